What follows belongs to an exercise in optimizing a design on an open flow for small area, a short achievable clock period and few clock cycles per item; a production flow would make more cautious choices.
Function was checked by simulation only, so behaviour that the tests miss may differ from the original.
The runs stand in the order in which they began. Some may have run side by side, so a run need not build on the results above it, and the first need not be the original design.
Some runs may be left out. An edit can pass the tests and still lose a function that they never use.

**config.mk**
```make
export PLATFORM = sky130hd
export DESIGN_NAME = ntt_forward_butterfly_stage
export DESIGN_NICKNAME = ntt_forward_butterfly_stage
export VERILOG_FILES = /design/flow/design.v
export SDC_FILE = /design/flow/constraint.sdc
export NUM_CORES = 4
export LEC_CHECK = 0
export CAP_MARGIN = 20
export CORE_MARGIN = 2
export CORE_UTILIZATION = 40
export SLEW_MARGIN = 20
```
**constraint.sdc**
```tcl
create_clock -name core_clock -period 60.0 [get_ports {clk}]
set_input_delay 12.0000 -clock core_clock [delete_from_list [all_inputs] [get_ports {clk}]]
set_output_delay 12.0000 -clock core_clock [all_outputs]
set_load 0.01 [all_outputs]
```
**design.v**
```verilog
module modular_add_sub_unit #(
    parameter integer Q  = 3329,
    parameter integer DW = 12
) (
    input  wire [DW-1:0] a,
    input  wire [DW-1:0] b,
    input  wire [1:0]    fn,
    output reg  [DW-1:0] r
);
    wire [DW:0] sum  = {1'b0, a} + {1'b0, b};
    wire [DW:0] diff = {1'b0, a} - {1'b0, b};
    wire [DW:0] hsum = {1'b0, a} + Q;
    always @(*) begin
        case (fn)
            2'd0: r = (sum >= Q) ? (sum - Q) : sum[DW-1:0];
            2'd1: r = diff[DW] ? (diff + Q) : diff[DW-1:0];
            2'd2: r = a[0] ? hsum[DW:1] : {1'b0, a[DW-1:1]};
            default: r = {DW{1'b0}};
        endcase
    end
endmodule
module modular_mult_unit #(
    parameter integer Q  = 3329,
    parameter integer DW = 12
) (
    input  wire [DW-1:0] a,
    input  wire [DW-1:0] b,
    output wire [DW-1:0] r
);
    wire [2*DW-1:0] p = a * b;
    wire [2*DW-1:0] m = p % Q;
    assign r = m[DW-1:0];
endmodule
module twiddle_rom (
    input  wire [1:0]  tbl,      
    input  wire [2:0]  idx,
    output reg  [11:0] data
);
    always @(*) begin
        case ({tbl, idx})
            5'b00_000: data = 12'd1;
            5'b00_001: data = 12'd1729;
            5'b00_010: data = 12'd749;
            5'b00_011: data = 12'd40;
            5'b00_100: data = 12'd630;
            5'b00_101: data = 12'd687;
            5'b00_110: data = 12'd2481;
            5'b00_111: data = 12'd1897;
            5'b01_000: data = 12'd1432;
            5'b01_001: data = 12'd848;
            5'b01_010: data = 12'd2642;
            5'b01_011: data = 12'd2699;
            5'b01_100: data = 12'd3289;
            5'b01_101: data = 12'd2580;
            5'b01_110: data = 12'd1600;
            5'b01_111: data = 12'd3328;
            5'b10_000: data = 12'd630;
            5'b10_001: data = 12'd2699;
            5'b10_010: data = 12'd687;
            5'b10_011: data = 12'd2642;
            5'b10_100: data = 12'd2481;
            5'b10_101: data = 12'd848;
            5'b10_110: data = 12'd1897;
            5'b10_111: data = 12'd1432;
            default:   data = 12'd0;
        endcase
    end
endmodule
module ntt_forward_butterfly #(
    parameter integer Q  = 3329,
    parameter integer DW = 12
) (
    input  wire [DW-1:0] a,
    input  wire [DW-1:0] b,
    input  wire [DW-1:0] wt,
    output wire [DW-1:0] a_out,
    output wire [DW-1:0] b_out
);
    wire [DW-1:0] t;
    modular_mult_unit    #(.Q(Q), .DW(DW)) u_mul (.a(wt), .b(b), .r(t));
    modular_add_sub_unit #(.Q(Q), .DW(DW)) u_add (.a(a), .b(t), .fn(2'd0), .r(a_out));
    modular_add_sub_unit #(.Q(Q), .DW(DW)) u_sub (.a(a), .b(t), .fn(2'd1), .r(b_out));
endmodule
module ntt_inverse_butterfly_stage #(
    parameter integer Q  = 3329,
    parameter integer DW = 12
) (
    input  wire [DW-1:0] a,
    input  wire [DW-1:0] b,
    input  wire [DW-1:0] wt,
    output wire [DW-1:0] a_out,
    output wire [DW-1:0] b_out
);
    wire [DW-1:0] e, d, o;
    modular_add_sub_unit #(.Q(Q), .DW(DW)) u_add  (.a(a), .b(b), .fn(2'd0), .r(e));
    modular_add_sub_unit #(.Q(Q), .DW(DW)) u_sub  (.a(a), .b(b), .fn(2'd1), .r(d));
    modular_mult_unit    #(.Q(Q), .DW(DW)) u_mul  (.a(d), .b(wt), .r(o));
    modular_add_sub_unit #(.Q(Q), .DW(DW)) u_hlv0 (.a(e), .b({DW{1'b0}}), .fn(2'd2), .r(a_out));
    modular_add_sub_unit #(.Q(Q), .DW(DW)) u_hlv1 (.a(o), .b({DW{1'b0}}), .fn(2'd2), .r(b_out));
endmodule
module negative_wrapped_pointwise_multiply_controller #(
    parameter integer Q  = 3329,
    parameter integer DW = 12
) (
    input  wire [DW-1:0] a0,
    input  wire [DW-1:0] a1,
    input  wire [DW-1:0] b0,
    input  wire [DW-1:0] b1,
    input  wire [DW-1:0] z,
    output wire [DW-1:0] c0,
    output wire [DW-1:0] c1
);
    wire [DW-1:0] p00, p11, p11z, p01, p10;
    modular_mult_unit #(.Q(Q), .DW(DW)) u_m00  (.a(a0),  .b(b0), .r(p00));
    modular_mult_unit #(.Q(Q), .DW(DW)) u_m11  (.a(a1),  .b(b1), .r(p11));
    modular_mult_unit #(.Q(Q), .DW(DW)) u_m11z (.a(p11), .b(z),  .r(p11z));
    modular_mult_unit #(.Q(Q), .DW(DW)) u_m01  (.a(a0),  .b(b1), .r(p01));
    modular_mult_unit #(.Q(Q), .DW(DW)) u_m10  (.a(a1),  .b(b0), .r(p10));
    modular_add_sub_unit #(.Q(Q), .DW(DW)) u_add0 (.a(p00), .b(p11z), .fn(2'd0), .r(c0));
    modular_add_sub_unit #(.Q(Q), .DW(DW)) u_add1 (.a(p01), .b(p10),  .fn(2'd0), .r(c1));
endmodule
module ntt_forward_butterfly_stage (
    input  wire        clk,
    input  wire        rst,
    input  wire        cmd_valid,
    input  wire [31:0] cmd_word,
    output wire        cmd_ready,
    output wire        busy,
    output wire        rsp_valid,
    output wire [15:0] rsp_data
);
    localparam integer Q    = 3329;
    localparam integer N    = 16;
    localparam integer LOGN = 4;
    localparam integer L    = LOGN - 1;    
    localparam integer H    = N / 2;       
    localparam integer DW   = 12;
    localparam integer NW   = 4 * N;       
    localparam integer AW   = 2 + LOGN;    
    localparam [3:0] OP_NOP  = 4'h0, OP_LDC  = 4'h1, OP_RDC  = 4'h2, OP_RDT  = 4'h3,
                     OP_RDS  = 4'h4, OP_NTT  = 4'h5, OP_INTT = 4'h6, OP_PWM  = 4'h7,
                     OP_MADD = 4'h8, OP_MSUB = 4'h9, OP_MMUL = 4'hA, OP_MHLV = 4'hB,
                     OP_FSTG = 4'hC, OP_ISTG = 4'hD;
    wire [3:0]  c_op  = cmd_word[31:28];
    wire [1:0]  c_d   = cmd_word[27:26];
    wire [1:0]  c_a   = cmd_word[25:24];
    wire [7:0]  c_idx = cmd_word[23:16];
    wire [15:0] c_imm = cmd_word[15:0];
    reg [31:0] c_mask;
    always @(*) begin
        case (c_op)
            OP_NOP, OP_RDS:                     c_mask = 32'hFFFF_FFFF;
            OP_LDC:                             c_mask = 32'hF300_0000;
            OP_RDC, OP_RDT:                     c_mask = 32'hFC00_FFFF;
            OP_NTT, OP_INTT:                    c_mask = 32'hF3FF_FFFF;
            OP_PWM, OP_MADD, OP_MSUB, OP_MMUL:  c_mask = 32'hF03F_FFFF;
            OP_MHLV:                            c_mask = 32'hF0FF_FFFF;
            OP_FSTG, OP_ISTG:                   c_mask = 32'hF300_FFFF;
            default:                            c_mask = 32'hF000_0000;
        endcase
    end
    wire c_err_op = (c_op >= 4'hE) || ((cmd_word & c_mask) != {c_op, 28'd0});
    reg c_err_idx;
    always @(*) begin
        case (c_op)
            OP_LDC, OP_RDC:   c_err_idx = (c_idx >= N);
            OP_RDT:           c_err_idx = (c_a == 2'd3) || (c_idx >= H);
            OP_FSTG, OP_ISTG: c_err_idx = (c_idx >= L);
            default:          c_err_idx = 1'b0;
        endcase
    end
    wire c_err_range = (c_op == OP_LDC) && (c_imm >= Q);
    wire accept    = cmd_valid && cmd_ready;
    wire fault_op  = c_err_op;
    wire fault_idx = !c_err_op && c_err_idx;
    wire fault_rng = !c_err_op && !c_err_idx && c_err_range;
    wire c_ok      = !c_err_op && !c_err_idx && !c_err_range;
    wire c_multi = (c_op >= OP_NTT) && (c_op <= OP_ISTG);
    reg        run_q;
    reg [3:0]  op_q;
    reg [1:0]  d_q, a_q, b_q;
    reg [1:0]  stg_q, last_q;
    reg [LOGN-1:0] step_q;
    wire is_fwd = (op_q == OP_NTT)  || (op_q == OP_FSTG);
    wire is_inv = (op_q == OP_INTT) || (op_q == OP_ISTG);
    wire is_bfly = is_fwd || is_inv;
    wire is_pwm = (op_q == OP_PWM);
    wire is_ew  = (op_q >= OP_MADD) && (op_q <= OP_MHLV);
    wire [2:0] lm = is_fwd ? (3'd3 - {1'b0, stg_q}) : (3'd1 + {1'b0, stg_q});
    wire [LOGN-1:0] bf_c  = step_q >> lm;
    wire [LOGN-1:0] bf_jj = step_q & ((4'd1 << lm) - 4'd1);
    wire [LOGN-1:0] bf_j  = (bf_c << (lm + 3'd1)) | bf_jj;
    wire [LOGN-1:0] bf_jm = bf_j + (4'd1 << lm);
    wire [LOGN-1:0] bf_k4 = is_fwd ? ((4'd1 << stg_q) + bf_c)
                                   : (4'd8 - (4'd8 >> stg_q) + bf_c);
    wire [2:0] bf_k = bf_k4[2:0];
    wire [LOGN-1:0] last_step = (is_bfly || is_pwm) ? (H - 1) : (N - 1);
    wire step_done = (step_q == last_step);
    always @(posedge clk) begin
        if (rst) begin
            run_q  <= 1'b0;
            op_q   <= OP_NOP;
            d_q    <= 2'd0;
            a_q    <= 2'd0;
            b_q    <= 2'd0;
            stg_q  <= 2'd0;
            last_q <= 2'd0;
            step_q <= {LOGN{1'b0}};
        end else if (!run_q) begin
            if (accept && c_ok && c_multi) begin
                run_q  <= 1'b1;
                op_q   <= c_op;
                d_q    <= c_d;
                a_q    <= c_a;
                b_q    <= cmd_word[23:22];
                step_q <= {LOGN{1'b0}};
                if (c_op == OP_FSTG || c_op == OP_ISTG) begin
                    stg_q  <= c_idx[1:0];
                    last_q <= c_idx[1:0];
                end else begin
                    stg_q  <= 2'd0;
                    last_q <= L - 1;
                end
            end
        end else begin
            if (step_done) begin
                step_q <= {LOGN{1'b0}};
                if (is_bfly && stg_q != last_q)
                    stg_q <= stg_q + 2'd1;
                else
                    run_q <= 1'b0;
            end else begin
                step_q <= step_q + 1'b1;
            end
        end
    end
    reg [NW*DW-1:0] mem_q;
    reg  [AW-1:0] ra0, ra1, ra2, ra3;
    wire [DW-1:0] rd0 = mem_q[ra0*DW +: DW];
    wire [DW-1:0] rd1 = mem_q[ra1*DW +: DW];
    wire [DW-1:0] rd2 = mem_q[ra2*DW +: DW];
    wire [DW-1:0] rd3 = mem_q[ra3*DW +: DW];
    wire [LOGN-1:0] pw_lo = {step_q[LOGN-2:0], 1'b0};
    wire [LOGN-1:0] pw_hi = {step_q[LOGN-2:0], 1'b1};
    always @(*) begin
        ra0 = {c_a, c_idx[LOGN-1:0]};
        ra1 = {a_q, pw_hi};
        ra2 = {b_q, pw_lo};
        ra3 = {b_q, pw_hi};
        if (is_bfly) begin
            ra0 = {d_q, bf_j};
            ra1 = {d_q, bf_jm};
        end else if (is_pwm) begin
            ra0 = {a_q, pw_lo};
            ra1 = {a_q, pw_hi};
        end else if (is_ew) begin
            ra0 = {a_q, step_q};
            ra1 = {b_q, step_q};
        end
        if (!run_q)
            ra0 = {c_a, c_idx[LOGN-1:0]};
    end
    wire [DW-1:0] wt_fwd, wt_inv, wt_wq;
    twiddle_rom u_rom_fwd (.tbl(2'd0), .idx(bf_k),                .data(wt_fwd));
    twiddle_rom u_rom_inv (.tbl(2'd1), .idx(bf_k),                .data(wt_inv));
    twiddle_rom u_rom_wq  (.tbl(2'd2), .idx(step_q[2:0]),         .data(wt_wq));
    wire [DW-1:0] rdt_data;
    twiddle_rom u_rom_host (.tbl(c_a), .idx(c_idx[2:0]), .data(rdt_data));
    wire [DW-1:0] fwd_a, fwd_b, inv_a, inv_b, pwm_c0, pwm_c1, ew_as, ew_mul;
    ntt_forward_butterfly #(.Q(Q), .DW(DW)) u_fwd (
        .a(rd0), .b(rd1), .wt(wt_fwd), .a_out(fwd_a), .b_out(fwd_b));
    ntt_inverse_butterfly_stage #(.Q(Q), .DW(DW)) u_inv (
        .a(rd0), .b(rd1), .wt(wt_inv), .a_out(inv_a), .b_out(inv_b));
    negative_wrapped_pointwise_multiply_controller #(.Q(Q), .DW(DW)) u_pwm (
        .a0(rd0), .a1(rd1), .b0(rd2), .b1(rd3), .z(wt_wq), .c0(pwm_c0), .c1(pwm_c1));
    wire [1:0] ew_fn = (op_q == OP_MADD) ? 2'd0 : (op_q == OP_MSUB) ? 2'd1 : 2'd2;
    modular_add_sub_unit #(.Q(Q), .DW(DW)) u_ew_as  (.a(rd0), .b(rd1), .fn(ew_fn), .r(ew_as));
    modular_mult_unit    #(.Q(Q), .DW(DW)) u_ew_mul (.a(rd0), .b(rd1), .r(ew_mul));
    reg          we0, we1;
    reg [AW-1:0] wa0, wa1;
    reg [DW-1:0] wd0, wd1;
    always @(*) begin
        we0 = 1'b0;
        we1 = 1'b0;
        wa0 = {c_d, c_idx[LOGN-1:0]};
        wa1 = {d_q, bf_jm};
        wd0 = c_imm[DW-1:0];
        wd1 = fwd_b;
        if (run_q) begin
            if (is_fwd) begin
                we0 = 1'b1; wa0 = {d_q, bf_j};  wd0 = fwd_a;
                we1 = 1'b1; wa1 = {d_q, bf_jm}; wd1 = fwd_b;
            end else if (is_inv) begin
                we0 = 1'b1; wa0 = {d_q, bf_j};  wd0 = inv_a;
                we1 = 1'b1; wa1 = {d_q, bf_jm}; wd1 = inv_b;
            end else if (is_pwm) begin
                we0 = 1'b1; wa0 = {d_q, pw_lo}; wd0 = pwm_c0;
                we1 = 1'b1; wa1 = {d_q, pw_hi}; wd1 = pwm_c1;
            end else if (is_ew) begin
                we0 = 1'b1; wa0 = {d_q, step_q};
                wd0 = (op_q == OP_MMUL) ? ew_mul : ew_as;
            end
        end else if (accept && c_ok && c_op == OP_LDC) begin
            we0 = 1'b1;
        end
    end
    genvar gw;
    generate
        for (gw = 0; gw < NW; gw = gw + 1) begin : g_word
            always @(posedge clk) begin
                if (we0 && wa0 == gw)
                    mem_q[gw*DW +: DW] <= wd0;
                else if (we1 && wa1 == gw)
                    mem_q[gw*DW +: DW] <= wd1;
            end
        end
    endgenerate
    reg [2:0]  status_q;
    reg        rsp_v_q;
    reg [15:0] rsp_d_q;
    always @(posedge clk) begin
        if (rst) begin
            status_q <= 3'd0;
            rsp_v_q  <= 1'b0;
            rsp_d_q  <= 16'd0;
        end else begin
            rsp_v_q <= 1'b0;
            if (accept) begin
                if (fault_op)  status_q[0] <= 1'b1;
                if (fault_idx) status_q[1] <= 1'b1;
                if (fault_rng) status_q[2] <= 1'b1;
                if (!c_err_op) begin
                    case (c_op)
                        OP_RDC: begin
                            rsp_v_q <= 1'b1;
                            rsp_d_q <= c_err_idx ? 16'hFFFF : {{(16-DW){1'b0}}, rd0};
                        end
                        OP_RDT: begin
                            rsp_v_q <= 1'b1;
                            rsp_d_q <= c_err_idx ? 16'hFFFF : {{(16-DW){1'b0}}, rdt_data};
                        end
                        OP_RDS: begin
                            rsp_v_q <= 1'b1;
                            rsp_d_q <= {13'd0, status_q};
                        end
                        default: ;
                    endcase
                end
            end
        end
    end
    assign cmd_ready = !run_q && !rst;
    assign busy      = run_q;
    assign rsp_valid = rsp_v_q && !rst;
    assign rsp_data  = rsp_d_q;
endmodule
```
**run.sh**
```bash
#!/bin/bash
# synth_recipe.tcl (not shown) runs the flow's synth.tcl, then flattens the netlist and writes it again
# the make line also repeats each setting of config.mk as NAME=value (left out here)
make -C /OpenROAD-flow-scripts/flow DESIGN_CONFIG=/design/flow/config.mk WORK_HOME=/design/flow/orfs CLKGATE_MAP_FILE= SYNTH_SCRIPT=/design/flow/synth_recipe.tcl finish
```
==> metrics.log, run 1 <==
INFO  metric layout-drive-gt1-share = 9.609%
INFO  metric globalRoute.totalOverflow = 0
INFO  metric drt_pass1_iterations = 6
INFO  metric die_width = 612.4 um
INFO  metric critPathMaxFanout = 64
INFO  metric maxCapViolations = 0
INFO  metric die_h = 612.4 um
INFO  metric initial_standard_cell_utilization_of_the_core = 40.14%
INFO  metric grt_max_degree = 181
INFO  metric post_synth_inst_count = 17813
INFO  metric synth_ff_type = edfxtp_1
INFO  metric global_route_wire_length_before_repair = 853900 um
INFO  metric crit-reg2reg-capture = mem_q[737]
INFO  metric floorplan.io_pins = 54
INFO  metric worst-slew-pin-transition = 1.262 ns
INFO  metric average_wire_per_cell_in_the_routed_design = 25.60 um
INFO  metric leading_cell_type_by_number_of_instances_after_synthesis = nand2_1
INFO  metric worst_hold_path_type = flop to flop
INFO  metric synthesis.area_per_instance = 8.313 um2
INFO  metric clock_insertion_delay_worst_skew = 0.83 ns
INFO  metric layout_min_cycle_time = 55.85 ns
INFO  metric crit_path_frequent_cell = inv_1
INFO  metric floorplan.die_area = 375100 um2
INFO  metric viasPerCell = 6.472
INFO  metric synthesis.nets = 19293
INFO  metric final_min_period_over_clock_period = 93.08%
INFO  metric first_iter_violations = 17528
INFO  metric r2r.worst_path.cells = 174
INFO  metric synth.area.top_cells = edfxtp_1, fa_1, mux4_2
INFO  metric synth_enable_flop_cells = 768
INFO  metric crit-reg2reg-launch = stg_q[0]
INFO  metric ys_ff_latch = 816
INFO  metric critPathArrivalTime = 56.35 ns
INFO  metric critical_path.slowest_cell = or4b_2
INFO  metric synth_top_cell_by_area = edfxtp_1
INFO  metric std_cell_rows = 223
INFO  metric dr_total_vias = 143922
INFO  metric synth.cells.most_frequent = nand2_1, nor2_1, inv_1
INFO  metric maxSlewHeadroom = 15.72%
INFO  metric synthesis.area = 148100 um2
INFO  metric io_buffer_count = 53
INFO  metric cts_buffers = 98
INFO  metric core_region_area = 368900 um2
INFO  metric synth.yosys.seq_area_share = 16.22%
INFO  metric asyncSetResetFlopFracSynth = 0%
INFO  metric setup_tns = 0 ns
INFO  metric final_nets = 18672
INFO  metric synth.distinct_cells = 190
INFO  metric globalRouteTotalUtil = 29.31%
INFO  metric dp_hpwl = 422100 um
INFO  metric postRouteWirelength = 569300 um
INFO  metric fmaxAchievable = 17.91 MHz
INFO  metric max_stage_delay = 0.78 ns
INFO  metric r2r_setup_slack = 4.15 ns
INFO  metric cp.buffers_inverters = 17
INFO  metric crit_path_start_kind = flop
INFO  metric critical_path_class = flop to flop
INFO  metric worstPathRequired = 60.50 ns
INFO  metric min_to = status_q[1]
INFO  metric htreeDepth = 3
INFO  metric clock-sinks = 816
INFO  metric cts_root_buf = clkbuf_16
INFO  metric place.gp.congestion = 0.9924
INFO  metric outcome = timing/DRC/antenna clean
INFO  metric critical-path-top-delay-family = compound AO/OA/AOI/OAI gates
INFO  metric grt_antenna_before_repair = 22
INFO  metric hold_start = status_q[1]
INFO  metric max_clock_skew = 0.1202 ns
INFO  metric rsz0062_at_grt = no
INFO  metric whs_path_depth = 2
INFO  metric slew_viol_final = 0
INFO  metric vias_in_the_first_global_route = 134297
INFO  metric synth_warnings = 3
INFO  metric netlist.area_leader.share = 15.57%
INFO  metric areaGrowthSynthToFinish = 5.582%
INFO  metric postRouteAntennaNets = 0
INFO  metric setup_violations = 0
INFO  metric clk_path_buf_depth = 3
INFO  metric drc = 0
INFO  metric cts_tree = built
INFO  metric timing.final.hold_violations = 0
INFO  metric crit_path_end_kind = flop
INFO  metric clkTransAtPathRegs = 0.06 ns
flip-flops by register name, indices dropped and copies added, names as in the netlist:
name,flops
status_q,3
last_q,2
rsp_v_q,1
b_q,2
step_q,4
stg_q,2
mem_q,768
a_q,2
run_q,1
op_q,4
d_q,2
u_pwm.u_m11z.b,12
rsp_d_q,13
layout make-up:
class | count | area (um2)
Tap cell | 4950 | 6193
Fill cell | 37060 | 212500
Multi-Input combinational cell | 14725 | 115400
Clock inverter | 69 | 735.7
Timing Repair Buffer | 356 | 2942
Sequential cell | 816 | 24040
Inverter | 1195 | 4486
Clock buffer | 114 | 2532
Antenna cell | 11 | 27.53
cell families (layout without fill, tap and decap cells):
family,Yosys count,after routing,synth area share [%]
AOI/OAI and AO/OA,4872,4872,23.40
xor gates and xnor gates,923,923,5.524
adders and majority gates,1462,1462,16.37
buffers and inverters,2272,1734,6.538
DFF,816,816,16.22
muxes,1105,1105,11.23
other,0,11,0
and+or+nand+nor,6363,6363,20.72
worst max path at each step:
stage | startpoint | slack [ns] | end | cells after the start
final | stg_q[0] | 4.15 | mem_q[737] | 174
after global routing | stg_q[0] | 0.004 | mem_q[737] | 174
after CTS | stg_q[0] | 3.74 | mem_q[732] | 172
after detailed placement | stg_q[0] | 3.87 | mem_q[600] | 172
after global placement | stg_q[0] | 4.57 | mem_q[420] | 175
after floorplan | stg_q[0] | 14.42 | mem_q[102] | 186
worst min-delay path, cell delays in order, from the launching register on:
cell	delay (ns)
dfxtp_1	0.31
inv_1	0.05
a21oi_1	0.05
metrics by stage:
stage | hold WS [ns] | instance area (um2) | setup WS [ns] | std cells | util, %
3_3_place_gp | 0.4421 | 152900 | 4.568 | 22039 | 41.45
5_1_grt | 0.4755 | 156300 | 0.003816 | 22229 | 42.38
3_5_place_dp | 0.4414 | 152900 | 3.870 | 22039 | 41.45
4_1_cts | 0.4528 | 156200 | 3.740 | 22222 | 42.34
6_report | 0.4564 | 156300 | 4.151 | 22236 | 42.38
2_1_floorplan | 0.4256 | 148100 | 14.42 | 17813 | -
layer usage:
metal	GRT usage (%)	vias up	share of wire, %
li1	-	64397	-
met2	44.36	7853	43
met3	6.620	1323	11
met5	0	-	0.010
met4	13.16	10	5.3
met1	39.75	70339	41
cell usage in the layout (no fill, tap or decap), drive strengths merged, types with 225 or more instances in the layout:
cell / n
o31ai: 234
fa: 797
a31oi: 304
a21oi: 871
edfxtp: 768
nand2: 2381
and2: 605
mux4: 433
mux2i: 578
buf: 304
xnor2: 648
nor3: 451
xor2: 274
nand3: 449
o22ai: 225
nor2: 1236
ha: 648
o21ai: 913
inv: 1192
a211oi: 487
timing repair:
action / 4_1_cts / 5_1_grt
setup buffers: 0 / 3
gates resized for setup: 0 / 5
setup endpoints to repair: 0 / 768
hold buffers: 0 / 0
hold endpoints to repair: 0 / 0
Testbench counts, summed over its fixed seeds: cycles 25,352, items 192.
Power of run 1 is left out: the tool's default activity adds up to more than one toggle a clock period on the data nets, which glitch-free logic cannot reach.
==> inputs of run 2 (changes only) <==
==> design.v (replaced) <==
module modular_add_sub_unit #(
    parameter integer Q  = 3329,
    parameter integer DW = 12
) (
    input  wire [DW-1:0] a,
    input  wire [DW-1:0] b,
    input  wire          fn,
    output wire [DW-1:0] r
);
    wire [DW:0] sum  = {1'b0, a} + {1'b0, b};
    wire [DW:0] sumq = sum - Q;
    wire [DW:0] diff = {1'b0, a} - {1'b0, b};
    wire [DW:0] difq = diff + Q;
    assign r = fn ? (diff[DW] ? difq[DW-1:0] : diff[DW-1:0])
                  : (sumq[DW] ? sum[DW-1:0] : sumq[DW-1:0]);
endmodule
module modular_mult_unit #(
    parameter integer Q  = 3329,
    parameter integer DW = 12
) (
    input  wire [DW-1:0] a,
    input  wire [DW-1:0] b,
    output wire [DW-1:0] r
);
    wire [23:0] p  = a * b;
    wire [27:0] qm = p[23:10] * 14'd5039;
    wire [11:0] q  = qm[27:14];
    wire [12:0] r0 = p[12:0] - q * 13'd3329;
    wire [12:0] r1 = r0 - 13'd3329;
    assign r = r1[12] ? r0[11:0] : r1[11:0];
endmodule
module twiddle_rom (
    input  wire [1:0]  tbl,      
    input  wire [2:0]  idx,
    output reg  [11:0] data
);
    always @(*) begin
        case ({tbl, idx})
            5'b00_000: data = 12'd1;
            5'b00_001: data = 12'd1729;
            5'b00_010: data = 12'd749;
            5'b00_011: data = 12'd40;
            5'b00_100: data = 12'd630;
            5'b00_101: data = 12'd687;
            5'b00_110: data = 12'd2481;
            5'b00_111: data = 12'd1897;
            5'b01_000: data = 12'd1432;
            5'b01_001: data = 12'd848;
            5'b01_010: data = 12'd2642;
            5'b01_011: data = 12'd2699;
            5'b01_100: data = 12'd3289;
            5'b01_101: data = 12'd2580;
            5'b01_110: data = 12'd1600;
            5'b01_111: data = 12'd3328;
            5'b10_000: data = 12'd630;
            5'b10_001: data = 12'd2699;
            5'b10_010: data = 12'd687;
            5'b10_011: data = 12'd2642;
            5'b10_100: data = 12'd2481;
            5'b10_101: data = 12'd848;
            5'b10_110: data = 12'd1897;
            5'b10_111: data = 12'd1432;
            5'b11_000: data = 12'd716;
            5'b11_001: data = 12'd424;
            5'b11_010: data = 12'd1321;
            5'b11_011: data = 12'd3014;
            5'b11_100: data = 12'd3309;
            5'b11_101: data = 12'd1290;
            5'b11_110: data = 12'd800;
            5'b11_111: data = 12'd1664;
            default:   data = 12'd0;
        endcase
    end
endmodule
module ntt_forward_butterfly #(
    parameter integer Q  = 3329,
    parameter integer DW = 12
) (
    input  wire [DW-1:0] p,         
    input  wire [DW-1:0] r,         
    input  wire [DW-1:0] x,         
    input  wire [DW-1:0] y,
    input  wire [DW-1:0] z,         
    input  wire          m_fwd,     
    input  wire          m_tz,      
    input  wire          m_r0,      
    input  wire          m_hlv,     
    input  wire          m_sub,     
    output wire [DW-1:0] d,         
    output wire [DW-1:0] t,         
    output wire [DW-1:0] oa,
    output wire [DW-1:0] ob
);
    modular_mult_unit #(.Q(Q), .DW(DW)) u_mul (.a(x), .b(y), .r(t));
    wire [DW-1:0] u, v;
    wire [DW-1:0] u1 = m_tz ? z : p;
    wire [DW-1:0] u2 = (m_fwd || m_tz) ? t : (m_r0 ? {DW{1'b0}} : r);
    modular_add_sub_unit #(.Q(Q), .DW(DW)) u_u (.a(u1), .b(u2), .fn(1'b0), .r(u));
    modular_add_sub_unit #(.Q(Q), .DW(DW)) u_v (.a(p),  .b(t),  .fn(1'b1), .r(v));
    modular_add_sub_unit #(.Q(Q), .DW(DW)) u_d (.a(p),  .b(r),  .fn(1'b1), .r(d));
    wire [DW-1:0] uh = {1'b0, u[DW-1:1]} + (u[0] ? (Q + 1) / 2 : 0);
    assign oa = m_sub ? d : (m_hlv ? uh : u);
    assign ob = m_fwd ? v : t;
endmodule
module ntt_forward_butterfly_stage (
    input  wire        clk,
    input  wire        rst,
    input  wire        cmd_valid,
    input  wire [31:0] cmd_word,
    output wire        cmd_ready,
    output wire        busy,
    output wire        rsp_valid,
    output wire [15:0] rsp_data
);
    localparam integer Q    = 3329;
    localparam integer N    = 16;
    localparam integer L    = 3;           
    localparam integer H    = N / 2;
    localparam integer DW   = 12;
    localparam integer NH   = 32;          
    localparam [3:0] OP_NOP  = 4'h0, OP_LDC  = 4'h1, OP_RDC  = 4'h2, OP_RDT  = 4'h3,
                     OP_RDS  = 4'h4, OP_NTT  = 4'h5, OP_INTT = 4'h6, OP_PWM  = 4'h7,
                     OP_MADD = 4'h8, OP_MSUB = 4'h9, OP_MMUL = 4'hA, OP_MHLV = 4'hB,
                     OP_FSTG = 4'hC, OP_ISTG = 4'hD;
    wire [3:0]  c_op  = cmd_word[31:28];
    wire [1:0]  c_d   = cmd_word[27:26];
    wire [1:0]  c_a   = cmd_word[25:24];
    wire [7:0]  c_idx = cmd_word[23:16];
    wire [15:0] c_imm = cmd_word[15:0];
    reg [31:0] c_mask;
    always @(*) begin
        case (c_op)
            OP_NOP, OP_RDS:                     c_mask = 32'hFFFF_FFFF;
            OP_LDC:                             c_mask = 32'hF300_0000;
            OP_RDC, OP_RDT:                     c_mask = 32'hFC00_FFFF;
            OP_NTT, OP_INTT:                    c_mask = 32'hF3FF_FFFF;
            OP_PWM, OP_MADD, OP_MSUB, OP_MMUL:  c_mask = 32'hF03F_FFFF;
            OP_MHLV:                            c_mask = 32'hF0FF_FFFF;
            OP_FSTG, OP_ISTG:                   c_mask = 32'hF300_FFFF;
            default:                            c_mask = 32'hF000_0000;
        endcase
    end
    wire c_err_op = (c_op >= 4'hE) || ((cmd_word & c_mask) != {c_op, 28'd0});
    reg c_err_idx;
    always @(*) begin
        case (c_op)
            OP_LDC, OP_RDC:   c_err_idx = (c_idx >= N);
            OP_RDT:           c_err_idx = (c_a == 2'd3) || (c_idx >= H);
            OP_FSTG, OP_ISTG: c_err_idx = (c_idx >= L);
            default:          c_err_idx = 1'b0;
        endcase
    end
    wire c_err_range = (c_op == OP_LDC) && (c_imm >= Q);
    wire accept    = cmd_valid && cmd_ready;
    wire fault_op  = c_err_op;
    wire fault_idx = !c_err_op && c_err_idx;
    wire fault_rng = !c_err_op && !c_err_idx && c_err_range;
    wire c_ok      = !c_err_op && !c_err_idx && !c_err_range;
    wire c_multi = (c_op >= OP_NTT) && (c_op <= OP_ISTG);
    reg        run_q;
    reg [3:0]  op_q;
    reg [1:0]  d_q, a_q, b_q;
    reg [1:0]  stg_q, last_q;
    reg [2:0]  cnt_q;      
    reg [1:0]  rnd_q;      
    wire is_fwd  = (op_q == OP_NTT)  || (op_q == OP_FSTG);
    wire is_inv  = (op_q == OP_INTT) || (op_q == OP_ISTG);
    wire is_bfly = is_fwd || is_inv;
    wire is_pwm  = (op_q == OP_PWM);
    wire is_ew   = (op_q >= OP_MADD) && (op_q <= OP_MHLV);
    wire is_msub = (op_q == OP_MSUB);
    wire is_mmul = (op_q == OP_MMUL);
    wire is_mhlv = (op_q == OP_MHLV);
    wire last_cnt = is_bfly ? (cnt_q == 3'd3) : is_pwm ? (cnt_q == 3'd4) : (cnt_q == 3'd7);
    always @(posedge clk) begin
        if (rst) begin
            run_q  <= 1'b0;
            op_q   <= OP_NOP;
            d_q    <= 2'd0;
            a_q    <= 2'd0;
            b_q    <= 2'd0;
            stg_q  <= 2'd0;
            last_q <= 2'd0;
            cnt_q  <= 3'd0;
            rnd_q  <= 2'd0;
        end else if (!run_q) begin
            if (accept && c_ok && c_multi) begin
                run_q  <= 1'b1;
                op_q   <= c_op;
                d_q    <= c_d;
                a_q    <= c_a;
                b_q    <= cmd_word[23:22];
                cnt_q  <= 3'd0;
                rnd_q  <= 2'd0;
                if (c_op == OP_FSTG || c_op == OP_ISTG) begin
                    stg_q  <= c_idx[1:0];
                    last_q <= c_idx[1:0];
                end else begin
                    stg_q  <= 2'd0;
                    last_q <= L - 1;
                end
            end
        end else begin
            if (last_cnt) begin
                cnt_q <= 3'd0;
                if (is_bfly && stg_q != last_q)
                    stg_q <= stg_q + 2'd1;
                else if (is_pwm && rnd_q != 2'd3)
                    rnd_q <= rnd_q + 2'd1;
                else
                    run_q <= 1'b0;
            end else begin
                cnt_q <= cnt_q + 3'd1;
            end
        end
    end
    wire [1:0] s  = cnt_q[1:0];
    wire [1:0] lm = is_fwd ? (2'd3 - stg_q) : (2'd1 + stg_q);
    reg  [2:0] j0h;    
    reg  [2:0] jmh;    
    always @(*) begin
        case (lm)
            2'd3:    begin j0h = {1'b0, s};        jmh = {1'b1, s};        end
            2'd2:    begin j0h = {s[1], 1'b0, s[0]}; jmh = {s[1], 1'b1, s[0]}; end
            default: begin j0h = {s, 1'b0};        jmh = {s, 1'b1};        end
        endcase
    end
    reg [2:0] bf_k;
    always @(*) begin
        if (is_fwd)
            case (stg_q)
                2'd0:    bf_k = 3'd1;
                2'd1:    bf_k = {2'b01, s[1]};
                default: bf_k = {1'b1, s};
            endcase
        else
            case (stg_q)
                2'd0:    bf_k = {1'b0, s};
                2'd1:    bf_k = {2'b10, s[1]};
                default: bf_k = 3'd6;
            endcase
    end
    wire [2:0] pw_pe = {rnd_q, (cnt_q >= 3'd3)};
    wire [2:0] pw_po = {rnd_q, (cnt_q >= 3'd2)};
    wire [2:0] pw_z  = {rnd_q, (cnt_q >= 3'd2)};
    wire ph0 = is_pwm && cnt_q == 3'd0;
    wire ph1 = is_pwm && cnt_q == 3'd1;
    wire ph2 = is_pwm && cnt_q == 3'd2;
    wire ph3 = is_pwm && cnt_q == 3'd3;
    wire ph4 = is_pwm && cnt_q == 3'd4;
    reg [5:0] rda_q;       
    always @(posedge clk)
        if (accept) rda_q <= {c_idx[0], c_a, c_idx[3:1]};
    reg [NH*DW-1:0] mem_e, mem_o;
    reg [1:0] bank_p, bank_r;
    reg [2:0] ie_p, ie_r, io_p, io_r;
    always @(*) begin
        bank_p = a_q; bank_r = b_q;
        ie_p = cnt_q; ie_r = cnt_q; io_p = cnt_q; io_r = cnt_q;
        if (!run_q) begin
            bank_p = rda_q[4:3];
            ie_p = rda_q[2:0]; io_p = rda_q[2:0];
        end else if (is_bfly) begin
            bank_p = d_q; bank_r = d_q;
            ie_p = j0h; io_p = j0h; ie_r = jmh; io_r = jmh;
        end else if (is_pwm) begin
            ie_p = pw_pe; ie_r = pw_pe; io_p = pw_po; io_r = pw_po;
        end
    end
    wire [4:0] ae_p = {bank_p, ie_p};
    wire [4:0] ae_r = {bank_r, ie_r};
    wire [4:0] ao_p = {bank_p, io_p};
    wire [4:0] ao_r = {bank_r, io_r};
    wire [DW-1:0] p0 = mem_e[ae_p*DW +: DW];
    wire [DW-1:0] r0 = mem_e[ae_r*DW +: DW];
    wire [DW-1:0] p1 = mem_o[ao_p*DW +: DW];
    wire [DW-1:0] r1 = mem_o[ao_r*DW +: DW];
    wire [DW-1:0] tw_bf, tw_z, tw_bus;
    twiddle_rom u_rom_bf (.tbl(is_fwd ? 2'd0 : 2'd3), .idx(bf_k), .data(tw_bf));
    twiddle_rom u_rom_wq (.tbl(2'd2),                  .idx(pw_z), .data(tw_z));
    assign tw_bus = is_bfly ? tw_bf : tw_z;
    wire [DW-1:0] rdt_data;
    twiddle_rom u_rom_host (.tbl(c_a), .idx(c_idx[2:0]), .data(rdt_data));
    reg [DW-1:0] ta_q, tb_q, tc_q;
    wire [DW-1:0] d0, d1, t0, t1, oa0, ob0, oa1, ob1;
    reg [DW-1:0] x0, y0, z0, x1, y1, z1;
    always @(*) begin
        x0 = tw_bus; y0 = is_inv ? d0 : r0; z0 = {DW{1'b0}};
        if (is_mmul) x0 = p0;
        if (ph0) begin x0 = p1;     y0 = r1; end
        if (ph1) begin x0 = tw_bus; y0 = ta_q; end
        if (ph2) begin x0 = p0;     y0 = r0; z0 = tc_q; end
        if (ph3) begin x0 = p0;     y0 = r1; end
        if (ph4) begin x0 = p0;     y0 = r0; z0 = tc_q; end
        x1 = tw_bus; y1 = is_inv ? d1 : r1; z1 = {DW{1'b0}};
        if (is_mmul) x1 = p1;
        if (ph0) begin x1 = p0;     y1 = r1; end
        if (ph1) begin x1 = p1;     y1 = r0; z1 = tb_q; end
        if (ph2) begin x1 = p1;     y1 = r1; end
        if (ph3) begin x1 = tw_bus; y1 = ta_q; end
        if (ph4) begin x1 = p1;     y1 = r0; z1 = tb_q; end
    end
    wire m_tz  = is_pwm || is_mmul;
    wire m_hlv = is_inv || is_mhlv;
    ntt_forward_butterfly #(.Q(Q), .DW(DW)) u_lane0 (
        .p(p0), .r(r0), .x(x0), .y(y0), .z(z0),
        .m_fwd(is_fwd), .m_tz(m_tz), .m_r0(is_mhlv), .m_hlv(m_hlv), .m_sub(is_msub),
        .d(d0), .t(t0), .oa(oa0), .ob(ob0));
    ntt_forward_butterfly #(.Q(Q), .DW(DW)) u_lane1 (
        .p(p1), .r(r1), .x(x1), .y(y1), .z(z1),
        .m_fwd(is_fwd), .m_tz(m_tz), .m_r0(is_mhlv), .m_hlv(m_hlv), .m_sub(is_msub),
        .d(d1), .t(t1), .oa(oa1), .ob(ob1));
    always @(posedge clk) begin
        if (ph0) begin ta_q <= t0; tb_q <= t1; end
        if (ph1) tc_q <= t0;
        if (ph2) ta_q <= t1;
        if (ph3) begin tb_q <= t0; tc_q <= t1; end
    end
    wire host_ldc = !run_q && accept && c_ok && (c_op == OP_LDC);
    wire [1:0] wbank = run_q ? d_q : c_d;
    reg          wa0_en, wb0_en, wa1_en, wb1_en;
    reg [2:0]    wa0_i, wb0_i, wa1_i, wb1_i;
    always @(*) begin
        wa0_en = 1'b0; wb0_en = 1'b0; wa1_en = 1'b0; wb1_en = 1'b0;
        wa0_i = cnt_q; wb0_i = jmh; wa1_i = cnt_q; wb1_i = jmh;
        if (run_q) begin
            if (is_bfly) begin
                wa0_en = 1'b1; wb0_en = 1'b1; wa1_en = 1'b1; wb1_en = 1'b1;
                wa0_i = j0h; wa1_i = j0h;
            end else if (is_ew) begin
                wa0_en = 1'b1; wa1_en = 1'b1;
            end else if (is_pwm) begin
                wa0_en = ph2 || ph4; wa0_i = pw_pe;
                wa1_en = ph1 || ph4; wa1_i = pw_po;
            end
        end else if (host_ldc) begin
            wa0_en = !c_idx[0]; wa1_en = c_idx[0];
            wa0_i = c_idx[3:1]; wa1_i = c_idx[3:1];
        end
    end
    wire [DW-1:0] wd_a0 = run_q ? oa0 : c_imm[DW-1:0];
    wire [DW-1:0] wd_a1 = run_q ? oa1 : c_imm[DW-1:0];
    genvar gb, gi;
    generate
        for (gb = 0; gb < 4; gb = gb + 1) begin : g_bank
            for (gi = 0; gi < H; gi = gi + 1) begin : g_word
                wire he_a = wa0_en && wa0_i == gi;
                wire he_b = wb0_en && wb0_i == gi;
                wire ho_a = wa1_en && wa1_i == gi;
                wire ho_b = wb1_en && wb1_i == gi;
                always @(posedge clk) begin
                    if (wbank == gb && (he_a || he_b))
                        mem_e[(gb*H+gi)*DW +: DW] <= he_b ? ob0 : wd_a0;
                    if (wbank == gb && (ho_a || ho_b))
                        mem_o[(gb*H+gi)*DW +: DW] <= ho_b ? ob1 : wd_a1;
                end
            end
        end
    endgenerate
    reg [2:0]  status_q;
    reg        rsp_v_q;
    reg [15:0] rsp_d_q;
    reg        rsp_rd_q;
    wire [DW-1:0] rdc_data = rda_q[5] ? p1 : p0;
    always @(posedge clk) begin
        if (rst) begin
            status_q <= 3'd0;
            rsp_v_q  <= 1'b0;
            rsp_d_q  <= 16'd0;
            rsp_rd_q <= 1'b0;
        end else begin
            rsp_v_q  <= 1'b0;
            rsp_rd_q <= 1'b0;
            if (accept) begin
                if (fault_op)  status_q[0] <= 1'b1;
                if (fault_idx) status_q[1] <= 1'b1;
                if (fault_rng) status_q[2] <= 1'b1;
                if (!c_err_op) begin
                    case (c_op)
                        OP_RDC: begin
                            rsp_v_q  <= 1'b1;
                            rsp_rd_q <= !c_err_idx;
                            rsp_d_q  <= 16'hFFFF;
                        end
                        OP_RDT: begin
                            rsp_v_q <= 1'b1;
                            rsp_d_q <= c_err_idx ? 16'hFFFF : {{(16-DW){1'b0}}, rdt_data};
                        end
                        OP_RDS: begin
                            rsp_v_q <= 1'b1;
                            rsp_d_q <= {13'd0, status_q};
                        end
                        default: ;
                    endcase
                end
            end
        end
    end
    assign cmd_ready = !run_q && !rst;
    assign busy      = run_q;
    assign rsp_valid = rsp_v_q && !rst;
    assign rsp_data  = rsp_rd_q ? {{(16-DW){1'b0}}, rdc_data} : rsp_d_q;
endmodule
==> metrics.log, run 2 <==
INFO  metric ctsResizeCount = 0 (unchanged)
INFO  metric floorplan.die_area = 191400 um2 (-49%)
INFO  metric areaGrowthSynthToFinish = 9.008%
INFO  metric critical-path-top-delay-family = compound AO/OA/AOI/OAI gates
INFO  metric die_width = 437.5 um (-29%)
INFO  metric fillCellCount = 17943 (-52%)
INFO  metric synthesis.area_per_instance = 9.413 um2 (+13%)
INFO  metric dp_hpwl = 228000 um (-46%)
INFO  metric crit_path_start_kind = flop
INFO  metric r2r.worst_path.cells = 98 (-44%)
INFO  metric finalNonFillerCells = 10458 (-53%)
INFO  metric cp-startpoint = op_q[0]
INFO  metric leading_cell_type_by_number_of_instances_after_synthesis = nand2_1
INFO  metric clkTransAtPathRegs = 0.06 ns (about the same)
INFO  metric globalRouteTotalUtil = 32.71% (+3.4 points)
INFO  metric crit_path_frequent_cell = inv_1
INFO  metric stdcell_area = 81930 um2 (-48%)
INFO  metric cts_root_buf = clkbuf_16
INFO  metric ys_ff_latch = 848 (+3.9%)
INFO  metric hold_start = rsp_d_q[8]
INFO  metric cts_buffers = 90 (-8.2%)
INFO  metric layout.cells.most_common_list = nand2_1, edfxtp_1, inv_1
INFO  metric drc = 0 (unchanged)
INFO  metric rsz0062_at_grt = no
INFO  metric first_iter_violations = 7932 (-55%)
INFO  metric synth_warnings = 2 (-1)
INFO  metric asyncSetResetFlopFracSynth = 0% (unchanged)
INFO  metric max_stage_delay = 0.94 ns (+0.16 ns)
INFO  metric finish.utilization = 43.77% (+1.4 points)
INFO  metric fmaxAchievable = 29.97 MHz (+67%)
INFO  metric layout_min_cycle_time = 33.36 ns (-22.49 ns)
INFO  metric floorplan.io_pins = 54 (unchanged)
INFO  metric dr_total_vias = 66581 (-54%)
INFO  metric outcome = timing/DRC/antenna clean
INFO  metric slew_viol_final = 0 (unchanged)
INFO  metric cts_setup_buffers = 0 (unchanged)
INFO  metric postRouteAntennaNets = 0 (unchanged)
INFO  metric initial_standard_cell_utilization_of_the_core = 40.15% (about the same)
INFO  metric post_synth_inst_count = 7985 (-55%)
INFO  metric critPathMaxFanout = 58 (-9.4%)
INFO  metric netlist.area_leader.share = 32.36% (+17 points)
INFO  metric globalRoute.totalOverflow = 0 (unchanged)
INFO  metric crit-reg2reg-capture = mem_o[70]
INFO  metric final_nets = 8735 (-53%)
INFO  metric worst_hold_path_type = flop to flop
INFO  metric crit_path_end_kind = flop
INFO  metric cp.buffers_inverters = 15 (-2)
INFO  metric synth.cells.most_frequent = nand2_1, edfxtp_1, inv_1
INFO  metric placedCellCount = 10285 (-53%)
INFO  metric clk_path_buf_depth = 3 (unchanged)
INFO  metric crit-reg2reg-launch = op_q[0]
INFO  metric critical_path.slowest_cell = xnor2_1
INFO  metric worstPathRequired = 60.42 ns (-0.08 ns)
INFO  metric clock-sinks = 848 (+3.9%)
INFO  metric postRouteWirelength = 321300 um (-44%)
INFO  metric drt_pass1_iterations = 8 (+2)
INFO  metric synth_enable_flop_cells = 810 (+5.5%)
INFO  metric place_area = 78860 um2 (-48%)
INFO  metric layout-drive-gt1-share = 9.168% (-0.44 points)
INFO  metric cts_tree = built
INFO  metric synthesis.area = 75160 um2 (-49%)
INFO  metric io_buffer_count = 53 (unchanged)
INFO  metric place.gp.congestion = 1.030 (+3.8%)
INFO  metric r2r_setup_slack = 26.64 ns (+22.49 ns)
INFO  metric synth_top_cell_by_area = edfxtp_1
INFO  metric setup_violations = 0 (unchanged)
INFO  metric clock_insertion_delay_worst_skew = 0.79 ns (-0.04 ns)
INFO  metric synthesis.nets = 8838 (-54%)
INFO  metric htreeDepth = 3 (unchanged)
INFO  metric synth.area.top_cells = edfxtp_1, fa_1, ha_1
INFO  metric cp_num_cells = 98 (-44%)
INFO  metric final_min_period_over_clock_period = 55.61% (-37 points)
INFO  metric die_h = 437.5 um (-29%)
INFO  metric critical_path_class = flop to flop
INFO  metric synth_ff_type = edfxtp_1
INFO  metric core_region_area = 187200 um2 (-49%)
INFO  metric global_route_wire_length_before_repair = 456900 um (-46%)
INFO  metric grt_antenna_before_repair = 14 (-36%)
INFO  metric setup_tns = 0 ns (unchanged)
INFO  metric grt_max_degree = 124 (-31%)
INFO  metric final_common_cell = nand2_1
INFO  metric synth.yosys.seq_area_share = 33.37% (+17 points)
INFO  metric max_clock_skew = 0.07052 ns (-0.04971 ns)
INFO  metric worst-slew-pin-transition = 1.243 ns (-0.01866 ns)
INFO  metric timing.final.hold_violations = 0 (unchanged)
INFO  metric vias_in_the_first_global_route = 64384 (-52%)
INFO  metric average_wire_per_cell_in_the_routed_design = 30.72 um (+20%)
INFO  metric std_cell_rows = 159 (-29%)
INFO  metric setup.worst_path.end = mem_o[70]
INFO  metric viasPerCell = 6.367 (-1.6%)
INFO  metric critPathArrivalTime = 33.78 ns (-22.57 ns)
INFO  metric cts_hold_buf = 0 (unchanged)
INFO  metric maxSlewHeadroom = 14.77% (-0.94 points)
INFO  metric synth.distinct_cells = 135 (-29%)
INFO  metric maxCapViolations = 0 (unchanged)
==> run 2: cell types whose count changed after synthesis, moves of 535 or more <==
cell | previous run | this run
a21oi_1 | 850 | 315
o21ai_0 | 830 | 218
nand2_1 | 2376 | 1174
clkbuf_1 | 787 | 198
nor2_1 | 1228 | 495
and2_1 | 589 | 48
==> run 2: metrics by stage <==
step	worst slack (ns)	hold slack (ns)
2_1_floorplan	35.14	0.4368
3_3_place_gp	27.25	0.4765
3_5_place_dp	27.11	0.4750
4_1_cts	27.07	0.4870
5_1_grt	24.98	0.5062
6_report	26.64	0.4955
==> run 2: kinds of logic after synthesis <==
family                     share of synthesized area [%]
muxes                                              7.003
buffers and inverters                              6.659
adders and majority gates                          17.03
and+or+nand+nor                                    16.91
xor gates and xnor gates                           3.080
AOI/OAI and AO/OA                                  15.94
DFF                                                33.37
==> run 2: worst register-to-register path: cells and delay by family (launching register included) <==
family          cells  cell delay, ns
compound gates     32           11.25
fa+ha+maj          22            8.77
simple gates       16            4.72
xor+xnor           10            3.91
buf+inv            15            2.53
mux                 3            1.09
flops               1            0.73
==> run 2: area by class of cell <==
cell class                      count  area [um2]  area share [%]
Multi-Input combinational cell   5969       45780           55.87
Sequential cell                   848       25090           30.62
Tap cell                         2495        3122           3.810
Inverter                          689        2586           3.157
Timing Repair Buffer              284        2301           2.808
Clock buffer                      101        2293           2.799
Clock inverter                     61       737.0          0.8995
Antenna cell                       11       27.53         0.03360
==> run 2: routing by layer <==
| layer | vias to the layer above | routed length (um) | track usage, % |
|---|---|---|---|
| met3 | 1062 | 36250 | 8.562 |
| li1 | 28584 | - | - |
| met2 | 4233 | 139300 | 49.89 |
| met4 | 12 | 25020 | 21.42 |
| met1 | 32690 | 120400 | 40.86 |
| met5 | - | 257 | 0 |
==> run 2: worst min path at each step <==
| stage | end | slack [ns] | cells after the start |
|---|---|---|---|
| after floorplan | status_q[0] | 0.44 | 2 |
| after global placement | rsp_d_q[14] | 0.48 | 2 |
| final | rsp_d_q[8] | 0.50 | 2 |
| after global routing | rsp_d_q[2] | 0.51 | 2 |
| after detailed placement | rsp_d_q[14] | 0.48 | 2 |
| after CTS | rsp_d_q[14] | 0.49 | 2 |
Testbench counts for the RTL of run 2, summed over its fixed seeds: cycles 20,744, items 192.
Power of run 2 is left out for the same reason.
==> inputs of run 3 (changes only) <==
--- a/design.v
+++ b/design.v
@@ -18,14 +18,14 @@
     parameter integer Q  = 3329,
     parameter integer DW = 12
 ) (
-    input  wire [DW-1:0] a,
-    input  wire [DW-1:0] b,
-    output wire [DW-1:0] r
+    input  wire [2*DW-1:0] p,
+    output wire [DW-1:0]   r
 );
-    wire [23:0] p  = a * b;
-    wire [27:0] qm = p[23:10] * 14'd5039;
+    wire [13:0] h  = p[23:10];
+    wire [27:0] qm = ({h, 12'b0} + {h, 10'b0}) - ({h, 6'b0} + {h, 4'b0} + h);
     wire [11:0] q  = qm[27:14];
-    wire [12:0] r0 = p[12:0] - q * 13'd3329;
+    wire [12:0] qq = {q, 11'b0} + {q, 10'b0} + {q, 8'b0} + q;    
+    wire [12:0] r0 = p[12:0] - qq;
     wire [12:0] r1 = r0 - 13'd3329;
     assign r = r1[12] ? r0[11:0] : r1[11:0];
 endmodule
@@ -76,30 +76,44 @@
     parameter integer Q  = 3329,
     parameter integer DW = 12
 ) (
-    input  wire [DW-1:0] p,         
-    input  wire [DW-1:0] r,         
-    input  wire [DW-1:0] x,         
-    input  wire [DW-1:0] y,
-    input  wire [DW-1:0] z,         
-    input  wire          m_fwd,     
-    input  wire          m_tz,      
-    input  wire          m_r0,      
-    input  wire          m_hlv,     
-    input  wire          m_sub,     
-    output wire [DW-1:0] d,         
-    output wire [DW-1:0] t,         
-    output wire [DW-1:0] oa,
-    output wire [DW-1:0] ob
+    input  wire [DW-1:0]   p,
+    input  wire [DW-1:0]   r,
+    input  wire [DW-1:0]   x,
+    input  wire [DW-1:0]   y,
+    input  wire            m_fwd,     
+    input  wire            m_zero,    
+    input  wire            m_r0,      
+    input  wire            m_hlv,     
+    input  wire            m_sub,     
+    output wire [DW-1:0]   d,         
+    output wire [2*DW-1:0] prod,
+    output wire [DW-1:0]   aux
 );
-    modular_mult_unit #(.Q(Q), .DW(DW)) u_mul (.a(x), .b(y), .r(t));
+    assign prod = x * y;
+    wire [DW-1:0] e;
+    modular_add_sub_unit #(.Q(Q), .DW(DW)) u_e (.a(p), .b(m_r0 ? {DW{1'b0}} : r), .fn(1'b0), .r(e));
+    modular_add_sub_unit #(.Q(Q), .DW(DW)) u_d (.a(p), .b(r), .fn(1'b1), .r(d));
+    wire [DW-1:0] eh = {1'b0, e[DW-1:1]} + (e[0] ? (Q + 1) / 2 : 0);
+    assign aux = m_sub ? d : m_fwd ? p : m_zero ? {DW{1'b0}} : m_hlv ? eh : e;
+endmodule
+module ntt_inverse_butterfly_stage #(
+    parameter integer Q  = 3329,
+    parameter integer DW = 12
+) (
+    input  wire [2*DW-1:0] prod,
+    input  wire [DW-1:0]   aux,
+    input  wire [DW-1:0]   u1,        
+    input  wire            m_pass,    
+    input  wire            m_fwd,     
+    output wire [DW-1:0]   t,
+    output wire [DW-1:0]   oa,
+    output wire [DW-1:0]   ob
+);
+    modular_mult_unit #(.Q(Q), .DW(DW)) u_red (.p(prod), .r(t));
     wire [DW-1:0] u, v;
-    wire [DW-1:0] u1 = m_tz ? z : p;
-    wire [DW-1:0] u2 = (m_fwd || m_tz) ? t : (m_r0 ? {DW{1'b0}} : r);
-    modular_add_sub_unit #(.Q(Q), .DW(DW)) u_u (.a(u1), .b(u2), .fn(1'b0), .r(u));
-    modular_add_sub_unit #(.Q(Q), .DW(DW)) u_v (.a(p),  .b(t),  .fn(1'b1), .r(v));
-    modular_add_sub_unit #(.Q(Q), .DW(DW)) u_d (.a(p),  .b(r),  .fn(1'b1), .r(d));
-    wire [DW-1:0] uh = {1'b0, u[DW-1:1]} + (u[0] ? (Q + 1) / 2 : 0);
-    assign oa = m_sub ? d : (m_hlv ? uh : u);
+    modular_add_sub_unit #(.Q(Q), .DW(DW)) u_u (.a(u1),  .b(t), .fn(1'b0), .r(u));
+    modular_add_sub_unit #(.Q(Q), .DW(DW)) u_v (.a(aux), .b(t), .fn(1'b1), .r(v));
+    assign oa = m_pass ? aux : u;
     assign ob = m_fwd ? v : t;
 endmodule
 module ntt_forward_butterfly_stage (
@@ -157,12 +171,12 @@
     wire fault_rng = !c_err_op && !c_err_idx && c_err_range;
     wire c_ok      = !c_err_op && !c_err_idx && !c_err_range;
     wire c_multi = (c_op >= OP_NTT) && (c_op <= OP_ISTG);
-    reg        run_q;
+    reg        run_q, drn_q;
     reg [3:0]  op_q;
     reg [1:0]  d_q, a_q, b_q;
     reg [1:0]  stg_q, last_q;
     reg [2:0]  cnt_q;      
-    reg [1:0]  rnd_q;      
+    reg [2:0]  rnd_q;      
     wire is_fwd  = (op_q == OP_NTT)  || (op_q == OP_FSTG);
     wire is_inv  = (op_q == OP_INTT) || (op_q == OP_ISTG);
     wire is_bfly = is_fwd || is_inv;
@@ -171,10 +185,15 @@
     wire is_msub = (op_q == OP_MSUB);
     wire is_mmul = (op_q == OP_MMUL);
     wire is_mhlv = (op_q == OP_MHLV);
+    wire iss = run_q && !drn_q;
+    wire pw_last  = (rnd_q == 3'd5);                        
     wire last_cnt = is_bfly ? (cnt_q == 3'd3) : is_pwm ? (cnt_q == 3'd4) : (cnt_q == 3'd7);
+    wire last_iss = is_bfly ? (cnt_q == 3'd3 && stg_q == last_q)
+                  : is_pwm  ? pw_last : (cnt_q == 3'd7);
     always @(posedge clk) begin
         if (rst) begin
             run_q  <= 1'b0;
+            drn_q  <= 1'b0;
             op_q   <= OP_NOP;
             d_q    <= 2'd0;
             a_q    <= 2'd0;
@@ -182,7 +201,7 @@
             stg_q  <= 2'd0;
             last_q <= 2'd0;
             cnt_q  <= 3'd0;
-            rnd_q  <= 2'd0;
+            rnd_q  <= 3'd0;
         end else if (!run_q) begin
             if (accept && c_ok && c_multi) begin
                 run_q  <= 1'b1;
@@ -190,8 +209,8 @@
                 d_q    <= c_d;
                 a_q    <= c_a;
                 b_q    <= cmd_word[23:22];
-                cnt_q  <= 3'd0;
-                rnd_q  <= 2'd0;
+                cnt_q  <= (c_op == OP_PWM) ? 3'd3 : 3'd0;    
+                rnd_q  <= 3'd0;
                 if (c_op == OP_FSTG || c_op == OP_ISTG) begin
                     stg_q  <= c_idx[1:0];
                     last_q <= c_idx[1:0];
@@ -200,15 +219,16 @@
                     last_q <= L - 1;
                 end
             end
+        end else if (drn_q) begin
+            run_q <= 1'b0;
+            drn_q <= 1'b0;
         end else begin
+            if (last_iss)
+                drn_q <= 1'b1;
             if (last_cnt) begin
                 cnt_q <= 3'd0;
-                if (is_bfly && stg_q != last_q)
-                    stg_q <= stg_q + 2'd1;
-                else if (is_pwm && rnd_q != 2'd3)
-                    rnd_q <= rnd_q + 2'd1;
-                else
-                    run_q <= 1'b0;
+                if (is_bfly) stg_q <= stg_q + 2'd1;
+                if (is_pwm)  rnd_q <= rnd_q + 3'd1;
             end else begin
                 cnt_q <= cnt_q + 3'd1;
             end
@@ -220,9 +240,9 @@
     reg  [2:0] jmh;    
     always @(*) begin
         case (lm)
-            2'd3:    begin j0h = {1'b0, s};        jmh = {1'b1, s};        end
+            2'd3:    begin j0h = {1'b0, s};          jmh = {1'b1, s};          end
             2'd2:    begin j0h = {s[1], 1'b0, s[0]}; jmh = {s[1], 1'b1, s[0]}; end
-            default: begin j0h = {s, 1'b0};        jmh = {s, 1'b1};        end
+            default: begin j0h = {s, 1'b0};          jmh = {s, 1'b1};          end
         endcase
     end
     reg [2:0] bf_k;
@@ -240,14 +260,21 @@
                 default: bf_k = 3'd6;
             endcase
     end
-    wire [2:0] pw_pe = {rnd_q, (cnt_q >= 3'd3)};
-    wire [2:0] pw_po = {rnd_q, (cnt_q >= 3'd2)};
-    wire [2:0] pw_z  = {rnd_q, (cnt_q >= 3'd2)};
-    wire ph0 = is_pwm && cnt_q == 3'd0;
-    wire ph1 = is_pwm && cnt_q == 3'd1;
-    wire ph2 = is_pwm && cnt_q == 3'd2;
-    wire ph3 = is_pwm && cnt_q == 3'd3;
-    wire ph4 = is_pwm && cnt_q == 3'd4;
+    wire [2:0] r2  = {rnd_q[1:0], 1'b0} - 3'd2;      
+    wire sl0 = (cnt_q == 3'd0), sl1 = (cnt_q == 3'd1), sl2 = (cnt_q == 3'd2),
+         sl3 = (cnt_q == 3'd3), sl4 = (cnt_q == 3'd4);
+    wire p_ok  = (rnd_q >= 3'd1) && (rnd_q <= 3'd4);    
+    wire qm_ok = (rnd_q >= 3'd2);                       
+    wire qp_ok = (rnd_q <= 3'd3);                       
+    reg [2:0] pw_p0, pw_r0, pw_p1, pw_r1;
+    always @(*) begin
+        case (cnt_q)
+            3'd0:    begin pw_p0 = r2 - 3'd1; pw_r0 = r2 - 3'd1; pw_p1 = r2;        pw_r1 = r2;        end
+            3'd1:    begin pw_p0 = r2;        pw_r0 = r2 + 3'd1; pw_p1 = r2 + 3'd1; pw_r1 = r2;        end
+            3'd3:    begin pw_p0 = r2 + 3'd3; pw_r0 = r2;        pw_p1 = r2;        pw_r1 = r2 + 3'd3; end
+            default: begin pw_p0 = r2;        pw_r0 = r2;        pw_p1 = r2 + 3'd3; pw_r1 = r2 + 3'd3; end
+        endcase
+    end
     reg [5:0] rda_q;       
     always @(posedge clk)
         if (accept) rda_q <= {c_idx[0], c_a, c_idx[3:1]};
@@ -264,7 +291,7 @@
             bank_p = d_q; bank_r = d_q;
             ie_p = j0h; io_p = j0h; ie_r = jmh; io_r = jmh;
         end else if (is_pwm) begin
-            ie_p = pw_pe; ie_r = pw_pe; io_p = pw_po; io_r = pw_po;
+            ie_p = pw_p0; ie_r = pw_r0; io_p = pw_p1; io_r = pw_r1;
         end
     end
     wire [4:0] ae_p = {bank_p, ie_p};
@@ -275,79 +302,112 @@
     wire [DW-1:0] r0 = mem_e[ae_r*DW +: DW];
     wire [DW-1:0] p1 = mem_o[ao_p*DW +: DW];
     wire [DW-1:0] r1 = mem_o[ao_r*DW +: DW];
-    wire [DW-1:0] tw_bf, tw_z, tw_bus;
-    twiddle_rom u_rom_bf (.tbl(is_fwd ? 2'd0 : 2'd3), .idx(bf_k), .data(tw_bf));
-    twiddle_rom u_rom_wq (.tbl(2'd2),                  .idx(pw_z), .data(tw_z));
-    assign tw_bus = is_bfly ? tw_bf : tw_z;
+    wire [DW-1:0] tw_bf, tw_zp, tw_zq;
+    twiddle_rom u_rom_bf (.tbl(is_fwd ? 2'd0 : 2'd3), .idx(bf_k),       .data(tw_bf));
+    twiddle_rom u_rom_zp (.tbl(2'd2),                  .idx(r2),         .data(tw_zp));
+    twiddle_rom u_rom_zq (.tbl(2'd2),                  .idx(r2 + 3'd1),  .data(tw_zq));
     wire [DW-1:0] rdt_data;
     twiddle_rom u_rom_host (.tbl(c_a), .idx(c_idx[2:0]), .data(rdt_data));
-    reg [DW-1:0] ta_q, tb_q, tc_q;
-    wire [DW-1:0] d0, d1, t0, t1, oa0, ob0, oa1, ob1;
-    reg [DW-1:0] x0, y0, z0, x1, y1, z1;
+    reg [DW-1:0] tap_q, taq_q, tb_q, tcp_q, tcq_q;
+    wire [DW-1:0]   d0, d1, aux0, aux1;
+    wire [2*DW-1:0] pr0, pr1;
+    reg [DW-1:0] x0, y0, x1, y1;
     always @(*) begin
-        x0 = tw_bus; y0 = is_inv ? d0 : r0; z0 = {DW{1'b0}};
-        if (is_mmul) x0 = p0;
-        if (ph0) begin x0 = p1;     y0 = r1; end
-        if (ph1) begin x0 = tw_bus; y0 = ta_q; end
-        if (ph2) begin x0 = p0;     y0 = r0; z0 = tc_q; end
-        if (ph3) begin x0 = p0;     y0 = r1; end
-        if (ph4) begin x0 = p0;     y0 = r0; z0 = tc_q; end
-        x1 = tw_bus; y1 = is_inv ? d1 : r1; z1 = {DW{1'b0}};
-        if (is_mmul) x1 = p1;
-        if (ph0) begin x1 = p0;     y1 = r1; end
-        if (ph1) begin x1 = p1;     y1 = r0; z1 = tb_q; end
-        if (ph2) begin x1 = p1;     y1 = r1; end
-        if (ph3) begin x1 = tw_bus; y1 = ta_q; end
-        if (ph4) begin x1 = p1;     y1 = r0; z1 = tb_q; end
-    end
-    wire m_tz  = is_pwm || is_mmul;
-    wire m_hlv = is_inv || is_mhlv;
-    ntt_forward_butterfly #(.Q(Q), .DW(DW)) u_lane0 (
-        .p(p0), .r(r0), .x(x0), .y(y0), .z(z0),
-        .m_fwd(is_fwd), .m_tz(m_tz), .m_r0(is_mhlv), .m_hlv(m_hlv), .m_sub(is_msub),
-        .d(d0), .t(t0), .oa(oa0), .ob(ob0));
-    ntt_forward_butterfly #(.Q(Q), .DW(DW)) u_lane1 (
-        .p(p1), .r(r1), .x(x1), .y(y1), .z(z1),
-        .m_fwd(is_fwd), .m_tz(m_tz), .m_r0(is_mhlv), .m_hlv(m_hlv), .m_sub(is_msub),
-        .d(d1), .t(t1), .oa(oa1), .ob(ob1));
-    always @(posedge clk) begin
-        if (ph0) begin ta_q <= t0; tb_q <= t1; end
-        if (ph1) tc_q <= t0;
-        if (ph2) ta_q <= t1;
-        if (ph3) begin tb_q <= t0; tc_q <= t1; end
+        x0 = tw_bf; y0 = is_inv ? d0 : r0;
+        x1 = tw_bf; y1 = is_inv ? d1 : r1;
+        if (is_mmul) begin x0 = p0; x1 = p1; end
+        if (is_pwm) begin
+            x0 = sl2 ? tw_zp : p0;
+            y0 = sl2 ? tap_q : (sl0 || sl4) ? r0 : r1;
+            x1 = sl2 ? tw_zq : p1;
+            y1 = sl2 ? taq_q : (sl0 || sl4) ? r1 : r0;
+        end
     end
-    wire host_ldc = !run_q && accept && c_ok && (c_op == OP_LDC);
-    wire [1:0] wbank = run_q ? d_q : c_d;
+    ntt_forward_butterfly #(.Q(Q), .DW(DW)) u_l0s1 (
+        .p(p0), .r(r0), .x(x0), .y(y0),
+        .m_fwd(is_fwd), .m_zero(is_mmul), .m_r0(is_mhlv), .m_hlv(is_inv || is_mhlv), .m_sub(is_msub),
+        .d(d0), .prod(pr0), .aux(aux0));
+    ntt_forward_butterfly #(.Q(Q), .DW(DW)) u_l1s1 (
+        .p(p1), .r(r1), .x(x1), .y(y1),
+        .m_fwd(is_fwd), .m_zero(is_mmul), .m_r0(is_mhlv), .m_hlv(is_inv || is_mhlv), .m_sub(is_msub),
+        .d(d1), .prod(pr1), .aux(aux1));
     reg          wa0_en, wb0_en, wa1_en, wb1_en;
     reg [2:0]    wa0_i, wb0_i, wa1_i, wb1_i;
     always @(*) begin
         wa0_en = 1'b0; wb0_en = 1'b0; wa1_en = 1'b0; wb1_en = 1'b0;
         wa0_i = cnt_q; wb0_i = jmh; wa1_i = cnt_q; wb1_i = jmh;
-        if (run_q) begin
+        if (iss) begin
             if (is_bfly) begin
                 wa0_en = 1'b1; wb0_en = 1'b1; wa1_en = 1'b1; wb1_en = 1'b1;
                 wa0_i = j0h; wa1_i = j0h;
             end else if (is_ew) begin
                 wa0_en = 1'b1; wa1_en = 1'b1;
             end else if (is_pwm) begin
-                wa0_en = ph2 || ph4; wa0_i = pw_pe;
-                wa1_en = ph1 || ph4; wa1_i = pw_po;
+                wa0_en = (sl0 && qm_ok) || (sl4 && p_ok);
+                wa0_i  = pw_p0;                  
+                wa1_en = (sl1 || sl3) && p_ok;
+                wa1_i  = pw_p1;                  
             end
-        end else if (host_ldc) begin
-            wa0_en = !c_idx[0]; wa1_en = c_idx[0];
-            wa0_i = c_idx[3:1]; wa1_i = c_idx[3:1];
         end
     end
+    reg [2*DW-1:0] pr0_q, pr1_q;
+    reg [DW-1:0]   aux0_q, aux1_q;
+    reg            s2_fwd, s2_pass, s2_pwm;
+    reg [2:0]      s2_sl;             
+    reg [1:0]      s2_sl13;           
+    reg [1:0]      s2_bank;
+    reg            s2_wa0, s2_wb0, s2_wa1, s2_wb1;
+    reg [2:0]      s2_ia0, s2_ib0, s2_ia1, s2_ib1;
+    always @(posedge clk) begin
+        pr0_q   <= pr0;
+        pr1_q   <= pr1;
+        aux0_q  <= aux0;
+        aux1_q  <= aux1;
+        s2_fwd  <= is_fwd;
+        s2_pass <= is_inv || (is_ew && !is_mmul);
+        s2_pwm  <= is_pwm;
+        s2_sl   <= {is_pwm && sl4, is_pwm && sl2, is_pwm && sl0};
+        s2_sl13 <= {is_pwm && sl3, is_pwm && sl1};
+        s2_bank <= d_q;
+        s2_ia0  <= wa0_i;
+        s2_ib0  <= wb0_i;
+        s2_ia1  <= wa1_i;
+        s2_ib1  <= wb1_i;
+        if (rst) begin
+            s2_wa0 <= 1'b0; s2_wb0 <= 1'b0; s2_wa1 <= 1'b0; s2_wb1 <= 1'b0;
+        end else begin
+            s2_wa0 <= wa0_en; s2_wb0 <= wb0_en; s2_wa1 <= wa1_en; s2_wb1 <= wb1_en;
+        end
+    end
+    wire [DW-1:0] t0, t1, oa0, ob0, oa1, ob1;
+    wire [DW-1:0] u1_0 = s2_pwm ? (s2_sl[0] ? tcq_q : tcp_q) : aux0_q;
+    wire [DW-1:0] u1_1 = s2_pwm ? tb_q : aux1_q;
+    ntt_inverse_butterfly_stage #(.Q(Q), .DW(DW)) u_l0s2 (
+        .prod(pr0_q), .aux(aux0_q), .u1(u1_0), .m_pass(s2_pass), .m_fwd(s2_fwd),
+        .t(t0), .oa(oa0), .ob(ob0));
+    ntt_inverse_butterfly_stage #(.Q(Q), .DW(DW)) u_l1s2 (
+        .prod(pr1_q), .aux(aux1_q), .u1(u1_1), .m_pass(s2_pass), .m_fwd(s2_fwd),
+        .t(t1), .oa(oa1), .ob(ob1));
+    always @(posedge clk) begin
+        if (s2_sl[0])   tap_q <= t1;                    
+        if (s2_sl[2])   taq_q <= t1;                    
+        if (s2_sl13[0] || s2_sl13[1]) tb_q <= t0;       
+        if (s2_sl[1]) begin tcp_q <= t0; tcq_q <= t1; end    
+    end
+    wire host_ldc = !run_q && accept && c_ok && (c_op == OP_LDC);
+    wire [1:0] wbank = run_q ? s2_bank : c_d;
+    wire          ha0 = host_ldc && !c_idx[0];
+    wire          ha1 = host_ldc &&  c_idx[0];
     wire [DW-1:0] wd_a0 = run_q ? oa0 : c_imm[DW-1:0];
     wire [DW-1:0] wd_a1 = run_q ? oa1 : c_imm[DW-1:0];
     genvar gb, gi;
     generate
         for (gb = 0; gb < 4; gb = gb + 1) begin : g_bank
             for (gi = 0; gi < H; gi = gi + 1) begin : g_word
-                wire he_a = wa0_en && wa0_i == gi;
-                wire he_b = wb0_en && wb0_i == gi;
-                wire ho_a = wa1_en && wa1_i == gi;
-                wire ho_b = wb1_en && wb1_i == gi;
+                wire he_a = (s2_wa0 && s2_ia0 == gi) || (ha0 && c_idx[3:1] == gi);
+                wire he_b = s2_wb0 && s2_ib0 == gi;
+                wire ho_a = (s2_wa1 && s2_ia1 == gi) || (ha1 && c_idx[3:1] == gi);
+                wire ho_b = s2_wb1 && s2_ib1 == gi;
                 always @(posedge clk) begin
                     if (wbank == gb && (he_a || he_b))
                         mem_e[(gb*H+gi)*DW +: DW] <= he_b ? ob0 : wd_a0;
==> metrics.log, run 3 <==
INFO  metric setup_tns = 0 ns (unchanged)
INFO  metric asyncSetResetFlopFracSynth = 0% (unchanged)
INFO  metric critPathMaxFanout = 41 (-29%)
INFO  metric synthesis.nets = 9206 (+4.2%)
INFO  metric std_cell_rows = 158 (-0.63%)
INFO  metric synth.yosys.seq_area_share = 37.35% (+4.0 points)
INFO  metric postRouteAntennaNets = 0 (unchanged)
INFO  metric critical_path_class = input pin to primary output
INFO  metric outcome = timing/DRC/antenna clean
INFO  metric floorplan.io_pins = 54 (unchanged)
INFO  metric clkTransAtPathRegs = 0.06 ns (about the same)
INFO  metric setup_violations = 0 (unchanged)
INFO  metric cts_setup_buffers = 0 (unchanged)
INFO  metric slew_viol_final = 0 (unchanged)
INFO  metric io_buffer_count = 53 (unchanged)
INFO  metric layout-drive-gt1-share = 7.599% (-1.6 points)
INFO  metric dp_hpwl = 183900 um (-19%)
INFO  metric critPathArrivalTime = 13.49 ns (-20.29 ns)
INFO  metric clock-sinks = 968 (+14%)
INFO  metric drc = 0 (unchanged)
INFO  metric cts_root_buf = clkbuf_16
INFO  metric ctsResizeCount = 0 (unchanged)
INFO  metric fmaxAchievable = 39.22 MHz (+31%)
INFO  metric final_common_cell = nand2_1
INFO  metric initial_standard_cell_utilization_of_the_core = 40.16% (about the same)
INFO  metric synth.distinct_cells = 120 (-11%)
INFO  metric maxSlewHeadroom = 17.93% (+3.2 points)
INFO  metric seq_area = 27730 um2 (+11%)
INFO  metric clock_insertion_delay_worst_skew = 0.78 ns (about the same)
INFO  metric core_region_area = 184800 um2 (-1.3%)
INFO  metric globalRoute.totalOverflow = 0 (unchanged)
INFO  metric global_route_wire_length_before_repair = 402300 um (-12%)
INFO  metric globalRouteTotalUtil = 28.17% (-4.5 points)
INFO  metric vias_in_the_first_global_route = 62948 (-2.2%)
INFO  metric maxCapViolations = 0 (unchanged)
INFO  metric die_width = 434.8 um (-0.61%)
INFO  metric ys_ff_latch = 968 (+14%)
INFO  metric areaGrowthSynthToFinish = 10.38%
INFO  metric average_wire_per_cell_in_the_routed_design = 24.98 um (-19%)
INFO  metric drt_pass1_iterations = 8 (unchanged)
INFO  metric grt_max_degree = 183 (+48%)
INFO  metric crit_path_start_kind = input pin
INFO  metric dr_total_vias = 65626 (-1.4%)
INFO  metric netlist.area_leader.share = 33.74% (+1.4 points)
INFO  metric final_min_period_over_clock_period = 42.49% (-13 points)
INFO  metric die_h = 434.8 um (-0.61%)
INFO  metric worstPathRequired = 48.00 ns (-12.42 ns)
INFO  metric synthesis.area = 74240 um2 (-1.2%)
INFO  metric final_nets = 9093 (+4.1%)
INFO  metric fillCellCount = 17744 (-1.1%)
INFO  metric timing.final.hold_violations = 0 (unchanged)
INFO  metric synth_enable_flop_cells = 834 (+3.0%)
INFO  metric layout_min_cycle_time = 25.49 ns (-7.868 ns)
INFO  metric crit_path_end_kind = primary output
INFO  metric multi_input_comb_area = 42540 um2 (-7.1%)
INFO  metric rsz0062_at_grt = no
INFO  metric cts_tree = built
INFO  metric leading_cell_type_by_number_of_instances_after_synthesis = nand2_1
INFO  metric floorplan.die_area = 189100 um2 (-1.2%)
INFO  metric clk_path_buf_depth = 3 (unchanged)
INFO  metric grt_antenna_before_repair = 8 (-6)
INFO  metric place.gp.congestion = 0.9501 (-7.8%)
INFO  metric max_clock_skew = 0.07919 ns (+0.008670 ns)
INFO  metric layout.cells.most_common_list = nand2_1, edfxtp_1, inv_1
INFO  metric synth.area.top_cells = edfxtp_1, nand2_1, fa_1
INFO  metric synth_top_cell_by_area = edfxtp_1
INFO  metric synth_warnings = 2 (unchanged)
INFO  metric first_iter_violations = 8193 (+3.3%)
INFO  metric cts_hold_buf = 0 (unchanged)
INFO  metric synth_ff_type = edfxtp_1
INFO  metric worst-slew-pin-transition = 1.231 ns (-0.01173 ns)
INFO  metric viasPerCell = 5.989 (-5.9%)
INFO  metric synth.cells.most_frequent = nand2_1, edfxtp_1, inv_1
INFO  metric htreeDepth = 3 (unchanged)
INFO  metric cts_buffers = 107 (+19%)
INFO  metric worst_hold_path_type = flop to flop
INFO  metric postRouteWirelength = 273700 um (-15%)
INFO  metric synthesis.area_per_instance = 8.741 um2 (-7.1%)
INFO  metric post_synth_inst_count = 8493 (+6.4%)
run 3: cell count changes after synthesis, moves of 96 or more:
| cell | delta |
|---|---|
| clkbuf_1 | +201 |
| nand2_1 | +616 |
| dfxtp_1 | +96 |
| a21oi_1 | +212 |
| and2_1 | +166 |
| buf_2 | -144 |
| mux2i_1 | -277 |
run 3: final timing paths:
path,start,to,slack [ns],cells after the start
worst min register to register,d_q[1],s2_bank[1],0.40,0
worst max-delay path,rst,cmd_ready,34.51,4
worst max register to register,cnt_q[1],pr1_q[22],43.76,59
worst min-delay path,d_q[1],s2_bank[1],0.40,0
run 3: worst max-delay path: stages:
cell and delay [ns]:
clkdlybuf4s50_1 0.46, buf_4 0.42, nor2_1 0.11, clkdlybuf4s50_1 0.50
run 3: logic make-up (layout without fill, tap and decap cells):
| group | Yosys count | after routing | synth area share [%] |
|---|---|---|---|
| flip-flops | 968 | 968 | 37.35 |
| multiplexers | 164 | 164 | 2.321 |
| AND/OR/NAND/NOR | 3466 | 3466 | 20.82 |
| AO/OA/AOI/OAI | 1807 | 1807 | 16.08 |
| other | 0 | 2 | 0 |
| adder cells (fa/ha/maj) | 680 | 680 | 14.22 |
| buffers and inverters | 1142 | 1124 | 5.982 |
| XOR/XNOR | 266 | 266 | 3.222 |
run 3: layout make-up:
type | count | share of cell area [%]
flip-flops and latches | 968 | 33.84
inverters | 613 | 2.808
well taps | 2480 | 3.787
clock buffers | 130 | 3.449
diodes | 2 | 0.006108
repair buffers | 307 | 3.045
clock inverters | 74 | 1.145
multi-input cells | 6383 | 51.92
run 3: stage by stage:
step,setup WS [ns],util [%],hold slack (ns),instance area (um2),instances
after CTS,34.51,44.31,0.4040,81900,10953
after detailed placement,34.52,42.27,0.4151,78140,10749
after floorplan,35.62,-,0.3442,74240,8493
final,34.51,44.33,0.4042,81940,10957
after global routing,34.45,44.33,0.4165,81940,10956
after global placement,34.52,42.26,0.4156,78120,10747
run 3: routing by layer:
metal / vias up / share of wire (%) / global-route usage [%]
li1: 29525 / - / -
met1: 31567 / 40 / 38.03
met2: 3779 / 43 / 42.27
met3: 753 / 12 / 6.019
met4: 2 / 5.9 / 14.85
met5: - / 0.0033 / 0
Testbench counts for the RTL of run 3, summed over its fixed seeds: cycles 22,088, items 192.
Power of run 3 is left out for the same reason.
==> inputs of run 4 (changes only) <==
--- a/design.v
+++ b/design.v
@@ -202,7 +202,9 @@
             last_q <= 2'd0;
             cnt_q  <= 3'd0;
             rnd_q  <= 3'd0;
-        end else if (!run_q) begin
+        end else if (!run_q || drn_q) begin
+            run_q <= 1'b0;
+            drn_q <= 1'b0;
             if (accept && c_ok && c_multi) begin
                 run_q  <= 1'b1;
                 op_q   <= c_op;
@@ -219,9 +221,6 @@
                     last_q <= L - 1;
                 end
             end
-        end else if (drn_q) begin
-            run_q <= 1'b0;
-            drn_q <= 1'b0;
         end else begin
             if (last_iss)
                 drn_q <= 1'b1;
@@ -298,10 +297,21 @@
     wire [4:0] ae_r = {bank_r, ie_r};
     wire [4:0] ao_p = {bank_p, io_p};
     wire [4:0] ao_r = {bank_r, io_r};
-    wire [DW-1:0] p0 = mem_e[ae_p*DW +: DW];
-    wire [DW-1:0] r0 = mem_e[ae_r*DW +: DW];
-    wire [DW-1:0] p1 = mem_o[ao_p*DW +: DW];
-    wire [DW-1:0] r1 = mem_o[ao_r*DW +: DW];
+    wire [NH-1:0] se_p = {{(NH-1){1'b0}}, 1'b1} << ae_p;
+    wire [NH-1:0] se_r = {{(NH-1){1'b0}}, 1'b1} << ae_r;
+    wire [NH-1:0] so_p = {{(NH-1){1'b0}}, 1'b1} << ao_p;
+    wire [NH-1:0] so_r = {{(NH-1){1'b0}}, 1'b1} << ao_r;
+    reg  [DW-1:0] p0, r0, p1, r1;
+    integer gk;
+    always @(*) begin
+        p0 = {DW{1'b0}}; r0 = {DW{1'b0}}; p1 = {DW{1'b0}}; r1 = {DW{1'b0}};
+        for (gk = 0; gk < NH; gk = gk + 1) begin
+            p0 = p0 | (mem_e[gk*DW +: DW] & {DW{se_p[gk]}});
+            r0 = r0 | (mem_e[gk*DW +: DW] & {DW{se_r[gk]}});
+            p1 = p1 | (mem_o[gk*DW +: DW] & {DW{so_p[gk]}});
+            r1 = r1 | (mem_o[gk*DW +: DW] & {DW{so_r[gk]}});
+        end
+    end
     wire [DW-1:0] tw_bf, tw_zp, tw_zq;
     twiddle_rom u_rom_bf (.tbl(is_fwd ? 2'd0 : 2'd3), .idx(bf_k),       .data(tw_bf));
     twiddle_rom u_rom_zp (.tbl(2'd2),                  .idx(r2),         .data(tw_zp));
@@ -394,19 +404,29 @@
         if (s2_sl13[0] || s2_sl13[1]) tb_q <= t0;       
         if (s2_sl[1]) begin tcp_q <= t0; tcq_q <= t1; end    
     end
-    wire host_ldc = !run_q && accept && c_ok && (c_op == OP_LDC);
-    wire [1:0] wbank = run_q ? s2_bank : c_d;
-    wire          ha0 = host_ldc && !c_idx[0];
-    wire          ha1 = host_ldc &&  c_idx[0];
-    wire [DW-1:0] wd_a0 = run_q ? oa0 : c_imm[DW-1:0];
-    wire [DW-1:0] wd_a1 = run_q ? oa1 : c_imm[DW-1:0];
+    wire host_ldc = accept && c_ok && (c_op == OP_LDC);
+    reg          ld_v;
+    reg [1:0]    ld_bank;
+    reg [3:0]    ld_idx;
+    reg [DW-1:0] ld_data;
+    always @(posedge clk) begin
+        ld_v    <= !rst && host_ldc;
+        ld_bank <= c_d;
+        ld_idx  <= c_idx[3:0];
+        ld_data <= c_imm[DW-1:0];
+    end
+    wire [1:0] wbank = ld_v ? ld_bank : s2_bank;
+    wire          ha0 = ld_v && !ld_idx[0];
+    wire          ha1 = ld_v &&  ld_idx[0];
+    wire [DW-1:0] wd_a0 = ld_v ? ld_data : oa0;
+    wire [DW-1:0] wd_a1 = ld_v ? ld_data : oa1;
     genvar gb, gi;
     generate
         for (gb = 0; gb < 4; gb = gb + 1) begin : g_bank
             for (gi = 0; gi < H; gi = gi + 1) begin : g_word
-                wire he_a = (s2_wa0 && s2_ia0 == gi) || (ha0 && c_idx[3:1] == gi);
+                wire he_a = (s2_wa0 && s2_ia0 == gi) || (ha0 && ld_idx[3:1] == gi);
                 wire he_b = s2_wb0 && s2_ib0 == gi;
-                wire ho_a = (s2_wa1 && s2_ia1 == gi) || (ha1 && c_idx[3:1] == gi);
+                wire ho_a = (s2_wa1 && s2_ia1 == gi) || (ha1 && ld_idx[3:1] == gi);
                 wire ho_b = s2_wb1 && s2_ib1 == gi;
                 always @(posedge clk) begin
                     if (wbank == gb && (he_a || he_b))
@@ -456,8 +476,8 @@
             end
         end
     end
-    assign cmd_ready = !run_q && !rst;
-    assign busy      = run_q;
+    assign cmd_ready = (!run_q || drn_q) && !rst;
+    assign busy      = run_q && !drn_q;
     assign rsp_valid = rsp_v_q && !rst;
     assign rsp_data  = rsp_rd_q ? {{(16-DW){1'b0}}, rdc_data} : rsp_d_q;
 endmodule
==> metrics.log, run 4 <==
INFO  metric synth_top_cell_by_area = edfxtp_1
INFO  metric synth.cells.most_frequent = edfxtp_1, nor2_1, inv_1
INFO  metric place.gp.congestion = 1.030 (+8.4%)
INFO  metric post_synth_inst_count = 7011 (-17%)
INFO  metric vias_in_the_first_global_route = 59931 (-4.8%)
INFO  metric rsz0062_at_grt = no
INFO  metric slew_viol_final = 0 (unchanged)
INFO  metric timing.final.hold_violations = 0 (unchanged)
INFO  metric worst_hold_path_type = flop to flop
INFO  metric maxSlewHeadroom = 11.75% (-6.2 points)
INFO  metric synth_enable_flop_cells = 834 (unchanged)
INFO  metric critPathMaxFanout = 43 (+4.9%)
INFO  metric areaGrowthSynthToFinish = 12.41%
INFO  metric layout-drive-gt1-share = 10.45% (+2.9 points)
INFO  metric postRouteWirelength = 327900 um (+20%)
INFO  metric seq_area = 28110 um2 (+1.4%)
INFO  metric cts_tree = built
INFO  metric crit_path_end_kind = primary output
INFO  metric critPathArrivalTime = 13.38 ns (-0.11 ns)
INFO  metric asyncSetResetFlopFracSynth = 0% (unchanged)
INFO  metric setup_tns = 0 ns (unchanged)
INFO  metric postRouteAntennaNets = 0 (unchanged)
INFO  metric globalRouteTotalUtil = 35.51% (+7.3 points)
INFO  metric multi_input_comb_area = 38870 um2 (-8.6%)
INFO  metric clkTransAtPathRegs = 0.06 ns (about the same)
INFO  metric ctsResizeCount = 0 (unchanged)
INFO  metric ys_ff_latch = 987 (+2.0%)
INFO  metric synth.area.top_cells = edfxtp_1, fa_1, ha_1
INFO  metric synth_warnings = 2 (unchanged)
INFO  metric dr_total_vias = 63466 (-3.3%)
INFO  metric initial_standard_cell_utilization_of_the_core = 40.30% (+0.13 points)
INFO  metric synthesis.nets = 7720 (-16%)
INFO  metric cts_root_buf = clkbuf_16
INFO  metric dp_hpwl = 230000 um (+25%)
INFO  metric core_region_area = 174000 um2 (-5.9%)
INFO  metric cts_setup_buffers = 0 (unchanged)
INFO  metric synth.yosys.seq_area_share = 40.08% (+2.7 points)
INFO  metric std_cell_rows = 153 (-3.2%)
INFO  metric worst-slew-pin-transition = 1.322 ns (+0.09128 ns)
INFO  metric worstPathRequired = 48.00 ns (about the same)
INFO  metric synth_ff_type = edfxtp_1
INFO  metric die_h = 422.7 um (-2.8%)
INFO  metric global_route_wire_length_before_repair = 452100 um (+12%)
INFO  metric cts_hold_buf = 0 (unchanged)
INFO  metric layout.cells.most_common_list = edfxtp_1, inv_1, nor2_1
INFO  metric clock_insertion_delay_worst_skew = 0.79 ns (about the same)
INFO  metric grt_antenna_before_repair = 24 (+16)
INFO  metric htreeDepth = 3 (unchanged)
INFO  metric netlist.area_leader.share = 35.72% (+2.0 points)
INFO  metric synthesis.area = 70120 um2 (-5.5%)
INFO  metric drc = 0 (unchanged)
INFO  metric synth.distinct_cells = 135 (+13%)
INFO  metric grt_max_degree = 66 (-64%)
INFO  metric viasPerCell = 6.584 (+9.9%)
INFO  metric globalRoute.totalOverflow = 0 (unchanged)
INFO  metric layout_min_cycle_time = 25.38 ns (-0.1181 ns)
INFO  metric average_wire_per_cell_in_the_routed_design = 34.02 um (+36%)
INFO  metric clock-sinks = 987 (+2.0%)
INFO  metric outcome = timing/DRC/antenna clean
INFO  metric first_iter_violations = 10208 (+25%)
INFO  metric die_width = 422.7 um (-2.8%)
INFO  metric fillCellCount = 16369 (-7.7%)
INFO  metric io_buffer_count = 53 (unchanged)
INFO  metric final_min_period_over_clock_period = 42.29% (-0.20 points)
INFO  metric drt_pass1_iterations = 9 (+1)
INFO  metric synthesis.area_per_instance = 10.00 um2 (+14%)
INFO  metric fmaxAchievable = 39.41 MHz (+0.47%)
INFO  metric crit_path_start_kind = input pin
INFO  metric setup_violations = 0 (unchanged)
INFO  metric critical_path_class = input pin to primary output
INFO  metric clk_path_buf_depth = 3 (unchanged)
INFO  metric final_nets = 7918 (-13%)
INFO  metric max_clock_skew = 0.07030 ns (-0.008890 ns)
INFO  metric floorplan.io_pins = 54 (unchanged)
INFO  metric cts_buffers = 111 (+3.7%)
INFO  metric leading_cell_type_by_number_of_instances_after_synthesis = edfxtp_1
INFO  metric maxCapViolations = 0 (unchanged)
INFO  metric floorplan.die_area = 178700 um2 (-5.5%)
INFO  metric final_common_cell = edfxtp_1
## run 4: layer usage
| layer | vias to the layer above | share of wire [%] | routed length (um) | track usage (%) |
|---|---|---|---|---|
| met1 | 31175 | 38 | 123200 | 45.62 |
| met3 | 1246 | 14 | 45250 | 12.27 |
| met2 | 4724 | 41 | 136100 | 51.85 |
| met4 | 18 | 7.1 | 23170 | 20.07 |
| li1 | 26303 | - | - | - |
| met5 | - | 0.063 | 207 | 0.5914 |
## run 4: cell families (layout without fill, tap and decap cells)
family	Yosys count	count (layout)	share of synthesized area, %
compound gates	1925	1925	19.37
xor+xnor	280	280	3.676
fa+ha+maj	677	677	15.00
buf+inv	895	1186	5.057
flops	987	987	40.08
mux	185	185	2.775
other cells	0	12	0
simple gates	2062	2062	14.03
## run 4: per-stage QoR
stage,util (%),instances,area [um2],setup slack [ns],hold slack [ns]
2_1_floorplan,-,7011,70120,35.66,0.3291
3_3_place_gp,43.12,9420,75040,34.65,0.4502
3_5_place_dp,43.14,9421,75080,34.65,0.4532
4_1_cts,45.27,9627,78770,34.65,0.4658
5_1_grt,45.29,9632,78810,34.54,0.5030
6_report,45.30,9639,78820,34.62,0.4628
## run 4: cell type report
type                       count  share of cell area, %
multi-input combinational   5129                  49.31
sequential                   987                  35.66
tap                         2325                  3.691
timing repair buffer         376                  3.740
clock buffer                 138                  3.730
clock inverter                68                 0.9556
inverter                     604                  2.876
antenna                       12                0.03810
## run 4: worst max-delay path: stages
cell	delay, ns
buf_2	0.72
nor2_1	0.13
clkdlybuf4s50_1	0.52
## run 4: worst paths after layout
path	startpoint	endpoint	slack, ns	cells after the start
min reg2reg	d_q[1]	s2_bank[1]	0.46	0
max reg2reg	cnt_q[0]	pr1_q[22]	44.18	54
min	d_q[1]	s2_bank[1]	0.46	0
max	rst	cmd_ready	34.62	3
Testbench counts for the RTL of run 4, summed over its fixed seeds: cycles 21,320, items 192.
Power of run 4 is left out for the same reason.
==> inputs of run 5 (changes only) <==
--- a/design.v
+++ b/design.v
@@ -186,7 +186,7 @@
     wire is_mmul = (op_q == OP_MMUL);
     wire is_mhlv = (op_q == OP_MHLV);
     wire iss = run_q && !drn_q;
-    wire pw_last  = (rnd_q == 3'd5);                        
+    wire pw_last  = (rnd_q == 3'd4) && (cnt_q == 3'd4);     
     wire last_cnt = is_bfly ? (cnt_q == 3'd3) : is_pwm ? (cnt_q == 3'd4) : (cnt_q == 3'd7);
     wire last_iss = is_bfly ? (cnt_q == 3'd3 && stg_q == last_q)
                   : is_pwm  ? pw_last : (cnt_q == 3'd7);
@@ -194,14 +194,6 @@
         if (rst) begin
             run_q  <= 1'b0;
             drn_q  <= 1'b0;
-            op_q   <= OP_NOP;
-            d_q    <= 2'd0;
-            a_q    <= 2'd0;
-            b_q    <= 2'd0;
-            stg_q  <= 2'd0;
-            last_q <= 2'd0;
-            cnt_q  <= 3'd0;
-            rnd_q  <= 3'd0;
         end else if (!run_q || drn_q) begin
             run_q <= 1'b0;
             drn_q <= 1'b0;
@@ -211,7 +203,7 @@
                 d_q    <= c_d;
                 a_q    <= c_a;
                 b_q    <= cmd_word[23:22];
-                cnt_q  <= (c_op == OP_PWM) ? 3'd3 : 3'd0;    
+                cnt_q  <= (c_op == OP_PWM) ? 3'd4 : 3'd0;    
                 rnd_q  <= 3'd0;
                 if (c_op == OP_FSTG || c_op == OP_ISTG) begin
                     stg_q  <= c_idx[1:0];
@@ -264,7 +256,8 @@
          sl3 = (cnt_q == 3'd3), sl4 = (cnt_q == 3'd4);
     wire p_ok  = (rnd_q >= 3'd1) && (rnd_q <= 3'd4);    
     wire qm_ok = (rnd_q >= 3'd2);                       
-    wire qp_ok = (rnd_q <= 3'd3);                       
+    wire pw_first = (rnd_q == 3'd0);                    
+    wire pw_lastr = (rnd_q == 3'd4);                    
     reg [2:0] pw_p0, pw_r0, pw_p1, pw_r1;
     always @(*) begin
         case (cnt_q)
@@ -273,6 +266,9 @@
             3'd3:    begin pw_p0 = r2 + 3'd3; pw_r0 = r2;        pw_p1 = r2;        pw_r1 = r2 + 3'd3; end
             default: begin pw_p0 = r2;        pw_r0 = r2;        pw_p1 = r2 + 3'd3; pw_r1 = r2 + 3'd3; end
         endcase
+        if (sl3 && pw_lastr) begin pw_p0 = r2 + 3'd1; pw_r0 = r2 + 3'd1; end
+        if (sl4 && pw_first) pw_p0 = r2 + 3'd3;
+        if (sl4 && pw_lastr) pw_p1 = r2;
     end
     reg [5:0] rda_q;       
     always @(posedge clk)
@@ -328,9 +324,9 @@
         if (is_mmul) begin x0 = p0; x1 = p1; end
         if (is_pwm) begin
             x0 = sl2 ? tw_zp : p0;
-            y0 = sl2 ? tap_q : (sl0 || sl4) ? r0 : r1;
+            y0 = sl2 ? tap_q : ((sl0 || sl4) && !(sl4 && pw_first)) || (sl3 && pw_lastr) ? r0 : r1;
             x1 = sl2 ? tw_zq : p1;
-            y1 = sl2 ? taq_q : (sl0 || sl4) ? r1 : r0;
+            y1 = sl2 ? taq_q : (sl0 || sl4) && !(sl4 && pw_lastr) ? r1 : r0;
         end
     end
     ntt_forward_butterfly #(.Q(Q), .DW(DW)) u_l0s1 (
@@ -353,9 +349,9 @@
             end else if (is_ew) begin
                 wa0_en = 1'b1; wa1_en = 1'b1;
             end else if (is_pwm) begin
-                wa0_en = (sl0 && qm_ok) || (sl4 && p_ok);
+                wa0_en = (sl0 && qm_ok) || (sl4 && p_ok) || (sl3 && pw_lastr);
                 wa0_i  = pw_p0;                  
-                wa1_en = (sl1 || sl3) && p_ok;
+                wa1_en = (sl1 && p_ok) || (sl3 && p_ok && !pw_lastr) || (sl4 && pw_lastr);
                 wa1_i  = pw_p1;                  
             end
         end
@@ -363,8 +359,8 @@
     reg [2*DW-1:0] pr0_q, pr1_q;
     reg [DW-1:0]   aux0_q, aux1_q;
     reg            s2_fwd, s2_pass, s2_pwm;
-    reg [2:0]      s2_sl;             
-    reg [1:0]      s2_sl13;           
+    reg            s2_tap, s2_taq, s2_tb, s2_tc;    
+    reg            s2_ucq;            
     reg [1:0]      s2_bank;
     reg            s2_wa0, s2_wb0, s2_wa1, s2_wb1;
     reg [2:0]      s2_ia0, s2_ib0, s2_ia1, s2_ib1;
@@ -376,8 +372,11 @@
         s2_fwd  <= is_fwd;
         s2_pass <= is_inv || (is_ew && !is_mmul);
         s2_pwm  <= is_pwm;
-        s2_sl   <= {is_pwm && sl4, is_pwm && sl2, is_pwm && sl0};
-        s2_sl13 <= {is_pwm && sl3, is_pwm && sl1};
+        s2_tap  <= is_pwm && sl0;
+        s2_taq  <= is_pwm && sl4;
+        s2_tb   <= is_pwm && (sl1 || (sl3 && !pw_lastr) || (sl4 && pw_first));
+        s2_tc   <= is_pwm && sl2;
+        s2_ucq  <= sl0 || sl3;
         s2_bank <= d_q;
         s2_ia0  <= wa0_i;
         s2_ib0  <= wb0_i;
@@ -390,7 +389,7 @@
         end
     end
     wire [DW-1:0] t0, t1, oa0, ob0, oa1, ob1;
-    wire [DW-1:0] u1_0 = s2_pwm ? (s2_sl[0] ? tcq_q : tcp_q) : aux0_q;
+    wire [DW-1:0] u1_0 = s2_pwm ? (s2_ucq ? tcq_q : tcp_q) : aux0_q;
     wire [DW-1:0] u1_1 = s2_pwm ? tb_q : aux1_q;
     ntt_inverse_butterfly_stage #(.Q(Q), .DW(DW)) u_l0s2 (
         .prod(pr0_q), .aux(aux0_q), .u1(u1_0), .m_pass(s2_pass), .m_fwd(s2_fwd),
@@ -399,10 +398,10 @@
         .prod(pr1_q), .aux(aux1_q), .u1(u1_1), .m_pass(s2_pass), .m_fwd(s2_fwd),
         .t(t1), .oa(oa1), .ob(ob1));
     always @(posedge clk) begin
-        if (s2_sl[0])   tap_q <= t1;                    
-        if (s2_sl[2])   taq_q <= t1;                    
-        if (s2_sl13[0] || s2_sl13[1]) tb_q <= t0;       
-        if (s2_sl[1]) begin tcp_q <= t0; tcq_q <= t1; end    
+        if (s2_tap) tap_q <= t1;                         
+        if (s2_taq) taq_q <= t1;                         
+        if (s2_tb)  tb_q  <= t0;                         
+        if (s2_tc) begin tcp_q <= t0; tcq_q <= t1; end   
     end
     wire host_ldc = accept && c_ok && (c_op == OP_LDC);
     reg          ld_v;
@@ -410,7 +409,7 @@
     reg [3:0]    ld_idx;
     reg [DW-1:0] ld_data;
     always @(posedge clk) begin
-        ld_v    <= !rst && host_ldc;
+        ld_v    <= host_ldc;           
         ld_bank <= c_d;
         ld_idx  <= c_idx[3:0];
         ld_data <= c_imm[DW-1:0];
@@ -443,18 +442,19 @@
     reg        rsp_rd_q;
     wire [DW-1:0] rdc_data = rda_q[5] ? p1 : p0;
     always @(posedge clk) begin
-        if (rst) begin
+        if (rst)
             status_q <= 3'd0;
-            rsp_v_q  <= 1'b0;
-            rsp_d_q  <= 16'd0;
-            rsp_rd_q <= 1'b0;
-        end else begin
+        else if (accept) begin
+            if (fault_op)  status_q[0] <= 1'b1;
+            if (fault_idx) status_q[1] <= 1'b1;
+            if (fault_rng) status_q[2] <= 1'b1;
+        end
+    end
+    always @(posedge clk) begin
+        begin
             rsp_v_q  <= 1'b0;
             rsp_rd_q <= 1'b0;
             if (accept) begin
-                if (fault_op)  status_q[0] <= 1'b1;
-                if (fault_idx) status_q[1] <= 1'b1;
-                if (fault_rng) status_q[2] <= 1'b1;
                 if (!c_err_op) begin
                     case (c_op)
                         OP_RDC: begin
--- a/config.mk
+++ b/config.mk
@@ -5,6 +5,7 @@
 export SDC_FILE = /design/flow/constraint.sdc
 export NUM_CORES = 4
 export LEC_CHECK = 0
+export ABC_AREA = 1
 export CAP_MARGIN = 20
 export CORE_MARGIN = 2
 export CORE_UTILIZATION = 40
==> metrics.log, run 5 <==
INFO  metric outcome = timing/DRC/antenna clean
INFO  metric slew_viol_final = 0 (unchanged)
INFO  metric synth_top_cell_by_area = edfxtp_1
INFO  metric worstPathRequired = 48.00 ns (about the same)
INFO  metric clk_path_buf_depth = 3 (unchanged)
INFO  metric finalNonFillerCells = 10705 (+11%)
INFO  metric critPathMaxFanout = 7 (-84%)
INFO  metric cp-startpoint = rst
INFO  metric layout_min_cycle_time = 25.78 ns (+0.4084 ns)
INFO  metric global_route_wire_length_before_repair = 466400 um (+3.2%)
INFO  metric postRouteAntennaNets = 0 (unchanged)
INFO  metric die_width = 422.6 um (about the same)
INFO  metric synth_warnings = 2 (unchanged)
INFO  metric globalRoute.totalOverflow = 0 (unchanged)
INFO  metric global_route.peak_usage_layer = met2
INFO  metric first_iter_violations = 10203 (-0.049%)
INFO  metric setup_tns = 0 ns (unchanged)
INFO  metric layout.cells.most_common_list = nand2_1, inv_1, edfxtp_1
INFO  metric fillCellCount = 17003 (+3.9%)
INFO  metric vias_in_the_first_global_route = 61055 (+1.9%)
INFO  metric netlist.area_leader.share = 37.14% (+1.4 points)
INFO  metric maxCapViolations = 0 (unchanged)
INFO  metric drt_pass1_iterations = 9 (unchanged)
INFO  metric cts_root_buf = clkbuf_16
INFO  metric globalRouteTotalUtil = 37.38% (+1.9 points)
INFO  metric areaGrowthSynthToFinish = 11.62%
INFO  metric cts_setup_buffers = 0 (unchanged)
INFO  metric critical_path_class = input pin to primary output
INFO  metric grt_max_degree = 49 (-26%)
INFO  metric synthesis.area_per_instance = 8.655 um2 (-13%)
INFO  metric maxSlewHeadroom = 9.330% (-2.4 points)
INFO  metric crit_path_end_kind = primary output
INFO  metric crit-reg2reg-launch = op_q[2]
INFO  metric synth.cells.most_frequent = nand2_1, inv_1, edfxtp_1
INFO  metric average_wire_per_cell_in_the_routed_design = 32.13 um (-5.6%)
INFO  metric cts_tree = built
INFO  metric ys_ff_latch = 987 (unchanged)
INFO  metric worst_hold_path_type = flop to flop
INFO  metric groute.layer.met1.usage = 48.81% (+3.2 points)
INFO  metric cts_hold_buf = 0 (unchanged)
INFO  metric floorplan.io_pins = 54 (unchanged)
INFO  metric grt.met2_usage = 53.61% (+1.8 points)
INFO  metric max_stage_delay = 0.75 ns (+0.03 ns)
INFO  metric place.gp.congestion = 1.070 (+4.0%)
INFO  metric synthesis.area = 70090 um2 (about the same)
INFO  metric floorplan.die_area = 178600 um2 (about the same)
INFO  metric crit_path_frequent_cell = clkdlybuf4s50_1
INFO  metric synthesis.nets = 8811 (+14%)
INFO  metric htreeDepth = 3 (unchanged)
INFO  metric rsz0062_at_grt = no
INFO  metric postRouteWirelength = 343900 um (+4.9%)
INFO  metric io_buffer_count = 53 (unchanged)
INFO  metric path_cells = clkdlybuf4s50_1 > nor2_1 > clkdlybuf4s50_1
INFO  metric clock-sinks = 987 (unchanged)
INFO  metric hold_start = d_q[1]
INFO  metric initial_standard_cell_utilization_of_the_core = 40.28% (about the same)
INFO  metric max_clock_skew = 0.03555 ns (-0.03476 ns)
INFO  metric post_synth_inst_count = 8098 (+16%)
INFO  metric dr_total_vias = 65321 (+2.9%)
INFO  metric crit_path_start_kind = input pin
INFO  metric seq_area = 28440 um2 (+1.2%)
INFO  metric drc = 0 (unchanged)
INFO  metric dp_hpwl = 251500 um (+9.3%)
INFO  metric leading_cell_type_by_number_of_instances_after_synthesis = nand2_1
INFO  metric synth.yosys.seq_area_share = 40.57% (+0.49 points)
INFO  metric clock_insertion_delay_worst_skew = 0.79 ns (about the same)
INFO  metric viasPerCell = 6.102 (-7.3%)
INFO  metric critPathArrivalTime = 13.79 ns (+0.41 ns)
INFO  metric asyncSetResetFlopFracSynth = 0% (unchanged)
INFO  metric final_min_period_over_clock_period = 42.97% (+0.68 points)
INFO  metric final_common_cell = nand2_1
INFO  metric core_region_area = 174000 um2 (unchanged)
INFO  metric std_cell_rows = 153 (unchanged)
INFO  metric worst-slew-pin-transition = 1.360 ns (+0.03764 ns)
INFO  metric cts_buffers = 113 (+1.8%)
INFO  metric setup_violations = 0 (unchanged)
INFO  metric finish.utilization = 44.96% (-0.34 points)
INFO  metric ctsResizeCount = 0 (unchanged)
INFO  metric synth.distinct_cells = 84 (-38%)
INFO  metric fmaxAchievable = 38.78 MHz (-1.6%)
INFO  metric final_nets = 8989 (+14%)
INFO  metric critical_path.slowest_cell = clkdlybuf4s50_1
INFO  metric placedCellCount = 10484 (+11%)
INFO  metric grt.met3_usage = 12.90% (+0.63 points)
INFO  metric synth_enable_flop_cells = 867 (+4.0%)
INFO  metric synth.area.top_cells = edfxtp_1, nand2_1, fa_1
INFO  metric layout-drive-gt1-share = 8.134% (-2.3 points)
INFO  metric r2r_setup_slack = 45.50 ns (+1.32 ns)
INFO  metric grt_antenna_before_repair = 23 (-4.2%)
INFO  metric clkTransAtPathRegs = 0.06 ns (about the same)
INFO  metric timing.final.hold_violations = 0 (unchanged)
INFO  metric die_h = 422.6 um (about the same)
INFO  metric multi_input_comb_area = 36370 um2 (-6.4%)
INFO  metric synth_ff_type = edfxtp_1
[run 5: cell types whose count changed after synthesis, moves of 97 or more]
cell,before,now
nand2b_1,97,0
nand2_1,541,1846
nand3_1,166,275
xnor2_1,181,59
mux2i_1,143,2
nor2b_1,99,0
inv_1,601,1154
nor3_1,141,36
o21ai_0,257,483
a22oi_1,339,88
xor2_1,89,189
[run 5: kinds of logic after synthesis]
kind of cell | share of synthesized area (%)
AOI/OAI and AO/OA | 13.58
buffers and inverters | 7.944
DFF | 40.57
xor gates and xnor gates | 3.161
adders and majority gates | 15.04
muxes | 0.02856
and+or+nand+nor | 19.68
[run 5: worst max-delay path: cells and delay by family]
| family | cells | cell delay [ns] |
|---|---|---|
| and+or+nand+nor | 1 | 0.40 |
| buffers and inverters | 2 | 1.37 |
[run 5: routing by layer]
layer / vias up / share of wire, % / routed length, um
li1: 27857 / - / -
met1: 31599 / 38 / 130400
met2: 4719 / 41 / 139800
met3: 1124 / 14 / 49220
met4: 22 / 7.1 / 24310
met5: - / 0.059 / 203
[run 5: final cells by class]
class / count / share of cell area (%)
multi-input combinational: 5670 / 46.49
sequential: 987 / 36.35
inverter: 1237 / 5.951
clock buffer: 136 / 3.830
tap: 2325 / 3.718
timing repair buffer: 267 / 2.741
clock inverter: 75 / 0.8972
antenna: 8 / 0.02559
[run 5: final timing paths]
path	endpoint	cells after the start
worst max-delay path	cmd_ready	3
worst min register to register	s2_bank[1]	0
worst min-delay path	s2_bank[1]	0
worst max register to register	pr1_q[23]	56
[run 5: through the flow]
step	setup WS (ns)	hold WS (ns)	cell area (um2)
floorplan	35.83	0.3685	70090
global placement	34.20	0.3963	74470
detailed placement	34.23	0.3858	74480
CTS	34.22	0.3968	78180
global route	34.25	0.4124	78230
finish	34.22	0.4009	78240
Testbench counts for the RTL of run 5, summed over its fixed seeds: cycles 20,936, items 192.
Power of run 5 is left out for the same reason.
==> inputs of run 6 (changes only) <==
--- a/config.mk
+++ b/config.mk
@@ -8,5 +8,9 @@
 export ABC_AREA = 1
 export CAP_MARGIN = 20
 export CORE_MARGIN = 2
-export CORE_UTILIZATION = 40
+export CORE_UTILIZATION = 52
+export CTS_BUF_LIST = sky130_fd_sc_hd__clkbuf_8
+export CTS_CLUSTER_DIAMETER = 45
+export CTS_CLUSTER_SIZE = 14
+export PLACE_DENSITY = 0.65
 export SLEW_MARGIN = 20
==> metrics.log, run 6 <==
INFO  metric outcome = timing/DRC/antenna clean
INFO  metric worstPathRequired = 48.00 ns (about the same)
INFO  metric leading_cell_type_by_number_of_instances_after_synthesis = nand2_1
INFO  metric r2r.worst_path.cells = 59 (+5.4%)
INFO  metric asyncSetResetFlopFracSynth = 0% (unchanged)
INFO  metric fillCellCount = 12135 (-29%)
INFO  metric floorplan.die_area = 137700 um2 (-23%)
INFO  metric crit_path_end_kind = primary output
INFO  metric layout-drive-gt1-share = 8.934% (+0.80 points)
INFO  metric grt_antenna_before_repair = 21 (-8.7%)
INFO  metric critPathMaxFanout = 7 (unchanged)
INFO  metric fmaxAchievable = 39.51 MHz (+1.9%)
INFO  metric first_iter_violations = 11854 (+16%)
INFO  metric synth.distinct_cells = 84 (unchanged)
INFO  metric drc = 0 (unchanged)
INFO  metric synth.yosys.seq_area_share = 40.57% (unchanged)
INFO  metric synth_warnings = 2 (unchanged)
INFO  metric cts_setup_buffers = 0 (unchanged)
INFO  metric maxSlewHeadroom = 8.792% (-0.54 points)
INFO  metric cts_hold_buf = 0 (unchanged)
INFO  metric final_nets = 9004 (+0.17%)
INFO  metric synth.area.top_cells = edfxtp_1, nand2_1, fa_1
INFO  metric htreeDepth = 4 (+1)
INFO  metric synthesis.nets = 8811 (unchanged)
INFO  metric core_region_area = 133600 um2 (-23%)
INFO  metric layout.cells.most_common_list = nand2_1, inv_1, edfxtp_1
INFO  metric ys_ff_latch = 987 (unchanged)
INFO  metric worst_hold_path_type = flop to flop
INFO  metric clkTransAtPathRegs = 0.09 ns (+0.03 ns)
INFO  metric dp_hpwl = 237600 um (-5.5%)
INFO  metric synth_top_cell_by_area = edfxtp_1
INFO  metric r2r_setup_slack = 45.47 ns (-0.03 ns)
INFO  metric globalRoute.totalOverflow = 0 (unchanged)
INFO  metric grt_max_degree = 51 (+4.1%)
INFO  metric max_clock_skew = 0.1061 ns (+0.07052 ns)
INFO  metric viasPerCell = 6.545 (+7.3%)
INFO  metric rsz0062_at_grt = no
INFO  metric die_width = 371.1 um (-12%)
INFO  metric synthesis.area_per_instance = 8.655 um2 (unchanged)
INFO  metric postRouteAntennaNets = 0 (unchanged)
INFO  metric cts_tree = built
INFO  metric hold_start = d_q[1]
INFO  metric critPathArrivalTime = 13.31 ns (-0.48 ns)
INFO  metric vias_in_the_first_global_route = 62010 (+1.6%)
INFO  metric die_h = 371.1 um (-12%)
INFO  metric maxCapViolations = 0 (unchanged)
INFO  metric post_synth_inst_count = 8098 (unchanged)
INFO  metric initial_standard_cell_utilization_of_the_core = 52.45% (+12 points)
INFO  metric min_to = s2_bank[1]
INFO  metric setup_violations = 0 (unchanged)
INFO  metric clk_path_buf_depth = 3 (unchanged)
INFO  metric layout_min_cycle_time = 25.31 ns (-0.4739 ns)
INFO  metric worst-slew-pin-transition = 1.363 ns (+0.003045 ns)
INFO  metric crit-reg2reg-capture = pr1_q[23]
INFO  metric synth_enable_flop_cells = 867 (unchanged)
INFO  metric ctsResizeCount = 0 (unchanged)
INFO  metric slew_viol_final = 0 (unchanged)
INFO  metric cts_root_buf = clkbuf_8
INFO  metric critical_path_class = input pin to primary output
INFO  metric dr_total_vias = 66616 (+2.0%)
INFO  metric clock_insertion_delay_worst_skew = 0.97 ns (+0.18 ns)
INFO  metric average_wire_per_cell_in_the_routed_design = 32.52 um (+1.2%)
INFO  metric drt_pass1_iterations = 9 (unchanged)
INFO  metric final_min_period_over_clock_period = 42.19% (-0.79 points)
INFO  metric netlist.area_leader.share = 37.14% (unchanged)
INFO  metric cts_buffers = 133 (+18%)
INFO  metric clock-sinks = 987 (unchanged)
INFO  metric crit_path_start_kind = input pin
INFO  metric global_route_wire_length_before_repair = 457000 um (-2.0%)
INFO  metric place.gp.congestion = 1.092 (+2.1%)
INFO  metric io_buffer_count = 53 (unchanged)
INFO  metric floorplan.io_pins = 54 (unchanged)
INFO  metric postRouteWirelength = 331000 um (-3.7%)
INFO  metric crit-reg2reg-launch = op_q[2]
INFO  metric final_common_cell = nand2_1
INFO  metric timing.final.hold_violations = 0 (unchanged)
INFO  metric std_cell_rows = 134 (-12%)
INFO  metric setup_tns = 0 ns (unchanged)
INFO  metric areaGrowthSynthToFinish = 9.566%
INFO  metric whs_path_depth = 0 (unchanged)
INFO  metric globalRouteTotalUtil = 47.67% (+10 points)
INFO  metric synthesis.area = 70090 um2 (unchanged)
INFO  metric synth_ff_type = edfxtp_1
INFO  metric synth.cells.most_frequent = nand2_1, inv_1, edfxtp_1
-- run 6: how the worst max path moves through the flow --
stage / startpoint / to / slack, ns / cells past startpoint
CTS: rst / rsp_valid / 34.72 / 3
global route: rst / rsp_valid / 34.64 / 3
detailed placement: rst / rsp_valid / 34.72 / 3
floorplan: rst / cmd_ready / 35.83 / 1
global placement: rst / rsp_valid / 34.76 / 3
finish: rst / rsp_valid / 34.69 / 3
-- run 6: worst max-delay path, cell delays in order --
cell             delay (ns)
clkdlybuf4s50_1        0.55
nor2_1                 0.19
clkdlybuf4s50_1        0.56
-- run 6: final cells by class --
class / instances / area, um2 / share of cell area, %
multi-input cells: 5670 / 36440 / 47.45
clock buffers: 138 / 1899 / 2.473
diodes: 15 / 37.54 / 0.04888
well taps: 1768 / 2212 / 2.880
repair buffers: 262 / 2128 / 2.771
flip-flops and latches: 987 / 28440 / 37.03
inverters: 1237 / 4656 / 6.062
clock inverters: 101 / 988.4 / 1.287
-- run 6: cells by family (layout without fill, tap and decap cells) --
group | Yosys count | count (layout) | share of synthesized area, %
simple gates | 3221 | 3221 | 19.68
compound gates | 1519 | 1519 | 13.58
buf+inv | 1441 | 1738 | 7.944
flops | 987 | 987 | 40.57
fa+ha+maj | 678 | 678 | 15.04
xor+xnor | 250 | 250 | 3.161
mux | 2 | 2 | 0.02856
other cells | 0 | 15 | 0
-- run 6: stage by stage --
stage | instance area [um2] | util, % | setup slack (ns) | hold slack [ns] | instances
6_report | 76800 | 57.47 | 34.69 | 0.4154 | 10178
3_3_place_gp | 73770 | 55.21 | 34.76 | 0.3932 | 9921
4_1_cts | 76690 | 57.39 | 34.72 | 0.4175 | 10161
2_1_floorplan | 70090 | - | 35.83 | 0.3685 | 8098
5_1_grt | 76760 | 57.45 | 34.64 | 0.4372 | 10165
3_5_place_dp | 73800 | 55.23 | 34.72 | 0.3962 | 9922
-- run 6: layer usage --
metal,vias to the layer above,track usage [%],part of all wire [%]
met2,5675,65.48,39
met3,1478,19.24,16
li1,27891,-,-
met5,-,0.1049,0.045
met1,31558,61.15,36
met4,14,32.58,8.9
Power of run 6 is left out for the same reason.
==> inputs of run 7 (changes only) <==
--- a/design.v
+++ b/design.v
@@ -165,7 +165,10 @@
         endcase
     end
     wire c_err_range = (c_op == OP_LDC) && (c_imm >= Q);
-    wire accept    = cmd_valid && cmd_ready;
+    reg  rst_q;
+    always @(posedge clk) rst_q <= rst;
+    wire idle;
+    wire accept    = cmd_valid && idle && !rst;
     wire fault_op  = c_err_op;
     wire fault_idx = !c_err_op && c_err_idx;
     wire fault_rng = !c_err_op && !c_err_idx && c_err_range;
@@ -185,16 +188,14 @@
     wire is_msub = (op_q == OP_MSUB);
     wire is_mmul = (op_q == OP_MMUL);
     wire is_mhlv = (op_q == OP_MHLV);
-    wire iss = run_q && !drn_q;
+    assign idle = !run_q || drn_q || rst_q;
+    wire   iss  = !idle;
     wire pw_last  = (rnd_q == 3'd4) && (cnt_q == 3'd4);     
     wire last_cnt = is_bfly ? (cnt_q == 3'd3) : is_pwm ? (cnt_q == 3'd4) : (cnt_q == 3'd7);
     wire last_iss = is_bfly ? (cnt_q == 3'd3 && stg_q == last_q)
                   : is_pwm  ? pw_last : (cnt_q == 3'd7);
     always @(posedge clk) begin
-        if (rst) begin
-            run_q  <= 1'b0;
-            drn_q  <= 1'b0;
-        end else if (!run_q || drn_q) begin
+        if (idle) begin
             run_q <= 1'b0;
             drn_q <= 1'b0;
             if (accept && c_ok && c_multi) begin
@@ -382,11 +383,10 @@
         s2_ib0  <= wb0_i;
         s2_ia1  <= wa1_i;
         s2_ib1  <= wb1_i;
-        if (rst) begin
-            s2_wa0 <= 1'b0; s2_wb0 <= 1'b0; s2_wa1 <= 1'b0; s2_wb1 <= 1'b0;
-        end else begin
-            s2_wa0 <= wa0_en; s2_wb0 <= wb0_en; s2_wa1 <= wa1_en; s2_wb1 <= wb1_en;
-        end
+        s2_wa0  <= wa0_en;
+        s2_wb0  <= wb0_en;
+        s2_wa1  <= wa1_en;
+        s2_wb1  <= wb1_en;
     end
     wire [DW-1:0] t0, t1, oa0, ob0, oa1, ob1;
     wire [DW-1:0] u1_0 = s2_pwm ? (s2_ucq ? tcq_q : tcp_q) : aux0_q;
@@ -442,8 +442,8 @@
     reg        rsp_rd_q;
     wire [DW-1:0] rdc_data = rda_q[5] ? p1 : p0;
     always @(posedge clk) begin
-        if (rst)
-            status_q <= 3'd0;
+        if (rst_q)
+            status_q <= accept ? {fault_rng, fault_idx, fault_op} : 3'd0;
         else if (accept) begin
             if (fault_op)  status_q[0] <= 1'b1;
             if (fault_idx) status_q[1] <= 1'b1;
@@ -468,7 +468,7 @@
                         end
                         OP_RDS: begin
                             rsp_v_q <= 1'b1;
-                            rsp_d_q <= {13'd0, status_q};
+                            rsp_d_q <= {13'd0, rst_q ? 3'd0 : status_q};
                         end
                         default: ;
                     endcase
@@ -476,8 +476,8 @@
             end
         end
     end
-    assign cmd_ready = (!run_q || drn_q) && !rst;
-    assign busy      = run_q && !drn_q;
+    assign cmd_ready = idle && !rst;
+    assign busy      = !idle;
     assign rsp_valid = rsp_v_q && !rst;
     assign rsp_data  = rsp_rd_q ? {{(16-DW){1'b0}}, rdc_data} : rsp_d_q;
 endmodule
--- a/config.mk
+++ b/config.mk
@@ -8,9 +8,5 @@
 export ABC_AREA = 1
 export CAP_MARGIN = 20
 export CORE_MARGIN = 2
-export CORE_UTILIZATION = 52
-export CTS_BUF_LIST = sky130_fd_sc_hd__clkbuf_8
-export CTS_CLUSTER_DIAMETER = 45
-export CTS_CLUSTER_SIZE = 14
-export PLACE_DENSITY = 0.65
+export CORE_UTILIZATION = 40
 export SLEW_MARGIN = 20
==> metrics.log, run 7 <==
INFO  metric outcome = timing/DRC/antenna clean
INFO  metric max_clock_skew = 0.03550 ns (-0.07056 ns)
INFO  metric worst-slew-pin-transition = 1.342 ns (-0.02156 ns)
INFO  metric synth.yosys.seq_area_share = 40.31% (-0.26 points)
INFO  metric post_synth_xor_area_fraction = 3.134% (-0.027 points)
INFO  metric clkTransAtPathRegs = 0.06 ns (-0.03 ns)
INFO  metric htreeDepth = 3 (-1)
INFO  metric clock-sinks = 988 (+0.10%)
INFO  metric slew_viol_final = 0 (unchanged)
INFO  metric average_wire_per_cell_in_the_routed_design = 32.33 um (-0.59%)
INFO  metric synth_comb_area_leader = simple AND/OR/NAND/NOR gates
INFO  metric synthesis.area_per_instance = 8.585 um2 (-0.82%)
INFO  metric synth_enable_flop_cells = 871 (+0.46%)
INFO  metric synth_ff_type = edfxtp_1
INFO  metric areaGrowthSynthToFinish = 11.78%
INFO  metric asyncSetResetFlopFracSynth = 0% (unchanged)
INFO  metric synth_top_cell_by_area = edfxtp_1
INFO  metric globalRoute.totalOverflow = 0 (unchanged)
INFO  metric cts_buffers = 117 (-12%)
INFO  metric max_stage_delay = 0.53 ns (-0.03 ns)
INFO  metric critPathMaxFanout = 3 (-4)
INFO  metric floorplan.die_area = 180100 um2 (+31%)
INFO  metric timing.final.hold_violations = 0 (unchanged)
INFO  metric final_common_cell = nand2_1
INFO  metric core_region_area = 175900 um2 (+32%)
INFO  metric global_route_wire_length_before_repair = 479900 um (+5.0%)
INFO  metric place.gp.congestion = 1.066 (-2.5%)
INFO  metric synth.area.top_cells = edfxtp_1, nand2_1, fa_1
INFO  metric crit_path_start_kind = input pin
INFO  metric floorplan.io_pins = 54 (unchanged)
INFO  metric grt_antenna_before_repair = 19 (-9.5%)
INFO  metric clk_path_buf_depth = 3 (unchanged)
INFO  metric critPathArrivalTime = 13.34 ns (+0.03 ns)
INFO  metric dp_hpwl = 254800 um (+7.3%)
INFO  metric final_min_period_over_clock_period = 42.23% (+0.046 points)
INFO  metric std_cell_rows = 154 (+15%)
INFO  metric clock_insertion_delay_worst_skew = 0.81 ns (-0.16 ns)
INFO  metric io_buffer_count = 53 (unchanged)
INFO  metric postRouteAntennaNets = 0 (unchanged)
INFO  metric layout.cells.most_common_list = nand2_1, inv_1, edfxtp_1
INFO  metric worst_hold_path_type = flop to flop
INFO  metric cts_tree = built
INFO  metric synth_compound_area_share = 13.28% (-0.29 points)
INFO  metric setup_violations = 0 (unchanged)
INFO  metric synth.cells.most_frequent = nand2_1, inv_1, edfxtp_1
INFO  metric leading_cell_type_by_number_of_instances_after_synthesis = nand2_1
INFO  metric netlist.area_leader.share = 37.00% (-0.15 points)
INFO  metric crit_path_end_kind = primary output
INFO  metric setup_tns = 0 ns (unchanged)
INFO  metric drt_pass1_iterations = 8 (-1)
INFO  metric synthesis.area = 70690 um2 (+0.86%)
INFO  metric critical_path.slowest_cell = clkdlybuf4s50_1
INFO  metric worstPathRequired = 48.00 ns (about the same)
INFO  metric cts_setup_buffers = 0 (unchanged)
INFO  metric postRouteWirelength = 351700 um (+6.2%)
INFO  metric grt_max_degree = 50 (-2.0%)
INFO  metric critical_path_class = input pin to primary output
INFO  metric final_nets = 9123 (+1.3%)
INFO  metric rsz0062_at_grt = no
INFO  metric globalRouteTotalUtil = 38.18% (-9.5 points)
INFO  metric synth_mux_area_share = 0.09203% (+0.063 points)
INFO  metric maxSlewHeadroom = 10.47% (+1.7 points)
INFO  metric ys_ff_latch = 988 (+0.10%)
INFO  metric crit_path_frequent_cell = clkdlybuf4s50_1
INFO  metric synthesized_area_fraction_occupied_by_and_or_nand_nor_cells = 20.33% (+0.64 points)
INFO  metric first_iter_violations = 9643 (-19%)
INFO  metric critical-path-top-delay-family = buffers and inverters
INFO  metric synth.distinct_cells = 83 (-1.2%)
INFO  metric ctsResizeCount = 0 (unchanged)
INFO  metric die_h = 424.4 um (+14%)
INFO  metric cts_root_buf = clkbuf_16
INFO  metric cts_hold_buf = 0 (unchanged)
INFO  metric maxCapViolations = 0 (unchanged)
INFO  metric layout-drive-gt1-share = 8.244% (-0.69 points)
INFO  metric layout_min_cycle_time = 25.34 ns (+0.02780 ns)
INFO  metric die_width = 424.4 um (+14%)
INFO  metric cp.buffers_inverters = 3 (+1)
INFO  metric path_cells = clkdlybuf4s50_1 > or2_2 > inv_1 > clkdlybuf4s50_1
INFO  metric r2r_setup_slack = 45.26 ns (-0.21 ns)
INFO  metric initial_standard_cell_utilization_of_the_core = 40.19% (-12 points)
INFO  metric post_synth_inst_count = 8235 (+1.7%)
INFO  metric dr_total_vias = 66561 (-0.083%)
INFO  metric fmaxAchievable = 39.47 MHz (-0.11%)
INFO  metric post_synth_fa_ha_maj_area_fraction = 14.87% (-0.16 points)
INFO  metric synthesis.nets = 8946 (+1.5%)
INFO  metric viasPerCell = 6.120 (-6.5%)
INFO  metric drc = 0 (unchanged)
INFO  metric synth_warnings = 2 (unchanged)
INFO  metric vias_in_the_first_global_route = 62478 (+0.75%)
[run 7: metrics by stage]
stage                     instance area (um2)  utilization [%]  cells  hold WS [ns]  setup WS (ns)
after floorplan                         70690                -   8235        0.4449          35.63
after global placement                  75030            42.65  10632        0.4854          34.60
after detailed placement                75030            42.65  10632        0.4914          34.66
after CTS                               78940            44.87  10854        0.5086          34.66
after global routing                    78970            44.89  10855        0.5246          34.61
final                                   79020            44.92  10876        0.4997          34.66
[run 7: worst paths after layout]
check / from / to / cells after the start
min: d_q[1] / s2_bank[1] / 0
min reg2reg: d_q[1] / s2_bank[1] / 0
max: rst / cmd_ready / 4
max reg2reg: op_q[3] / pr0_q[22] / 53
[run 7: kinds of logic (layout without fill, tap and decap cells)]
logic type,count (synthesis),after routing
AND/OR/NAND/NOR,3361,3361
XOR/XNOR,247,247
flip-flops,988,988
adder cells (fa/ha/maj),676,676
other,0,21
multiplexers,6,6
buffers and inverters,1460,1740
AO/OA/AOI/OAI,1497,1497
[run 7: area by class of cell]
class	count	area, um2
diodes	21	52.55
clock buffers	135	3090
clock inverters	87	813.3
fillers	17280	96900
inverters	1273	4783
multi-input cells	5787	36890
flip-flops and latches	988	28500
well taps	2340	2928
repair buffers	245	1972
[run 7: routing by layer]
layer	track usage, %	routed length (um)
met2	56.03	146000
met1	48.23	131600
met4	24.61	27850
met3	12.45	46100
met5	0	98
Testbench counts for the RTL of run 7, summed over its fixed seeds: cycles 20,936, items 192.
Power of run 7 is left out for the same reason.
==> inputs of run 8 (changes only) <==
--- a/config.mk
+++ b/config.mk
@@ -8,5 +8,9 @@
 export ABC_AREA = 1
 export CAP_MARGIN = 20
 export CORE_MARGIN = 2
-export CORE_UTILIZATION = 40
+export CORE_UTILIZATION = 52
+export CTS_BUF_LIST = sky130_fd_sc_hd__clkbuf_8
+export CTS_CLUSTER_DIAMETER = 45
+export CTS_CLUSTER_SIZE = 14
+export PLACE_DENSITY = 0.65
 export SLEW_MARGIN = 20
==> metrics.log, run 8 <==
INFO  metric synthesis.area = 70690 um2 (unchanged)
INFO  metric leading_cell_type_by_number_of_instances_after_synthesis = nand2_1
INFO  metric critical-path-top-delay-family = buffers and inverters
INFO  metric cts_setup_buffers = 0 (unchanged)
INFO  metric floorplan.io_pins = 54 (unchanged)
INFO  metric cts_root_buf = clkbuf_8
INFO  metric post_synth_fa_ha_maj_area_fraction = 14.87% (unchanged)
INFO  metric slew_viol_final = 0 (unchanged)
INFO  metric cts_tree = built
INFO  metric layout_min_cycle_time = 25.40 ns (+0.05980 ns)
INFO  metric final_common_cell = nand2_1
INFO  metric asyncSetResetFlopFracSynth = 0% (unchanged)
INFO  metric worst-slew-pin-transition = 1.212 ns (-0.1293 ns)
INFO  metric synth_top_cell_by_area = edfxtp_1
INFO  metric global_route_wire_length_before_repair = 473400 um (-1.4%)
INFO  metric clock-sinks = 988 (unchanged)
INFO  metric timing.final.hold_violations = 0 (unchanged)
INFO  metric globalRouteTotalUtil = 48.85% (+11 points)
INFO  metric grt_max_degree = 50 (unchanged)
INFO  metric postRouteWirelength = 346200 um (-1.5%)
INFO  metric r2r.worst_path.cells = 65 (+23%)
INFO  metric synth_mux_area_share = 0.09203% (unchanged)
INFO  metric crit_path_end_kind = primary output
INFO  metric critical_path.slowest_cell = clkdlybuf4s50_1
INFO  metric max_stage_delay = 0.55 ns (+0.02 ns)
INFO  metric globalRoute.totalOverflow = 0 (unchanged)
INFO  metric synth_warnings = 2 (unchanged)
INFO  metric ctsResizeCount = 0 (unchanged)
INFO  metric whs_path_depth = 0 (unchanged)
INFO  metric fmaxAchievable = 39.37 MHz (-0.24%)
INFO  metric netlist.area_leader.share = 37.00% (unchanged)
INFO  metric dp_hpwl = 248700 um (-2.4%)
INFO  metric average_wire_per_cell_in_the_routed_design = 33.48 um (+3.5%)
INFO  metric viasPerCell = 6.576 (+7.5%)
INFO  metric drc = 0 (unchanged)
INFO  metric synth.cells.most_frequent = nand2_1, inv_1, edfxtp_1
INFO  metric final_min_period_over_clock_period = 42.33% (+0.10 points)
INFO  metric vias_in_the_first_global_route = 63198 (+1.2%)
INFO  metric max_clock_skew = 0.07167 ns (+0.03617 ns)
INFO  metric die_h = 372.7 um (-12%)
INFO  metric critPathArrivalTime = 13.40 ns (+0.06 ns)
INFO  metric areaGrowthSynthToFinish = 9.802%
INFO  metric cts_buffers = 139 (+19%)
INFO  metric crit_path_frequent_cell = clkdlybuf4s50_1
INFO  metric io_buffer_count = 53 (unchanged)
INFO  metric clkTransAtPathRegs = 0.08 ns (+0.02 ns)
INFO  metric synthesis.nets = 8946 (unchanged)
INFO  metric clock_insertion_delay_worst_skew = 0.96 ns (+0.15 ns)
INFO  metric hold_start = d_q[1]
INFO  metric dr_total_vias = 68002 (+2.2%)
INFO  metric synth_ff_type = edfxtp_1
INFO  metric setup_violations = 0 (unchanged)
INFO  metric holdWs = 0.5215 ns (+0.02172 ns)
INFO  metric path_cells = clkdlybuf4s50_1 > or2_2 > inv_1 > clkdlybuf4s50_1
INFO  metric crit-reg2reg-launch = op_q[3]
INFO  metric layout-drive-gt1-share = 8.719% (+0.47 points)
INFO  metric worstPathRequired = 48.00 ns (about the same)
INFO  metric synth_enable_flop_cells = 871 (unchanged)
INFO  metric maxSlewHeadroom = 18.64% (+8.2 points)
INFO  metric initial_standard_cell_utilization_of_the_core = 52.32% (+12 points)
INFO  metric core_region_area = 135100 um2 (-23%)
INFO  metric htreeDepth = 4 (+1)
INFO  metric synth_compound_area_share = 13.28% (unchanged)
INFO  metric cp.buffers_inverters = 3 (unchanged)
INFO  metric post_synth_inst_count = 8235 (unchanged)
INFO  metric postRouteAntennaNets = 0 (unchanged)
INFO  metric worst_hold_path_type = flop to flop
INFO  metric synth.distinct_cells = 83 (unchanged)
INFO  metric synthesis.area_per_instance = 8.585 um2 (unchanged)
INFO  metric drt_pass1_iterations = 10 (+2)
INFO  metric clk_path_buf_depth = 3 (unchanged)
INFO  metric min_to = s2_bank[1]
INFO  metric die_width = 372.7 um (-12%)
INFO  metric crit-reg2reg-capture = pr1_q[22]
INFO  metric layout.cells.most_common_list = nand2_1, inv_1, edfxtp_1
INFO  metric maxCapViolations = 0 (unchanged)
INFO  metric ys_ff_latch = 988 (unchanged)
INFO  metric crit_path_start_kind = input pin
INFO  metric outcome = timing/DRC/antenna clean
INFO  metric synth_comb_area_leader = simple AND/OR/NAND/NOR gates
INFO  metric synthesized_area_fraction_occupied_by_and_or_nand_nor_cells = 20.33% (unchanged)
INFO  metric final_nets = 9146 (+0.25%)
INFO  metric place.gp.congestion = 1.115 (+4.7%)
INFO  metric std_cell_rows = 135 (-12%)
INFO  metric grt_antenna_before_repair = 21 (+2)
INFO  metric cts_hold_buf = 0 (unchanged)
INFO  metric synth.area.top_cells = edfxtp_1, nand2_1, fa_1
INFO  metric first_iter_violations = 11587 (+20%)
INFO  metric r2r_setup_slack = 45.18 ns (-0.08 ns)
INFO  metric rsz0062_at_grt = no
INFO  metric critical_path_class = input pin to primary output
INFO  metric post_synth_xor_area_fraction = 3.134% (unchanged)
INFO  metric critPathMaxFanout = 3 (unchanged)
INFO  metric synth.yosys.seq_area_share = 40.31% (unchanged)
INFO  metric setup_tns = 0 ns (unchanged)
INFO  metric floorplan.die_area = 138900 um2 (-23%)
[run 8: cell counts after synthesis]
No cell type changed its count.
[run 8: layout make-up]
cell class              instances  area (um2)
multi-input cells            5787       36820
repair buffers                246        1977
clock inverters               110        1343
flip-flops and latches        988       28500
fillers                     12264       57510
diodes                         15       37.54
clock buffers                 141        1941
well taps                    1781        2228
inverters                    1273        4783
[run 8: how the worst max path moves through the flow]
stage,slack [ns],start,endpoint,cells past startpoint
6_report,34.60,rst,cmd_ready,4
5_1_grt,34.56,rst,cmd_ready,4
4_1_cts,34.60,rst,cmd_ready,4
3_5_place_dp,34.61,rst,cmd_ready,4
3_3_place_gp,34.58,rst,cmd_ready,4
2_1_floorplan,35.63,rst,cmd_ready,2
[run 8: cell families (layout without fill, tap and decap cells)]
kind of cell | count (synthesis) | after routing
compound gates | 1497 | 1497
xor+xnor | 247 | 247
fa+ha+maj | 676 | 676
buf+inv | 1460 | 1770
flops | 988 | 988
mux | 6 | 6
other cells | 0 | 15
simple gates | 3361 | 3361
[run 8: layer usage]
layer,part of all wire (%),wire (um),vias up,global-route usage [%]
met4,9.1,31350,22,35.07
met2,39,136300,5804,67.63
met1,35,121600,32228,60.97
met5,0.044,154,-,0
li1,-,-,28332,-
met3,16,56760,1616,20.59
[run 8: metrics by stage]
step	std cells	utilization, %	setup WS (ns)	cell area (um2)
after global placement	10074	54.94	34.58	74240
after floorplan	8235	-	35.63	70690
after detailed placement	10074	54.96	34.61	74270
after CTS	10325	57.39	34.60	77550
after global routing	10327	57.42	34.56	77590
final	10341	57.44	34.60	77620
[run 8: worst register-to-register path, delay by kind of cell, from the launching register on]
kind / cells / cell delay [ns]
AO/OA/AOI/OAI: 14 / 3.60
XOR/XNOR: 2 / 0.29
adder cells (fa/ha/maj): 7 / 2.93
buffers and inverters: 11 / 2.31
flip-flops: 1 / 0.45
AND/OR/NAND/NOR: 31 / 5.18
Power of run 8 is left out for the same reason.
==> inputs of run 9 (changes only) <==
--- a/config.mk
+++ b/config.mk
@@ -8,9 +8,9 @@
 export ABC_AREA = 1
 export CAP_MARGIN = 20
 export CORE_MARGIN = 2
-export CORE_UTILIZATION = 52
+export CORE_UTILIZATION = 56
 export CTS_BUF_LIST = sky130_fd_sc_hd__clkbuf_8
-export CTS_CLUSTER_DIAMETER = 45
-export CTS_CLUSTER_SIZE = 14
-export PLACE_DENSITY = 0.65
+export CTS_CLUSTER_DIAMETER = 50
+export CTS_CLUSTER_SIZE = 16
+export PLACE_DENSITY = 0.68
 export SLEW_MARGIN = 20
==> metrics.log, run 9 <==
INFO  metric clk_path_buf_depth = 3 (unchanged)
INFO  metric fmaxAchievable = 39.37 MHz (about the same)
INFO  metric synthesis.area = 70690 um2 (unchanged)
INFO  metric synth_warnings = 2 (unchanged)
INFO  metric outcome = timing/DRC/antenna clean
INFO  metric io_buffer_count = 53 (unchanged)
INFO  metric place_area = 74060 um2 (-0.29%)
INFO  metric grt_antenna_before_repair = 22 (+4.8%)
INFO  metric maxSlewHeadroom = 12.27% (-6.4 points)
INFO  metric crit-reg2reg-launch = op_q[3]
INFO  metric crit_path_end_kind = primary output
INFO  metric areaGrowthSynthToFinish = 8.409%
INFO  metric cts_setup_buffers = 0 (unchanged)
INFO  metric viasPerCell = 6.694 (+1.8%)
INFO  metric synth.yosys.seq_area_share = 40.31% (unchanged)
INFO  metric htreeDepth = 3 (-1)
INFO  metric synthesis.nets = 8946 (unchanged)
INFO  metric core_region_area = 125400 um2 (-7.2%)
INFO  metric vias_in_the_first_global_route = 63309 (+0.18%)
INFO  metric synth.cells.most_frequent = nand2_1, inv_1, edfxtp_1
INFO  metric clock-sinks = 988 (unchanged)
INFO  metric hold_start = d_q[1]
INFO  metric cts_hold_buf = 0 (unchanged)
INFO  metric critPathMaxFanout = 3 (unchanged)
INFO  metric synth_top_cell_by_area = edfxtp_1
INFO  metric placement.setup.worst_slack = 34.61 ns (+0.001300 ns)
INFO  metric globalRoute.totalOverflow = 0 (unchanged)
INFO  metric timing.final.hold_violations = 0 (unchanged)
INFO  metric stdcell_area = 76640 um2 (-1.3%)
INFO  metric std_cell_rows = 130 (-3.7%)
INFO  metric cts_buffers = 108 (-22%)
INFO  metric floorplan.io_pins = 54 (unchanged)
INFO  metric layout.cells.most_common_list = nand2_1, inv_1, edfxtp_1
INFO  metric place.gp.congestion = 1.191 (+6.8%)
INFO  metric cp-startpoint = rst
INFO  metric rsz0062_at_grt = no
INFO  metric final_min_period_over_clock_period = 42.34% (about the same)
INFO  metric clock_insertion_delay_worst_skew = 0.96 ns (about the same)
INFO  metric synthesis.area_per_instance = 8.585 um2 (unchanged)
INFO  metric synth_enable_flop_cells = 871 (unchanged)
INFO  metric worst_hold_path_type = flop to flop
INFO  metric setup_slack = 34.60 ns (-0.003700 ns)
INFO  metric cts_root_buf = clkbuf_8
INFO  metric final_nets = 9108 (-0.42%)
INFO  metric final_common_cell = nand2_1
INFO  metric die_h = 359.3 um (-3.6%)
INFO  metric global_route_wire_length_before_repair = 456200 um (-3.6%)
INFO  metric crit_path_start_kind = input pin
INFO  metric clkTransAtPathRegs = 0.09 ns (about the same)
INFO  metric maxCapViolations = 0 (unchanged)
INFO  metric ctsResizeCount = 0 (unchanged)
INFO  metric average_wire_per_cell_in_the_routed_design = 32.51 um (-2.9%)
INFO  metric leading_cell_type_by_number_of_instances_after_synthesis = nand2_1
INFO  metric postRouteAntennaNets = 0 (unchanged)
INFO  metric ys_ff_latch = 988 (unchanged)
INFO  metric asyncSetResetFlopFracSynth = 0% (unchanged)
INFO  metric worstPathRequired = 48.00 ns (about the same)
INFO  metric setup_violations = 0 (unchanged)
INFO  metric netlist.area_leader.share = 37.00% (unchanged)
INFO  metric initial_standard_cell_utilization_of_the_core = 56.37% (+4.1 points)
INFO  metric drc = 0 (unchanged)
INFO  metric die_width = 359.3 um (-3.6%)
INFO  metric critical_path_class = input pin to primary output
INFO  metric post_synth_inst_count = 8235 (unchanged)
INFO  metric max_clock_skew = 0.1113 ns (+0.03958 ns)
INFO  metric synth.area.top_cells = edfxtp_1, nand2_1, fa_1
INFO  metric postRouteWirelength = 330200 um (-4.6%)
INFO  metric layout-drive-gt1-share = 8.234% (-0.48 points)
INFO  metric floorplan.die_area = 129100 um2 (-7.1%)
INFO  metric synth_ff_type = edfxtp_1
INFO  metric slew_viol_final = 0 (unchanged)
INFO  metric layout_min_cycle_time = 25.40 ns (+0.003700 ns)
INFO  metric grt_max_degree = 48 (-4.0%)
INFO  metric synth.distinct_cells = 83 (unchanged)
INFO  metric critPathArrivalTime = 13.40 ns (about the same)
INFO  metric setup_tns = 0 ns (unchanged)
INFO  metric placedCellCount = 9934 (-1.4%)
INFO  metric cts_tree = built
INFO  metric globalRouteTotalUtil = 50.10% (+1.3 points)
INFO  metric dp_hpwl = 236300 um (-5.0%)
INFO  metric finalNonFillerCells = 10159 (-1.8%)
INFO  metric first_iter_violations = 12759 (+10%)
INFO  metric drt_pass1_iterations = 17 (+7)
INFO  metric dr_total_vias = 68003 (+0.0015%)
INFO  metric worst-slew-pin-transition = 1.302 ns (+0.08996 ns)
-- run 9: final cells by class --
class                           instances  area (um2)
Timing Repair Buffer                  239        1931
Multi-Input combinational cell       5787       36840
Tap cell                             1650        2064
Clock buffer                          115        1583
Antenna cell                           20       50.05
Inverter                             1273        4783
Fill cell                           10924       48770
Sequential cell                       988       28500
Clock inverter                         87       889.6
-- run 9: kinds of logic after synthesis --
| logic type | count (synthesis) | share of synthesized area (%) |
|---|---|---|
| buffers and inverters | 1460 | 7.979 |
| xor gates and xnor gates | 247 | 3.134 |
| muxes | 6 | 0.09203 |
| adders and majority gates | 676 | 14.87 |
| and+or+nand+nor | 3361 | 20.33 |
| AOI/OAI and AO/OA | 1497 | 13.28 |
| DFF | 988 | 40.31 |
-- run 9: path summary, 6_finish.rpt --
kind                     end  slack (ns)  cells past startpoint
setup reg to reg   pr1_q[22]       45.29                     65
hold / removal    s2_bank[1]        0.50                      0
setup / recovery   cmd_ready       34.60                      4
hold reg to reg   s2_bank[1]        0.50                      0
-- run 9: per-layer routing --
layer	GRT usage [%]	wire, um	up-vias
met5	1.147	380	-
met4	36.45	32340	24
met3	25.47	59880	1825
met2	67.98	126800	6168
met1	60.67	110900	31747
li1	-	-	28239
-- run 9: critical path, stage by stage --
cell	delay, ns
clkdlybuf4s50_1	0.44
or2_2	0.32
inv_1	0.10
clkdlybuf4s50_1	0.55
-- run 9: through the flow --
step	util (%)	hold slack, ns
2_1_floorplan	-	0.4449
5_1_grt	61.08	0.4979
3_3_place_gp	59.05	0.4566
4_1_cts	61.02	0.4926
3_5_place_dp	59.05	0.4735
6_report	61.11	0.5011
Power of run 9 is left out for the same reason.

==> afterwards: timing with drivers on the ports <==
In the flow no input, the clock included, has a driving cell. The finished layouts below were timed again as built, in two steps. Step 1 sets driving cells, clkbuf_16 on the clock port and buf_2 on the other inputs (assumed; they add their load-dependent delay and slew). Step 2 moves the port delays by t, midway between the first and last clock arrival at a register: inputs arrive t later, outputs are due t later. That takes back most of the time a late clock gives input paths. Three values: ideal ports, drivers, drivers and shift; two values: the first two.
run | shift t [ns] | setup WS [ns] | hold slack, ns
run 1 | 0.862 | 4.151 / 4.151 / 4.151 | 0.456 / 0.456 / 0.456
run 2 | 0.832 | 26.637 / 26.637 / 26.637 | 0.496 / 0.496 / 0.496
run 3 | 0.822 | 34.505 / 34.475 / 34.475 | 0.404 / 0.404 / 0.404
run 4 | 0.836 | 34.623 / 34.600 / 34.600 | 0.463 / 0.463 / 0.463
run 5 | 0.863 | 34.215 / 34.189 / 34.189 | 0.401 / 0.401 / 0.401
run 6 | 0.997 | 34.689 / 34.667 / 34.667 | 0.415 / 0.415 / 0.415
run 7 | 0.871 | 34.661 / 34.639 / 34.639 | 0.500 / 0.500 / 0.500
run 8 | 1.002 | 34.601 / 34.579 / 34.579 | 0.521 / 0.521 / 0.521
run 9 | 0.990 | 34.598 / 34.577 / 34.577 | 0.501 / 0.501 / 0.501
After both steps setup and hold are still met in every run listed. The setup slack of run 3, which loses most, moves by -0.030 ns with the drivers and by -0.030 ns with both steps.
